This design comes from an exercise in tuning for small area, a short achievable clock period and few clock cycles per item on the open sky130 flow, not from production work. Function was checked by simulation only, so behaviour that the tests miss may differ from the original. Order is by start time. A run may have started before the one above it ended, and the first run may already hold edits. Not every run is shown, and edits may drop behaviour that the tests do not exercise. Power is estimated from default activity; no workload was simulated.

===== design/flow/design.v =====
module pj_dec_core (
    input  wire [15:0]  rq,
    input  wire [5:0]   flen,
    input  wire [103:0] frame,
    output reg  [4:0]   res,
    output reg          rnv_some,
    output reg          rnv_val,
    output reg  [191:0] rval
);
    localparam [4:0] E_OK      = 5'd0;
    localparam [4:0] E_CORRUPT = 5'd2;
    localparam [4:0] E_BADARG  = 5'd4;
    localparam [4:0] E_UNKDATA = 5'd5;
    localparam [4:0] E_UNKCFG  = 5'd6;
    localparam [7:0] C_STATUS = 8'h40;
    localparam [7:0] C_TEMP   = 8'h47;
    localparam [7:0] C_CURR   = 8'h4F;
    localparam [7:0] C_CHG    = 8'h51;
    localparam [7:0] C_POFF   = 8'h62;
    localparam [7:0] C_BUTTON = 8'h6E;
    localparam [7:0] C_PWM    = 8'h75;
    localparam [7:0] C_TIME   = 8'hB0;
    localparam [7:0] C_ALARM  = 8'hB9;
    wire [3:0] op  = rq[15:12];
    wire       nvb = rq[11];
    wire [1:0] ch  = rq[10:9];
    wire       z   = rq[8];
    wire [7:0] cmd = rq[7:0];
    reg [7:0] f [0:12];
    integer i;
    always @* begin
        for (i = 0; i < 13; i = i + 1)
            f[i] = frame[8*i +: 8];
    end
    reg       known;
    reg [2:0] chans;
    reg [4:0] rlen;
    reg       is_cfg;
    always @* begin
        known  = 1'b1;
        chans  = 3'd1;
        rlen   = 5'd1;
        is_cfg = 1'b0;
        case (cmd)
            C_STATUS: rlen = 5'd1;
            C_TEMP:   rlen = 5'd1;
            C_CURR:   rlen = 5'd2;
            C_CHG:    begin rlen = 5'd1; is_cfg = 1'b1; end
            C_POFF:   rlen = 5'd1;
            C_BUTTON: begin rlen = 5'd12; chans = 3'd3; is_cfg = 1'b1; end
            C_PWM:    begin rlen = 5'd2; chans = 3'd2; is_cfg = 1'b1; end
            C_TIME:   rlen = 5'd7;
            C_ALARM:  rlen = 5'd7;
            default:  known = 1'b0;
        endcase
    end
    wire bad_arg = (op != 4'h7) || z || nvb || !known ||
                   ({1'b0, ch} >= chans) || (flen != {1'b0, rlen} + 6'd1);
    reg [7:0] ck;
    reg [7:0] ck_byte;
    always @* begin
        ck = 8'hFF;
        ck_byte = 8'h00;
        for (i = 0; i < 13; i = i + 1) begin
            if (i < rlen)
                ck = ck ^ f[i];
            if (i == rlen)
                ck_byte = f[i];
        end
    end
    wire ck_ok = (ck == ck_byte);
    function [4:0] popcount24;
        input [23:0] m;
        integer k;
        begin
            popcount24 = 5'd0;
            for (k = 0; k < 24; k = k + 1)
                popcount24 = popcount24 + {4'd0, m[k]};
        end
    endfunction
    function [4:0] lowest24;
        input [23:0] m;
        integer k;
        begin
            lowest24 = 5'd0;
            for (k = 23; k >= 0; k = k - 1)
                if (m[k]) lowest24 = k[4:0];
        end
    endfunction
    function [4:0] highest24;
        input [23:0] m;
        integer k;
        begin
            highest24 = 5'd0;
            for (k = 0; k < 24; k = k + 1)
                if (m[k]) highest24 = k[4:0];
        end
    endfunction
    function action_ok;
        input [7:0] code;
        begin
            action_ok = (code <= 8'h04) || (code >= 8'h11 && code <= 8'h1F);
        end
    endfunction
    function [6:0] action_scale;
        input [7:0] code;
        begin
            case (code)
                8'h01, 8'h02: action_scale = 7'd10;
                8'h03, 8'h04: action_scale = 7'd100;
                default:      action_scale = 7'd1;
            endcase
        end
    endfunction
    reg [15:0] v [0:11];
    reg        unk;
    reg [9:0]  raw;
    reg [21:0] duty_num;
    reg [4:0]  hn;
    reg [5:0]  sec, mnt;
    reg [23:0] hm;
    reg [4:0]  hpc, hlo, hhi;
    reg [6:0]  b5;
    reg [4:0]  dpc, dlo, dhi;
    reg        dom, periodic, hour12;
    always @* begin
        unk = 1'b0;
        for (i = 0; i < 12; i = i + 1)
            v[i] = 16'd0;
        raw = 10'd0;
        duty_num = 22'd0;
        hn = 5'd0;
        sec = 6'd0;
        mnt = 6'd0;
        hm = 24'd0;
        hpc = 5'd0; hlo = 5'd0; hhi = 5'd0;
        b5 = 7'd0;
        dpc = 5'd0; dlo = 5'd0; dhi = 5'd0;
        dom = 1'b0; periodic = 1'b0; hour12 = 1'b0;
        case (cmd)
            C_STATUS: begin
                v[0] = {15'd0, f[0][0]};
                v[1] = {15'd0, f[0][1]};
                v[2] = {14'd0, f[0][3:2]};
                v[3] = {14'd0, f[0][5:4]};
                v[4] = {14'd0, f[0][7:6]};
            end
            C_TEMP: begin
                v[0] = {{8{f[0][7]}}, f[0]};
            end
            C_CURR: begin
                v[0] = {f[1], f[0]};
            end
            C_CHG: begin
                v[0] = {15'd0, f[0][0]};
            end
            C_POFF: begin
                v[0] = {8'd0, f[0]};
            end
            C_PWM: begin
                raw = {f[1][1:0], f[0]};
                duty_num = raw * 22'd2000 + 22'd1023;
                v[0] = duty_num / 22'd2046;
            end
            C_BUTTON: begin
                for (i = 0; i < 6; i = i + 1) begin
                    if (!action_ok(f[2*i]))
                        unk = 1'b1;
                    v[2*i]   = {8'd0, f[2*i]};
                    v[2*i+1] = f[2*i+1] * action_scale(f[2*i]);
                end
            end
            C_TIME: begin
                sec = f[0][5:0];
                mnt = f[1][5:0];
                if (sec > 6'd59) unk = 1'b1;
                if (mnt > 6'd59) unk = 1'b1;
                v[0] = {10'd0, sec};
                v[1] = {10'd0, mnt};
                hn = f[2][4:0];
                if (!f[2][6]) begin
                    if (hn > 5'd23 || f[2][5]) unk = 1'b1;
                    v[2] = 16'd0;                        
                end else begin
                    if (hn < 5'd1 || hn > 5'd12) unk = 1'b1;
                    v[2] = f[2][5] ? 16'd2 : 16'd1;      
                end
                v[3] = {11'd0, hn};
                if (f[3][2:0] < 3'd1) unk = 1'b1;
                if (f[4][4:0] < 5'd1) unk = 1'b1;
                if (f[5][3:0] < 4'd1 || f[5][3:0] > 4'd12) unk = 1'b1;
                if (f[6][6:0] > 7'd99) unk = 1'b1;
                v[4] = {13'd0, f[3][2:0]};
                v[5] = {11'd0, f[4][4:0]};
                v[6] = {12'd0, f[5][3:0]};
                v[7] = {9'd0, f[6][6:0]} + 16'd2000;
            end
            C_ALARM: begin
                dom      = f[6][0];
                periodic = f[6][1];
                hour12   = f[6][2];
                sec = f[0][5:0];
                if (sec > 6'd59) unk = 1'b1;
                v[0] = {10'd0, sec};
                mnt = f[1][5:0];
                if (periodic) begin
                    if (mnt == 6'd0 || mnt > 6'd60) unk = 1'b1;
                    v[1] = 16'd1;
                end else begin
                    if (mnt > 6'd59) unk = 1'b1;
                    v[1] = 16'd0;
                end
                v[2] = {10'd0, mnt};
                hm  = {f[4], f[3], f[2]};
                hpc = popcount24(hm);
                hlo = lowest24(hm);
                hhi = highest24(hm);
                if (hpc == 5'd24) begin
                    v[3] = 16'd4;                        
                end else if (hpc == 5'd1) begin
                    if (!hour12) begin
                        v[3] = 16'd0;                    
                        v[4] = {11'd0, hlo};
                    end else if (hlo == 5'd0) begin
                        v[3] = 16'd1;                    
                        v[4] = 16'd12;
                    end else if (hlo < 5'd12) begin
                        v[3] = 16'd1;                    
                        v[4] = {11'd0, hlo};
                    end else if (hlo == 5'd12) begin
                        v[3] = 16'd2;                    
                        v[4] = 16'd12;
                    end else begin
                        v[3] = 16'd2;                    
                        v[4] = {11'd0, hlo} - 16'd12;
                    end
                end else if (hpc == 5'd2) begin
                    if (hour12) unk = 1'b1;
                    v[3] = 16'd3;                        
                    v[4] = {11'd0, hlo};
                    v[5] = {11'd0, hhi};
                end else begin
                    unk = 1'b1;
                end
                b5 = f[5][6:0];
                if (dom) begin
                    if (b5 < 7'd1 || b5 > 7'd31) unk = 1'b1;
                    v[6] = 16'd0;                        
                    v[7] = {9'd0, b5};
                end else begin
                    dpc = popcount24({17'd0, b5});
                    dlo = lowest24({17'd0, b5});
                    dhi = highest24({17'd0, b5});
                    if (dpc == 5'd7) begin
                        v[6] = 16'd3;                    
                    end else if (dpc == 5'd1) begin
                        v[6] = 16'd1;                    
                        v[7] = {11'd0, dlo} + 16'd1;
                    end else if (dpc == 5'd2) begin
                        v[6] = 16'd2;                    
                        v[7] = {11'd0, dlo} + 16'd1;
                        v[8] = {11'd0, dhi} + 16'd1;
                    end else begin
                        unk = 1'b1;
                    end
                end
            end
            default: ;
        endcase
    end
    always @* begin
        if (bad_arg)
            res = E_BADARG;
        else if (!ck_ok)
            res = E_CORRUPT;
        else if (unk)
            res = is_cfg ? E_UNKCFG : E_UNKDATA;
        else
            res = E_OK;
        rnv_some = (res == E_OK) && (cmd == C_CHG);
        rnv_val  = rnv_some && f[0][7];
        rval = 192'd0;
        if (res == E_OK)
            for (i = 0; i < 12; i = i + 1)
                rval[16*i +: 16] = v[i];
    end
endmodule
module pj_decoder (
    input  wire         clk,
    input  wire         rst,
    input  wire         in_valid,
    output wire         in_ready,
    input  wire [15:0]  rq,
    input  wire [5:0]   flen,
    input  wire [103:0] frame,
    output reg          out_valid,
    input  wire         out_ready,
    output reg  [4:0]   res,
    output reg          rnv_some,
    output reg          rnv_val,
    output reg  [191:0] rval
);
    wire [4:0]   d_res;
    wire         d_rnv_some;
    wire         d_rnv_val;
    wire [191:0] d_rval;
    pj_dec_core u_core (
        .rq       (rq),
        .flen     (flen),
        .frame    (frame),
        .res      (d_res),
        .rnv_some (d_rnv_some),
        .rnv_val  (d_rnv_val),
        .rval     (d_rval)
    );
    assign in_ready = !out_valid || out_ready;
    always @(posedge clk) begin
        if (rst) begin
            out_valid <= 1'b0;
            res       <= 5'd0;
            rnv_some  <= 1'b0;
            rnv_val   <= 1'b0;
            rval      <= 192'd0;
        end else if (in_ready) begin
            out_valid <= in_valid;
            if (in_valid) begin
                res      <= d_res;
                rnv_some <= d_rnv_some;
                rnv_val  <= d_rnv_val;
                rval     <= d_rval;
            end
        end
    end
endmodule

===== design/flow/run.sh =====
#!/bin/bash
# synth_recipe.tcl (not shown) runs the flow's synth.tcl, then flattens the netlist and writes it again
# the make line also repeats each setting of config.mk as NAME=value (left out here)
make -C /OpenROAD-flow-scripts/flow DESIGN_CONFIG=/design/flow/config.mk WORK_HOME=/design/flow/orfs CLKGATE_MAP_FILE= SYNTH_SCRIPT=/design/flow/synth_recipe.tcl finish

===== design/flow/config.mk =====
export PLATFORM = sky130hd
export DESIGN_NAME = pj_decoder
export DESIGN_NICKNAME = pj_decoder
export VERILOG_FILES = /design/flow/design.v
export SDC_FILE = /design/flow/constraint.sdc
export NUM_CORES = 4
export LEC_CHECK = 0
export CAP_MARGIN = 20
export CORE_MARGIN = 2
export CORE_UTILIZATION = 40
export SLEW_MARGIN = 20

===== design/flow/constraint.sdc =====
create_clock -name core_clock -period 16.0 [get_ports {clk}]
set_input_delay 3.2000 -clock core_clock [delete_from_list [all_inputs] [get_ports {clk}]]
set_output_delay 3.2000 -clock core_clock [all_outputs]
set_load 0.01 [all_outputs]

==> results of run 1 <==
## area by class of cell
| type | count | area [sq um] | area share |
|---|---|---|---|
| inverters | 412 | 1546 | 0.05033 |
| multi-input cells | 2640 | 20790 | 0.6765 |
| diodes | 5 | 12.51 | 0.0004072 |
| repair buffers | 380 | 3582 | 0.1166 |
| well taps | 855 | 1070 | 0.03481 |
| flip-flops and latches | 153 | 3063 | 0.09968 |
| clock inverters | 14 | 227.7 | 0.007411 |
| clock buffers | 18 | 439.2 | 0.01429 |
## power breakdown
part	internal [W]	switching [W]
clock network	0.000273	0.000218
logic	0.00229	0.00367
registers	0.000381	0.000000162
## metrics by stage
stage          std cells  hold WS [ns]  worst slack [ns]
2_1_floorplan       3406        0.4761             1.117
3_3_place_gp        4436        0.4384            0.1259
3_5_place_dp        4436        0.4447           0.05759
4_1_cts             4468        0.4530            0.5819
5_1_grt             4477        0.4743          -0.02680
6_report            4477        0.4503            0.6188
## flip-flops by register name (all words and copies together), names as in the netlist
| signal | count |
|---|---|
| rval | 147 |
| rnv_some | 1 |
| rnv_val | 1 |
| out_valid | 1 |
| res | 3 |
## layout by cell type (no fill, tap or decap), types with 9 or more instances in the layout
master,Yosys,routed
a211oi_1,48,48
a21o_1,37,37
a21oi_1,215,215
a22oi_1,133,133
a31oi_1,32,32
a32oi_1,12,12
and2_1,99,99
and3_1,30,29
buf_4,48,90
clkbuf_16,0,17
clkdlybuf4s50_1,0,288
conb_1,1,40
dfxtp_1,153,153
fa_1,170,170
ha_1,332,332
inv_1,409,409
mux2_2,11,11
mux2i_1,13,12
nand2_1,249,248
nand2b_1,39,39
nand3_1,59,57
nand4_1,20,20
nor2_1,318,316
nor2b_1,17,16
nor3_1,69,68
nor3b_1,15,14
nor4_1,29,27
o211ai_1,21,21
o21ai_0,108,108
o21ai_1,9,9
o21bai_1,46,46
o22ai_1,11,11
o31ai_1,14,13
or2_2,12,12
or3_1,18,18
xnor2_1,139,138
xor2_1,87,86
## what timing repair did
item	4_1_cts	5_1_grt
setup endpoints to repair	0	2
setup buffers	0	4
gates resized for setup	0	13
hold buffers	0	0
## kinds of logic after synthesis
family                   count (synthesis)  synth area share
AO/OA/AOI/OAI                          800            0.2083
XOR/XNOR                               228           0.07707
adder cells (fa/ha/maj)                502            0.2895
buffers and inverters                  613           0.09566
flip-flops                             153            0.1173
multiplexers                            26           0.01112
other                                    1         0.0001436
AND/OR/NAND/NOR                       1044            0.2009
## path summary, 6_finish.rpt
kind | from | endpoint | depth (start not counted)
setup / recovery | frame[1] | rval[0]$_SDFFE_PP0P_ | 43
hold / removal | rval[11]$_SDFFE_PP0P_ | rval[11]$_SDFFE_PP0P_ | 2
setup reg to reg | out_valid$_SDFFE_PP0N_ | rval[101]$_SDFFE_PP0P_ | 9
hold reg to reg | rval[11]$_SDFFE_PP0P_ | rval[11]$_SDFFE_PP0P_ | 2
## critical path: cells and delay by family
family,cells,cell delay [ns]
buf+inv,5,0.98
mux,3,0.91
compound gates,14,4.17
simple gates,14,3.71
fa+ha+maj,7,2.79
## routing by layer
layer	wire, um	vias up	track usage
li1	-	11984	-
met1	40130	11928	0.3596
met2	41750	908	0.4310
met3	7126	115	0.05643
met4	2425	4	0.08701
met5	25	-	0
==> out/metrics.csv, run 1 <==
stage;metric;value;unit
synth;commonest register cell after synthesis;dfxtp_1;
detailed_routing;DR DRC count;0;
clock_network;Skew-Pair Late Insertion Delay;0.51;ns
timing;pins over their slew limit;0;
worst_setup_path;CP Data Arrival Time;15.81;ns
detailed_routing;post-DR wirelength/cell;20.43;um
worst_setup_path;CP max stage delay;0.61;ns
global_routing;number of global-route vias before repair;23976;
synth;fraction of registers with async set or reset after synthesis;0;
detailed_routing;1st-pass router iterations;6;
detailed_routing;number of vias per cell;5.570;
clock_network;clk buf depth;2;
clock_network;clock sink count;153;
global_routing;global router's overall resource usage;0.2688;
detailed_routing;final WL;91.46;mm
min_path;path class of the lowest-slack min-delay path;flip-flop to flip-flop;
outcome;outcome;complete, no violations;
place;post-detailed-placement half-perimeter wirelength;73.22;mm
layout;Area growth, synth to finish;17.70;%
timing;share of the clock period used by the worst path after layout;0.9613;
timing;TNS Setup;0;ns
floorplan;I/O pin count;331;
floorplan;core region area;0.06446;sq mm
pwr;reported leakage power;14.27;nW
pwr;sum of internal, switching and leakage power;0.006830;W
timing;final hold violation count;0;
layout;proportion of layout cells with a drive suffix above 1;0.05999;
clock_network;TritonCTS clock tree;done;
layout;utilization of the core after routing;0.4767;
worst_setup_path;Critical Path Source Type;input pin;
synth;synthesized area;0.02611;sq mm
floorplan;Die W;259.5;um
timing;Slew headroom;0.2958;
clock_network;root buffer cell;clkbuf_16;
timing;number of failing setup endpoints in the final timing report;0;
layout;Post-layout nets;4236;
clock_network;htree depth;4;
floorplan;height of the chip;259.5;um
pwr;pwr/cell area;222.3;mW/mm^2
synth;flip-flop and latch count after synthesis;153;
worst_setup_path;highest net fanout along the worst path;9;
synth;number of synthesis warnings;4;
timing;fin crit period;15.38;ns
detailed_routing;initial DRC count;2049;
pwr;worst IR drop on VDD;0.2608;mV
job;number of maximum-capacitance constraint violations;0;
floorplan;floorplan row count;93;
clock_network;TritonCTS Buffers;17;
floorplan;starting density of the core;0.4050;
worst_setup_path;reg-to-reg setup timing slack;13.12;ns
global_routing;global-route wire length before repair;140.0;mm
synth;number of synthesized flops with an enable pin;0;
detailed_routing;number of nets with antenna violations after detailed routing;0;
timing;final setup skew;0.01485;ns
place;Port-buffer cells;290;
place;gp weighted congestion;0.9768;
floorplan;total die area;0.06732;sq mm
timing;highest achievable clock rate;65.01;MHz
synth;post-synth top area share;0.1591;
synth;area leader, netlist;ha_1;
worst_setup_path;worst setup path category;input pin to flip-flop;
synth;most used standard cell by instance count after synthesis;inv_1;
place;dpl cell area;0.02996;sq mm
synth;dominant cells by area after synthesis;ha_1, fa_1, dfxtp_1;
detailed_routing;count of vias placed by the detailed router;24939;
global_routing;largest net degree at the start of global routing;84;
worst_setup_path;Crit path required time;16.43;ns
clock_network;CTS clk-pin slew, worst paths;0.08;ns
synth;top cells by count, synth;inv_1, ha_1, nor2_1, nand2_1, a21oi_1;
timing;Worst Max-Slew Pin Slew;1.047;ns
synth;register area share after synthesis;0.1173;
synth;Synth Instances;3367;
global_routing;initial antenna violation count;7;
synth;number of different library cells in the post-synthesis netlist;114;
synth;Synth Area per Inst;7.754;sq um
worst_setup_path;Worst setup EP type;flip-flop;
worst_setup_path;Max stage delay cell, worst path;clkdlybuf4s50_1;
layout;post-route cell area;0.03073;sq mm
layout;# fillers;6528;
global_routing;total gr overflow;0;
Testbench counts, summed over its fixed seeds: cycles 8,008, items 8,000.
==> inputs of run 2 (changes only) <==
==> design/flow/design.v (replaced) <==
module pj_dec_core (
    input  wire [15:0]  rq,
    input  wire [5:0]   flen,
    input  wire [103:0] frame,
    output wire [4:0]   res,
    output wire         rnv_some,
    output wire         rnv_val,
    output wire [191:0] rval
);
    wire [7:0] f0  = frame[  7:  0];
    wire [7:0] f1  = frame[ 15:  8];
    wire [7:0] f2  = frame[ 23: 16];
    wire [7:0] f3  = frame[ 31: 24];
    wire [7:0] f4  = frame[ 39: 32];
    wire [7:0] f5  = frame[ 47: 40];
    wire [7:0] f6  = frame[ 55: 48];
    wire [7:0] f7  = frame[ 63: 56];
    wire [7:0] f8  = frame[ 71: 64];
    wire [7:0] f9  = frame[ 79: 72];
    wire [7:0] f10 = frame[ 87: 80];
    wire [7:0] f11 = frame[ 95: 88];
    wire [7:0] f12 = frame[103: 96];
    wire       base = (rq[15:12] == 4'h7) & ~rq[11] & ~rq[8];
    wire       ch0  = (rq[10:9] == 2'd0);
    wire [7:0] cmd  = rq[7:0];
    wire       len2  = (flen == 6'd2);
    wire       len3  = (flen == 6'd3);
    wire       len8  = (flen == 6'd8);
    wire       len13 = (flen == 6'd13);
    wire aS = base & ch0 & len2 & (cmd == 8'h40);            
    wire aT = base & ch0 & len2 & (cmd == 8'h47);            
    wire aC = base & ch0 & len3 & (cmd == 8'h4F);            
    wire aG = base & ch0 & len2 & (cmd == 8'h51);            
    wire aP = base & ch0 & len2 & (cmd == 8'h62);            
    wire aB = base & ~(rq[10] & rq[9]) & len13 & (cmd == 8'h6E);  
    wire aW = base & ~rq[10] & len3 & (cmd == 8'h75);        
    wire aR = base & ch0 & len8 & (cmd == 8'hB0);            
    wire aA = base & ch0 & len8 & (cmd == 8'hB9);            
    wire arg_ok = aS | aT | aC | aG | aP | aB | aW | aR | aA;
    wire [7:0] x1  = f0 ^ f1;
    wire [7:0] x2  = x1 ^ f2;
    wire [7:0] x7  = (x1 ^ (f2 ^ f3)) ^ ((f4 ^ f5) ^ (f6 ^ f7));
    wire [7:0] x12 = x7 ^ ((f8 ^ f9) ^ (f10 ^ f11)) ^ f12;
    wire k1 = &x1, k2 = &x2, k7 = &x7, k12 = &x12;
    wire gS = aS & k1, gT = aT & k1, gG = aG & k1, gP = aP & k1;
    wire gC = aC & k2, gW = aW & k2;
    wire gR = aR & k7, gA = aA & k7;
    wire gB = aB & k12;
    wire ck_ok = gS | gT | gG | gP | gC | gW | gR | gA | gB;
    function act_ok;
        input [7:0] c;
        act_ok = (c[7:5] == 3'd0) & (c[4] ? (c[3:0] != 4'd0) : (c[3:0] <= 4'd4));
    endfunction
    function [14:0] scaled;
        input [7:0] c;
        input [7:0] x;
        reg s10, s100;
        reg [10:0] x5;
        reg [12:0] x25;
        begin
            s10  = ~c[4] & ~c[2] & (c[1] ^ c[0]);
            s100 = ~c[4] & (c[2] | (c[1] & c[0]));
            x5   = {3'b000, x} + {1'b0, x, 2'b00};
            x25  = {2'b00, x5} + {x5, 2'b00};
            scaled = s100 ? {x25, 2'b00} :
                     s10  ? {3'b000, x5, 1'b0} : {7'd0, x};
        end
    endfunction
    wire unkB = ~(act_ok(f0) & act_ok(f2) & act_ok(f4) &
                  act_ok(f6) & act_ok(f8) & act_ok(f10));
    wire [14:0] bp0 = scaled(f0,  f1);
    wire [14:0] bp1 = scaled(f2,  f3);
    wire [14:0] bp2 = scaled(f4,  f5);
    wire [14:0] bp3 = scaled(f6,  f7);
    wire [14:0] bp4 = scaled(f8,  f9);
    wire [14:0] bp5 = scaled(f10, f11);
    wire [9:0] raw = {f1[1:0], f0};
    reg  [4:0] pwm_d;
    always @* begin
        case (raw)
            10'd0: pwm_d = 5'd0;
            10'd1: pwm_d = 5'd0;
            10'd2: pwm_d = 5'd0;
            10'd3: pwm_d = 5'd0;
            10'd4: pwm_d = 5'd0;
            10'd5: pwm_d = 5'd0;
            10'd6: pwm_d = 5'd0;
            10'd7: pwm_d = 5'd0;
            10'd8: pwm_d = 5'd0;
            10'd9: pwm_d = 5'd0;
            10'd10: pwm_d = 5'd0;
            10'd11: pwm_d = 5'd0;
            10'd12: pwm_d = 5'd0;
            10'd13: pwm_d = 5'd0;
            10'd14: pwm_d = 5'd0;
            10'd15: pwm_d = 5'd0;
            10'd16: pwm_d = 5'd0;
            10'd17: pwm_d = 5'd0;
            10'd18: pwm_d = 5'd0;
            10'd19: pwm_d = 5'd0;
            10'd20: pwm_d = 5'd0;
            10'd21: pwm_d = 5'd0;
            10'd22: pwm_d = 5'd0;
            10'd23: pwm_d = 5'd1;
            10'd24: pwm_d = 5'd1;
            10'd25: pwm_d = 5'd1;
            10'd26: pwm_d = 5'd1;
            10'd27: pwm_d = 5'd1;
            10'd28: pwm_d = 5'd1;
            10'd29: pwm_d = 5'd1;
            10'd30: pwm_d = 5'd1;
            10'd31: pwm_d = 5'd1;
            10'd32: pwm_d = 5'd1;
            10'd33: pwm_d = 5'd1;
            10'd34: pwm_d = 5'd1;
            10'd35: pwm_d = 5'd1;
            10'd36: pwm_d = 5'd1;
            10'd37: pwm_d = 5'd1;
            10'd38: pwm_d = 5'd1;
            10'd39: pwm_d = 5'd1;
            10'd40: pwm_d = 5'd1;
            10'd41: pwm_d = 5'd1;
            10'd42: pwm_d = 5'd1;
            10'd43: pwm_d = 5'd1;
            10'd44: pwm_d = 5'd1;
            10'd45: pwm_d = 5'd1;
            10'd46: pwm_d = 5'd1;
            10'd47: pwm_d = 5'd1;
            10'd48: pwm_d = 5'd1;
            10'd49: pwm_d = 5'd1;
            10'd50: pwm_d = 5'd1;
            10'd51: pwm_d = 5'd1;
            10'd52: pwm_d = 5'd1;
            10'd53: pwm_d = 5'd1;
            10'd54: pwm_d = 5'd1;
            10'd55: pwm_d = 5'd1;
            10'd56: pwm_d = 5'd1;
            10'd57: pwm_d = 5'd1;
            10'd58: pwm_d = 5'd1;
            10'd59: pwm_d = 5'd1;
            10'd60: pwm_d = 5'd1;
            10'd61: pwm_d = 5'd1;
            10'd62: pwm_d = 5'd1;
            10'd63: pwm_d = 5'd1;
            10'd64: pwm_d = 5'd1;
            10'd65: pwm_d = 5'd1;
            10'd66: pwm_d = 5'd1;
            10'd67: pwm_d = 5'd2;
            10'd68: pwm_d = 5'd2;
            10'd69: pwm_d = 5'd2;
            10'd70: pwm_d = 5'd2;
            10'd71: pwm_d = 5'd2;
            10'd72: pwm_d = 5'd2;
            10'd73: pwm_d = 5'd2;
            10'd74: pwm_d = 5'd2;
            10'd75: pwm_d = 5'd2;
            10'd76: pwm_d = 5'd2;
            10'd77: pwm_d = 5'd2;
            10'd78: pwm_d = 5'd2;
            10'd79: pwm_d = 5'd2;
            10'd80: pwm_d = 5'd2;
            10'd81: pwm_d = 5'd2;
            10'd82: pwm_d = 5'd2;
            10'd83: pwm_d = 5'd2;
            10'd84: pwm_d = 5'd2;
            10'd85: pwm_d = 5'd2;
            10'd86: pwm_d = 5'd2;
            10'd87: pwm_d = 5'd2;
            10'd88: pwm_d = 5'd2;
            10'd89: pwm_d = 5'd2;
            10'd90: pwm_d = 5'd2;
            10'd91: pwm_d = 5'd2;
            10'd92: pwm_d = 5'd2;
            10'd93: pwm_d = 5'd2;
            10'd94: pwm_d = 5'd2;
            10'd95: pwm_d = 5'd2;
            10'd96: pwm_d = 5'd2;
            10'd97: pwm_d = 5'd2;
            10'd98: pwm_d = 5'd2;
            10'd99: pwm_d = 5'd2;
            10'd100: pwm_d = 5'd2;
            10'd101: pwm_d = 5'd2;
            10'd102: pwm_d = 5'd2;
            10'd103: pwm_d = 5'd2;
            10'd104: pwm_d = 5'd2;
            10'd105: pwm_d = 5'd2;
            10'd106: pwm_d = 5'd2;
            10'd107: pwm_d = 5'd2;
            10'd108: pwm_d = 5'd2;
            10'd109: pwm_d = 5'd2;
            10'd110: pwm_d = 5'd2;
            10'd111: pwm_d = 5'd2;
            10'd112: pwm_d = 5'd3;
            10'd113: pwm_d = 5'd3;
            10'd114: pwm_d = 5'd3;
            10'd115: pwm_d = 5'd3;
            10'd116: pwm_d = 5'd3;
            10'd117: pwm_d = 5'd3;
            10'd118: pwm_d = 5'd3;
            10'd119: pwm_d = 5'd3;
            10'd120: pwm_d = 5'd3;
            10'd121: pwm_d = 5'd3;
            10'd122: pwm_d = 5'd3;
            10'd123: pwm_d = 5'd3;
            10'd124: pwm_d = 5'd3;
            10'd125: pwm_d = 5'd3;
            10'd126: pwm_d = 5'd3;
            10'd127: pwm_d = 5'd3;
            10'd128: pwm_d = 5'd3;
            10'd129: pwm_d = 5'd3;
            10'd130: pwm_d = 5'd3;
            10'd131: pwm_d = 5'd3;
            10'd132: pwm_d = 5'd3;
            10'd133: pwm_d = 5'd3;
            10'd134: pwm_d = 5'd3;
            10'd135: pwm_d = 5'd3;
            10'd136: pwm_d = 5'd3;
            10'd137: pwm_d = 5'd3;
            10'd138: pwm_d = 5'd3;
            10'd139: pwm_d = 5'd3;
            10'd140: pwm_d = 5'd3;
            10'd141: pwm_d = 5'd3;
            10'd142: pwm_d = 5'd3;
            10'd143: pwm_d = 5'd3;
            10'd144: pwm_d = 5'd3;
            10'd145: pwm_d = 5'd3;
            10'd146: pwm_d = 5'd3;
            10'd147: pwm_d = 5'd3;
            10'd148: pwm_d = 5'd3;
            10'd149: pwm_d = 5'd3;
            10'd150: pwm_d = 5'd3;
            10'd151: pwm_d = 5'd3;
            10'd152: pwm_d = 5'd3;
            10'd153: pwm_d = 5'd3;
            10'd154: pwm_d = 5'd3;
            10'd155: pwm_d = 5'd3;
            10'd156: pwm_d = 5'd4;
            10'd157: pwm_d = 5'd4;
            10'd158: pwm_d = 5'd4;
            10'd159: pwm_d = 5'd4;
            10'd160: pwm_d = 5'd4;
            10'd161: pwm_d = 5'd4;
            10'd162: pwm_d = 5'd4;
            10'd163: pwm_d = 5'd4;
            10'd164: pwm_d = 5'd4;
            10'd165: pwm_d = 5'd4;
            10'd166: pwm_d = 5'd4;
            10'd167: pwm_d = 5'd4;
            10'd168: pwm_d = 5'd4;
            10'd169: pwm_d = 5'd4;
            10'd170: pwm_d = 5'd4;
            10'd171: pwm_d = 5'd4;
            10'd172: pwm_d = 5'd4;
            10'd173: pwm_d = 5'd4;
            10'd174: pwm_d = 5'd4;
            10'd175: pwm_d = 5'd4;
            10'd176: pwm_d = 5'd4;
            10'd177: pwm_d = 5'd4;
            10'd178: pwm_d = 5'd4;
            10'd179: pwm_d = 5'd4;
            10'd180: pwm_d = 5'd4;
            10'd181: pwm_d = 5'd4;
            10'd182: pwm_d = 5'd4;
            10'd183: pwm_d = 5'd4;
            10'd184: pwm_d = 5'd4;
            10'd185: pwm_d = 5'd4;
            10'd186: pwm_d = 5'd4;
            10'd187: pwm_d = 5'd4;
            10'd188: pwm_d = 5'd4;
            10'd189: pwm_d = 5'd4;
            10'd190: pwm_d = 5'd4;
            10'd191: pwm_d = 5'd4;
            10'd192: pwm_d = 5'd4;
            10'd193: pwm_d = 5'd4;
            10'd194: pwm_d = 5'd4;
            10'd195: pwm_d = 5'd4;
            10'd196: pwm_d = 5'd4;
            10'd197: pwm_d = 5'd4;
            10'd198: pwm_d = 5'd4;
            10'd199: pwm_d = 5'd4;
            10'd200: pwm_d = 5'd4;
            10'd201: pwm_d = 5'd5;
            10'd202: pwm_d = 5'd5;
            10'd203: pwm_d = 5'd5;
            10'd204: pwm_d = 5'd5;
            10'd205: pwm_d = 5'd5;
            10'd206: pwm_d = 5'd5;
            10'd207: pwm_d = 5'd5;
            10'd208: pwm_d = 5'd5;
            10'd209: pwm_d = 5'd5;
            10'd210: pwm_d = 5'd5;
            10'd211: pwm_d = 5'd5;
            10'd212: pwm_d = 5'd5;
            10'd213: pwm_d = 5'd5;
            10'd214: pwm_d = 5'd5;
            10'd215: pwm_d = 5'd5;
            10'd216: pwm_d = 5'd5;
            10'd217: pwm_d = 5'd5;
            10'd218: pwm_d = 5'd5;
            10'd219: pwm_d = 5'd5;
            10'd220: pwm_d = 5'd5;
            10'd221: pwm_d = 5'd5;
            10'd222: pwm_d = 5'd5;
            10'd223: pwm_d = 5'd5;
            10'd224: pwm_d = 5'd5;
            10'd225: pwm_d = 5'd5;
            10'd226: pwm_d = 5'd5;
            10'd227: pwm_d = 5'd5;
            10'd228: pwm_d = 5'd5;
            10'd229: pwm_d = 5'd5;
            10'd230: pwm_d = 5'd5;
            10'd231: pwm_d = 5'd5;
            10'd232: pwm_d = 5'd5;
            10'd233: pwm_d = 5'd5;
            10'd234: pwm_d = 5'd5;
            10'd235: pwm_d = 5'd5;
            10'd236: pwm_d = 5'd5;
            10'd237: pwm_d = 5'd5;
            10'd238: pwm_d = 5'd5;
            10'd239: pwm_d = 5'd5;
            10'd240: pwm_d = 5'd5;
            10'd241: pwm_d = 5'd5;
            10'd242: pwm_d = 5'd5;
            10'd243: pwm_d = 5'd5;
            10'd244: pwm_d = 5'd5;
            10'd245: pwm_d = 5'd6;
            10'd246: pwm_d = 5'd6;
            10'd247: pwm_d = 5'd6;
            10'd248: pwm_d = 5'd6;
            10'd249: pwm_d = 5'd6;
            10'd250: pwm_d = 5'd6;
            10'd251: pwm_d = 5'd6;
            10'd252: pwm_d = 5'd6;
            10'd253: pwm_d = 5'd6;
            10'd254: pwm_d = 5'd6;
            10'd255: pwm_d = 5'd6;
            10'd256: pwm_d = 5'd6;
            10'd257: pwm_d = 5'd6;
            10'd258: pwm_d = 5'd6;
            10'd259: pwm_d = 5'd6;
            10'd260: pwm_d = 5'd6;
            10'd261: pwm_d = 5'd6;
            10'd262: pwm_d = 5'd6;
            10'd263: pwm_d = 5'd6;
            10'd264: pwm_d = 5'd6;
            10'd265: pwm_d = 5'd6;
            10'd266: pwm_d = 5'd6;
            10'd267: pwm_d = 5'd6;
            10'd268: pwm_d = 5'd6;
            10'd269: pwm_d = 5'd6;
            10'd270: pwm_d = 5'd6;
            10'd271: pwm_d = 5'd6;
            10'd272: pwm_d = 5'd6;
            10'd273: pwm_d = 5'd6;
            10'd274: pwm_d = 5'd6;
            10'd275: pwm_d = 5'd6;
            10'd276: pwm_d = 5'd6;
            10'd277: pwm_d = 5'd6;
            10'd278: pwm_d = 5'd6;
            10'd279: pwm_d = 5'd6;
            10'd280: pwm_d = 5'd6;
            10'd281: pwm_d = 5'd6;
            10'd282: pwm_d = 5'd6;
            10'd283: pwm_d = 5'd6;
            10'd284: pwm_d = 5'd6;
            10'd285: pwm_d = 5'd6;
            10'd286: pwm_d = 5'd6;
            10'd287: pwm_d = 5'd6;
            10'd288: pwm_d = 5'd6;
            10'd289: pwm_d = 5'd6;
            10'd290: pwm_d = 5'd7;
            10'd291: pwm_d = 5'd7;
            10'd292: pwm_d = 5'd7;
            10'd293: pwm_d = 5'd7;
            10'd294: pwm_d = 5'd7;
            10'd295: pwm_d = 5'd7;
            10'd296: pwm_d = 5'd7;
            10'd297: pwm_d = 5'd7;
            10'd298: pwm_d = 5'd7;
            10'd299: pwm_d = 5'd7;
            10'd300: pwm_d = 5'd7;
            10'd301: pwm_d = 5'd7;
            10'd302: pwm_d = 5'd7;
            10'd303: pwm_d = 5'd7;
            10'd304: pwm_d = 5'd7;
            10'd305: pwm_d = 5'd7;
            10'd306: pwm_d = 5'd7;
            10'd307: pwm_d = 5'd7;
            10'd308: pwm_d = 5'd7;
            10'd309: pwm_d = 5'd7;
            10'd310: pwm_d = 5'd7;
            10'd311: pwm_d = 5'd7;
            10'd312: pwm_d = 5'd7;
            10'd313: pwm_d = 5'd7;
            10'd314: pwm_d = 5'd7;
            10'd315: pwm_d = 5'd7;
            10'd316: pwm_d = 5'd7;
            10'd317: pwm_d = 5'd7;
            10'd318: pwm_d = 5'd7;
            10'd319: pwm_d = 5'd7;
            10'd320: pwm_d = 5'd7;
            10'd321: pwm_d = 5'd7;
            10'd322: pwm_d = 5'd7;
            10'd323: pwm_d = 5'd7;
            10'd324: pwm_d = 5'd7;
            10'd325: pwm_d = 5'd7;
            10'd326: pwm_d = 5'd7;
            10'd327: pwm_d = 5'd7;
            10'd328: pwm_d = 5'd7;
            10'd329: pwm_d = 5'd7;
            10'd330: pwm_d = 5'd7;
            10'd331: pwm_d = 5'd7;
            10'd332: pwm_d = 5'd7;
            10'd333: pwm_d = 5'd7;
            10'd334: pwm_d = 5'd8;
            10'd335: pwm_d = 5'd8;
            10'd336: pwm_d = 5'd8;
            10'd337: pwm_d = 5'd8;
            10'd338: pwm_d = 5'd8;
            10'd339: pwm_d = 5'd8;
            10'd340: pwm_d = 5'd8;
            10'd341: pwm_d = 5'd8;
            10'd342: pwm_d = 5'd8;
            10'd343: pwm_d = 5'd8;
            10'd344: pwm_d = 5'd8;
            10'd345: pwm_d = 5'd8;
            10'd346: pwm_d = 5'd8;
            10'd347: pwm_d = 5'd8;
            10'd348: pwm_d = 5'd8;
            10'd349: pwm_d = 5'd8;
            10'd350: pwm_d = 5'd8;
            10'd351: pwm_d = 5'd8;
            10'd352: pwm_d = 5'd8;
            10'd353: pwm_d = 5'd8;
            10'd354: pwm_d = 5'd8;
            10'd355: pwm_d = 5'd8;
            10'd356: pwm_d = 5'd8;
            10'd357: pwm_d = 5'd8;
            10'd358: pwm_d = 5'd8;
            10'd359: pwm_d = 5'd8;
            10'd360: pwm_d = 5'd8;
            10'd361: pwm_d = 5'd8;
            10'd362: pwm_d = 5'd8;
            10'd363: pwm_d = 5'd8;
            10'd364: pwm_d = 5'd8;
            10'd365: pwm_d = 5'd8;
            10'd366: pwm_d = 5'd8;
            10'd367: pwm_d = 5'd8;
            10'd368: pwm_d = 5'd8;
            10'd369: pwm_d = 5'd8;
            10'd370: pwm_d = 5'd8;
            10'd371: pwm_d = 5'd8;
            10'd372: pwm_d = 5'd8;
            10'd373: pwm_d = 5'd8;
            10'd374: pwm_d = 5'd8;
            10'd375: pwm_d = 5'd8;
            10'd376: pwm_d = 5'd8;
            10'd377: pwm_d = 5'd8;
            10'd378: pwm_d = 5'd8;
            10'd379: pwm_d = 5'd9;
            10'd380: pwm_d = 5'd9;
            10'd381: pwm_d = 5'd9;
            10'd382: pwm_d = 5'd9;
            10'd383: pwm_d = 5'd9;
            10'd384: pwm_d = 5'd9;
            10'd385: pwm_d = 5'd9;
            10'd386: pwm_d = 5'd9;
            10'd387: pwm_d = 5'd9;
            10'd388: pwm_d = 5'd9;
            10'd389: pwm_d = 5'd9;
            10'd390: pwm_d = 5'd9;
            10'd391: pwm_d = 5'd9;
            10'd392: pwm_d = 5'd9;
            10'd393: pwm_d = 5'd9;
            10'd394: pwm_d = 5'd9;
            10'd395: pwm_d = 5'd9;
            10'd396: pwm_d = 5'd9;
            10'd397: pwm_d = 5'd9;
            10'd398: pwm_d = 5'd9;
            10'd399: pwm_d = 5'd9;
            10'd400: pwm_d = 5'd9;
            10'd401: pwm_d = 5'd9;
            10'd402: pwm_d = 5'd9;
            10'd403: pwm_d = 5'd9;
            10'd404: pwm_d = 5'd9;
            10'd405: pwm_d = 5'd9;
            10'd406: pwm_d = 5'd9;
            10'd407: pwm_d = 5'd9;
            10'd408: pwm_d = 5'd9;
            10'd409: pwm_d = 5'd9;
            10'd410: pwm_d = 5'd9;
            10'd411: pwm_d = 5'd9;
            10'd412: pwm_d = 5'd9;
            10'd413: pwm_d = 5'd9;
            10'd414: pwm_d = 5'd9;
            10'd415: pwm_d = 5'd9;
            10'd416: pwm_d = 5'd9;
            10'd417: pwm_d = 5'd9;
            10'd418: pwm_d = 5'd9;
            10'd419: pwm_d = 5'd9;
            10'd420: pwm_d = 5'd9;
            10'd421: pwm_d = 5'd9;
            10'd422: pwm_d = 5'd9;
            10'd423: pwm_d = 5'd10;
            10'd424: pwm_d = 5'd10;
            10'd425: pwm_d = 5'd10;
            10'd426: pwm_d = 5'd10;
            10'd427: pwm_d = 5'd10;
            10'd428: pwm_d = 5'd10;
            10'd429: pwm_d = 5'd10;
            10'd430: pwm_d = 5'd10;
            10'd431: pwm_d = 5'd10;
            10'd432: pwm_d = 5'd10;
            10'd433: pwm_d = 5'd10;
            10'd434: pwm_d = 5'd10;
            10'd435: pwm_d = 5'd10;
            10'd436: pwm_d = 5'd10;
            10'd437: pwm_d = 5'd10;
            10'd438: pwm_d = 5'd10;
            10'd439: pwm_d = 5'd10;
            10'd440: pwm_d = 5'd10;
            10'd441: pwm_d = 5'd10;
            10'd442: pwm_d = 5'd10;
            10'd443: pwm_d = 5'd10;
            10'd444: pwm_d = 5'd10;
            10'd445: pwm_d = 5'd10;
            10'd446: pwm_d = 5'd10;
            10'd447: pwm_d = 5'd10;
            10'd448: pwm_d = 5'd10;
            10'd449: pwm_d = 5'd10;
            10'd450: pwm_d = 5'd10;
            10'd451: pwm_d = 5'd10;
            10'd452: pwm_d = 5'd10;
            10'd453: pwm_d = 5'd10;
            10'd454: pwm_d = 5'd10;
            10'd455: pwm_d = 5'd10;
            10'd456: pwm_d = 5'd10;
            10'd457: pwm_d = 5'd10;
            10'd458: pwm_d = 5'd10;
            10'd459: pwm_d = 5'd10;
            10'd460: pwm_d = 5'd10;
            10'd461: pwm_d = 5'd10;
            10'd462: pwm_d = 5'd10;
            10'd463: pwm_d = 5'd10;
            10'd464: pwm_d = 5'd10;
            10'd465: pwm_d = 5'd10;
            10'd466: pwm_d = 5'd10;
            10'd467: pwm_d = 5'd10;
            10'd468: pwm_d = 5'd11;
            10'd469: pwm_d = 5'd11;
            10'd470: pwm_d = 5'd11;
            10'd471: pwm_d = 5'd11;
            10'd472: pwm_d = 5'd11;
            10'd473: pwm_d = 5'd11;
            10'd474: pwm_d = 5'd11;
            10'd475: pwm_d = 5'd11;
            10'd476: pwm_d = 5'd11;
            10'd477: pwm_d = 5'd11;
            10'd478: pwm_d = 5'd11;
            10'd479: pwm_d = 5'd11;
            10'd480: pwm_d = 5'd11;
            10'd481: pwm_d = 5'd11;
            10'd482: pwm_d = 5'd11;
            10'd483: pwm_d = 5'd11;
            10'd484: pwm_d = 5'd11;
            10'd485: pwm_d = 5'd11;
            10'd486: pwm_d = 5'd11;
            10'd487: pwm_d = 5'd11;
            10'd488: pwm_d = 5'd11;
            10'd489: pwm_d = 5'd11;
            10'd490: pwm_d = 5'd11;
            10'd491: pwm_d = 5'd11;
            10'd492: pwm_d = 5'd11;
            10'd493: pwm_d = 5'd11;
            10'd494: pwm_d = 5'd11;
            10'd495: pwm_d = 5'd11;
            10'd496: pwm_d = 5'd11;
            10'd497: pwm_d = 5'd11;
            10'd498: pwm_d = 5'd11;
            10'd499: pwm_d = 5'd11;
            10'd500: pwm_d = 5'd11;
            10'd501: pwm_d = 5'd11;
            10'd502: pwm_d = 5'd11;
            10'd503: pwm_d = 5'd11;
            10'd504: pwm_d = 5'd11;
            10'd505: pwm_d = 5'd11;
            10'd506: pwm_d = 5'd11;
            10'd507: pwm_d = 5'd11;
            10'd508: pwm_d = 5'd11;
            10'd509: pwm_d = 5'd11;
            10'd510: pwm_d = 5'd11;
            10'd511: pwm_d = 5'd11;
            10'd512: pwm_d = 5'd12;
            10'd513: pwm_d = 5'd12;
            10'd514: pwm_d = 5'd12;
            10'd515: pwm_d = 5'd12;
            10'd516: pwm_d = 5'd12;
            10'd517: pwm_d = 5'd12;
            10'd518: pwm_d = 5'd12;
            10'd519: pwm_d = 5'd12;
            10'd520: pwm_d = 5'd12;
            10'd521: pwm_d = 5'd12;
            10'd522: pwm_d = 5'd12;
            10'd523: pwm_d = 5'd12;
            10'd524: pwm_d = 5'd12;
            10'd525: pwm_d = 5'd12;
            10'd526: pwm_d = 5'd12;
            10'd527: pwm_d = 5'd12;
            10'd528: pwm_d = 5'd12;
            10'd529: pwm_d = 5'd12;
            10'd530: pwm_d = 5'd12;
            10'd531: pwm_d = 5'd12;
            10'd532: pwm_d = 5'd12;
            10'd533: pwm_d = 5'd12;
            10'd534: pwm_d = 5'd12;
            10'd535: pwm_d = 5'd12;
            10'd536: pwm_d = 5'd12;
            10'd537: pwm_d = 5'd12;
            10'd538: pwm_d = 5'd12;
            10'd539: pwm_d = 5'd12;
            10'd540: pwm_d = 5'd12;
            10'd541: pwm_d = 5'd12;
            10'd542: pwm_d = 5'd12;
            10'd543: pwm_d = 5'd12;
            10'd544: pwm_d = 5'd12;
            10'd545: pwm_d = 5'd12;
            10'd546: pwm_d = 5'd12;
            10'd547: pwm_d = 5'd12;
            10'd548: pwm_d = 5'd12;
            10'd549: pwm_d = 5'd12;
            10'd550: pwm_d = 5'd12;
            10'd551: pwm_d = 5'd12;
            10'd552: pwm_d = 5'd12;
            10'd553: pwm_d = 5'd12;
            10'd554: pwm_d = 5'd12;
            10'd555: pwm_d = 5'd12;
            10'd556: pwm_d = 5'd13;
            10'd557: pwm_d = 5'd13;
            10'd558: pwm_d = 5'd13;
            10'd559: pwm_d = 5'd13;
            10'd560: pwm_d = 5'd13;
            10'd561: pwm_d = 5'd13;
            10'd562: pwm_d = 5'd13;
            10'd563: pwm_d = 5'd13;
            10'd564: pwm_d = 5'd13;
            10'd565: pwm_d = 5'd13;
            10'd566: pwm_d = 5'd13;
            10'd567: pwm_d = 5'd13;
            10'd568: pwm_d = 5'd13;
            10'd569: pwm_d = 5'd13;
            10'd570: pwm_d = 5'd13;
            10'd571: pwm_d = 5'd13;
            10'd572: pwm_d = 5'd13;
            10'd573: pwm_d = 5'd13;
            10'd574: pwm_d = 5'd13;
            10'd575: pwm_d = 5'd13;
            10'd576: pwm_d = 5'd13;
            10'd577: pwm_d = 5'd13;
            10'd578: pwm_d = 5'd13;
            10'd579: pwm_d = 5'd13;
            10'd580: pwm_d = 5'd13;
            10'd581: pwm_d = 5'd13;
            10'd582: pwm_d = 5'd13;
            10'd583: pwm_d = 5'd13;
            10'd584: pwm_d = 5'd13;
            10'd585: pwm_d = 5'd13;
            10'd586: pwm_d = 5'd13;
            10'd587: pwm_d = 5'd13;
            10'd588: pwm_d = 5'd13;
            10'd589: pwm_d = 5'd13;
            10'd590: pwm_d = 5'd13;
            10'd591: pwm_d = 5'd13;
            10'd592: pwm_d = 5'd13;
            10'd593: pwm_d = 5'd13;
            10'd594: pwm_d = 5'd13;
            10'd595: pwm_d = 5'd13;
            10'd596: pwm_d = 5'd13;
            10'd597: pwm_d = 5'd13;
            10'd598: pwm_d = 5'd13;
            10'd599: pwm_d = 5'd13;
            10'd600: pwm_d = 5'd13;
            10'd601: pwm_d = 5'd14;
            10'd602: pwm_d = 5'd14;
            10'd603: pwm_d = 5'd14;
            10'd604: pwm_d = 5'd14;
            10'd605: pwm_d = 5'd14;
            10'd606: pwm_d = 5'd14;
            10'd607: pwm_d = 5'd14;
            10'd608: pwm_d = 5'd14;
            10'd609: pwm_d = 5'd14;
            10'd610: pwm_d = 5'd14;
            10'd611: pwm_d = 5'd14;
            10'd612: pwm_d = 5'd14;
            10'd613: pwm_d = 5'd14;
            10'd614: pwm_d = 5'd14;
            10'd615: pwm_d = 5'd14;
            10'd616: pwm_d = 5'd14;
            10'd617: pwm_d = 5'd14;
            10'd618: pwm_d = 5'd14;
            10'd619: pwm_d = 5'd14;
            10'd620: pwm_d = 5'd14;
            10'd621: pwm_d = 5'd14;
            10'd622: pwm_d = 5'd14;
            10'd623: pwm_d = 5'd14;
            10'd624: pwm_d = 5'd14;
            10'd625: pwm_d = 5'd14;
            10'd626: pwm_d = 5'd14;
            10'd627: pwm_d = 5'd14;
            10'd628: pwm_d = 5'd14;
            10'd629: pwm_d = 5'd14;
            10'd630: pwm_d = 5'd14;
            10'd631: pwm_d = 5'd14;
            10'd632: pwm_d = 5'd14;
            10'd633: pwm_d = 5'd14;
            10'd634: pwm_d = 5'd14;
            10'd635: pwm_d = 5'd14;
            10'd636: pwm_d = 5'd14;
            10'd637: pwm_d = 5'd14;
            10'd638: pwm_d = 5'd14;
            10'd639: pwm_d = 5'd14;
            10'd640: pwm_d = 5'd14;
            10'd641: pwm_d = 5'd14;
            10'd642: pwm_d = 5'd14;
            10'd643: pwm_d = 5'd14;
            10'd644: pwm_d = 5'd14;
            10'd645: pwm_d = 5'd15;
            10'd646: pwm_d = 5'd15;
            10'd647: pwm_d = 5'd15;
            10'd648: pwm_d = 5'd15;
            10'd649: pwm_d = 5'd15;
            10'd650: pwm_d = 5'd15;
            10'd651: pwm_d = 5'd15;
            10'd652: pwm_d = 5'd15;
            10'd653: pwm_d = 5'd15;
            10'd654: pwm_d = 5'd15;
            10'd655: pwm_d = 5'd15;
            10'd656: pwm_d = 5'd15;
            10'd657: pwm_d = 5'd15;
            10'd658: pwm_d = 5'd15;
            10'd659: pwm_d = 5'd15;
            10'd660: pwm_d = 5'd15;
            10'd661: pwm_d = 5'd15;
            10'd662: pwm_d = 5'd15;
            10'd663: pwm_d = 5'd15;
            10'd664: pwm_d = 5'd15;
            10'd665: pwm_d = 5'd15;
            10'd666: pwm_d = 5'd15;
            10'd667: pwm_d = 5'd15;
            10'd668: pwm_d = 5'd15;
            10'd669: pwm_d = 5'd15;
            10'd670: pwm_d = 5'd15;
            10'd671: pwm_d = 5'd15;
            10'd672: pwm_d = 5'd15;
            10'd673: pwm_d = 5'd15;
            10'd674: pwm_d = 5'd15;
            10'd675: pwm_d = 5'd15;
            10'd676: pwm_d = 5'd15;
            10'd677: pwm_d = 5'd15;
            10'd678: pwm_d = 5'd15;
            10'd679: pwm_d = 5'd15;
            10'd680: pwm_d = 5'd15;
            10'd681: pwm_d = 5'd15;
            10'd682: pwm_d = 5'd15;
            10'd683: pwm_d = 5'd15;
            10'd684: pwm_d = 5'd15;
            10'd685: pwm_d = 5'd15;
            10'd686: pwm_d = 5'd15;
            10'd687: pwm_d = 5'd15;
            10'd688: pwm_d = 5'd15;
            10'd689: pwm_d = 5'd15;
            10'd690: pwm_d = 5'd16;
            10'd691: pwm_d = 5'd16;
            10'd692: pwm_d = 5'd16;
            10'd693: pwm_d = 5'd16;
            10'd694: pwm_d = 5'd16;
            10'd695: pwm_d = 5'd16;
            10'd696: pwm_d = 5'd16;
            10'd697: pwm_d = 5'd16;
            10'd698: pwm_d = 5'd16;
            10'd699: pwm_d = 5'd16;
            10'd700: pwm_d = 5'd16;
            10'd701: pwm_d = 5'd16;
            10'd702: pwm_d = 5'd16;
            10'd703: pwm_d = 5'd16;
            10'd704: pwm_d = 5'd16;
            10'd705: pwm_d = 5'd16;
            10'd706: pwm_d = 5'd16;
            10'd707: pwm_d = 5'd16;
            10'd708: pwm_d = 5'd16;
            10'd709: pwm_d = 5'd16;
            10'd710: pwm_d = 5'd16;
            10'd711: pwm_d = 5'd16;
            10'd712: pwm_d = 5'd16;
            10'd713: pwm_d = 5'd16;
            10'd714: pwm_d = 5'd16;
            10'd715: pwm_d = 5'd16;
            10'd716: pwm_d = 5'd16;
            10'd717: pwm_d = 5'd16;
            10'd718: pwm_d = 5'd16;
            10'd719: pwm_d = 5'd16;
            10'd720: pwm_d = 5'd16;
            10'd721: pwm_d = 5'd16;
            10'd722: pwm_d = 5'd16;
            10'd723: pwm_d = 5'd16;
            10'd724: pwm_d = 5'd16;
            10'd725: pwm_d = 5'd16;
            10'd726: pwm_d = 5'd16;
            10'd727: pwm_d = 5'd16;
            10'd728: pwm_d = 5'd16;
            10'd729: pwm_d = 5'd16;
            10'd730: pwm_d = 5'd16;
            10'd731: pwm_d = 5'd16;
            10'd732: pwm_d = 5'd16;
            10'd733: pwm_d = 5'd16;
            10'd734: pwm_d = 5'd17;
            10'd735: pwm_d = 5'd17;
            10'd736: pwm_d = 5'd17;
            10'd737: pwm_d = 5'd17;
            10'd738: pwm_d = 5'd17;
            10'd739: pwm_d = 5'd17;
            10'd740: pwm_d = 5'd17;
            10'd741: pwm_d = 5'd17;
            10'd742: pwm_d = 5'd17;
            10'd743: pwm_d = 5'd17;
            10'd744: pwm_d = 5'd17;
            10'd745: pwm_d = 5'd17;
            10'd746: pwm_d = 5'd17;
            10'd747: pwm_d = 5'd17;
            10'd748: pwm_d = 5'd17;
            10'd749: pwm_d = 5'd17;
            10'd750: pwm_d = 5'd17;
            10'd751: pwm_d = 5'd17;
            10'd752: pwm_d = 5'd17;
            10'd753: pwm_d = 5'd17;
            10'd754: pwm_d = 5'd17;
            10'd755: pwm_d = 5'd17;
            10'd756: pwm_d = 5'd17;
            10'd757: pwm_d = 5'd17;
            10'd758: pwm_d = 5'd17;
            10'd759: pwm_d = 5'd17;
            10'd760: pwm_d = 5'd17;
            10'd761: pwm_d = 5'd17;
            10'd762: pwm_d = 5'd17;
            10'd763: pwm_d = 5'd17;
            10'd764: pwm_d = 5'd17;
            10'd765: pwm_d = 5'd17;
            10'd766: pwm_d = 5'd17;
            10'd767: pwm_d = 5'd17;
            10'd768: pwm_d = 5'd17;
            10'd769: pwm_d = 5'd17;
            10'd770: pwm_d = 5'd17;
            10'd771: pwm_d = 5'd17;
            10'd772: pwm_d = 5'd17;
            10'd773: pwm_d = 5'd17;
            10'd774: pwm_d = 5'd17;
            10'd775: pwm_d = 5'd17;
            10'd776: pwm_d = 5'd17;
            10'd777: pwm_d = 5'd17;
            10'd778: pwm_d = 5'd17;
            10'd779: pwm_d = 5'd18;
            10'd780: pwm_d = 5'd18;
            10'd781: pwm_d = 5'd18;
            10'd782: pwm_d = 5'd18;
            10'd783: pwm_d = 5'd18;
            10'd784: pwm_d = 5'd18;
            10'd785: pwm_d = 5'd18;
            10'd786: pwm_d = 5'd18;
            10'd787: pwm_d = 5'd18;
            10'd788: pwm_d = 5'd18;
            10'd789: pwm_d = 5'd18;
            10'd790: pwm_d = 5'd18;
            10'd791: pwm_d = 5'd18;
            10'd792: pwm_d = 5'd18;
            10'd793: pwm_d = 5'd18;
            10'd794: pwm_d = 5'd18;
            10'd795: pwm_d = 5'd18;
            10'd796: pwm_d = 5'd18;
            10'd797: pwm_d = 5'd18;
            10'd798: pwm_d = 5'd18;
            10'd799: pwm_d = 5'd18;
            10'd800: pwm_d = 5'd18;
            10'd801: pwm_d = 5'd18;
            10'd802: pwm_d = 5'd18;
            10'd803: pwm_d = 5'd18;
            10'd804: pwm_d = 5'd18;
            10'd805: pwm_d = 5'd18;
            10'd806: pwm_d = 5'd18;
            10'd807: pwm_d = 5'd18;
            10'd808: pwm_d = 5'd18;
            10'd809: pwm_d = 5'd18;
            10'd810: pwm_d = 5'd18;
            10'd811: pwm_d = 5'd18;
            10'd812: pwm_d = 5'd18;
            10'd813: pwm_d = 5'd18;
            10'd814: pwm_d = 5'd18;
            10'd815: pwm_d = 5'd18;
            10'd816: pwm_d = 5'd18;
            10'd817: pwm_d = 5'd18;
            10'd818: pwm_d = 5'd18;
            10'd819: pwm_d = 5'd18;
            10'd820: pwm_d = 5'd18;
            10'd821: pwm_d = 5'd18;
            10'd822: pwm_d = 5'd18;
            10'd823: pwm_d = 5'd19;
            10'd824: pwm_d = 5'd19;
            10'd825: pwm_d = 5'd19;
            10'd826: pwm_d = 5'd19;
            10'd827: pwm_d = 5'd19;
            10'd828: pwm_d = 5'd19;
            10'd829: pwm_d = 5'd19;
            10'd830: pwm_d = 5'd19;
            10'd831: pwm_d = 5'd19;
            10'd832: pwm_d = 5'd19;
            10'd833: pwm_d = 5'd19;
            10'd834: pwm_d = 5'd19;
            10'd835: pwm_d = 5'd19;
            10'd836: pwm_d = 5'd19;
            10'd837: pwm_d = 5'd19;
            10'd838: pwm_d = 5'd19;
            10'd839: pwm_d = 5'd19;
            10'd840: pwm_d = 5'd19;
            10'd841: pwm_d = 5'd19;
            10'd842: pwm_d = 5'd19;
            10'd843: pwm_d = 5'd19;
            10'd844: pwm_d = 5'd19;
            10'd845: pwm_d = 5'd19;
            10'd846: pwm_d = 5'd19;
            10'd847: pwm_d = 5'd19;
            10'd848: pwm_d = 5'd19;
            10'd849: pwm_d = 5'd19;
            10'd850: pwm_d = 5'd19;
            10'd851: pwm_d = 5'd19;
            10'd852: pwm_d = 5'd19;
            10'd853: pwm_d = 5'd19;
            10'd854: pwm_d = 5'd19;
            10'd855: pwm_d = 5'd19;
            10'd856: pwm_d = 5'd19;
            10'd857: pwm_d = 5'd19;
            10'd858: pwm_d = 5'd19;
            10'd859: pwm_d = 5'd19;
            10'd860: pwm_d = 5'd19;
            10'd861: pwm_d = 5'd19;
            10'd862: pwm_d = 5'd19;
            10'd863: pwm_d = 5'd19;
            10'd864: pwm_d = 5'd19;
            10'd865: pwm_d = 5'd19;
            10'd866: pwm_d = 5'd19;
            10'd867: pwm_d = 5'd19;
            10'd868: pwm_d = 5'd20;
            10'd869: pwm_d = 5'd20;
            10'd870: pwm_d = 5'd20;
            10'd871: pwm_d = 5'd20;
            10'd872: pwm_d = 5'd20;
            10'd873: pwm_d = 5'd20;
            10'd874: pwm_d = 5'd20;
            10'd875: pwm_d = 5'd20;
            10'd876: pwm_d = 5'd20;
            10'd877: pwm_d = 5'd20;
            10'd878: pwm_d = 5'd20;
            10'd879: pwm_d = 5'd20;
            10'd880: pwm_d = 5'd20;
            10'd881: pwm_d = 5'd20;
            10'd882: pwm_d = 5'd20;
            10'd883: pwm_d = 5'd20;
            10'd884: pwm_d = 5'd20;
            10'd885: pwm_d = 5'd20;
            10'd886: pwm_d = 5'd20;
            10'd887: pwm_d = 5'd20;
            10'd888: pwm_d = 5'd20;
            10'd889: pwm_d = 5'd20;
            10'd890: pwm_d = 5'd20;
            10'd891: pwm_d = 5'd20;
            10'd892: pwm_d = 5'd20;
            10'd893: pwm_d = 5'd20;
            10'd894: pwm_d = 5'd20;
            10'd895: pwm_d = 5'd20;
            10'd896: pwm_d = 5'd20;
            10'd897: pwm_d = 5'd20;
            10'd898: pwm_d = 5'd20;
            10'd899: pwm_d = 5'd20;
            10'd900: pwm_d = 5'd20;
            10'd901: pwm_d = 5'd20;
            10'd902: pwm_d = 5'd20;
            10'd903: pwm_d = 5'd20;
            10'd904: pwm_d = 5'd20;
            10'd905: pwm_d = 5'd20;
            10'd906: pwm_d = 5'd20;
            10'd907: pwm_d = 5'd20;
            10'd908: pwm_d = 5'd20;
            10'd909: pwm_d = 5'd20;
            10'd910: pwm_d = 5'd20;
            10'd911: pwm_d = 5'd20;
            10'd912: pwm_d = 5'd21;
            10'd913: pwm_d = 5'd21;
            10'd914: pwm_d = 5'd21;
            10'd915: pwm_d = 5'd21;
            10'd916: pwm_d = 5'd21;
            10'd917: pwm_d = 5'd21;
            10'd918: pwm_d = 5'd21;
            10'd919: pwm_d = 5'd21;
            10'd920: pwm_d = 5'd21;
            10'd921: pwm_d = 5'd21;
            10'd922: pwm_d = 5'd21;
            10'd923: pwm_d = 5'd21;
            10'd924: pwm_d = 5'd21;
            10'd925: pwm_d = 5'd21;
            10'd926: pwm_d = 5'd21;
            10'd927: pwm_d = 5'd21;
            10'd928: pwm_d = 5'd21;
            10'd929: pwm_d = 5'd21;
            10'd930: pwm_d = 5'd21;
            10'd931: pwm_d = 5'd21;
            10'd932: pwm_d = 5'd21;
            10'd933: pwm_d = 5'd21;
            10'd934: pwm_d = 5'd21;
            10'd935: pwm_d = 5'd21;
            10'd936: pwm_d = 5'd21;
            10'd937: pwm_d = 5'd21;
            10'd938: pwm_d = 5'd21;
            10'd939: pwm_d = 5'd21;
            10'd940: pwm_d = 5'd21;
            10'd941: pwm_d = 5'd21;
            10'd942: pwm_d = 5'd21;
            10'd943: pwm_d = 5'd21;
            10'd944: pwm_d = 5'd21;
            10'd945: pwm_d = 5'd21;
            10'd946: pwm_d = 5'd21;
            10'd947: pwm_d = 5'd21;
            10'd948: pwm_d = 5'd21;
            10'd949: pwm_d = 5'd21;
            10'd950: pwm_d = 5'd21;
            10'd951: pwm_d = 5'd21;
            10'd952: pwm_d = 5'd21;
            10'd953: pwm_d = 5'd21;
            10'd954: pwm_d = 5'd21;
            10'd955: pwm_d = 5'd21;
            10'd956: pwm_d = 5'd21;
            10'd957: pwm_d = 5'd22;
            10'd958: pwm_d = 5'd22;
            10'd959: pwm_d = 5'd22;
            10'd960: pwm_d = 5'd22;
            10'd961: pwm_d = 5'd22;
            10'd962: pwm_d = 5'd22;
            10'd963: pwm_d = 5'd22;
            10'd964: pwm_d = 5'd22;
            10'd965: pwm_d = 5'd22;
            10'd966: pwm_d = 5'd22;
            10'd967: pwm_d = 5'd22;
            10'd968: pwm_d = 5'd22;
            10'd969: pwm_d = 5'd22;
            10'd970: pwm_d = 5'd22;
            10'd971: pwm_d = 5'd22;
            10'd972: pwm_d = 5'd22;
            10'd973: pwm_d = 5'd22;
            10'd974: pwm_d = 5'd22;
            10'd975: pwm_d = 5'd22;
            10'd976: pwm_d = 5'd22;
            10'd977: pwm_d = 5'd22;
            10'd978: pwm_d = 5'd22;
            10'd979: pwm_d = 5'd22;
            10'd980: pwm_d = 5'd22;
            10'd981: pwm_d = 5'd22;
            10'd982: pwm_d = 5'd22;
            10'd983: pwm_d = 5'd22;
            10'd984: pwm_d = 5'd22;
            10'd985: pwm_d = 5'd22;
            10'd986: pwm_d = 5'd22;
            10'd987: pwm_d = 5'd22;
            10'd988: pwm_d = 5'd22;
            10'd989: pwm_d = 5'd22;
            10'd990: pwm_d = 5'd22;
            10'd991: pwm_d = 5'd22;
            10'd992: pwm_d = 5'd22;
            10'd993: pwm_d = 5'd22;
            10'd994: pwm_d = 5'd22;
            10'd995: pwm_d = 5'd22;
            10'd996: pwm_d = 5'd22;
            10'd997: pwm_d = 5'd22;
            10'd998: pwm_d = 5'd22;
            10'd999: pwm_d = 5'd22;
            10'd1000: pwm_d = 5'd22;
            10'd1001: pwm_d = 5'd23;
            10'd1002: pwm_d = 5'd23;
            10'd1003: pwm_d = 5'd23;
            10'd1004: pwm_d = 5'd23;
            10'd1005: pwm_d = 5'd23;
            10'd1006: pwm_d = 5'd23;
            10'd1007: pwm_d = 5'd23;
            10'd1008: pwm_d = 5'd23;
            10'd1009: pwm_d = 5'd23;
            10'd1010: pwm_d = 5'd23;
            10'd1011: pwm_d = 5'd23;
            10'd1012: pwm_d = 5'd23;
            10'd1013: pwm_d = 5'd23;
            10'd1014: pwm_d = 5'd23;
            10'd1015: pwm_d = 5'd23;
            10'd1016: pwm_d = 5'd23;
            10'd1017: pwm_d = 5'd23;
            10'd1018: pwm_d = 5'd23;
            10'd1019: pwm_d = 5'd23;
            10'd1020: pwm_d = 5'd23;
            10'd1021: pwm_d = 5'd23;
            10'd1022: pwm_d = 5'd23;
            10'd1023: pwm_d = 5'd23;
            default: pwm_d = 5'd0;
        endcase
    end
    wire [9:0] duty = raw - {5'd0, pwm_d};
    wire unkR = (f0[5:0] > 6'd59) | (f1[5:0] > 6'd59) |
                (~f2[6] & ((f2[4:0] > 5'd23) | f2[5])) |
                ( f2[6] & ((f2[4:0] == 5'd0) | (f2[4:0] > 5'd12))) |
                (f3[2:0] == 3'd0) | (f4[4:0] == 5'd0) |
                (f5[3:0] == 4'd0) | (f5[3:0] > 4'd12) |
                (f6[6:0] > 7'd99);
    wire [1:0]  r_kind = {f2[6] & f2[5], f2[6] & ~f2[5]};
    wire [11:0] r_year = 12'd2000 + {5'd0, f6[6:0]};
    function [1:0] sat_add;
        input [1:0] a;
        input [1:0] b;
        sat_add = ({1'b0, a} + {1'b0, b} > 3'd3) ? 2'd3 : (a + b);
    endfunction
    function [1:0] cnt8;
        input [7:0] m;
        cnt8 = sat_add(sat_add(sat_add({1'b0, m[0]}, {1'b0, m[1]}),
                               sat_add({1'b0, m[2]}, {1'b0, m[3]})),
                       sat_add(sat_add({1'b0, m[4]}, {1'b0, m[5]}),
                               sat_add({1'b0, m[6]}, {1'b0, m[7]})));
    endfunction
    function [2:0] lo8;
        input [7:0] m;
        lo8 = m[0] ? 3'd0 : m[1] ? 3'd1 : m[2] ? 3'd2 : m[3] ? 3'd3 :
              m[4] ? 3'd4 : m[5] ? 3'd5 : m[6] ? 3'd6 : 3'd7;
    endfunction
    function [2:0] hi8;
        input [7:0] m;
        hi8 = m[7] ? 3'd7 : m[6] ? 3'd6 : m[5] ? 3'd5 : m[4] ? 3'd4 :
              m[3] ? 3'd3 : m[2] ? 3'd2 : m[1] ? 3'd1 : 3'd0;
    endfunction
    wire        dom  = f6[0];
    wire        per  = f6[1];
    wire        h12  = f6[2];
    wire [1:0] hc = sat_add(sat_add(cnt8(f2), cnt8(f3)), cnt8(f4));
    wire       h_all = &{f4, f3, f2};
    wire       h_one = (hc == 2'd1);
    wire       h_two = (hc == 2'd2);
    wire       nz2 = |f2, nz3 = |f3;
    wire       nz4 = |f4;
    wire [4:0] hlo = nz2 ? {2'b00, lo8(f2)} : nz3 ? {2'b01, lo8(f3)} : {2'b10, lo8(f4)};
    wire [4:0] hhi = nz4 ? {2'b10, hi8(f4)} : nz3 ? {2'b01, hi8(f3)} : {2'b00, hi8(f2)};
    wire       h_pm = (hlo >= 5'd12);
    wire [4:0] h_m12 = h_pm ? hlo - 5'd12 : hlo;
    wire [4:0] h_12 = (h_m12 == 5'd0) ? 5'd12 : h_m12;
    wire       unkAh = ~(h_all | h_one | (h_two & ~h12));
    wire [2:0] a_hcode = h_all ? 3'd4 : h_two ? 3'd3 :
                         ~h12 ? 3'd0 : h_pm ? 3'd2 : 3'd1;
    wire [4:0] a_hval  = h_all ? 5'd0 : (h_one & h12) ? h_12 : hlo;
    wire [4:0] a_hhi   = h_two ? hhi : 5'd0;
    wire [6:0] b5 = f5[6:0];
    wire [1:0] dc = cnt8({1'b0, b5});
    wire       d_all = &b5;
    wire       d_one = (dc == 2'd1);
    wire       d_two = (dc == 2'd2);
    wire [2:0] dlo = lo8({1'b0, b5});
    wire [2:0] dhi = hi8({1'b0, b5});
    wire       unkAd = dom ? ((b5[6:5] != 2'd0) | (b5[4:0] == 5'd0))
                           : ~(d_all | d_one | d_two);
    wire [1:0] a_dcode = dom ? 2'd0 : d_all ? 2'd3 : d_two ? 2'd2 : 2'd1;
    wire [4:0] a_d7    = dom ? b5[4:0] : d_all ? 5'd0 : {2'b00, dlo} + 5'd1;
    wire [2:0] a_d8    = (~dom & d_two) ? dhi + 3'd1 : 3'd0;
    wire unkA = (f0[5:0] > 6'd59) |
                (per ? ((f1[5:0] == 6'd0) | (f1[5:0] > 6'd60)) : (f1[5:0] > 6'd59)) |
                unkAh | unkAd;
    wire oS = gS, oT = gT, oC = gC, oG = gG, oP = gP, oW = gW;
    wire oB = gB & ~unkB;
    wire oR = gR & ~unkR;
    wire oA = gA & ~unkA;
    wire eB = gB & unkB;
    wire eRA = (gR & unkR) | (gA & unkA);
    assign res      = {2'b00, ~arg_ok | eB | eRA, arg_ok & (~ck_ok | eB), eRA};
    assign rnv_some = oG;
    assign rnv_val  = oG & f0[7];
    wire [15:0] v0, v1, v2, v3, v4, v5, v6, v7, v8, v9, v10, v11;
    wire oTCP = oT | oC | oP;
    assign v0[0]     = ((oS | oG | oTCP | oB | oR | oA) & f0[0]) | (oW & duty[0]);
    assign v0[5:1]   = ({5{oTCP | oB | oR | oA}} & f0[5:1]) | ({5{oW}} & duty[5:1]);
    assign v0[7:6]   = ({2{oTCP}} & f0[7:6]) | ({2{oW}} & duty[7:6]);
    assign v0[9:8]   = ({2{oT & f0[7]}}) | ({2{oC}} & f1[1:0]) | ({2{oW}} & duty[9:8]);
    assign v0[15:10] = ({6{oT & f0[7]}}) | ({6{oC}} & f1[7:2]);
    assign v1[0]     = (oS & f0[1]) | (oB & bp0[0]) | (oR & f1[0]) | (oA & per);
    assign v1[5:1]   = ({5{oB}} & bp0[5:1]) | ({5{oR}} & f1[5:1]);
    assign v1[14:6]  = {9{oB}} & bp0[14:6];
    assign v1[15]    = 1'b0;
    assign v2[1:0]   = ({2{oS}} & f0[3:2]) | ({2{oB}} & f2[1:0]) | ({2{oR}} & r_kind) |
                       ({2{oA}} & f1[1:0]);
    assign v2[4:2]   = ({3{oB}} & f2[4:2]) | ({3{oA}} & f1[4:2]);
    assign v2[5]     = oA & f1[5];
    assign v2[15:6]  = 10'd0;
    assign v3[1:0]   = ({2{oS}} & f0[5:4]) | ({2{oB}} & bp1[1:0]) | ({2{oR}} & f2[1:0]) |
                       ({2{oA}} & a_hcode[1:0]);
    assign v3[2]     = (oB & bp1[2]) | (oR & f2[2]) | (oA & a_hcode[2]);
    assign v3[4:3]   = ({2{oB}} & bp1[4:3]) | ({2{oR}} & f2[4:3]);
    assign v3[14:5]  = {10{oB}} & bp1[14:5];
    assign v3[15]    = 1'b0;
    assign v4[1:0]   = ({2{oS}} & f0[7:6]) | ({2{oB}} & f4[1:0]) | ({2{oR}} & f3[1:0]) |
                       ({2{oA}} & a_hval[1:0]);
    assign v4[2]     = (oB & f4[2]) | (oR & f3[2]) | (oA & a_hval[2]);
    assign v4[4:3]   = ({2{oB}} & f4[4:3]) | ({2{oA}} & a_hval[4:3]);
    assign v4[15:5]  = 11'd0;
    assign v5[4:0]   = ({5{oB}} & bp2[4:0]) | ({5{oR}} & f4[4:0]) | ({5{oA}} & a_hhi);
    assign v5[14:5]  = {10{oB}} & bp2[14:5];
    assign v5[15]    = 1'b0;
    assign v6[1:0]   = ({2{oB}} & f6[1:0]) | ({2{oR}} & f5[1:0]) | ({2{oA}} & a_dcode);
    assign v6[3:2]   = ({2{oB}} & f6[3:2]) | ({2{oR}} & f5[3:2]);
    assign v6[4]     = oB & f6[4];
    assign v6[15:5]  = 11'd0;
    assign v7[4:0]   = ({5{oB}} & bp3[4:0]) | ({5{oR}} & r_year[4:0]) | ({5{oA}} & a_d7);
    assign v7[11:5]  = ({7{oB}} & bp3[11:5]) | ({7{oR}} & r_year[11:5]);
    assign v7[14:12] = {3{oB}} & bp3[14:12];
    assign v7[15]    = 1'b0;
    assign v8[2:0]   = ({3{oB}} & f8[2:0]) | ({3{oA}} & a_d8);
    assign v8[4:3]   = {2{oB}} & f8[4:3];
    assign v8[15:5]  = 11'd0;
    assign v9        = {1'b0, {15{oB}} & bp4};
    assign v10       = {11'd0, {5{oB}} & f10[4:0]};
    assign v11       = {1'b0, {15{oB}} & bp5};
    assign rval = {v11, v10, v9, v8, v7, v6, v5, v4, v3, v2, v1, v0};
endmodule
module pj_decoder (
    input  wire         clk,
    input  wire         rst,
    input  wire         in_valid,
    output wire         in_ready,
    input  wire [15:0]  rq,
    input  wire [5:0]   flen,
    input  wire [103:0] frame,
    output reg          out_valid,
    input  wire         out_ready,
    output reg  [4:0]   res,
    output reg          rnv_some,
    output reg          rnv_val,
    output reg  [191:0] rval
);
    wire [4:0]   d_res;
    wire         d_rnv_some;
    wire         d_rnv_val;
    wire [191:0] d_rval;
    pj_dec_core u_core (
        .rq       (rq),
        .flen     (flen),
        .frame    (frame),
        .res      (d_res),
        .rnv_some (d_rnv_some),
        .rnv_val  (d_rnv_val),
        .rval     (d_rval)
    );
    assign in_ready = !out_valid || out_ready;
    always @(posedge clk) begin
        if (rst)
            out_valid <= 1'b0;
        else if (in_ready)
            out_valid <= in_valid;
    end
    always @(posedge clk) begin
        if (in_ready) begin
            res      <= d_res;
            rnv_some <= d_rnv_some;
            rnv_val  <= d_rnv_val;
            rval     <= d_rval;
        end
    end
endmodule
==> out/metrics.csv, run 2 <==
stage;metric;value;unit
outcome;outcome;aborted with a tool error;
synth;number of synthesis warnings;2;
outcome;step where the flow halted;synthesis (1_2_yosys);
outcome;error that ended the run;ERROR: TCL interpreter returned an error: Source files actually used in the design:;
Testbench counts for the RTL of run 2, summed over its fixed seeds: cycles 8,008, items 8,000.
==> inputs of run 3 (changes only) <==
==> design/flow/design.v (replaced) <==
module pj_dec_core (
    input  wire [15:0]  rq,
    input  wire [5:0]   flen,
    input  wire [103:0] frame,
    output wire [4:0]   res,
    output wire         rnv_some,
    output wire         rnv_val,
    output wire [191:0] rval
);
    wire [7:0] f0  = frame[  7:  0];
    wire [7:0] f1  = frame[ 15:  8];
    wire [7:0] f2  = frame[ 23: 16];
    wire [7:0] f3  = frame[ 31: 24];
    wire [7:0] f4  = frame[ 39: 32];
    wire [7:0] f5  = frame[ 47: 40];
    wire [7:0] f6  = frame[ 55: 48];
    wire [7:0] f7  = frame[ 63: 56];
    wire [7:0] f8  = frame[ 71: 64];
    wire [7:0] f9  = frame[ 79: 72];
    wire [7:0] f10 = frame[ 87: 80];
    wire [7:0] f11 = frame[ 95: 88];
    wire [7:0] f12 = frame[103: 96];
    wire       base = (rq[15:12] == 4'h7) & ~rq[11] & ~rq[8];
    wire       ch0  = (rq[10:9] == 2'd0);
    wire [7:0] cmd  = rq[7:0];
    wire       len2  = (flen == 6'd2);
    wire       len3  = (flen == 6'd3);
    wire       len8  = (flen == 6'd8);
    wire       len13 = (flen == 6'd13);
    wire aS = base & ch0 & len2 & (cmd == 8'h40);            
    wire aT = base & ch0 & len2 & (cmd == 8'h47);            
    wire aC = base & ch0 & len3 & (cmd == 8'h4F);            
    wire aG = base & ch0 & len2 & (cmd == 8'h51);            
    wire aP = base & ch0 & len2 & (cmd == 8'h62);            
    wire aB = base & ~(rq[10] & rq[9]) & len13 & (cmd == 8'h6E);  
    wire aW = base & ~rq[10] & len3 & (cmd == 8'h75);        
    wire aR = base & ch0 & len8 & (cmd == 8'hB0);            
    wire aA = base & ch0 & len8 & (cmd == 8'hB9);            
    wire arg_ok = aS | aT | aC | aG | aP | aB | aW | aR | aA;
    wire [7:0] x1  = f0 ^ f1;
    wire [7:0] x2  = x1 ^ f2;
    wire [7:0] x7  = (x1 ^ (f2 ^ f3)) ^ ((f4 ^ f5) ^ (f6 ^ f7));
    wire [7:0] x12 = x7 ^ ((f8 ^ f9) ^ (f10 ^ f11)) ^ f12;
    wire k1 = &x1, k2 = &x2, k7 = &x7, k12 = &x12;
    wire gS = aS & k1, gT = aT & k1, gG = aG & k1, gP = aP & k1;
    wire gC = aC & k2, gW = aW & k2;
    wire gR = aR & k7, gA = aA & k7;
    wire gB = aB & k12;
    wire ck_ok = gS | gT | gG | gP | gC | gW | gR | gA | gB;
    function act_ok;
        input [7:0] c;
        act_ok = (c[7:5] == 3'd0) & (c[4] ? (c[3:0] != 4'd0) : (c[3:0] <= 4'd4));
    endfunction
    function [14:0] scaled;
        input [7:0] c;
        input [7:0] x;
        reg s10, s100;
        reg [10:0] x5;
        reg [12:0] x25;
        begin
            s10  = ~c[4] & ~c[2] & (c[1] ^ c[0]);
            s100 = ~c[4] & (c[2] | (c[1] & c[0]));
            x5   = {3'b000, x} + {1'b0, x, 2'b00};
            x25  = {2'b00, x5} + {x5, 2'b00};
            scaled = s100 ? {x25, 2'b00} :
                     s10  ? {3'b000, x5, 1'b0} : {7'd0, x};
        end
    endfunction
    wire unkB = ~(act_ok(f0) & act_ok(f2) & act_ok(f4) &
                  act_ok(f6) & act_ok(f8) & act_ok(f10));
    wire [14:0] bp0 = scaled(f0,  f1);
    wire [14:0] bp1 = scaled(f2,  f3);
    wire [14:0] bp2 = scaled(f4,  f5);
    wire [14:0] bp3 = scaled(f6,  f7);
    wire [14:0] bp4 = scaled(f8,  f9);
    wire [14:0] bp5 = scaled(f10, f11);
    wire [9:0] raw = {f1[1:0], f0};
    reg  [2:0] pwm_dh;
    reg  [1:0] pwm_dl;
    always @* begin
        case (raw)
            10'd0: pwm_dh = 3'd0;
            10'd1: pwm_dh = 3'd0;
            10'd2: pwm_dh = 3'd0;
            10'd3: pwm_dh = 3'd0;
            10'd4: pwm_dh = 3'd0;
            10'd5: pwm_dh = 3'd0;
            10'd6: pwm_dh = 3'd0;
            10'd7: pwm_dh = 3'd0;
            10'd8: pwm_dh = 3'd0;
            10'd9: pwm_dh = 3'd0;
            10'd10: pwm_dh = 3'd0;
            10'd11: pwm_dh = 3'd0;
            10'd12: pwm_dh = 3'd0;
            10'd13: pwm_dh = 3'd0;
            10'd14: pwm_dh = 3'd0;
            10'd15: pwm_dh = 3'd0;
            10'd16: pwm_dh = 3'd0;
            10'd17: pwm_dh = 3'd0;
            10'd18: pwm_dh = 3'd0;
            10'd19: pwm_dh = 3'd0;
            10'd20: pwm_dh = 3'd0;
            10'd21: pwm_dh = 3'd0;
            10'd22: pwm_dh = 3'd0;
            10'd23: pwm_dh = 3'd0;
            10'd24: pwm_dh = 3'd0;
            10'd25: pwm_dh = 3'd0;
            10'd26: pwm_dh = 3'd0;
            10'd27: pwm_dh = 3'd0;
            10'd28: pwm_dh = 3'd0;
            10'd29: pwm_dh = 3'd0;
            10'd30: pwm_dh = 3'd0;
            10'd31: pwm_dh = 3'd0;
            10'd32: pwm_dh = 3'd0;
            10'd33: pwm_dh = 3'd0;
            10'd34: pwm_dh = 3'd0;
            10'd35: pwm_dh = 3'd0;
            10'd36: pwm_dh = 3'd0;
            10'd37: pwm_dh = 3'd0;
            10'd38: pwm_dh = 3'd0;
            10'd39: pwm_dh = 3'd0;
            10'd40: pwm_dh = 3'd0;
            10'd41: pwm_dh = 3'd0;
            10'd42: pwm_dh = 3'd0;
            10'd43: pwm_dh = 3'd0;
            10'd44: pwm_dh = 3'd0;
            10'd45: pwm_dh = 3'd0;
            10'd46: pwm_dh = 3'd0;
            10'd47: pwm_dh = 3'd0;
            10'd48: pwm_dh = 3'd0;
            10'd49: pwm_dh = 3'd0;
            10'd50: pwm_dh = 3'd0;
            10'd51: pwm_dh = 3'd0;
            10'd52: pwm_dh = 3'd0;
            10'd53: pwm_dh = 3'd0;
            10'd54: pwm_dh = 3'd0;
            10'd55: pwm_dh = 3'd0;
            10'd56: pwm_dh = 3'd0;
            10'd57: pwm_dh = 3'd0;
            10'd58: pwm_dh = 3'd0;
            10'd59: pwm_dh = 3'd0;
            10'd60: pwm_dh = 3'd0;
            10'd61: pwm_dh = 3'd0;
            10'd62: pwm_dh = 3'd0;
            10'd63: pwm_dh = 3'd0;
            10'd64: pwm_dh = 3'd0;
            10'd65: pwm_dh = 3'd0;
            10'd66: pwm_dh = 3'd0;
            10'd67: pwm_dh = 3'd0;
            10'd68: pwm_dh = 3'd0;
            10'd69: pwm_dh = 3'd0;
            10'd70: pwm_dh = 3'd0;
            10'd71: pwm_dh = 3'd0;
            10'd72: pwm_dh = 3'd0;
            10'd73: pwm_dh = 3'd0;
            10'd74: pwm_dh = 3'd0;
            10'd75: pwm_dh = 3'd0;
            10'd76: pwm_dh = 3'd0;
            10'd77: pwm_dh = 3'd0;
            10'd78: pwm_dh = 3'd0;
            10'd79: pwm_dh = 3'd0;
            10'd80: pwm_dh = 3'd0;
            10'd81: pwm_dh = 3'd0;
            10'd82: pwm_dh = 3'd0;
            10'd83: pwm_dh = 3'd0;
            10'd84: pwm_dh = 3'd0;
            10'd85: pwm_dh = 3'd0;
            10'd86: pwm_dh = 3'd0;
            10'd87: pwm_dh = 3'd0;
            10'd88: pwm_dh = 3'd0;
            10'd89: pwm_dh = 3'd0;
            10'd90: pwm_dh = 3'd0;
            10'd91: pwm_dh = 3'd0;
            10'd92: pwm_dh = 3'd0;
            10'd93: pwm_dh = 3'd0;
            10'd94: pwm_dh = 3'd0;
            10'd95: pwm_dh = 3'd0;
            10'd96: pwm_dh = 3'd0;
            10'd97: pwm_dh = 3'd0;
            10'd98: pwm_dh = 3'd0;
            10'd99: pwm_dh = 3'd0;
            10'd100: pwm_dh = 3'd0;
            10'd101: pwm_dh = 3'd0;
            10'd102: pwm_dh = 3'd0;
            10'd103: pwm_dh = 3'd0;
            10'd104: pwm_dh = 3'd0;
            10'd105: pwm_dh = 3'd0;
            10'd106: pwm_dh = 3'd0;
            10'd107: pwm_dh = 3'd0;
            10'd108: pwm_dh = 3'd0;
            10'd109: pwm_dh = 3'd0;
            10'd110: pwm_dh = 3'd0;
            10'd111: pwm_dh = 3'd0;
            10'd112: pwm_dh = 3'd0;
            10'd113: pwm_dh = 3'd0;
            10'd114: pwm_dh = 3'd0;
            10'd115: pwm_dh = 3'd0;
            10'd116: pwm_dh = 3'd0;
            10'd117: pwm_dh = 3'd0;
            10'd118: pwm_dh = 3'd0;
            10'd119: pwm_dh = 3'd0;
            10'd120: pwm_dh = 3'd0;
            10'd121: pwm_dh = 3'd0;
            10'd122: pwm_dh = 3'd0;
            10'd123: pwm_dh = 3'd0;
            10'd124: pwm_dh = 3'd0;
            10'd125: pwm_dh = 3'd0;
            10'd126: pwm_dh = 3'd0;
            10'd127: pwm_dh = 3'd0;
            10'd128: pwm_dh = 3'd0;
            10'd129: pwm_dh = 3'd0;
            10'd130: pwm_dh = 3'd0;
            10'd131: pwm_dh = 3'd0;
            10'd132: pwm_dh = 3'd0;
            10'd133: pwm_dh = 3'd0;
            10'd134: pwm_dh = 3'd0;
            10'd135: pwm_dh = 3'd0;
            10'd136: pwm_dh = 3'd0;
            10'd137: pwm_dh = 3'd0;
            10'd138: pwm_dh = 3'd0;
            10'd139: pwm_dh = 3'd0;
            10'd140: pwm_dh = 3'd0;
            10'd141: pwm_dh = 3'd0;
            10'd142: pwm_dh = 3'd0;
            10'd143: pwm_dh = 3'd0;
            10'd144: pwm_dh = 3'd0;
            10'd145: pwm_dh = 3'd0;
            10'd146: pwm_dh = 3'd0;
            10'd147: pwm_dh = 3'd0;
            10'd148: pwm_dh = 3'd0;
            10'd149: pwm_dh = 3'd0;
            10'd150: pwm_dh = 3'd0;
            10'd151: pwm_dh = 3'd0;
            10'd152: pwm_dh = 3'd0;
            10'd153: pwm_dh = 3'd0;
            10'd154: pwm_dh = 3'd0;
            10'd155: pwm_dh = 3'd0;
            10'd156: pwm_dh = 3'd1;
            10'd157: pwm_dh = 3'd1;
            10'd158: pwm_dh = 3'd1;
            10'd159: pwm_dh = 3'd1;
            10'd160: pwm_dh = 3'd1;
            10'd161: pwm_dh = 3'd1;
            10'd162: pwm_dh = 3'd1;
            10'd163: pwm_dh = 3'd1;
            10'd164: pwm_dh = 3'd1;
            10'd165: pwm_dh = 3'd1;
            10'd166: pwm_dh = 3'd1;
            10'd167: pwm_dh = 3'd1;
            10'd168: pwm_dh = 3'd1;
            10'd169: pwm_dh = 3'd1;
            10'd170: pwm_dh = 3'd1;
            10'd171: pwm_dh = 3'd1;
            10'd172: pwm_dh = 3'd1;
            10'd173: pwm_dh = 3'd1;
            10'd174: pwm_dh = 3'd1;
            10'd175: pwm_dh = 3'd1;
            10'd176: pwm_dh = 3'd1;
            10'd177: pwm_dh = 3'd1;
            10'd178: pwm_dh = 3'd1;
            10'd179: pwm_dh = 3'd1;
            10'd180: pwm_dh = 3'd1;
            10'd181: pwm_dh = 3'd1;
            10'd182: pwm_dh = 3'd1;
            10'd183: pwm_dh = 3'd1;
            10'd184: pwm_dh = 3'd1;
            10'd185: pwm_dh = 3'd1;
            10'd186: pwm_dh = 3'd1;
            10'd187: pwm_dh = 3'd1;
            10'd188: pwm_dh = 3'd1;
            10'd189: pwm_dh = 3'd1;
            10'd190: pwm_dh = 3'd1;
            10'd191: pwm_dh = 3'd1;
            10'd192: pwm_dh = 3'd1;
            10'd193: pwm_dh = 3'd1;
            10'd194: pwm_dh = 3'd1;
            10'd195: pwm_dh = 3'd1;
            10'd196: pwm_dh = 3'd1;
            10'd197: pwm_dh = 3'd1;
            10'd198: pwm_dh = 3'd1;
            10'd199: pwm_dh = 3'd1;
            10'd200: pwm_dh = 3'd1;
            10'd201: pwm_dh = 3'd1;
            10'd202: pwm_dh = 3'd1;
            10'd203: pwm_dh = 3'd1;
            10'd204: pwm_dh = 3'd1;
            10'd205: pwm_dh = 3'd1;
            10'd206: pwm_dh = 3'd1;
            10'd207: pwm_dh = 3'd1;
            10'd208: pwm_dh = 3'd1;
            10'd209: pwm_dh = 3'd1;
            10'd210: pwm_dh = 3'd1;
            10'd211: pwm_dh = 3'd1;
            10'd212: pwm_dh = 3'd1;
            10'd213: pwm_dh = 3'd1;
            10'd214: pwm_dh = 3'd1;
            10'd215: pwm_dh = 3'd1;
            10'd216: pwm_dh = 3'd1;
            10'd217: pwm_dh = 3'd1;
            10'd218: pwm_dh = 3'd1;
            10'd219: pwm_dh = 3'd1;
            10'd220: pwm_dh = 3'd1;
            10'd221: pwm_dh = 3'd1;
            10'd222: pwm_dh = 3'd1;
            10'd223: pwm_dh = 3'd1;
            10'd224: pwm_dh = 3'd1;
            10'd225: pwm_dh = 3'd1;
            10'd226: pwm_dh = 3'd1;
            10'd227: pwm_dh = 3'd1;
            10'd228: pwm_dh = 3'd1;
            10'd229: pwm_dh = 3'd1;
            10'd230: pwm_dh = 3'd1;
            10'd231: pwm_dh = 3'd1;
            10'd232: pwm_dh = 3'd1;
            10'd233: pwm_dh = 3'd1;
            10'd234: pwm_dh = 3'd1;
            10'd235: pwm_dh = 3'd1;
            10'd236: pwm_dh = 3'd1;
            10'd237: pwm_dh = 3'd1;
            10'd238: pwm_dh = 3'd1;
            10'd239: pwm_dh = 3'd1;
            10'd240: pwm_dh = 3'd1;
            10'd241: pwm_dh = 3'd1;
            10'd242: pwm_dh = 3'd1;
            10'd243: pwm_dh = 3'd1;
            10'd244: pwm_dh = 3'd1;
            10'd245: pwm_dh = 3'd1;
            10'd246: pwm_dh = 3'd1;
            10'd247: pwm_dh = 3'd1;
            10'd248: pwm_dh = 3'd1;
            10'd249: pwm_dh = 3'd1;
            10'd250: pwm_dh = 3'd1;
            10'd251: pwm_dh = 3'd1;
            10'd252: pwm_dh = 3'd1;
            10'd253: pwm_dh = 3'd1;
            10'd254: pwm_dh = 3'd1;
            10'd255: pwm_dh = 3'd1;
            10'd256: pwm_dh = 3'd1;
            10'd257: pwm_dh = 3'd1;
            10'd258: pwm_dh = 3'd1;
            10'd259: pwm_dh = 3'd1;
            10'd260: pwm_dh = 3'd1;
            10'd261: pwm_dh = 3'd1;
            10'd262: pwm_dh = 3'd1;
            10'd263: pwm_dh = 3'd1;
            10'd264: pwm_dh = 3'd1;
            10'd265: pwm_dh = 3'd1;
            10'd266: pwm_dh = 3'd1;
            10'd267: pwm_dh = 3'd1;
            10'd268: pwm_dh = 3'd1;
            10'd269: pwm_dh = 3'd1;
            10'd270: pwm_dh = 3'd1;
            10'd271: pwm_dh = 3'd1;
            10'd272: pwm_dh = 3'd1;
            10'd273: pwm_dh = 3'd1;
            10'd274: pwm_dh = 3'd1;
            10'd275: pwm_dh = 3'd1;
            10'd276: pwm_dh = 3'd1;
            10'd277: pwm_dh = 3'd1;
            10'd278: pwm_dh = 3'd1;
            10'd279: pwm_dh = 3'd1;
            10'd280: pwm_dh = 3'd1;
            10'd281: pwm_dh = 3'd1;
            10'd282: pwm_dh = 3'd1;
            10'd283: pwm_dh = 3'd1;
            10'd284: pwm_dh = 3'd1;
            10'd285: pwm_dh = 3'd1;
            10'd286: pwm_dh = 3'd1;
            10'd287: pwm_dh = 3'd1;
            10'd288: pwm_dh = 3'd1;
            10'd289: pwm_dh = 3'd1;
            10'd290: pwm_dh = 3'd1;
            10'd291: pwm_dh = 3'd1;
            10'd292: pwm_dh = 3'd1;
            10'd293: pwm_dh = 3'd1;
            10'd294: pwm_dh = 3'd1;
            10'd295: pwm_dh = 3'd1;
            10'd296: pwm_dh = 3'd1;
            10'd297: pwm_dh = 3'd1;
            10'd298: pwm_dh = 3'd1;
            10'd299: pwm_dh = 3'd1;
            10'd300: pwm_dh = 3'd1;
            10'd301: pwm_dh = 3'd1;
            10'd302: pwm_dh = 3'd1;
            10'd303: pwm_dh = 3'd1;
            10'd304: pwm_dh = 3'd1;
            10'd305: pwm_dh = 3'd1;
            10'd306: pwm_dh = 3'd1;
            10'd307: pwm_dh = 3'd1;
            10'd308: pwm_dh = 3'd1;
            10'd309: pwm_dh = 3'd1;
            10'd310: pwm_dh = 3'd1;
            10'd311: pwm_dh = 3'd1;
            10'd312: pwm_dh = 3'd1;
            10'd313: pwm_dh = 3'd1;
            10'd314: pwm_dh = 3'd1;
            10'd315: pwm_dh = 3'd1;
            10'd316: pwm_dh = 3'd1;
            10'd317: pwm_dh = 3'd1;
            10'd318: pwm_dh = 3'd1;
            10'd319: pwm_dh = 3'd1;
            10'd320: pwm_dh = 3'd1;
            10'd321: pwm_dh = 3'd1;
            10'd322: pwm_dh = 3'd1;
            10'd323: pwm_dh = 3'd1;
            10'd324: pwm_dh = 3'd1;
            10'd325: pwm_dh = 3'd1;
            10'd326: pwm_dh = 3'd1;
            10'd327: pwm_dh = 3'd1;
            10'd328: pwm_dh = 3'd1;
            10'd329: pwm_dh = 3'd1;
            10'd330: pwm_dh = 3'd1;
            10'd331: pwm_dh = 3'd1;
            10'd332: pwm_dh = 3'd1;
            10'd333: pwm_dh = 3'd1;
            10'd334: pwm_dh = 3'd2;
            10'd335: pwm_dh = 3'd2;
            10'd336: pwm_dh = 3'd2;
            10'd337: pwm_dh = 3'd2;
            10'd338: pwm_dh = 3'd2;
            10'd339: pwm_dh = 3'd2;
            10'd340: pwm_dh = 3'd2;
            10'd341: pwm_dh = 3'd2;
            10'd342: pwm_dh = 3'd2;
            10'd343: pwm_dh = 3'd2;
            10'd344: pwm_dh = 3'd2;
            10'd345: pwm_dh = 3'd2;
            10'd346: pwm_dh = 3'd2;
            10'd347: pwm_dh = 3'd2;
            10'd348: pwm_dh = 3'd2;
            10'd349: pwm_dh = 3'd2;
            10'd350: pwm_dh = 3'd2;
            10'd351: pwm_dh = 3'd2;
            10'd352: pwm_dh = 3'd2;
            10'd353: pwm_dh = 3'd2;
            10'd354: pwm_dh = 3'd2;
            10'd355: pwm_dh = 3'd2;
            10'd356: pwm_dh = 3'd2;
            10'd357: pwm_dh = 3'd2;
            10'd358: pwm_dh = 3'd2;
            10'd359: pwm_dh = 3'd2;
            10'd360: pwm_dh = 3'd2;
            10'd361: pwm_dh = 3'd2;
            10'd362: pwm_dh = 3'd2;
            10'd363: pwm_dh = 3'd2;
            10'd364: pwm_dh = 3'd2;
            10'd365: pwm_dh = 3'd2;
            10'd366: pwm_dh = 3'd2;
            10'd367: pwm_dh = 3'd2;
            10'd368: pwm_dh = 3'd2;
            10'd369: pwm_dh = 3'd2;
            10'd370: pwm_dh = 3'd2;
            10'd371: pwm_dh = 3'd2;
            10'd372: pwm_dh = 3'd2;
            10'd373: pwm_dh = 3'd2;
            10'd374: pwm_dh = 3'd2;
            10'd375: pwm_dh = 3'd2;
            10'd376: pwm_dh = 3'd2;
            10'd377: pwm_dh = 3'd2;
            10'd378: pwm_dh = 3'd2;
            10'd379: pwm_dh = 3'd2;
            10'd380: pwm_dh = 3'd2;
            10'd381: pwm_dh = 3'd2;
            10'd382: pwm_dh = 3'd2;
            10'd383: pwm_dh = 3'd2;
            10'd384: pwm_dh = 3'd2;
            10'd385: pwm_dh = 3'd2;
            10'd386: pwm_dh = 3'd2;
            10'd387: pwm_dh = 3'd2;
            10'd388: pwm_dh = 3'd2;
            10'd389: pwm_dh = 3'd2;
            10'd390: pwm_dh = 3'd2;
            10'd391: pwm_dh = 3'd2;
            10'd392: pwm_dh = 3'd2;
            10'd393: pwm_dh = 3'd2;
            10'd394: pwm_dh = 3'd2;
            10'd395: pwm_dh = 3'd2;
            10'd396: pwm_dh = 3'd2;
            10'd397: pwm_dh = 3'd2;
            10'd398: pwm_dh = 3'd2;
            10'd399: pwm_dh = 3'd2;
            10'd400: pwm_dh = 3'd2;
            10'd401: pwm_dh = 3'd2;
            10'd402: pwm_dh = 3'd2;
            10'd403: pwm_dh = 3'd2;
            10'd404: pwm_dh = 3'd2;
            10'd405: pwm_dh = 3'd2;
            10'd406: pwm_dh = 3'd2;
            10'd407: pwm_dh = 3'd2;
            10'd408: pwm_dh = 3'd2;
            10'd409: pwm_dh = 3'd2;
            10'd410: pwm_dh = 3'd2;
            10'd411: pwm_dh = 3'd2;
            10'd412: pwm_dh = 3'd2;
            10'd413: pwm_dh = 3'd2;
            10'd414: pwm_dh = 3'd2;
            10'd415: pwm_dh = 3'd2;
            10'd416: pwm_dh = 3'd2;
            10'd417: pwm_dh = 3'd2;
            10'd418: pwm_dh = 3'd2;
            10'd419: pwm_dh = 3'd2;
            10'd420: pwm_dh = 3'd2;
            10'd421: pwm_dh = 3'd2;
            10'd422: pwm_dh = 3'd2;
            10'd423: pwm_dh = 3'd2;
            10'd424: pwm_dh = 3'd2;
            10'd425: pwm_dh = 3'd2;
            10'd426: pwm_dh = 3'd2;
            10'd427: pwm_dh = 3'd2;
            10'd428: pwm_dh = 3'd2;
            10'd429: pwm_dh = 3'd2;
            10'd430: pwm_dh = 3'd2;
            10'd431: pwm_dh = 3'd2;
            10'd432: pwm_dh = 3'd2;
            10'd433: pwm_dh = 3'd2;
            10'd434: pwm_dh = 3'd2;
            10'd435: pwm_dh = 3'd2;
            10'd436: pwm_dh = 3'd2;
            10'd437: pwm_dh = 3'd2;
            10'd438: pwm_dh = 3'd2;
            10'd439: pwm_dh = 3'd2;
            10'd440: pwm_dh = 3'd2;
            10'd441: pwm_dh = 3'd2;
            10'd442: pwm_dh = 3'd2;
            10'd443: pwm_dh = 3'd2;
            10'd444: pwm_dh = 3'd2;
            10'd445: pwm_dh = 3'd2;
            10'd446: pwm_dh = 3'd2;
            10'd447: pwm_dh = 3'd2;
            10'd448: pwm_dh = 3'd2;
            10'd449: pwm_dh = 3'd2;
            10'd450: pwm_dh = 3'd2;
            10'd451: pwm_dh = 3'd2;
            10'd452: pwm_dh = 3'd2;
            10'd453: pwm_dh = 3'd2;
            10'd454: pwm_dh = 3'd2;
            10'd455: pwm_dh = 3'd2;
            10'd456: pwm_dh = 3'd2;
            10'd457: pwm_dh = 3'd2;
            10'd458: pwm_dh = 3'd2;
            10'd459: pwm_dh = 3'd2;
            10'd460: pwm_dh = 3'd2;
            10'd461: pwm_dh = 3'd2;
            10'd462: pwm_dh = 3'd2;
            10'd463: pwm_dh = 3'd2;
            10'd464: pwm_dh = 3'd2;
            10'd465: pwm_dh = 3'd2;
            10'd466: pwm_dh = 3'd2;
            10'd467: pwm_dh = 3'd2;
            10'd468: pwm_dh = 3'd2;
            10'd469: pwm_dh = 3'd2;
            10'd470: pwm_dh = 3'd2;
            10'd471: pwm_dh = 3'd2;
            10'd472: pwm_dh = 3'd2;
            10'd473: pwm_dh = 3'd2;
            10'd474: pwm_dh = 3'd2;
            10'd475: pwm_dh = 3'd2;
            10'd476: pwm_dh = 3'd2;
            10'd477: pwm_dh = 3'd2;
            10'd478: pwm_dh = 3'd2;
            10'd479: pwm_dh = 3'd2;
            10'd480: pwm_dh = 3'd2;
            10'd481: pwm_dh = 3'd2;
            10'd482: pwm_dh = 3'd2;
            10'd483: pwm_dh = 3'd2;
            10'd484: pwm_dh = 3'd2;
            10'd485: pwm_dh = 3'd2;
            10'd486: pwm_dh = 3'd2;
            10'd487: pwm_dh = 3'd2;
            10'd488: pwm_dh = 3'd2;
            10'd489: pwm_dh = 3'd2;
            10'd490: pwm_dh = 3'd2;
            10'd491: pwm_dh = 3'd2;
            10'd492: pwm_dh = 3'd2;
            10'd493: pwm_dh = 3'd2;
            10'd494: pwm_dh = 3'd2;
            10'd495: pwm_dh = 3'd2;
            10'd496: pwm_dh = 3'd2;
            10'd497: pwm_dh = 3'd2;
            10'd498: pwm_dh = 3'd2;
            10'd499: pwm_dh = 3'd2;
            10'd500: pwm_dh = 3'd2;
            10'd501: pwm_dh = 3'd2;
            10'd502: pwm_dh = 3'd2;
            10'd503: pwm_dh = 3'd2;
            10'd504: pwm_dh = 3'd2;
            10'd505: pwm_dh = 3'd2;
            10'd506: pwm_dh = 3'd2;
            10'd507: pwm_dh = 3'd2;
            10'd508: pwm_dh = 3'd2;
            10'd509: pwm_dh = 3'd2;
            10'd510: pwm_dh = 3'd2;
            10'd511: pwm_dh = 3'd2;
            10'd512: pwm_dh = 3'd3;
            10'd513: pwm_dh = 3'd3;
            10'd514: pwm_dh = 3'd3;
            10'd515: pwm_dh = 3'd3;
            10'd516: pwm_dh = 3'd3;
            10'd517: pwm_dh = 3'd3;
            10'd518: pwm_dh = 3'd3;
            10'd519: pwm_dh = 3'd3;
            10'd520: pwm_dh = 3'd3;
            10'd521: pwm_dh = 3'd3;
            10'd522: pwm_dh = 3'd3;
            10'd523: pwm_dh = 3'd3;
            10'd524: pwm_dh = 3'd3;
            10'd525: pwm_dh = 3'd3;
            10'd526: pwm_dh = 3'd3;
            10'd527: pwm_dh = 3'd3;
            10'd528: pwm_dh = 3'd3;
            10'd529: pwm_dh = 3'd3;
            10'd530: pwm_dh = 3'd3;
            10'd531: pwm_dh = 3'd3;
            10'd532: pwm_dh = 3'd3;
            10'd533: pwm_dh = 3'd3;
            10'd534: pwm_dh = 3'd3;
            10'd535: pwm_dh = 3'd3;
            10'd536: pwm_dh = 3'd3;
            10'd537: pwm_dh = 3'd3;
            10'd538: pwm_dh = 3'd3;
            10'd539: pwm_dh = 3'd3;
            10'd540: pwm_dh = 3'd3;
            10'd541: pwm_dh = 3'd3;
            10'd542: pwm_dh = 3'd3;
            10'd543: pwm_dh = 3'd3;
            10'd544: pwm_dh = 3'd3;
            10'd545: pwm_dh = 3'd3;
            10'd546: pwm_dh = 3'd3;
            10'd547: pwm_dh = 3'd3;
            10'd548: pwm_dh = 3'd3;
            10'd549: pwm_dh = 3'd3;
            10'd550: pwm_dh = 3'd3;
            10'd551: pwm_dh = 3'd3;
            10'd552: pwm_dh = 3'd3;
            10'd553: pwm_dh = 3'd3;
            10'd554: pwm_dh = 3'd3;
            10'd555: pwm_dh = 3'd3;
            10'd556: pwm_dh = 3'd3;
            10'd557: pwm_dh = 3'd3;
            10'd558: pwm_dh = 3'd3;
            10'd559: pwm_dh = 3'd3;
            10'd560: pwm_dh = 3'd3;
            10'd561: pwm_dh = 3'd3;
            10'd562: pwm_dh = 3'd3;
            10'd563: pwm_dh = 3'd3;
            10'd564: pwm_dh = 3'd3;
            10'd565: pwm_dh = 3'd3;
            10'd566: pwm_dh = 3'd3;
            10'd567: pwm_dh = 3'd3;
            10'd568: pwm_dh = 3'd3;
            10'd569: pwm_dh = 3'd3;
            10'd570: pwm_dh = 3'd3;
            10'd571: pwm_dh = 3'd3;
            10'd572: pwm_dh = 3'd3;
            10'd573: pwm_dh = 3'd3;
            10'd574: pwm_dh = 3'd3;
            10'd575: pwm_dh = 3'd3;
            10'd576: pwm_dh = 3'd3;
            10'd577: pwm_dh = 3'd3;
            10'd578: pwm_dh = 3'd3;
            10'd579: pwm_dh = 3'd3;
            10'd580: pwm_dh = 3'd3;
            10'd581: pwm_dh = 3'd3;
            10'd582: pwm_dh = 3'd3;
            10'd583: pwm_dh = 3'd3;
            10'd584: pwm_dh = 3'd3;
            10'd585: pwm_dh = 3'd3;
            10'd586: pwm_dh = 3'd3;
            10'd587: pwm_dh = 3'd3;
            10'd588: pwm_dh = 3'd3;
            10'd589: pwm_dh = 3'd3;
            10'd590: pwm_dh = 3'd3;
            10'd591: pwm_dh = 3'd3;
            10'd592: pwm_dh = 3'd3;
            10'd593: pwm_dh = 3'd3;
            10'd594: pwm_dh = 3'd3;
            10'd595: pwm_dh = 3'd3;
            10'd596: pwm_dh = 3'd3;
            10'd597: pwm_dh = 3'd3;
            10'd598: pwm_dh = 3'd3;
            10'd599: pwm_dh = 3'd3;
            10'd600: pwm_dh = 3'd3;
            10'd601: pwm_dh = 3'd3;
            10'd602: pwm_dh = 3'd3;
            10'd603: pwm_dh = 3'd3;
            10'd604: pwm_dh = 3'd3;
            10'd605: pwm_dh = 3'd3;
            10'd606: pwm_dh = 3'd3;
            10'd607: pwm_dh = 3'd3;
            10'd608: pwm_dh = 3'd3;
            10'd609: pwm_dh = 3'd3;
            10'd610: pwm_dh = 3'd3;
            10'd611: pwm_dh = 3'd3;
            10'd612: pwm_dh = 3'd3;
            10'd613: pwm_dh = 3'd3;
            10'd614: pwm_dh = 3'd3;
            10'd615: pwm_dh = 3'd3;
            10'd616: pwm_dh = 3'd3;
            10'd617: pwm_dh = 3'd3;
            10'd618: pwm_dh = 3'd3;
            10'd619: pwm_dh = 3'd3;
            10'd620: pwm_dh = 3'd3;
            10'd621: pwm_dh = 3'd3;
            10'd622: pwm_dh = 3'd3;
            10'd623: pwm_dh = 3'd3;
            10'd624: pwm_dh = 3'd3;
            10'd625: pwm_dh = 3'd3;
            10'd626: pwm_dh = 3'd3;
            10'd627: pwm_dh = 3'd3;
            10'd628: pwm_dh = 3'd3;
            10'd629: pwm_dh = 3'd3;
            10'd630: pwm_dh = 3'd3;
            10'd631: pwm_dh = 3'd3;
            10'd632: pwm_dh = 3'd3;
            10'd633: pwm_dh = 3'd3;
            10'd634: pwm_dh = 3'd3;
            10'd635: pwm_dh = 3'd3;
            10'd636: pwm_dh = 3'd3;
            10'd637: pwm_dh = 3'd3;
            10'd638: pwm_dh = 3'd3;
            10'd639: pwm_dh = 3'd3;
            10'd640: pwm_dh = 3'd3;
            10'd641: pwm_dh = 3'd3;
            10'd642: pwm_dh = 3'd3;
            10'd643: pwm_dh = 3'd3;
            10'd644: pwm_dh = 3'd3;
            10'd645: pwm_dh = 3'd3;
            10'd646: pwm_dh = 3'd3;
            10'd647: pwm_dh = 3'd3;
            10'd648: pwm_dh = 3'd3;
            10'd649: pwm_dh = 3'd3;
            10'd650: pwm_dh = 3'd3;
            10'd651: pwm_dh = 3'd3;
            10'd652: pwm_dh = 3'd3;
            10'd653: pwm_dh = 3'd3;
            10'd654: pwm_dh = 3'd3;
            10'd655: pwm_dh = 3'd3;
            10'd656: pwm_dh = 3'd3;
            10'd657: pwm_dh = 3'd3;
            10'd658: pwm_dh = 3'd3;
            10'd659: pwm_dh = 3'd3;
            10'd660: pwm_dh = 3'd3;
            10'd661: pwm_dh = 3'd3;
            10'd662: pwm_dh = 3'd3;
            10'd663: pwm_dh = 3'd3;
            10'd664: pwm_dh = 3'd3;
            10'd665: pwm_dh = 3'd3;
            10'd666: pwm_dh = 3'd3;
            10'd667: pwm_dh = 3'd3;
            10'd668: pwm_dh = 3'd3;
            10'd669: pwm_dh = 3'd3;
            10'd670: pwm_dh = 3'd3;
            10'd671: pwm_dh = 3'd3;
            10'd672: pwm_dh = 3'd3;
            10'd673: pwm_dh = 3'd3;
            10'd674: pwm_dh = 3'd3;
            10'd675: pwm_dh = 3'd3;
            10'd676: pwm_dh = 3'd3;
            10'd677: pwm_dh = 3'd3;
            10'd678: pwm_dh = 3'd3;
            10'd679: pwm_dh = 3'd3;
            10'd680: pwm_dh = 3'd3;
            10'd681: pwm_dh = 3'd3;
            10'd682: pwm_dh = 3'd3;
            10'd683: pwm_dh = 3'd3;
            10'd684: pwm_dh = 3'd3;
            10'd685: pwm_dh = 3'd3;
            10'd686: pwm_dh = 3'd3;
            10'd687: pwm_dh = 3'd3;
            10'd688: pwm_dh = 3'd3;
            10'd689: pwm_dh = 3'd3;
            10'd690: pwm_dh = 3'd4;
            10'd691: pwm_dh = 3'd4;
            10'd692: pwm_dh = 3'd4;
            10'd693: pwm_dh = 3'd4;
            10'd694: pwm_dh = 3'd4;
            10'd695: pwm_dh = 3'd4;
            10'd696: pwm_dh = 3'd4;
            10'd697: pwm_dh = 3'd4;
            10'd698: pwm_dh = 3'd4;
            10'd699: pwm_dh = 3'd4;
            10'd700: pwm_dh = 3'd4;
            10'd701: pwm_dh = 3'd4;
            10'd702: pwm_dh = 3'd4;
            10'd703: pwm_dh = 3'd4;
            10'd704: pwm_dh = 3'd4;
            10'd705: pwm_dh = 3'd4;
            10'd706: pwm_dh = 3'd4;
            10'd707: pwm_dh = 3'd4;
            10'd708: pwm_dh = 3'd4;
            10'd709: pwm_dh = 3'd4;
            10'd710: pwm_dh = 3'd4;
            10'd711: pwm_dh = 3'd4;
            10'd712: pwm_dh = 3'd4;
            10'd713: pwm_dh = 3'd4;
            10'd714: pwm_dh = 3'd4;
            10'd715: pwm_dh = 3'd4;
            10'd716: pwm_dh = 3'd4;
            10'd717: pwm_dh = 3'd4;
            10'd718: pwm_dh = 3'd4;
            10'd719: pwm_dh = 3'd4;
            10'd720: pwm_dh = 3'd4;
            10'd721: pwm_dh = 3'd4;
            10'd722: pwm_dh = 3'd4;
            10'd723: pwm_dh = 3'd4;
            10'd724: pwm_dh = 3'd4;
            10'd725: pwm_dh = 3'd4;
            10'd726: pwm_dh = 3'd4;
            10'd727: pwm_dh = 3'd4;
            10'd728: pwm_dh = 3'd4;
            10'd729: pwm_dh = 3'd4;
            10'd730: pwm_dh = 3'd4;
            10'd731: pwm_dh = 3'd4;
            10'd732: pwm_dh = 3'd4;
            10'd733: pwm_dh = 3'd4;
            10'd734: pwm_dh = 3'd4;
            10'd735: pwm_dh = 3'd4;
            10'd736: pwm_dh = 3'd4;
            10'd737: pwm_dh = 3'd4;
            10'd738: pwm_dh = 3'd4;
            10'd739: pwm_dh = 3'd4;
            10'd740: pwm_dh = 3'd4;
            10'd741: pwm_dh = 3'd4;
            10'd742: pwm_dh = 3'd4;
            10'd743: pwm_dh = 3'd4;
            10'd744: pwm_dh = 3'd4;
            10'd745: pwm_dh = 3'd4;
            10'd746: pwm_dh = 3'd4;
            10'd747: pwm_dh = 3'd4;
            10'd748: pwm_dh = 3'd4;
            10'd749: pwm_dh = 3'd4;
            10'd750: pwm_dh = 3'd4;
            10'd751: pwm_dh = 3'd4;
            10'd752: pwm_dh = 3'd4;
            10'd753: pwm_dh = 3'd4;
            10'd754: pwm_dh = 3'd4;
            10'd755: pwm_dh = 3'd4;
            10'd756: pwm_dh = 3'd4;
            10'd757: pwm_dh = 3'd4;
            10'd758: pwm_dh = 3'd4;
            10'd759: pwm_dh = 3'd4;
            10'd760: pwm_dh = 3'd4;
            10'd761: pwm_dh = 3'd4;
            10'd762: pwm_dh = 3'd4;
            10'd763: pwm_dh = 3'd4;
            10'd764: pwm_dh = 3'd4;
            10'd765: pwm_dh = 3'd4;
            10'd766: pwm_dh = 3'd4;
            10'd767: pwm_dh = 3'd4;
            10'd768: pwm_dh = 3'd4;
            10'd769: pwm_dh = 3'd4;
            10'd770: pwm_dh = 3'd4;
            10'd771: pwm_dh = 3'd4;
            10'd772: pwm_dh = 3'd4;
            10'd773: pwm_dh = 3'd4;
            10'd774: pwm_dh = 3'd4;
            10'd775: pwm_dh = 3'd4;
            10'd776: pwm_dh = 3'd4;
            10'd777: pwm_dh = 3'd4;
            10'd778: pwm_dh = 3'd4;
            10'd779: pwm_dh = 3'd4;
            10'd780: pwm_dh = 3'd4;
            10'd781: pwm_dh = 3'd4;
            10'd782: pwm_dh = 3'd4;
            10'd783: pwm_dh = 3'd4;
            10'd784: pwm_dh = 3'd4;
            10'd785: pwm_dh = 3'd4;
            10'd786: pwm_dh = 3'd4;
            10'd787: pwm_dh = 3'd4;
            10'd788: pwm_dh = 3'd4;
            10'd789: pwm_dh = 3'd4;
            10'd790: pwm_dh = 3'd4;
            10'd791: pwm_dh = 3'd4;
            10'd792: pwm_dh = 3'd4;
            10'd793: pwm_dh = 3'd4;
            10'd794: pwm_dh = 3'd4;
            10'd795: pwm_dh = 3'd4;
            10'd796: pwm_dh = 3'd4;
            10'd797: pwm_dh = 3'd4;
            10'd798: pwm_dh = 3'd4;
            10'd799: pwm_dh = 3'd4;
            10'd800: pwm_dh = 3'd4;
            10'd801: pwm_dh = 3'd4;
            10'd802: pwm_dh = 3'd4;
            10'd803: pwm_dh = 3'd4;
            10'd804: pwm_dh = 3'd4;
            10'd805: pwm_dh = 3'd4;
            10'd806: pwm_dh = 3'd4;
            10'd807: pwm_dh = 3'd4;
            10'd808: pwm_dh = 3'd4;
            10'd809: pwm_dh = 3'd4;
            10'd810: pwm_dh = 3'd4;
            10'd811: pwm_dh = 3'd4;
            10'd812: pwm_dh = 3'd4;
            10'd813: pwm_dh = 3'd4;
            10'd814: pwm_dh = 3'd4;
            10'd815: pwm_dh = 3'd4;
            10'd816: pwm_dh = 3'd4;
            10'd817: pwm_dh = 3'd4;
            10'd818: pwm_dh = 3'd4;
            10'd819: pwm_dh = 3'd4;
            10'd820: pwm_dh = 3'd4;
            10'd821: pwm_dh = 3'd4;
            10'd822: pwm_dh = 3'd4;
            10'd823: pwm_dh = 3'd4;
            10'd824: pwm_dh = 3'd4;
            10'd825: pwm_dh = 3'd4;
            10'd826: pwm_dh = 3'd4;
            10'd827: pwm_dh = 3'd4;
            10'd828: pwm_dh = 3'd4;
            10'd829: pwm_dh = 3'd4;
            10'd830: pwm_dh = 3'd4;
            10'd831: pwm_dh = 3'd4;
            10'd832: pwm_dh = 3'd4;
            10'd833: pwm_dh = 3'd4;
            10'd834: pwm_dh = 3'd4;
            10'd835: pwm_dh = 3'd4;
            10'd836: pwm_dh = 3'd4;
            10'd837: pwm_dh = 3'd4;
            10'd838: pwm_dh = 3'd4;
            10'd839: pwm_dh = 3'd4;
            10'd840: pwm_dh = 3'd4;
            10'd841: pwm_dh = 3'd4;
            10'd842: pwm_dh = 3'd4;
            10'd843: pwm_dh = 3'd4;
            10'd844: pwm_dh = 3'd4;
            10'd845: pwm_dh = 3'd4;
            10'd846: pwm_dh = 3'd4;
            10'd847: pwm_dh = 3'd4;
            10'd848: pwm_dh = 3'd4;
            10'd849: pwm_dh = 3'd4;
            10'd850: pwm_dh = 3'd4;
            10'd851: pwm_dh = 3'd4;
            10'd852: pwm_dh = 3'd4;
            10'd853: pwm_dh = 3'd4;
            10'd854: pwm_dh = 3'd4;
            10'd855: pwm_dh = 3'd4;
            10'd856: pwm_dh = 3'd4;
            10'd857: pwm_dh = 3'd4;
            10'd858: pwm_dh = 3'd4;
            10'd859: pwm_dh = 3'd4;
            10'd860: pwm_dh = 3'd4;
            10'd861: pwm_dh = 3'd4;
            10'd862: pwm_dh = 3'd4;
            10'd863: pwm_dh = 3'd4;
            10'd864: pwm_dh = 3'd4;
            10'd865: pwm_dh = 3'd4;
            10'd866: pwm_dh = 3'd4;
            10'd867: pwm_dh = 3'd4;
            10'd868: pwm_dh = 3'd5;
            10'd869: pwm_dh = 3'd5;
            10'd870: pwm_dh = 3'd5;
            10'd871: pwm_dh = 3'd5;
            10'd872: pwm_dh = 3'd5;
            10'd873: pwm_dh = 3'd5;
            10'd874: pwm_dh = 3'd5;
            10'd875: pwm_dh = 3'd5;
            10'd876: pwm_dh = 3'd5;
            10'd877: pwm_dh = 3'd5;
            10'd878: pwm_dh = 3'd5;
            10'd879: pwm_dh = 3'd5;
            10'd880: pwm_dh = 3'd5;
            10'd881: pwm_dh = 3'd5;
            10'd882: pwm_dh = 3'd5;
            10'd883: pwm_dh = 3'd5;
            10'd884: pwm_dh = 3'd5;
            10'd885: pwm_dh = 3'd5;
            10'd886: pwm_dh = 3'd5;
            10'd887: pwm_dh = 3'd5;
            10'd888: pwm_dh = 3'd5;
            10'd889: pwm_dh = 3'd5;
            10'd890: pwm_dh = 3'd5;
            10'd891: pwm_dh = 3'd5;
            10'd892: pwm_dh = 3'd5;
            10'd893: pwm_dh = 3'd5;
            10'd894: pwm_dh = 3'd5;
            10'd895: pwm_dh = 3'd5;
            10'd896: pwm_dh = 3'd5;
            10'd897: pwm_dh = 3'd5;
            10'd898: pwm_dh = 3'd5;
            10'd899: pwm_dh = 3'd5;
            10'd900: pwm_dh = 3'd5;
            10'd901: pwm_dh = 3'd5;
            10'd902: pwm_dh = 3'd5;
            10'd903: pwm_dh = 3'd5;
            10'd904: pwm_dh = 3'd5;
            10'd905: pwm_dh = 3'd5;
            10'd906: pwm_dh = 3'd5;
            10'd907: pwm_dh = 3'd5;
            10'd908: pwm_dh = 3'd5;
            10'd909: pwm_dh = 3'd5;
            10'd910: pwm_dh = 3'd5;
            10'd911: pwm_dh = 3'd5;
            10'd912: pwm_dh = 3'd5;
            10'd913: pwm_dh = 3'd5;
            10'd914: pwm_dh = 3'd5;
            10'd915: pwm_dh = 3'd5;
            10'd916: pwm_dh = 3'd5;
            10'd917: pwm_dh = 3'd5;
            10'd918: pwm_dh = 3'd5;
            10'd919: pwm_dh = 3'd5;
            10'd920: pwm_dh = 3'd5;
            10'd921: pwm_dh = 3'd5;
            10'd922: pwm_dh = 3'd5;
            10'd923: pwm_dh = 3'd5;
            10'd924: pwm_dh = 3'd5;
            10'd925: pwm_dh = 3'd5;
            10'd926: pwm_dh = 3'd5;
            10'd927: pwm_dh = 3'd5;
            10'd928: pwm_dh = 3'd5;
            10'd929: pwm_dh = 3'd5;
            10'd930: pwm_dh = 3'd5;
            10'd931: pwm_dh = 3'd5;
            10'd932: pwm_dh = 3'd5;
            10'd933: pwm_dh = 3'd5;
            10'd934: pwm_dh = 3'd5;
            10'd935: pwm_dh = 3'd5;
            10'd936: pwm_dh = 3'd5;
            10'd937: pwm_dh = 3'd5;
            10'd938: pwm_dh = 3'd5;
            10'd939: pwm_dh = 3'd5;
            10'd940: pwm_dh = 3'd5;
            10'd941: pwm_dh = 3'd5;
            10'd942: pwm_dh = 3'd5;
            10'd943: pwm_dh = 3'd5;
            10'd944: pwm_dh = 3'd5;
            10'd945: pwm_dh = 3'd5;
            10'd946: pwm_dh = 3'd5;
            10'd947: pwm_dh = 3'd5;
            10'd948: pwm_dh = 3'd5;
            10'd949: pwm_dh = 3'd5;
            10'd950: pwm_dh = 3'd5;
            10'd951: pwm_dh = 3'd5;
            10'd952: pwm_dh = 3'd5;
            10'd953: pwm_dh = 3'd5;
            10'd954: pwm_dh = 3'd5;
            10'd955: pwm_dh = 3'd5;
            10'd956: pwm_dh = 3'd5;
            10'd957: pwm_dh = 3'd5;
            10'd958: pwm_dh = 3'd5;
            10'd959: pwm_dh = 3'd5;
            10'd960: pwm_dh = 3'd5;
            10'd961: pwm_dh = 3'd5;
            10'd962: pwm_dh = 3'd5;
            10'd963: pwm_dh = 3'd5;
            10'd964: pwm_dh = 3'd5;
            10'd965: pwm_dh = 3'd5;
            10'd966: pwm_dh = 3'd5;
            10'd967: pwm_dh = 3'd5;
            10'd968: pwm_dh = 3'd5;
            10'd969: pwm_dh = 3'd5;
            10'd970: pwm_dh = 3'd5;
            10'd971: pwm_dh = 3'd5;
            10'd972: pwm_dh = 3'd5;
            10'd973: pwm_dh = 3'd5;
            10'd974: pwm_dh = 3'd5;
            10'd975: pwm_dh = 3'd5;
            10'd976: pwm_dh = 3'd5;
            10'd977: pwm_dh = 3'd5;
            10'd978: pwm_dh = 3'd5;
            10'd979: pwm_dh = 3'd5;
            10'd980: pwm_dh = 3'd5;
            10'd981: pwm_dh = 3'd5;
            10'd982: pwm_dh = 3'd5;
            10'd983: pwm_dh = 3'd5;
            10'd984: pwm_dh = 3'd5;
            10'd985: pwm_dh = 3'd5;
            10'd986: pwm_dh = 3'd5;
            10'd987: pwm_dh = 3'd5;
            10'd988: pwm_dh = 3'd5;
            10'd989: pwm_dh = 3'd5;
            10'd990: pwm_dh = 3'd5;
            10'd991: pwm_dh = 3'd5;
            10'd992: pwm_dh = 3'd5;
            10'd993: pwm_dh = 3'd5;
            10'd994: pwm_dh = 3'd5;
            10'd995: pwm_dh = 3'd5;
            10'd996: pwm_dh = 3'd5;
            10'd997: pwm_dh = 3'd5;
            10'd998: pwm_dh = 3'd5;
            10'd999: pwm_dh = 3'd5;
            10'd1000: pwm_dh = 3'd5;
            10'd1001: pwm_dh = 3'd5;
            10'd1002: pwm_dh = 3'd5;
            10'd1003: pwm_dh = 3'd5;
            10'd1004: pwm_dh = 3'd5;
            10'd1005: pwm_dh = 3'd5;
            10'd1006: pwm_dh = 3'd5;
            10'd1007: pwm_dh = 3'd5;
            10'd1008: pwm_dh = 3'd5;
            10'd1009: pwm_dh = 3'd5;
            10'd1010: pwm_dh = 3'd5;
            10'd1011: pwm_dh = 3'd5;
            10'd1012: pwm_dh = 3'd5;
            10'd1013: pwm_dh = 3'd5;
            10'd1014: pwm_dh = 3'd5;
            10'd1015: pwm_dh = 3'd5;
            10'd1016: pwm_dh = 3'd5;
            10'd1017: pwm_dh = 3'd5;
            10'd1018: pwm_dh = 3'd5;
            10'd1019: pwm_dh = 3'd5;
            10'd1020: pwm_dh = 3'd5;
            10'd1021: pwm_dh = 3'd5;
            10'd1022: pwm_dh = 3'd5;
            10'd1023: pwm_dh = 3'd5;
            default: pwm_dh = 3'd0;
        endcase
    end
    always @* begin
        case (raw)
            10'd0: pwm_dl = 2'd0;
            10'd1: pwm_dl = 2'd0;
            10'd2: pwm_dl = 2'd0;
            10'd3: pwm_dl = 2'd0;
            10'd4: pwm_dl = 2'd0;
            10'd5: pwm_dl = 2'd0;
            10'd6: pwm_dl = 2'd0;
            10'd7: pwm_dl = 2'd0;
            10'd8: pwm_dl = 2'd0;
            10'd9: pwm_dl = 2'd0;
            10'd10: pwm_dl = 2'd0;
            10'd11: pwm_dl = 2'd0;
            10'd12: pwm_dl = 2'd0;
            10'd13: pwm_dl = 2'd0;
            10'd14: pwm_dl = 2'd0;
            10'd15: pwm_dl = 2'd0;
            10'd16: pwm_dl = 2'd0;
            10'd17: pwm_dl = 2'd0;
            10'd18: pwm_dl = 2'd0;
            10'd19: pwm_dl = 2'd0;
            10'd20: pwm_dl = 2'd0;
            10'd21: pwm_dl = 2'd0;
            10'd22: pwm_dl = 2'd0;
            10'd23: pwm_dl = 2'd1;
            10'd24: pwm_dl = 2'd1;
            10'd25: pwm_dl = 2'd1;
            10'd26: pwm_dl = 2'd1;
            10'd27: pwm_dl = 2'd1;
            10'd28: pwm_dl = 2'd1;
            10'd29: pwm_dl = 2'd1;
            10'd30: pwm_dl = 2'd1;
            10'd31: pwm_dl = 2'd1;
            10'd32: pwm_dl = 2'd1;
            10'd33: pwm_dl = 2'd1;
            10'd34: pwm_dl = 2'd1;
            10'd35: pwm_dl = 2'd1;
            10'd36: pwm_dl = 2'd1;
            10'd37: pwm_dl = 2'd1;
            10'd38: pwm_dl = 2'd1;
            10'd39: pwm_dl = 2'd1;
            10'd40: pwm_dl = 2'd1;
            10'd41: pwm_dl = 2'd1;
            10'd42: pwm_dl = 2'd1;
            10'd43: pwm_dl = 2'd1;
            10'd44: pwm_dl = 2'd1;
            10'd45: pwm_dl = 2'd1;
            10'd46: pwm_dl = 2'd1;
            10'd47: pwm_dl = 2'd1;
            10'd48: pwm_dl = 2'd1;
            10'd49: pwm_dl = 2'd1;
            10'd50: pwm_dl = 2'd1;
            10'd51: pwm_dl = 2'd1;
            10'd52: pwm_dl = 2'd1;
            10'd53: pwm_dl = 2'd1;
            10'd54: pwm_dl = 2'd1;
            10'd55: pwm_dl = 2'd1;
            10'd56: pwm_dl = 2'd1;
            10'd57: pwm_dl = 2'd1;
            10'd58: pwm_dl = 2'd1;
            10'd59: pwm_dl = 2'd1;
            10'd60: pwm_dl = 2'd1;
            10'd61: pwm_dl = 2'd1;
            10'd62: pwm_dl = 2'd1;
            10'd63: pwm_dl = 2'd1;
            10'd64: pwm_dl = 2'd1;
            10'd65: pwm_dl = 2'd1;
            10'd66: pwm_dl = 2'd1;
            10'd67: pwm_dl = 2'd2;
            10'd68: pwm_dl = 2'd2;
            10'd69: pwm_dl = 2'd2;
            10'd70: pwm_dl = 2'd2;
            10'd71: pwm_dl = 2'd2;
            10'd72: pwm_dl = 2'd2;
            10'd73: pwm_dl = 2'd2;
            10'd74: pwm_dl = 2'd2;
            10'd75: pwm_dl = 2'd2;
            10'd76: pwm_dl = 2'd2;
            10'd77: pwm_dl = 2'd2;
            10'd78: pwm_dl = 2'd2;
            10'd79: pwm_dl = 2'd2;
            10'd80: pwm_dl = 2'd2;
            10'd81: pwm_dl = 2'd2;
            10'd82: pwm_dl = 2'd2;
            10'd83: pwm_dl = 2'd2;
            10'd84: pwm_dl = 2'd2;
            10'd85: pwm_dl = 2'd2;
            10'd86: pwm_dl = 2'd2;
            10'd87: pwm_dl = 2'd2;
            10'd88: pwm_dl = 2'd2;
            10'd89: pwm_dl = 2'd2;
            10'd90: pwm_dl = 2'd2;
            10'd91: pwm_dl = 2'd2;
            10'd92: pwm_dl = 2'd2;
            10'd93: pwm_dl = 2'd2;
            10'd94: pwm_dl = 2'd2;
            10'd95: pwm_dl = 2'd2;
            10'd96: pwm_dl = 2'd2;
            10'd97: pwm_dl = 2'd2;
            10'd98: pwm_dl = 2'd2;
            10'd99: pwm_dl = 2'd2;
            10'd100: pwm_dl = 2'd2;
            10'd101: pwm_dl = 2'd2;
            10'd102: pwm_dl = 2'd2;
            10'd103: pwm_dl = 2'd2;
            10'd104: pwm_dl = 2'd2;
            10'd105: pwm_dl = 2'd2;
            10'd106: pwm_dl = 2'd2;
            10'd107: pwm_dl = 2'd2;
            10'd108: pwm_dl = 2'd2;
            10'd109: pwm_dl = 2'd2;
            10'd110: pwm_dl = 2'd2;
            10'd111: pwm_dl = 2'd2;
            10'd112: pwm_dl = 2'd3;
            10'd113: pwm_dl = 2'd3;
            10'd114: pwm_dl = 2'd3;
            10'd115: pwm_dl = 2'd3;
            10'd116: pwm_dl = 2'd3;
            10'd117: pwm_dl = 2'd3;
            10'd118: pwm_dl = 2'd3;
            10'd119: pwm_dl = 2'd3;
            10'd120: pwm_dl = 2'd3;
            10'd121: pwm_dl = 2'd3;
            10'd122: pwm_dl = 2'd3;
            10'd123: pwm_dl = 2'd3;
            10'd124: pwm_dl = 2'd3;
            10'd125: pwm_dl = 2'd3;
            10'd126: pwm_dl = 2'd3;
            10'd127: pwm_dl = 2'd3;
            10'd128: pwm_dl = 2'd3;
            10'd129: pwm_dl = 2'd3;
            10'd130: pwm_dl = 2'd3;
            10'd131: pwm_dl = 2'd3;
            10'd132: pwm_dl = 2'd3;
            10'd133: pwm_dl = 2'd3;
            10'd134: pwm_dl = 2'd3;
            10'd135: pwm_dl = 2'd3;
            10'd136: pwm_dl = 2'd3;
            10'd137: pwm_dl = 2'd3;
            10'd138: pwm_dl = 2'd3;
            10'd139: pwm_dl = 2'd3;
            10'd140: pwm_dl = 2'd3;
            10'd141: pwm_dl = 2'd3;
            10'd142: pwm_dl = 2'd3;
            10'd143: pwm_dl = 2'd3;
            10'd144: pwm_dl = 2'd3;
            10'd145: pwm_dl = 2'd3;
            10'd146: pwm_dl = 2'd3;
            10'd147: pwm_dl = 2'd3;
            10'd148: pwm_dl = 2'd3;
            10'd149: pwm_dl = 2'd3;
            10'd150: pwm_dl = 2'd3;
            10'd151: pwm_dl = 2'd3;
            10'd152: pwm_dl = 2'd3;
            10'd153: pwm_dl = 2'd3;
            10'd154: pwm_dl = 2'd3;
            10'd155: pwm_dl = 2'd3;
            10'd156: pwm_dl = 2'd0;
            10'd157: pwm_dl = 2'd0;
            10'd158: pwm_dl = 2'd0;
            10'd159: pwm_dl = 2'd0;
            10'd160: pwm_dl = 2'd0;
            10'd161: pwm_dl = 2'd0;
            10'd162: pwm_dl = 2'd0;
            10'd163: pwm_dl = 2'd0;
            10'd164: pwm_dl = 2'd0;
            10'd165: pwm_dl = 2'd0;
            10'd166: pwm_dl = 2'd0;
            10'd167: pwm_dl = 2'd0;
            10'd168: pwm_dl = 2'd0;
            10'd169: pwm_dl = 2'd0;
            10'd170: pwm_dl = 2'd0;
            10'd171: pwm_dl = 2'd0;
            10'd172: pwm_dl = 2'd0;
            10'd173: pwm_dl = 2'd0;
            10'd174: pwm_dl = 2'd0;
            10'd175: pwm_dl = 2'd0;
            10'd176: pwm_dl = 2'd0;
            10'd177: pwm_dl = 2'd0;
            10'd178: pwm_dl = 2'd0;
            10'd179: pwm_dl = 2'd0;
            10'd180: pwm_dl = 2'd0;
            10'd181: pwm_dl = 2'd0;
            10'd182: pwm_dl = 2'd0;
            10'd183: pwm_dl = 2'd0;
            10'd184: pwm_dl = 2'd0;
            10'd185: pwm_dl = 2'd0;
            10'd186: pwm_dl = 2'd0;
            10'd187: pwm_dl = 2'd0;
            10'd188: pwm_dl = 2'd0;
            10'd189: pwm_dl = 2'd0;
            10'd190: pwm_dl = 2'd0;
            10'd191: pwm_dl = 2'd0;
            10'd192: pwm_dl = 2'd0;
            10'd193: pwm_dl = 2'd0;
            10'd194: pwm_dl = 2'd0;
            10'd195: pwm_dl = 2'd0;
            10'd196: pwm_dl = 2'd0;
            10'd197: pwm_dl = 2'd0;
            10'd198: pwm_dl = 2'd0;
            10'd199: pwm_dl = 2'd0;
            10'd200: pwm_dl = 2'd0;
            10'd201: pwm_dl = 2'd1;
            10'd202: pwm_dl = 2'd1;
            10'd203: pwm_dl = 2'd1;
            10'd204: pwm_dl = 2'd1;
            10'd205: pwm_dl = 2'd1;
            10'd206: pwm_dl = 2'd1;
            10'd207: pwm_dl = 2'd1;
            10'd208: pwm_dl = 2'd1;
            10'd209: pwm_dl = 2'd1;
            10'd210: pwm_dl = 2'd1;
            10'd211: pwm_dl = 2'd1;
            10'd212: pwm_dl = 2'd1;
            10'd213: pwm_dl = 2'd1;
            10'd214: pwm_dl = 2'd1;
            10'd215: pwm_dl = 2'd1;
            10'd216: pwm_dl = 2'd1;
            10'd217: pwm_dl = 2'd1;
            10'd218: pwm_dl = 2'd1;
            10'd219: pwm_dl = 2'd1;
            10'd220: pwm_dl = 2'd1;
            10'd221: pwm_dl = 2'd1;
            10'd222: pwm_dl = 2'd1;
            10'd223: pwm_dl = 2'd1;
            10'd224: pwm_dl = 2'd1;
            10'd225: pwm_dl = 2'd1;
            10'd226: pwm_dl = 2'd1;
            10'd227: pwm_dl = 2'd1;
            10'd228: pwm_dl = 2'd1;
            10'd229: pwm_dl = 2'd1;
            10'd230: pwm_dl = 2'd1;
            10'd231: pwm_dl = 2'd1;
            10'd232: pwm_dl = 2'd1;
            10'd233: pwm_dl = 2'd1;
            10'd234: pwm_dl = 2'd1;
            10'd235: pwm_dl = 2'd1;
            10'd236: pwm_dl = 2'd1;
            10'd237: pwm_dl = 2'd1;
            10'd238: pwm_dl = 2'd1;
            10'd239: pwm_dl = 2'd1;
            10'd240: pwm_dl = 2'd1;
            10'd241: pwm_dl = 2'd1;
            10'd242: pwm_dl = 2'd1;
            10'd243: pwm_dl = 2'd1;
            10'd244: pwm_dl = 2'd1;
            10'd245: pwm_dl = 2'd2;
            10'd246: pwm_dl = 2'd2;
            10'd247: pwm_dl = 2'd2;
            10'd248: pwm_dl = 2'd2;
            10'd249: pwm_dl = 2'd2;
            10'd250: pwm_dl = 2'd2;
            10'd251: pwm_dl = 2'd2;
            10'd252: pwm_dl = 2'd2;
            10'd253: pwm_dl = 2'd2;
            10'd254: pwm_dl = 2'd2;
            10'd255: pwm_dl = 2'd2;
            10'd256: pwm_dl = 2'd2;
            10'd257: pwm_dl = 2'd2;
            10'd258: pwm_dl = 2'd2;
            10'd259: pwm_dl = 2'd2;
            10'd260: pwm_dl = 2'd2;
            10'd261: pwm_dl = 2'd2;
            10'd262: pwm_dl = 2'd2;
            10'd263: pwm_dl = 2'd2;
            10'd264: pwm_dl = 2'd2;
            10'd265: pwm_dl = 2'd2;
            10'd266: pwm_dl = 2'd2;
            10'd267: pwm_dl = 2'd2;
            10'd268: pwm_dl = 2'd2;
            10'd269: pwm_dl = 2'd2;
            10'd270: pwm_dl = 2'd2;
            10'd271: pwm_dl = 2'd2;
            10'd272: pwm_dl = 2'd2;
            10'd273: pwm_dl = 2'd2;
            10'd274: pwm_dl = 2'd2;
            10'd275: pwm_dl = 2'd2;
            10'd276: pwm_dl = 2'd2;
            10'd277: pwm_dl = 2'd2;
            10'd278: pwm_dl = 2'd2;
            10'd279: pwm_dl = 2'd2;
            10'd280: pwm_dl = 2'd2;
            10'd281: pwm_dl = 2'd2;
            10'd282: pwm_dl = 2'd2;
            10'd283: pwm_dl = 2'd2;
            10'd284: pwm_dl = 2'd2;
            10'd285: pwm_dl = 2'd2;
            10'd286: pwm_dl = 2'd2;
            10'd287: pwm_dl = 2'd2;
            10'd288: pwm_dl = 2'd2;
            10'd289: pwm_dl = 2'd2;
            10'd290: pwm_dl = 2'd3;
            10'd291: pwm_dl = 2'd3;
            10'd292: pwm_dl = 2'd3;
            10'd293: pwm_dl = 2'd3;
            10'd294: pwm_dl = 2'd3;
            10'd295: pwm_dl = 2'd3;
            10'd296: pwm_dl = 2'd3;
            10'd297: pwm_dl = 2'd3;
            10'd298: pwm_dl = 2'd3;
            10'd299: pwm_dl = 2'd3;
            10'd300: pwm_dl = 2'd3;
            10'd301: pwm_dl = 2'd3;
            10'd302: pwm_dl = 2'd3;
            10'd303: pwm_dl = 2'd3;
            10'd304: pwm_dl = 2'd3;
            10'd305: pwm_dl = 2'd3;
            10'd306: pwm_dl = 2'd3;
            10'd307: pwm_dl = 2'd3;
            10'd308: pwm_dl = 2'd3;
            10'd309: pwm_dl = 2'd3;
            10'd310: pwm_dl = 2'd3;
            10'd311: pwm_dl = 2'd3;
            10'd312: pwm_dl = 2'd3;
            10'd313: pwm_dl = 2'd3;
            10'd314: pwm_dl = 2'd3;
            10'd315: pwm_dl = 2'd3;
            10'd316: pwm_dl = 2'd3;
            10'd317: pwm_dl = 2'd3;
            10'd318: pwm_dl = 2'd3;
            10'd319: pwm_dl = 2'd3;
            10'd320: pwm_dl = 2'd3;
            10'd321: pwm_dl = 2'd3;
            10'd322: pwm_dl = 2'd3;
            10'd323: pwm_dl = 2'd3;
            10'd324: pwm_dl = 2'd3;
            10'd325: pwm_dl = 2'd3;
            10'd326: pwm_dl = 2'd3;
            10'd327: pwm_dl = 2'd3;
            10'd328: pwm_dl = 2'd3;
            10'd329: pwm_dl = 2'd3;
            10'd330: pwm_dl = 2'd3;
            10'd331: pwm_dl = 2'd3;
            10'd332: pwm_dl = 2'd3;
            10'd333: pwm_dl = 2'd3;
            10'd334: pwm_dl = 2'd0;
            10'd335: pwm_dl = 2'd0;
            10'd336: pwm_dl = 2'd0;
            10'd337: pwm_dl = 2'd0;
            10'd338: pwm_dl = 2'd0;
            10'd339: pwm_dl = 2'd0;
            10'd340: pwm_dl = 2'd0;
            10'd341: pwm_dl = 2'd0;
            10'd342: pwm_dl = 2'd0;
            10'd343: pwm_dl = 2'd0;
            10'd344: pwm_dl = 2'd0;
            10'd345: pwm_dl = 2'd0;
            10'd346: pwm_dl = 2'd0;
            10'd347: pwm_dl = 2'd0;
            10'd348: pwm_dl = 2'd0;
            10'd349: pwm_dl = 2'd0;
            10'd350: pwm_dl = 2'd0;
            10'd351: pwm_dl = 2'd0;
            10'd352: pwm_dl = 2'd0;
            10'd353: pwm_dl = 2'd0;
            10'd354: pwm_dl = 2'd0;
            10'd355: pwm_dl = 2'd0;
            10'd356: pwm_dl = 2'd0;
            10'd357: pwm_dl = 2'd0;
            10'd358: pwm_dl = 2'd0;
            10'd359: pwm_dl = 2'd0;
            10'd360: pwm_dl = 2'd0;
            10'd361: pwm_dl = 2'd0;
            10'd362: pwm_dl = 2'd0;
            10'd363: pwm_dl = 2'd0;
            10'd364: pwm_dl = 2'd0;
            10'd365: pwm_dl = 2'd0;
            10'd366: pwm_dl = 2'd0;
            10'd367: pwm_dl = 2'd0;
            10'd368: pwm_dl = 2'd0;
            10'd369: pwm_dl = 2'd0;
            10'd370: pwm_dl = 2'd0;
            10'd371: pwm_dl = 2'd0;
            10'd372: pwm_dl = 2'd0;
            10'd373: pwm_dl = 2'd0;
            10'd374: pwm_dl = 2'd0;
            10'd375: pwm_dl = 2'd0;
            10'd376: pwm_dl = 2'd0;
            10'd377: pwm_dl = 2'd0;
            10'd378: pwm_dl = 2'd0;
            10'd379: pwm_dl = 2'd1;
            10'd380: pwm_dl = 2'd1;
            10'd381: pwm_dl = 2'd1;
            10'd382: pwm_dl = 2'd1;
            10'd383: pwm_dl = 2'd1;
            10'd384: pwm_dl = 2'd1;
            10'd385: pwm_dl = 2'd1;
            10'd386: pwm_dl = 2'd1;
            10'd387: pwm_dl = 2'd1;
            10'd388: pwm_dl = 2'd1;
            10'd389: pwm_dl = 2'd1;
            10'd390: pwm_dl = 2'd1;
            10'd391: pwm_dl = 2'd1;
            10'd392: pwm_dl = 2'd1;
            10'd393: pwm_dl = 2'd1;
            10'd394: pwm_dl = 2'd1;
            10'd395: pwm_dl = 2'd1;
            10'd396: pwm_dl = 2'd1;
            10'd397: pwm_dl = 2'd1;
            10'd398: pwm_dl = 2'd1;
            10'd399: pwm_dl = 2'd1;
            10'd400: pwm_dl = 2'd1;
            10'd401: pwm_dl = 2'd1;
            10'd402: pwm_dl = 2'd1;
            10'd403: pwm_dl = 2'd1;
            10'd404: pwm_dl = 2'd1;
            10'd405: pwm_dl = 2'd1;
            10'd406: pwm_dl = 2'd1;
            10'd407: pwm_dl = 2'd1;
            10'd408: pwm_dl = 2'd1;
            10'd409: pwm_dl = 2'd1;
            10'd410: pwm_dl = 2'd1;
            10'd411: pwm_dl = 2'd1;
            10'd412: pwm_dl = 2'd1;
            10'd413: pwm_dl = 2'd1;
            10'd414: pwm_dl = 2'd1;
            10'd415: pwm_dl = 2'd1;
            10'd416: pwm_dl = 2'd1;
            10'd417: pwm_dl = 2'd1;
            10'd418: pwm_dl = 2'd1;
            10'd419: pwm_dl = 2'd1;
            10'd420: pwm_dl = 2'd1;
            10'd421: pwm_dl = 2'd1;
            10'd422: pwm_dl = 2'd1;
            10'd423: pwm_dl = 2'd2;
            10'd424: pwm_dl = 2'd2;
            10'd425: pwm_dl = 2'd2;
            10'd426: pwm_dl = 2'd2;
            10'd427: pwm_dl = 2'd2;
            10'd428: pwm_dl = 2'd2;
            10'd429: pwm_dl = 2'd2;
            10'd430: pwm_dl = 2'd2;
            10'd431: pwm_dl = 2'd2;
            10'd432: pwm_dl = 2'd2;
            10'd433: pwm_dl = 2'd2;
            10'd434: pwm_dl = 2'd2;
            10'd435: pwm_dl = 2'd2;
            10'd436: pwm_dl = 2'd2;
            10'd437: pwm_dl = 2'd2;
            10'd438: pwm_dl = 2'd2;
            10'd439: pwm_dl = 2'd2;
            10'd440: pwm_dl = 2'd2;
            10'd441: pwm_dl = 2'd2;
            10'd442: pwm_dl = 2'd2;
            10'd443: pwm_dl = 2'd2;
            10'd444: pwm_dl = 2'd2;
            10'd445: pwm_dl = 2'd2;
            10'd446: pwm_dl = 2'd2;
            10'd447: pwm_dl = 2'd2;
            10'd448: pwm_dl = 2'd2;
            10'd449: pwm_dl = 2'd2;
            10'd450: pwm_dl = 2'd2;
            10'd451: pwm_dl = 2'd2;
            10'd452: pwm_dl = 2'd2;
            10'd453: pwm_dl = 2'd2;
            10'd454: pwm_dl = 2'd2;
            10'd455: pwm_dl = 2'd2;
            10'd456: pwm_dl = 2'd2;
            10'd457: pwm_dl = 2'd2;
            10'd458: pwm_dl = 2'd2;
            10'd459: pwm_dl = 2'd2;
            10'd460: pwm_dl = 2'd2;
            10'd461: pwm_dl = 2'd2;
            10'd462: pwm_dl = 2'd2;
            10'd463: pwm_dl = 2'd2;
            10'd464: pwm_dl = 2'd2;
            10'd465: pwm_dl = 2'd2;
            10'd466: pwm_dl = 2'd2;
            10'd467: pwm_dl = 2'd2;
            10'd468: pwm_dl = 2'd3;
            10'd469: pwm_dl = 2'd3;
            10'd470: pwm_dl = 2'd3;
            10'd471: pwm_dl = 2'd3;
            10'd472: pwm_dl = 2'd3;
            10'd473: pwm_dl = 2'd3;
            10'd474: pwm_dl = 2'd3;
            10'd475: pwm_dl = 2'd3;
            10'd476: pwm_dl = 2'd3;
            10'd477: pwm_dl = 2'd3;
            10'd478: pwm_dl = 2'd3;
            10'd479: pwm_dl = 2'd3;
            10'd480: pwm_dl = 2'd3;
            10'd481: pwm_dl = 2'd3;
            10'd482: pwm_dl = 2'd3;
            10'd483: pwm_dl = 2'd3;
            10'd484: pwm_dl = 2'd3;
            10'd485: pwm_dl = 2'd3;
            10'd486: pwm_dl = 2'd3;
            10'd487: pwm_dl = 2'd3;
            10'd488: pwm_dl = 2'd3;
            10'd489: pwm_dl = 2'd3;
            10'd490: pwm_dl = 2'd3;
            10'd491: pwm_dl = 2'd3;
            10'd492: pwm_dl = 2'd3;
            10'd493: pwm_dl = 2'd3;
            10'd494: pwm_dl = 2'd3;
            10'd495: pwm_dl = 2'd3;
            10'd496: pwm_dl = 2'd3;
            10'd497: pwm_dl = 2'd3;
            10'd498: pwm_dl = 2'd3;
            10'd499: pwm_dl = 2'd3;
            10'd500: pwm_dl = 2'd3;
            10'd501: pwm_dl = 2'd3;
            10'd502: pwm_dl = 2'd3;
            10'd503: pwm_dl = 2'd3;
            10'd504: pwm_dl = 2'd3;
            10'd505: pwm_dl = 2'd3;
            10'd506: pwm_dl = 2'd3;
            10'd507: pwm_dl = 2'd3;
            10'd508: pwm_dl = 2'd3;
            10'd509: pwm_dl = 2'd3;
            10'd510: pwm_dl = 2'd3;
            10'd511: pwm_dl = 2'd3;
            10'd512: pwm_dl = 2'd0;
            10'd513: pwm_dl = 2'd0;
            10'd514: pwm_dl = 2'd0;
            10'd515: pwm_dl = 2'd0;
            10'd516: pwm_dl = 2'd0;
            10'd517: pwm_dl = 2'd0;
            10'd518: pwm_dl = 2'd0;
            10'd519: pwm_dl = 2'd0;
            10'd520: pwm_dl = 2'd0;
            10'd521: pwm_dl = 2'd0;
            10'd522: pwm_dl = 2'd0;
            10'd523: pwm_dl = 2'd0;
            10'd524: pwm_dl = 2'd0;
            10'd525: pwm_dl = 2'd0;
            10'd526: pwm_dl = 2'd0;
            10'd527: pwm_dl = 2'd0;
            10'd528: pwm_dl = 2'd0;
            10'd529: pwm_dl = 2'd0;
            10'd530: pwm_dl = 2'd0;
            10'd531: pwm_dl = 2'd0;
            10'd532: pwm_dl = 2'd0;
            10'd533: pwm_dl = 2'd0;
            10'd534: pwm_dl = 2'd0;
            10'd535: pwm_dl = 2'd0;
            10'd536: pwm_dl = 2'd0;
            10'd537: pwm_dl = 2'd0;
            10'd538: pwm_dl = 2'd0;
            10'd539: pwm_dl = 2'd0;
            10'd540: pwm_dl = 2'd0;
            10'd541: pwm_dl = 2'd0;
            10'd542: pwm_dl = 2'd0;
            10'd543: pwm_dl = 2'd0;
            10'd544: pwm_dl = 2'd0;
            10'd545: pwm_dl = 2'd0;
            10'd546: pwm_dl = 2'd0;
            10'd547: pwm_dl = 2'd0;
            10'd548: pwm_dl = 2'd0;
            10'd549: pwm_dl = 2'd0;
            10'd550: pwm_dl = 2'd0;
            10'd551: pwm_dl = 2'd0;
            10'd552: pwm_dl = 2'd0;
            10'd553: pwm_dl = 2'd0;
            10'd554: pwm_dl = 2'd0;
            10'd555: pwm_dl = 2'd0;
            10'd556: pwm_dl = 2'd1;
            10'd557: pwm_dl = 2'd1;
            10'd558: pwm_dl = 2'd1;
            10'd559: pwm_dl = 2'd1;
            10'd560: pwm_dl = 2'd1;
            10'd561: pwm_dl = 2'd1;
            10'd562: pwm_dl = 2'd1;
            10'd563: pwm_dl = 2'd1;
            10'd564: pwm_dl = 2'd1;
            10'd565: pwm_dl = 2'd1;
            10'd566: pwm_dl = 2'd1;
            10'd567: pwm_dl = 2'd1;
            10'd568: pwm_dl = 2'd1;
            10'd569: pwm_dl = 2'd1;
            10'd570: pwm_dl = 2'd1;
            10'd571: pwm_dl = 2'd1;
            10'd572: pwm_dl = 2'd1;
            10'd573: pwm_dl = 2'd1;
            10'd574: pwm_dl = 2'd1;
            10'd575: pwm_dl = 2'd1;
            10'd576: pwm_dl = 2'd1;
            10'd577: pwm_dl = 2'd1;
            10'd578: pwm_dl = 2'd1;
            10'd579: pwm_dl = 2'd1;
            10'd580: pwm_dl = 2'd1;
            10'd581: pwm_dl = 2'd1;
            10'd582: pwm_dl = 2'd1;
            10'd583: pwm_dl = 2'd1;
            10'd584: pwm_dl = 2'd1;
            10'd585: pwm_dl = 2'd1;
            10'd586: pwm_dl = 2'd1;
            10'd587: pwm_dl = 2'd1;
            10'd588: pwm_dl = 2'd1;
            10'd589: pwm_dl = 2'd1;
            10'd590: pwm_dl = 2'd1;
            10'd591: pwm_dl = 2'd1;
            10'd592: pwm_dl = 2'd1;
            10'd593: pwm_dl = 2'd1;
            10'd594: pwm_dl = 2'd1;
            10'd595: pwm_dl = 2'd1;
            10'd596: pwm_dl = 2'd1;
            10'd597: pwm_dl = 2'd1;
            10'd598: pwm_dl = 2'd1;
            10'd599: pwm_dl = 2'd1;
            10'd600: pwm_dl = 2'd1;
            10'd601: pwm_dl = 2'd2;
            10'd602: pwm_dl = 2'd2;
            10'd603: pwm_dl = 2'd2;
            10'd604: pwm_dl = 2'd2;
            10'd605: pwm_dl = 2'd2;
            10'd606: pwm_dl = 2'd2;
            10'd607: pwm_dl = 2'd2;
            10'd608: pwm_dl = 2'd2;
            10'd609: pwm_dl = 2'd2;
            10'd610: pwm_dl = 2'd2;
            10'd611: pwm_dl = 2'd2;
            10'd612: pwm_dl = 2'd2;
            10'd613: pwm_dl = 2'd2;
            10'd614: pwm_dl = 2'd2;
            10'd615: pwm_dl = 2'd2;
            10'd616: pwm_dl = 2'd2;
            10'd617: pwm_dl = 2'd2;
            10'd618: pwm_dl = 2'd2;
            10'd619: pwm_dl = 2'd2;
            10'd620: pwm_dl = 2'd2;
            10'd621: pwm_dl = 2'd2;
            10'd622: pwm_dl = 2'd2;
            10'd623: pwm_dl = 2'd2;
            10'd624: pwm_dl = 2'd2;
            10'd625: pwm_dl = 2'd2;
            10'd626: pwm_dl = 2'd2;
            10'd627: pwm_dl = 2'd2;
            10'd628: pwm_dl = 2'd2;
            10'd629: pwm_dl = 2'd2;
            10'd630: pwm_dl = 2'd2;
            10'd631: pwm_dl = 2'd2;
            10'd632: pwm_dl = 2'd2;
            10'd633: pwm_dl = 2'd2;
            10'd634: pwm_dl = 2'd2;
            10'd635: pwm_dl = 2'd2;
            10'd636: pwm_dl = 2'd2;
            10'd637: pwm_dl = 2'd2;
            10'd638: pwm_dl = 2'd2;
            10'd639: pwm_dl = 2'd2;
            10'd640: pwm_dl = 2'd2;
            10'd641: pwm_dl = 2'd2;
            10'd642: pwm_dl = 2'd2;
            10'd643: pwm_dl = 2'd2;
            10'd644: pwm_dl = 2'd2;
            10'd645: pwm_dl = 2'd3;
            10'd646: pwm_dl = 2'd3;
            10'd647: pwm_dl = 2'd3;
            10'd648: pwm_dl = 2'd3;
            10'd649: pwm_dl = 2'd3;
            10'd650: pwm_dl = 2'd3;
            10'd651: pwm_dl = 2'd3;
            10'd652: pwm_dl = 2'd3;
            10'd653: pwm_dl = 2'd3;
            10'd654: pwm_dl = 2'd3;
            10'd655: pwm_dl = 2'd3;
            10'd656: pwm_dl = 2'd3;
            10'd657: pwm_dl = 2'd3;
            10'd658: pwm_dl = 2'd3;
            10'd659: pwm_dl = 2'd3;
            10'd660: pwm_dl = 2'd3;
            10'd661: pwm_dl = 2'd3;
            10'd662: pwm_dl = 2'd3;
            10'd663: pwm_dl = 2'd3;
            10'd664: pwm_dl = 2'd3;
            10'd665: pwm_dl = 2'd3;
            10'd666: pwm_dl = 2'd3;
            10'd667: pwm_dl = 2'd3;
            10'd668: pwm_dl = 2'd3;
            10'd669: pwm_dl = 2'd3;
            10'd670: pwm_dl = 2'd3;
            10'd671: pwm_dl = 2'd3;
            10'd672: pwm_dl = 2'd3;
            10'd673: pwm_dl = 2'd3;
            10'd674: pwm_dl = 2'd3;
            10'd675: pwm_dl = 2'd3;
            10'd676: pwm_dl = 2'd3;
            10'd677: pwm_dl = 2'd3;
            10'd678: pwm_dl = 2'd3;
            10'd679: pwm_dl = 2'd3;
            10'd680: pwm_dl = 2'd3;
            10'd681: pwm_dl = 2'd3;
            10'd682: pwm_dl = 2'd3;
            10'd683: pwm_dl = 2'd3;
            10'd684: pwm_dl = 2'd3;
            10'd685: pwm_dl = 2'd3;
            10'd686: pwm_dl = 2'd3;
            10'd687: pwm_dl = 2'd3;
            10'd688: pwm_dl = 2'd3;
            10'd689: pwm_dl = 2'd3;
            10'd690: pwm_dl = 2'd0;
            10'd691: pwm_dl = 2'd0;
            10'd692: pwm_dl = 2'd0;
            10'd693: pwm_dl = 2'd0;
            10'd694: pwm_dl = 2'd0;
            10'd695: pwm_dl = 2'd0;
            10'd696: pwm_dl = 2'd0;
            10'd697: pwm_dl = 2'd0;
            10'd698: pwm_dl = 2'd0;
            10'd699: pwm_dl = 2'd0;
            10'd700: pwm_dl = 2'd0;
            10'd701: pwm_dl = 2'd0;
            10'd702: pwm_dl = 2'd0;
            10'd703: pwm_dl = 2'd0;
            10'd704: pwm_dl = 2'd0;
            10'd705: pwm_dl = 2'd0;
            10'd706: pwm_dl = 2'd0;
            10'd707: pwm_dl = 2'd0;
            10'd708: pwm_dl = 2'd0;
            10'd709: pwm_dl = 2'd0;
            10'd710: pwm_dl = 2'd0;
            10'd711: pwm_dl = 2'd0;
            10'd712: pwm_dl = 2'd0;
            10'd713: pwm_dl = 2'd0;
            10'd714: pwm_dl = 2'd0;
            10'd715: pwm_dl = 2'd0;
            10'd716: pwm_dl = 2'd0;
            10'd717: pwm_dl = 2'd0;
            10'd718: pwm_dl = 2'd0;
            10'd719: pwm_dl = 2'd0;
            10'd720: pwm_dl = 2'd0;
            10'd721: pwm_dl = 2'd0;
            10'd722: pwm_dl = 2'd0;
            10'd723: pwm_dl = 2'd0;
            10'd724: pwm_dl = 2'd0;
            10'd725: pwm_dl = 2'd0;
            10'd726: pwm_dl = 2'd0;
            10'd727: pwm_dl = 2'd0;
            10'd728: pwm_dl = 2'd0;
            10'd729: pwm_dl = 2'd0;
            10'd730: pwm_dl = 2'd0;
            10'd731: pwm_dl = 2'd0;
            10'd732: pwm_dl = 2'd0;
            10'd733: pwm_dl = 2'd0;
            10'd734: pwm_dl = 2'd1;
            10'd735: pwm_dl = 2'd1;
            10'd736: pwm_dl = 2'd1;
            10'd737: pwm_dl = 2'd1;
            10'd738: pwm_dl = 2'd1;
            10'd739: pwm_dl = 2'd1;
            10'd740: pwm_dl = 2'd1;
            10'd741: pwm_dl = 2'd1;
            10'd742: pwm_dl = 2'd1;
            10'd743: pwm_dl = 2'd1;
            10'd744: pwm_dl = 2'd1;
            10'd745: pwm_dl = 2'd1;
            10'd746: pwm_dl = 2'd1;
            10'd747: pwm_dl = 2'd1;
            10'd748: pwm_dl = 2'd1;
            10'd749: pwm_dl = 2'd1;
            10'd750: pwm_dl = 2'd1;
            10'd751: pwm_dl = 2'd1;
            10'd752: pwm_dl = 2'd1;
            10'd753: pwm_dl = 2'd1;
            10'd754: pwm_dl = 2'd1;
            10'd755: pwm_dl = 2'd1;
            10'd756: pwm_dl = 2'd1;
            10'd757: pwm_dl = 2'd1;
            10'd758: pwm_dl = 2'd1;
            10'd759: pwm_dl = 2'd1;
            10'd760: pwm_dl = 2'd1;
            10'd761: pwm_dl = 2'd1;
            10'd762: pwm_dl = 2'd1;
            10'd763: pwm_dl = 2'd1;
            10'd764: pwm_dl = 2'd1;
            10'd765: pwm_dl = 2'd1;
            10'd766: pwm_dl = 2'd1;
            10'd767: pwm_dl = 2'd1;
            10'd768: pwm_dl = 2'd1;
            10'd769: pwm_dl = 2'd1;
            10'd770: pwm_dl = 2'd1;
            10'd771: pwm_dl = 2'd1;
            10'd772: pwm_dl = 2'd1;
            10'd773: pwm_dl = 2'd1;
            10'd774: pwm_dl = 2'd1;
            10'd775: pwm_dl = 2'd1;
            10'd776: pwm_dl = 2'd1;
            10'd777: pwm_dl = 2'd1;
            10'd778: pwm_dl = 2'd1;
            10'd779: pwm_dl = 2'd2;
            10'd780: pwm_dl = 2'd2;
            10'd781: pwm_dl = 2'd2;
            10'd782: pwm_dl = 2'd2;
            10'd783: pwm_dl = 2'd2;
            10'd784: pwm_dl = 2'd2;
            10'd785: pwm_dl = 2'd2;
            10'd786: pwm_dl = 2'd2;
            10'd787: pwm_dl = 2'd2;
            10'd788: pwm_dl = 2'd2;
            10'd789: pwm_dl = 2'd2;
            10'd790: pwm_dl = 2'd2;
            10'd791: pwm_dl = 2'd2;
            10'd792: pwm_dl = 2'd2;
            10'd793: pwm_dl = 2'd2;
            10'd794: pwm_dl = 2'd2;
            10'd795: pwm_dl = 2'd2;
            10'd796: pwm_dl = 2'd2;
            10'd797: pwm_dl = 2'd2;
            10'd798: pwm_dl = 2'd2;
            10'd799: pwm_dl = 2'd2;
            10'd800: pwm_dl = 2'd2;
            10'd801: pwm_dl = 2'd2;
            10'd802: pwm_dl = 2'd2;
            10'd803: pwm_dl = 2'd2;
            10'd804: pwm_dl = 2'd2;
            10'd805: pwm_dl = 2'd2;
            10'd806: pwm_dl = 2'd2;
            10'd807: pwm_dl = 2'd2;
            10'd808: pwm_dl = 2'd2;
            10'd809: pwm_dl = 2'd2;
            10'd810: pwm_dl = 2'd2;
            10'd811: pwm_dl = 2'd2;
            10'd812: pwm_dl = 2'd2;
            10'd813: pwm_dl = 2'd2;
            10'd814: pwm_dl = 2'd2;
            10'd815: pwm_dl = 2'd2;
            10'd816: pwm_dl = 2'd2;
            10'd817: pwm_dl = 2'd2;
            10'd818: pwm_dl = 2'd2;
            10'd819: pwm_dl = 2'd2;
            10'd820: pwm_dl = 2'd2;
            10'd821: pwm_dl = 2'd2;
            10'd822: pwm_dl = 2'd2;
            10'd823: pwm_dl = 2'd3;
            10'd824: pwm_dl = 2'd3;
            10'd825: pwm_dl = 2'd3;
            10'd826: pwm_dl = 2'd3;
            10'd827: pwm_dl = 2'd3;
            10'd828: pwm_dl = 2'd3;
            10'd829: pwm_dl = 2'd3;
            10'd830: pwm_dl = 2'd3;
            10'd831: pwm_dl = 2'd3;
            10'd832: pwm_dl = 2'd3;
            10'd833: pwm_dl = 2'd3;
            10'd834: pwm_dl = 2'd3;
            10'd835: pwm_dl = 2'd3;
            10'd836: pwm_dl = 2'd3;
            10'd837: pwm_dl = 2'd3;
            10'd838: pwm_dl = 2'd3;
            10'd839: pwm_dl = 2'd3;
            10'd840: pwm_dl = 2'd3;
            10'd841: pwm_dl = 2'd3;
            10'd842: pwm_dl = 2'd3;
            10'd843: pwm_dl = 2'd3;
            10'd844: pwm_dl = 2'd3;
            10'd845: pwm_dl = 2'd3;
            10'd846: pwm_dl = 2'd3;
            10'd847: pwm_dl = 2'd3;
            10'd848: pwm_dl = 2'd3;
            10'd849: pwm_dl = 2'd3;
            10'd850: pwm_dl = 2'd3;
            10'd851: pwm_dl = 2'd3;
            10'd852: pwm_dl = 2'd3;
            10'd853: pwm_dl = 2'd3;
            10'd854: pwm_dl = 2'd3;
            10'd855: pwm_dl = 2'd3;
            10'd856: pwm_dl = 2'd3;
            10'd857: pwm_dl = 2'd3;
            10'd858: pwm_dl = 2'd3;
            10'd859: pwm_dl = 2'd3;
            10'd860: pwm_dl = 2'd3;
            10'd861: pwm_dl = 2'd3;
            10'd862: pwm_dl = 2'd3;
            10'd863: pwm_dl = 2'd3;
            10'd864: pwm_dl = 2'd3;
            10'd865: pwm_dl = 2'd3;
            10'd866: pwm_dl = 2'd3;
            10'd867: pwm_dl = 2'd3;
            10'd868: pwm_dl = 2'd0;
            10'd869: pwm_dl = 2'd0;
            10'd870: pwm_dl = 2'd0;
            10'd871: pwm_dl = 2'd0;
            10'd872: pwm_dl = 2'd0;
            10'd873: pwm_dl = 2'd0;
            10'd874: pwm_dl = 2'd0;
            10'd875: pwm_dl = 2'd0;
            10'd876: pwm_dl = 2'd0;
            10'd877: pwm_dl = 2'd0;
            10'd878: pwm_dl = 2'd0;
            10'd879: pwm_dl = 2'd0;
            10'd880: pwm_dl = 2'd0;
            10'd881: pwm_dl = 2'd0;
            10'd882: pwm_dl = 2'd0;
            10'd883: pwm_dl = 2'd0;
            10'd884: pwm_dl = 2'd0;
            10'd885: pwm_dl = 2'd0;
            10'd886: pwm_dl = 2'd0;
            10'd887: pwm_dl = 2'd0;
            10'd888: pwm_dl = 2'd0;
            10'd889: pwm_dl = 2'd0;
            10'd890: pwm_dl = 2'd0;
            10'd891: pwm_dl = 2'd0;
            10'd892: pwm_dl = 2'd0;
            10'd893: pwm_dl = 2'd0;
            10'd894: pwm_dl = 2'd0;
            10'd895: pwm_dl = 2'd0;
            10'd896: pwm_dl = 2'd0;
            10'd897: pwm_dl = 2'd0;
            10'd898: pwm_dl = 2'd0;
            10'd899: pwm_dl = 2'd0;
            10'd900: pwm_dl = 2'd0;
            10'd901: pwm_dl = 2'd0;
            10'd902: pwm_dl = 2'd0;
            10'd903: pwm_dl = 2'd0;
            10'd904: pwm_dl = 2'd0;
            10'd905: pwm_dl = 2'd0;
            10'd906: pwm_dl = 2'd0;
            10'd907: pwm_dl = 2'd0;
            10'd908: pwm_dl = 2'd0;
            10'd909: pwm_dl = 2'd0;
            10'd910: pwm_dl = 2'd0;
            10'd911: pwm_dl = 2'd0;
            10'd912: pwm_dl = 2'd1;
            10'd913: pwm_dl = 2'd1;
            10'd914: pwm_dl = 2'd1;
            10'd915: pwm_dl = 2'd1;
            10'd916: pwm_dl = 2'd1;
            10'd917: pwm_dl = 2'd1;
            10'd918: pwm_dl = 2'd1;
            10'd919: pwm_dl = 2'd1;
            10'd920: pwm_dl = 2'd1;
            10'd921: pwm_dl = 2'd1;
            10'd922: pwm_dl = 2'd1;
            10'd923: pwm_dl = 2'd1;
            10'd924: pwm_dl = 2'd1;
            10'd925: pwm_dl = 2'd1;
            10'd926: pwm_dl = 2'd1;
            10'd927: pwm_dl = 2'd1;
            10'd928: pwm_dl = 2'd1;
            10'd929: pwm_dl = 2'd1;
            10'd930: pwm_dl = 2'd1;
            10'd931: pwm_dl = 2'd1;
            10'd932: pwm_dl = 2'd1;
            10'd933: pwm_dl = 2'd1;
            10'd934: pwm_dl = 2'd1;
            10'd935: pwm_dl = 2'd1;
            10'd936: pwm_dl = 2'd1;
            10'd937: pwm_dl = 2'd1;
            10'd938: pwm_dl = 2'd1;
            10'd939: pwm_dl = 2'd1;
            10'd940: pwm_dl = 2'd1;
            10'd941: pwm_dl = 2'd1;
            10'd942: pwm_dl = 2'd1;
            10'd943: pwm_dl = 2'd1;
            10'd944: pwm_dl = 2'd1;
            10'd945: pwm_dl = 2'd1;
            10'd946: pwm_dl = 2'd1;
            10'd947: pwm_dl = 2'd1;
            10'd948: pwm_dl = 2'd1;
            10'd949: pwm_dl = 2'd1;
            10'd950: pwm_dl = 2'd1;
            10'd951: pwm_dl = 2'd1;
            10'd952: pwm_dl = 2'd1;
            10'd953: pwm_dl = 2'd1;
            10'd954: pwm_dl = 2'd1;
            10'd955: pwm_dl = 2'd1;
            10'd956: pwm_dl = 2'd1;
            10'd957: pwm_dl = 2'd2;
            10'd958: pwm_dl = 2'd2;
            10'd959: pwm_dl = 2'd2;
            10'd960: pwm_dl = 2'd2;
            10'd961: pwm_dl = 2'd2;
            10'd962: pwm_dl = 2'd2;
            10'd963: pwm_dl = 2'd2;
            10'd964: pwm_dl = 2'd2;
            10'd965: pwm_dl = 2'd2;
            10'd966: pwm_dl = 2'd2;
            10'd967: pwm_dl = 2'd2;
            10'd968: pwm_dl = 2'd2;
            10'd969: pwm_dl = 2'd2;
            10'd970: pwm_dl = 2'd2;
            10'd971: pwm_dl = 2'd2;
            10'd972: pwm_dl = 2'd2;
            10'd973: pwm_dl = 2'd2;
            10'd974: pwm_dl = 2'd2;
            10'd975: pwm_dl = 2'd2;
            10'd976: pwm_dl = 2'd2;
            10'd977: pwm_dl = 2'd2;
            10'd978: pwm_dl = 2'd2;
            10'd979: pwm_dl = 2'd2;
            10'd980: pwm_dl = 2'd2;
            10'd981: pwm_dl = 2'd2;
            10'd982: pwm_dl = 2'd2;
            10'd983: pwm_dl = 2'd2;
            10'd984: pwm_dl = 2'd2;
            10'd985: pwm_dl = 2'd2;
            10'd986: pwm_dl = 2'd2;
            10'd987: pwm_dl = 2'd2;
            10'd988: pwm_dl = 2'd2;
            10'd989: pwm_dl = 2'd2;
            10'd990: pwm_dl = 2'd2;
            10'd991: pwm_dl = 2'd2;
            10'd992: pwm_dl = 2'd2;
            10'd993: pwm_dl = 2'd2;
            10'd994: pwm_dl = 2'd2;
            10'd995: pwm_dl = 2'd2;
            10'd996: pwm_dl = 2'd2;
            10'd997: pwm_dl = 2'd2;
            10'd998: pwm_dl = 2'd2;
            10'd999: pwm_dl = 2'd2;
            10'd1000: pwm_dl = 2'd2;
            10'd1001: pwm_dl = 2'd3;
            10'd1002: pwm_dl = 2'd3;
            10'd1003: pwm_dl = 2'd3;
            10'd1004: pwm_dl = 2'd3;
            10'd1005: pwm_dl = 2'd3;
            10'd1006: pwm_dl = 2'd3;
            10'd1007: pwm_dl = 2'd3;
            10'd1008: pwm_dl = 2'd3;
            10'd1009: pwm_dl = 2'd3;
            10'd1010: pwm_dl = 2'd3;
            10'd1011: pwm_dl = 2'd3;
            10'd1012: pwm_dl = 2'd3;
            10'd1013: pwm_dl = 2'd3;
            10'd1014: pwm_dl = 2'd3;
            10'd1015: pwm_dl = 2'd3;
            10'd1016: pwm_dl = 2'd3;
            10'd1017: pwm_dl = 2'd3;
            10'd1018: pwm_dl = 2'd3;
            10'd1019: pwm_dl = 2'd3;
            10'd1020: pwm_dl = 2'd3;
            10'd1021: pwm_dl = 2'd3;
            10'd1022: pwm_dl = 2'd3;
            10'd1023: pwm_dl = 2'd3;
            default: pwm_dl = 2'd0;
        endcase
    end
    wire [4:0] pwm_d = {pwm_dh, pwm_dl};
    wire [9:0] duty = raw - {5'd0, pwm_d};
    wire unkR = (f0[5:0] > 6'd59) | (f1[5:0] > 6'd59) |
                (~f2[6] & ((f2[4:0] > 5'd23) | f2[5])) |
                ( f2[6] & ((f2[4:0] == 5'd0) | (f2[4:0] > 5'd12))) |
                (f3[2:0] == 3'd0) | (f4[4:0] == 5'd0) |
                (f5[3:0] == 4'd0) | (f5[3:0] > 4'd12) |
                (f6[6:0] > 7'd99);
    wire [1:0]  r_kind = {f2[6] & f2[5], f2[6] & ~f2[5]};
    wire [11:0] r_year = 12'd2000 + {5'd0, f6[6:0]};
    function [1:0] sat_add;
        input [1:0] a;
        input [1:0] b;
        sat_add = ({1'b0, a} + {1'b0, b} > 3'd3) ? 2'd3 : (a + b);
    endfunction
    function [1:0] cnt8;
        input [7:0] m;
        cnt8 = sat_add(sat_add(sat_add({1'b0, m[0]}, {1'b0, m[1]}),
                               sat_add({1'b0, m[2]}, {1'b0, m[3]})),
                       sat_add(sat_add({1'b0, m[4]}, {1'b0, m[5]}),
                               sat_add({1'b0, m[6]}, {1'b0, m[7]})));
    endfunction
    function [2:0] lo8;
        input [7:0] m;
        lo8 = m[0] ? 3'd0 : m[1] ? 3'd1 : m[2] ? 3'd2 : m[3] ? 3'd3 :
              m[4] ? 3'd4 : m[5] ? 3'd5 : m[6] ? 3'd6 : 3'd7;
    endfunction
    function [2:0] hi8;
        input [7:0] m;
        hi8 = m[7] ? 3'd7 : m[6] ? 3'd6 : m[5] ? 3'd5 : m[4] ? 3'd4 :
              m[3] ? 3'd3 : m[2] ? 3'd2 : m[1] ? 3'd1 : 3'd0;
    endfunction
    wire        dom  = f6[0];
    wire        per  = f6[1];
    wire        h12  = f6[2];
    wire [1:0] hc = sat_add(sat_add(cnt8(f2), cnt8(f3)), cnt8(f4));
    wire       h_all = &{f4, f3, f2};
    wire       h_one = (hc == 2'd1);
    wire       h_two = (hc == 2'd2);
    wire       nz2 = |f2, nz3 = |f3;
    wire       nz4 = |f4;
    wire [4:0] hlo = nz2 ? {2'b00, lo8(f2)} : nz3 ? {2'b01, lo8(f3)} : {2'b10, lo8(f4)};
    wire [4:0] hhi = nz4 ? {2'b10, hi8(f4)} : nz3 ? {2'b01, hi8(f3)} : {2'b00, hi8(f2)};
    wire       h_pm = (hlo >= 5'd12);
    wire [4:0] h_m12 = h_pm ? hlo - 5'd12 : hlo;
    wire [4:0] h_12 = (h_m12 == 5'd0) ? 5'd12 : h_m12;
    wire       unkAh = ~(h_all | h_one | (h_two & ~h12));
    wire [2:0] a_hcode = h_all ? 3'd4 : h_two ? 3'd3 :
                         ~h12 ? 3'd0 : h_pm ? 3'd2 : 3'd1;
    wire [4:0] a_hval  = h_all ? 5'd0 : (h_one & h12) ? h_12 : hlo;
    wire [4:0] a_hhi   = h_two ? hhi : 5'd0;
    wire [6:0] b5 = f5[6:0];
    wire [1:0] dc = cnt8({1'b0, b5});
    wire       d_all = &b5;
    wire       d_one = (dc == 2'd1);
    wire       d_two = (dc == 2'd2);
    wire [2:0] dlo = lo8({1'b0, b5});
    wire [2:0] dhi = hi8({1'b0, b5});
    wire       unkAd = dom ? ((b5[6:5] != 2'd0) | (b5[4:0] == 5'd0))
                           : ~(d_all | d_one | d_two);
    wire [1:0] a_dcode = dom ? 2'd0 : d_all ? 2'd3 : d_two ? 2'd2 : 2'd1;
    wire [4:0] a_d7    = dom ? b5[4:0] : d_all ? 5'd0 : {2'b00, dlo} + 5'd1;
    wire [2:0] a_d8    = (~dom & d_two) ? dhi + 3'd1 : 3'd0;
    wire unkA = (f0[5:0] > 6'd59) |
                (per ? ((f1[5:0] == 6'd0) | (f1[5:0] > 6'd60)) : (f1[5:0] > 6'd59)) |
                unkAh | unkAd;
    wire oS = gS, oT = gT, oC = gC, oG = gG, oP = gP, oW = gW;
    wire oB = gB & ~unkB;
    wire oR = gR & ~unkR;
    wire oA = gA & ~unkA;
    wire eB = gB & unkB;
    wire eRA = (gR & unkR) | (gA & unkA);
    assign res      = {2'b00, ~arg_ok | eB | eRA, arg_ok & (~ck_ok | eB), eRA};
    assign rnv_some = oG;
    assign rnv_val  = oG & f0[7];
    wire [15:0] v0, v1, v2, v3, v4, v5, v6, v7, v8, v9, v10, v11;
    wire oTCP = oT | oC | oP;
    assign v0[0]     = ((oS | oG | oTCP | oB | oR | oA) & f0[0]) | (oW & duty[0]);
    assign v0[5:1]   = ({5{oTCP | oB | oR | oA}} & f0[5:1]) | ({5{oW}} & duty[5:1]);
    assign v0[7:6]   = ({2{oTCP}} & f0[7:6]) | ({2{oW}} & duty[7:6]);
    assign v0[9:8]   = ({2{oT & f0[7]}}) | ({2{oC}} & f1[1:0]) | ({2{oW}} & duty[9:8]);
    assign v0[15:10] = ({6{oT & f0[7]}}) | ({6{oC}} & f1[7:2]);
    assign v1[0]     = (oS & f0[1]) | (oB & bp0[0]) | (oR & f1[0]) | (oA & per);
    assign v1[5:1]   = ({5{oB}} & bp0[5:1]) | ({5{oR}} & f1[5:1]);
    assign v1[14:6]  = {9{oB}} & bp0[14:6];
    assign v1[15]    = 1'b0;
    assign v2[1:0]   = ({2{oS}} & f0[3:2]) | ({2{oB}} & f2[1:0]) | ({2{oR}} & r_kind) |
                       ({2{oA}} & f1[1:0]);
    assign v2[4:2]   = ({3{oB}} & f2[4:2]) | ({3{oA}} & f1[4:2]);
    assign v2[5]     = oA & f1[5];
    assign v2[15:6]  = 10'd0;
    assign v3[1:0]   = ({2{oS}} & f0[5:4]) | ({2{oB}} & bp1[1:0]) | ({2{oR}} & f2[1:0]) |
                       ({2{oA}} & a_hcode[1:0]);
    assign v3[2]     = (oB & bp1[2]) | (oR & f2[2]) | (oA & a_hcode[2]);
    assign v3[4:3]   = ({2{oB}} & bp1[4:3]) | ({2{oR}} & f2[4:3]);
    assign v3[14:5]  = {10{oB}} & bp1[14:5];
    assign v3[15]    = 1'b0;
    assign v4[1:0]   = ({2{oS}} & f0[7:6]) | ({2{oB}} & f4[1:0]) | ({2{oR}} & f3[1:0]) |
                       ({2{oA}} & a_hval[1:0]);
    assign v4[2]     = (oB & f4[2]) | (oR & f3[2]) | (oA & a_hval[2]);
    assign v4[4:3]   = ({2{oB}} & f4[4:3]) | ({2{oA}} & a_hval[4:3]);
    assign v4[15:5]  = 11'd0;
    assign v5[4:0]   = ({5{oB}} & bp2[4:0]) | ({5{oR}} & f4[4:0]) | ({5{oA}} & a_hhi);
    assign v5[14:5]  = {10{oB}} & bp2[14:5];
    assign v5[15]    = 1'b0;
    assign v6[1:0]   = ({2{oB}} & f6[1:0]) | ({2{oR}} & f5[1:0]) | ({2{oA}} & a_dcode);
    assign v6[3:2]   = ({2{oB}} & f6[3:2]) | ({2{oR}} & f5[3:2]);
    assign v6[4]     = oB & f6[4];
    assign v6[15:5]  = 11'd0;
    assign v7[4:0]   = ({5{oB}} & bp3[4:0]) | ({5{oR}} & r_year[4:0]) | ({5{oA}} & a_d7);
    assign v7[11:5]  = ({7{oB}} & bp3[11:5]) | ({7{oR}} & r_year[11:5]);
    assign v7[14:12] = {3{oB}} & bp3[14:12];
    assign v7[15]    = 1'b0;
    assign v8[2:0]   = ({3{oB}} & f8[2:0]) | ({3{oA}} & a_d8);
    assign v8[4:3]   = {2{oB}} & f8[4:3];
    assign v8[15:5]  = 11'd0;
    assign v9        = {1'b0, {15{oB}} & bp4};
    assign v10       = {11'd0, {5{oB}} & f10[4:0]};
    assign v11       = {1'b0, {15{oB}} & bp5};
    assign rval = {v11, v10, v9, v8, v7, v6, v5, v4, v3, v2, v1, v0};
endmodule
module pj_decoder (
    input  wire         clk,
    input  wire         rst,
    input  wire         in_valid,
    output wire         in_ready,
    input  wire [15:0]  rq,
    input  wire [5:0]   flen,
    input  wire [103:0] frame,
    output reg          out_valid,
    input  wire         out_ready,
    output reg  [4:0]   res,
    output reg          rnv_some,
    output reg          rnv_val,
    output reg  [191:0] rval
);
    wire [4:0]   d_res;
    wire         d_rnv_some;
    wire         d_rnv_val;
    wire [191:0] d_rval;
    pj_dec_core u_core (
        .rq       (rq),
        .flen     (flen),
        .frame    (frame),
        .res      (d_res),
        .rnv_some (d_rnv_some),
        .rnv_val  (d_rnv_val),
        .rval     (d_rval)
    );
    assign in_ready = !out_valid || out_ready;
    always @(posedge clk) begin
        if (rst)
            out_valid <= 1'b0;
        else if (in_ready)
            out_valid <= in_valid;
    end
    always @(posedge clk) begin
        if (in_ready) begin
            res      <= d_res;
            rnv_some <= d_rnv_some;
            rnv_val  <= d_rnv_val;
            rval     <= d_rval;
        end
    end
endmodule
==> out/metrics.csv, run 3 <==
stage;metric;value;unit
worst_setup_path;reg-to-reg setup timing slack;14.10;ns
floorplan;height of the chip;198.4;um
synth;arithmetic-cell share of the synthesized area counting full adders, half adders and majority gates;0.1757;
global_routing;global-route wire length before repair;76.53;mm
timing;setup repair after global routing missed its margin;no;
clock_network;root buffer cell;clkbuf_16;
global_routing;initial antenna violation count;3;
layout;most used cells in the layout excluding fill and tap cells;clkdlybuf4s50_1, nor2_1, ha_1, edfxtp_1, inv_1;
detailed_routing;post-DR wirelength/cell;20.23;um
synth;Synth Area per Inst;8.872;sq um
synth;dominant cells by area after synthesis;edfxtp_1, ha_1, xnor2_1;
synth;flip-flop and latch count after synthesis;138;
layout;Area growth, synth to finish;23.48;%
clock_network;cts repair resizes;0;
floorplan;starting density of the core;0.4040;
synth;most used standard cell by instance count after synthesis;nor2_1;
timing;Worst Max-Slew Pin Slew;0.9818;ns
clock_network;TritonCTS clock tree;done;
synth;simple-gate share of the synthesized area;0.1605;
timing;TNS Setup;0;ns
clock_network;clk buf depth;2;
synth;synthesized area;0.01511;sq mm
detailed_routing;count of vias placed by the detailed router;13611;
timing;number of failing setup endpoints in the final timing report;0;
place;post-detailed-placement half-perimeter wirelength;38.97;mm
synth;register area share after synthesis;0.2736;
synth;largest family of logic cells by synthesized area;compound AO/OA/AOI/OAI gates;
detailed_routing;final WL;49.70;mm
layout;number of flip-flops in the largest register;132;
detailed_routing;1st-pass router iterations;5;
min_path;path class of the lowest-slack min-delay path;flip-flop to flip-flop;
outcome;outcome;complete, no violations;
synth;post-synth top area share;0.2723;
synth;commonest register cell after synthesis;edfxtp_1;
timing;Slew headroom;0.3454;
clock_network;hold-fix buffers at CTS;0;
detailed_routing;number of nets with antenna violations after detailed routing;0;
worst_setup_path;chain of cells forming the critical path;clkdlybuf4s50_1 > inv_1 > ha_1 > ha_1 > fa_1 > or2_2 > ha_1 > fa_1 > or2_2 > ha_1 > fa_1 > or2_2 > ha_1 > inv_1 > fa_1 > nor3_1 > a21oi_1 > o21ai_0 > nand3_1 > nor3_2 > buf_4 > nand2_1 > o32ai_1;
worst_setup_path;CP Data Arrival Time;9.84;ns
layout;most frequent standard cell in the layout excluding fill and tap cells;clkdlybuf4s50_1;
clock_network;clock sink count;138;
worst_setup_path;Max stage delay cell, worst path;clkdlybuf4s50_1;
layout;largest register by flop count;rval;
pwr;reported leakage power;7.951;nW
floorplan;I/O pin count;331;
worst_setup_path;Top delay family on crit path;adder cells;
worst_setup_path;highest net fanout along the worst path;10;
floorplan;total die area;0.03934;sq mm
worst_setup_path;most repeated library cell on the critical path;ha_1;
worst_setup_path;CP max stage delay;0.72;ns
floorplan;floorplan row count;71;
worst_setup_path;buffers and inverters on the worst path;4;
clock_network;Skew-Pair Late Insertion Delay;0.47;ns
job;number of maximum-capacitance constraint violations;0;
timing;highest achievable clock rate;104.3;MHz
clock_network;TritonCTS Buffers;17;
global_routing;largest net degree at the start of global routing;79;
global_routing;number of global-route vias before repair;13398;
synth;number of different library cells in the post-synthesis netlist;76;
clock_network;number of buffers inserted by post-CTS setup repair;0;
pwr;worst IR drop on VDD;0.08717;mV
pwr;pwr/cell area;82.65;mW/mm^2
worst_setup_path;Worst setup EP type;flip-flop;
layout;proportion of layout cells with a drive suffix above 1;0.04424;
detailed_routing;DR DRC count;0;
global_routing;total gr overflow;0;
timing;pins over their slew limit;0;
synth;top cells by count, synth;nor2_1, ha_1, edfxtp_1, inv_1, nand2_1;
timing;final hold violation count;0;
place;Port-buffer cells;268;
layout;Post-layout nets;2257;
worst_setup_path;Critical Path Source Type;input pin;
synth;fraction of registers with async set or reset after synthesis;0;
place;gp weighted congestion;0.9130;
timing;fin crit period;9.587;ns
floorplan;Die W;198.4;um
worst_setup_path;Crit path required time;16.26;ns
synth;number of synthesis warnings;2;
detailed_routing;initial DRC count;886;
synth;area leader, netlist;edfxtp_1;
global_routing;global router's overall resource usage;0.2555;
timing;Final Worst Setup Slack;6.413;ns
synth;post-synthesis compound-gate area fraction;0.1833;
clock_network;CTS clk-pin slew, worst paths;0.07;ns
floorplan;core region area;0.03740;sq mm
synth;fraction of synthesized area in multiplexers;0.002733;
synth;number of synthesized flops with an enable pin;137;
detailed_routing;number of vias per cell;5.540;
worst_setup_path;worst setup path category;input pin to flip-flop;
timing;final setup skew;0.007140;ns
synth;xor-xnor portion of the synthesized cell area;0.1176;
clock_network;htree depth;4;
place;pre-CTS WS;6.026;ns
synth;Synth Instances;1703;
timing;share of the clock period used by the worst path after layout;0.5992;
-- run 3: metrics by stage --
stage / hold WS (ns) / std cells / util / instance area, sq um / total power, W
after CTS: 0.9481 / 2455 / 0.4987 / 18650 / 0.001548
after global routing: 0.9850 / 2457 / 0.4988 / 18660 / 0.001643
final: 0.9308 / 2457 / 0.4988 / 18660 / 0.001542
after floorplan: 3.269 / 1764 / - / 15340 / 0.0009156
after global placement: 0.9010 / 2423 / 0.4816 / 18010 / 0.001087
after detailed placement: 0.9275 / 2423 / 0.4816 / 18010 / 0.001095
-- run 3: path summary, 6_finish.rpt --
path / start / cells past startpoint / to
worst max register to register: out_valid$_SDFFE_PP0P_ / 2 / rval[59]$_DFFE_PP_
worst min-delay path: out_valid$_SDFFE_PP0P_ / 1 / rval[188]$_DFFE_PP_
worst max-delay path: frame[20] / 23 / rval[68]$_DFFE_PP_
worst min register to register: out_valid$_SDFFE_PP0P_ / 1 / rval[188]$_DFFE_PP_
-- run 3: final cells by class --
class | instances | area [sq um]
flip-flops and latches | 138 | 4134
clock inverters | 9 | 161.4
multi-input cells | 1351 | 9911
well taps | 511 | 639.4
clock buffers | 23 | 478.0
fillers | 3473 | 18740
inverters | 138 | 518.0
diodes | 2 | 5.005
repair buffers | 285 | 2810
-- run 3: power breakdown --
| group | internal [W] | leakage (nW) | total (W) | switching (W) |
|---|---|---|---|---|
| sequential | 0.000410 | 1.59 | 0.000416 | 0.00000548 |
| combinational | 0.000310 | 6.05 | 0.000682 | 0.000371 |
| clock | 0.000274 | 0.304 | 0.000445 | 0.000170 |
-- run 3: cell families (layout without fill, tap and decap cells) --
family	after synthesis	after routing
AOI/OAI and AO/OA	429	429
xor gates and xnor gates	157	157
adders and majority gates	196	196
buffers and inverters	275	455
DFF	138	138
muxes	4	4
other	1	64
and+or+nand+nor	503	503
-- run 3: metal layers --
| layer | up-vias | share of wire | global-route usage |
|---|---|---|---|
| met5 | - | 0.00022 | 0 |
| met2 | 515 | 0.47 | 0.4186 |
| met3 | 74 | 0.076 | 0.06183 |
| met4 | 2 | 0.024 | 0.08215 |
| met1 | 6566 | 0.43 | 0.3308 |
| li1 | 6454 | - | - |
Testbench counts for the RTL of run 3, summed over its fixed seeds: cycles 8,008, items 8,000.
==> inputs of run 4 (changes only) <==
--- a/design/flow/design.v
+++ b/design/flow/design.v
@@ -1,10 +1,8 @@
-module pj_dec_core (
+module pj_dec_pre (
     input  wire [15:0]  rq,
     input  wire [5:0]   flen,
     input  wire [103:0] frame,
-    output wire [4:0]   res,
-    output wire         rnv_some,
-    output wire         rnv_val,
-    output wire [191:0] rval
+    output wire [8:0]   sel,       
+    output wire         arg_ok     
 );
     wire [7:0] f0  = frame[  7:  0];
@@ -37,5 +35,5 @@
     wire aR = base & ch0 & len8 & (cmd == 8'hB0);            
     wire aA = base & ch0 & len8 & (cmd == 8'hB9);            
-    wire arg_ok = aS | aT | aC | aG | aP | aB | aW | aR | aA;
+    assign arg_ok = aS | aT | aC | aG | aP | aB | aW | aR | aA;
     wire [7:0] x1  = f0 ^ f1;
     wire [7:0] x2  = x1 ^ f2;
@@ -47,5 +45,30 @@
     wire gR = aR & k7, gA = aA & k7;
     wire gB = aB & k12;
-    wire ck_ok = gS | gT | gG | gP | gC | gW | gR | gA | gB;
+    assign sel = {gA, gR, gW, gB, gP, gG, gC, gT, gS};
+endmodule
+module pj_dec_post (
+    input  wire [8:0]   sel,
+    input  wire         arg_ok,
+    input  wire [95:0]  pay,       
+    output wire [4:0]   res,
+    output wire         rnv_some,
+    output wire         rnv_val,
+    output wire [191:0] rval
+);
+    wire [7:0] f0  = pay[  7:  0];
+    wire [7:0] f1  = pay[ 15:  8];
+    wire [7:0] f2  = pay[ 23: 16];
+    wire [7:0] f3  = pay[ 31: 24];
+    wire [7:0] f4  = pay[ 39: 32];
+    wire [7:0] f5  = pay[ 47: 40];
+    wire [7:0] f6  = pay[ 55: 48];
+    wire [7:0] f7  = pay[ 63: 56];
+    wire [7:0] f8  = pay[ 71: 64];
+    wire [7:0] f9  = pay[ 79: 72];
+    wire [7:0] f10 = pay[ 87: 80];
+    wire [7:0] f11 = pay[ 95: 88];
+    wire gS = sel[0], gT = sel[1], gC = sel[2], gG = sel[3], gP = sel[4];
+    wire gB = sel[5], gW = sel[6], gR = sel[7], gA = sel[8];
+    wire ck_ok = |sel;
     function act_ok;
         input [7:0] c;
@@ -2267,21 +2290,17 @@
     output reg          out_valid,
     input  wire         out_ready,
-    output reg  [4:0]   res,
-    output reg          rnv_some,
-    output reg          rnv_val,
-    output reg  [191:0] rval
+    output wire [4:0]   res,
+    output wire         rnv_some,
+    output wire         rnv_val,
+    output wire [191:0] rval
 );
-    wire [4:0]   d_res;
-    wire         d_rnv_some;
-    wire         d_rnv_val;
-    wire [191:0] d_rval;
-    pj_dec_core u_core (
-        .rq       (rq),
-        .flen     (flen),
-        .frame    (frame),
-        .res      (d_res),
-        .rnv_some (d_rnv_some),
-        .rnv_val  (d_rnv_val),
-        .rval     (d_rval)
+    wire [8:0] d_sel;
+    wire       d_arg_ok;
+    pj_dec_pre u_pre (
+        .rq     (rq),
+        .flen   (flen),
+        .frame  (frame),
+        .sel    (d_sel),
+        .arg_ok (d_arg_ok)
     );
     assign in_ready = !out_valid || out_ready;
@@ -2292,11 +2311,22 @@
             out_valid <= in_valid;
     end
+    reg [8:0]  q_sel;
+    reg        q_arg_ok;
+    reg [95:0] q_pay;
     always @(posedge clk) begin
         if (in_ready) begin
-            res      <= d_res;
-            rnv_some <= d_rnv_some;
-            rnv_val  <= d_rnv_val;
-            rval     <= d_rval;
+            q_sel    <= d_sel;
+            q_arg_ok <= d_arg_ok;
+            q_pay    <= frame[95:0];
         end
     end
+    pj_dec_post u_post (
+        .sel      (q_sel),
+        .arg_ok   (q_arg_ok),
+        .pay      (q_pay),
+        .res      (res),
+        .rnv_some (rnv_some),
+        .rnv_val  (rnv_val),
+        .rval     (rval)
+    );
 endmodule
==> out/metrics.csv, run 4 <==
stage;metric;value;unit
worst_setup_path;most repeated library cell on the critical path;ha_1;
detailed_routing;post-DR wirelength/cell;20.55;um
floorplan;core region area;0.03643;sq mm
synth;register area share after synthesis;0.2247;
layout;number of flip-flops in the largest register;96;
place;Port-buffer cells;268;
synth;top cells by count, synth;nor2_1, ha_1, xnor2_1, inv_1, nand2_1;
clock_network;htree depth;3;
synth;flip-flop and latch count after synthesis;112;
pwr;reported leakage power;7.159;nW
pwr;switching power;0.0006253;W
timing;pins over their slew limit;0;
place;post-detailed-placement half-perimeter wirelength;41.07;mm
global_routing;global router's overall resource usage;0.2582;
min_path;path class of the lowest-slack min-delay path;flip-flop to flip-flop;
timing;Worst Hold Margin;1.260;ns
worst_setup_path;buffers and inverters on the worst path;3;
outcome;outcome;complete, no violations;
detailed_routing;final WL;50.31;mm
synth;most used standard cell by instance count after synthesis;nor2_1;
worst_setup_path;chain of cells forming the critical path;inv_1 > ha_1 > ha_1 > fa_1 > or2_2 > ha_1 > fa_1 > or2_2 > ha_1 > fa_1 > or2_2 > ha_1 > inv_1 > fa_1 > nor3_1 > a21oi_1 > o22ai_1 > nand3_1 > nor2_4 > o21ai_1 > o21bai_1 > nand3_1 > clkdlybuf4s50_1;
worst_setup_path;Worst setup EP type;primary output;
pwr;share of total power in sequential cells;0.264;
global_routing;number of global-route vias before repair;13530;
clock_network;number of buffers inserted by post-CTS setup repair;0;
clock_network;TritonCTS Buffers;9;
worst_setup_path;highest net fanout along the worst path;20;
synth;area leader, netlist;edfxtp_1;
floorplan;Die W;195.7;um
pwr;sum of internal, switching and leakage power;0.001455;W
synth;post-synth top area share;0.2165;
timing;share of the clock period used by the worst path after layout;0.6735;
floorplan;I/O pin count;331;
synth;fraction of registers with async set or reset after synthesis;0;
layout;most frequent standard cell in the layout excluding fill and tap cells;clkdlybuf4s50_1;
clock_network;TritonCTS clock tree;done;
detailed_routing;initial DRC count;1291;
layout;most used cells in the layout excluding fill and tap cells;clkdlybuf4s50_1, nor2_1, ha_1, xnor2_1, inv_1;
floorplan;total die area;0.03830;sq mm
timing;final hold violation count;0;
job;number of maximum-capacitance constraint violations;0;
synth;number of synthesis warnings;2;
synth;dominant cells by area after synthesis;edfxtp_1, ha_1, xnor2_1;
synth;synthesized area;0.01470;sq mm
detailed_routing;count of vias placed by the detailed router;13923;
clock_network;CTS clk-pin slew, worst paths;0.10;ns
pwr;pwr/cell area;81.55;mW/mm^2
layout;largest register by flop count;q_pay;
worst_setup_path;Critical Path Source Type;flip-flop;
clock_network;clk buf depth;2;
place;pre-CTS WS;5.359;ns
timing;TNS Setup;0;ns
floorplan;height of the chip;195.7;um
worst_setup_path;CP max stage delay;0.81;ns
pwr;proportion of power drawn by the clock network;0.165;
timing;setup repair after global routing missed its margin;no;
clock_network;cts repair resizes;0;
detailed_routing;1st-pass router iterations;6;
timing;number of failing setup endpoints in the final timing report;0;
worst_setup_path;worst setup path category;flip-flop to primary output;
detailed_routing;number of nets with antenna violations after detailed routing;0;
worst_setup_path;CP Data Arrival Time;7.58;ns
layout;proportion of layout cells with a drive suffix above 1;0.04456;
pwr;proportion of total power due to net switching;0.4297;
timing;final setup skew;0.01824;ns
global_routing;total gr overflow;0;
layout;Post-layout nets;2297;
worst_setup_path;Crit path required time;12.80;ns
synth;number of different library cells in the post-synthesis netlist;97;
timing;Slew headroom;0.2993;
global_routing;global-route wire length before repair;76.89;mm
global_routing;initial antenna violation count;4;
clock_network;Skew-Pair Late Insertion Delay;0.38;ns
clock_network;root buffer cell;clkbuf_16;
pwr;combinational share of power;0.571;
synth;number of synthesized flops with an enable pin;106;
synth;Synth Instances;1742;
detailed_routing;number of vias per cell;5.688;
layout;final cell count without fillers;2448;
floorplan;starting density of the core;0.4035;
clock_network;hold-fix buffers at CTS;0;
synth;Synth Area per Inst;8.439;sq um
worst_setup_path;Top delay family on crit path;adder cells;
place;gp weighted congestion;0.9342;
clock_network;clock sink count;112;
timing;highest achievable clock rate;92.80;MHz
place;Inst Count DP;2427;
layout;Area growth, synth to finish;21.39;%
global_routing;largest net degree at the start of global routing;67;
synth;commonest register cell after synthesis;edfxtp_1;
timing;Final Worst Setup Slack;5.224;ns
worst_setup_path;Max stage delay cell, worst path;edfxtp_1;
pwr;worst IR drop on VDD;0.04476;mV
floorplan;floorplan row count;70;
detailed_routing;DR DRC count;0;
timing;fin crit period;10.78;ns
timing;Worst Max-Slew Pin Slew;1.047;ns
pwr;internal power component;0.0008300;W
## run 4: per-layer routing
metal / global-route usage / part of all wire
met1: 0.3534 / 0.44
met2: 0.4183 / 0.46
met3: 0.03369 / 0.068
met4: 0.09456 / 0.033
met5: 0 / 0
## run 4: power groups by stage
stage / sequential [W] / clock [W] / combinational, W
after floorplan: 0.000369 / 0 / 0.000641
after global placement: 0.000389 / 0 / 0.000809
after detailed placement: 0.000390 / 0 / 0.000819
after CTS: 0.000383 / 0.000245 / 0.000826
after global routing: 0.000388 / 0.000254 / 0.000930
final: 0.000385 / 0.000240 / 0.000830
## run 4: path summary, 6_finish.rpt
path	startpoint	to	slack [ns]	depth (start not counted)
setup reg to reg	out_valid$_SDFFE_PP0N_	u_post.pwm_dl[0]$_DFF_P_	12.31	9
hold / removal	out_valid$_SDFFE_PP0N_	out_valid$_SDFFE_PP0N_	1.26	2
hold reg to reg	out_valid$_SDFFE_PP0N_	out_valid$_SDFFE_PP0N_	1.26	2
setup / recovery	q_pay[20]$_DFFE_PN_	rval[48]	5.22	23
## run 4: per-stage QoR
stage                     utilization  instance area (sq um)
final                          0.4898                  17850
after CTS                      0.4893                  17830
after global routing           0.4898                  17850
after global placement         0.4809                  17520
after floorplan                     -                  14930
after detailed placement       0.4809                  17520
## run 4: worst reg2reg max path, cell delays in order (launching register included)
cell and delay [ns]:
dfxtp_1 0.35, nand2b_4 0.72, buf_4 0.82, mux2_2 0.47, o21ai_0 0.31, a21oi_1 0.12
o21ai_0 0.30, o21bai_1 0.16, a31oi_1 0.11, o21a_1 0.24
## run 4: logic make-up after synthesis
family	Yosys count	share of synthesized area
simple gates	540	0.1805
compound gates	446	0.2074
buf+inv	242	0.08119
fa+ha+maj	197	0.1814
xor+xnor	181	0.1078
flops	112	0.2247
mux	23	0.01668
other cells	1	0.0002551
## run 4: area by class of cell
class / instances / area (sq um)
fillers: 3486 / 18590
multi-input cells: 1449 / 10450
flip-flops and latches: 112 / 3303
repair buffers: 272 / 2713
well taps: 468 / 585.6
inverters: 126 / 473.0
clock buffers: 9 / 225.2
clock inverters: 7 / 81.33
diodes: 5 / 12.51
Testbench counts for the RTL of run 4, summed over its fixed seeds: cycles 8,008, items 8,000.
==> inputs of run 5 (changes only) <==
--- a/design/flow/design.v
+++ b/design/flow/design.v
@@ -1,8 +1,10 @@
-module pj_dec_pre (
+module pj_dec_core (
     input  wire [15:0]  rq,
     input  wire [5:0]   flen,
     input  wire [103:0] frame,
-    output wire [8:0]   sel,       
-    output wire         arg_ok     
+    output wire [4:0]   res,
+    output wire         rnv_some,
+    output wire         rnv_val,
+    output wire [191:0] rval
 );
     wire [7:0] f0  = frame[  7:  0];
@@ -35,5 +37,5 @@
     wire aR = base & ch0 & len8 & (cmd == 8'hB0);            
     wire aA = base & ch0 & len8 & (cmd == 8'hB9);            
-    assign arg_ok = aS | aT | aC | aG | aP | aB | aW | aR | aA;
+    wire arg_ok = aS | aT | aC | aG | aP | aB | aW | aR | aA;
     wire [7:0] x1  = f0 ^ f1;
     wire [7:0] x2  = x1 ^ f2;
@@ -45,57 +47,107 @@
     wire gR = aR & k7, gA = aA & k7;
     wire gB = aB & k12;
-    assign sel = {gA, gR, gW, gB, gP, gG, gC, gT, gS};
-endmodule
-module pj_dec_post (
-    input  wire [8:0]   sel,
-    input  wire         arg_ok,
-    input  wire [95:0]  pay,       
-    output wire [4:0]   res,
-    output wire         rnv_some,
-    output wire         rnv_val,
-    output wire [191:0] rval
-);
-    wire [7:0] f0  = pay[  7:  0];
-    wire [7:0] f1  = pay[ 15:  8];
-    wire [7:0] f2  = pay[ 23: 16];
-    wire [7:0] f3  = pay[ 31: 24];
-    wire [7:0] f4  = pay[ 39: 32];
-    wire [7:0] f5  = pay[ 47: 40];
-    wire [7:0] f6  = pay[ 55: 48];
-    wire [7:0] f7  = pay[ 63: 56];
-    wire [7:0] f8  = pay[ 71: 64];
-    wire [7:0] f9  = pay[ 79: 72];
-    wire [7:0] f10 = pay[ 87: 80];
-    wire [7:0] f11 = pay[ 95: 88];
-    wire gS = sel[0], gT = sel[1], gC = sel[2], gG = sel[3], gP = sel[4];
-    wire gB = sel[5], gW = sel[6], gR = sel[7], gA = sel[8];
-    wire ck_ok = |sel;
+    wire ck_ok = gS | gT | gG | gP | gC | gW | gR | gA | gB;
     function act_ok;
         input [7:0] c;
-        act_ok = (c[7:5] == 3'd0) & (c[4] ? (c[3:0] != 4'd0) : (c[3:0] <= 4'd4));
+        act_ok = (c[7:5] == 3'd0) &
+                 (c[4] ? (c[3:0] != 4'd0) : (~c[3] & (~c[2] | (~c[1] & ~c[0]))));
+    endfunction
+    wire unkB = ~(act_ok(f0) & act_ok(f2) & act_ok(f4) &
+                  act_ok(f6) & act_ok(f8) & act_ok(f10));
+    function ge60;           
+        input [5:0] x;
+        ge60 = &x[5:2];
+    endfunction
+    wire sec_bad = ge60(f0[5:0]);
+    wire min_bad = ge60(f1[5:0]);
+    wire unkR = sec_bad | min_bad |
+                (~f2[6] & ((f2[4] & f2[3]) | f2[5])) |                           
+                ( f2[6] & ((f2[4:0] == 5'd0) |
+                           f2[4] | (f2[3] & f2[2] & (f2[1] | f2[0])))) |         
+                (f3[2:0] == 3'd0) | (f4[4:0] == 5'd0) |
+                (f5[3:0] == 4'd0) | (f5[3] & f5[2] & (f5[1] | f5[0])) |          
+                (f6[6] & f6[5] & (f6[4] | f6[3] | f6[2]));                        
+    function [1:0] sat_add;
+        input [1:0] a;
+        input [1:0] b;
+        sat_add = {a[1] | b[1] | (a[0] & b[0]), (a[0] ^ b[0]) | (a[1] & b[1]) |
+                   (a[1] & b[0]) | (a[0] & b[1])};
+    endfunction
+    function [1:0] cnt8;
+        input [7:0] m;
+        cnt8 = sat_add(sat_add(sat_add({1'b0, m[0]}, {1'b0, m[1]}),
+                               sat_add({1'b0, m[2]}, {1'b0, m[3]})),
+                       sat_add(sat_add({1'b0, m[4]}, {1'b0, m[5]}),
+                               sat_add({1'b0, m[6]}, {1'b0, m[7]})));
+    endfunction
+    wire       dom  = f6[0];
+    wire       per  = f6[1];
+    wire       h12  = f6[2];
+    wire [1:0] hc = sat_add(sat_add(cnt8(f2), cnt8(f3)), cnt8(f4));
+    wire       h_all = &{f4, f3, f2};
+    wire       h_one = (hc == 2'd1);
+    wire       h_two = (hc == 2'd2);
+    wire       h_pm  = (f3[7:4] != 4'd0) | (f4 != 8'd0);
+    wire       unkAh = ~(h_all | h_one | (h_two & ~h12));
+    wire [2:0] hcode = h_all ? 3'd4 : h_two ? 3'd3 : ~h12 ? 3'd0 : h_pm ? 3'd2 : 3'd1;
+    wire       h12v  = h_one & h12;
+    wire [6:0] b5 = f5[6:0];
+    wire [1:0] dc = cnt8({1'b0, b5});
+    wire       d_all = &b5;
+    wire       d_one = (dc == 2'd1);
+    wire       d_two = (dc == 2'd2);
+    wire       unkAd = dom ? ((b5[6:5] != 2'd0) | (b5[4:0] == 5'd0))
+                           : ~(d_all | d_one | d_two);
+    wire [1:0] dcode = dom ? 2'd0 : d_all ? 2'd3 : d_two ? 2'd2 : 2'd1;
+    wire unkA = sec_bad |
+                (per ? ((f1[5:0] == 6'd0) | (min_bad & (f1[1] | f1[0]))) : min_bad) |
+                unkAh | unkAd;
+    wire eB  = gB & unkB;
+    wire eRA = (gR & unkR) | (gA & unkA);
+    assign res = {2'b00, ~arg_ok | eB | eRA, arg_ok & (~ck_ok | eB), eRA};
+    wire oS = gS, oT = gT, oC = gC, oG = gG, oP = gP, oW = gW;
+    wire oB = gB & ~unkB;
+    wire oR = gR & ~unkR;
+    wire oA = gA & ~unkA;
+    assign rnv_some = oG;
+    assign rnv_val  = oG & f0[7];
+    function [13:0] radd;    
+        input [12:0] a, b;
+        integer i;
+        reg cy;
+        begin
+            cy = 1'b0;
+            for (i = 0; i < 13; i = i + 1) begin
+                radd[i] = a[i] ^ b[i] ^ cy;
+                cy = (a[i] & b[i]) | (cy & (a[i] ^ b[i]));
+            end
+            radd[13] = cy;
+        end
     endfunction
     function [14:0] scaled;
-        input [7:0] c;
+        input [4:0] c;
         input [7:0] x;
         reg s10, s100;
-        reg [10:0] x5;
-        reg [12:0] x25;
+        reg [13:0] x5, x25;
+        reg [12:0] ta, tb, tc;
         begin
             s10  = ~c[4] & ~c[2] & (c[1] ^ c[0]);
             s100 = ~c[4] & (c[2] | (c[1] & c[0]));
-            x5   = {3'b000, x} + {1'b0, x, 2'b00};
-            x25  = {2'b00, x5} + {x5, 2'b00};
-            scaled = s100 ? {x25, 2'b00} :
-                     s10  ? {3'b000, x5, 1'b0} : {7'd0, x};
+            x5   = radd({5'd0, x}, {3'd0, x, 2'b00});
+            ta   = {5'd0, x};
+            tb   = {2'd0, x, 3'd0};
+            tc   = {1'b0, x, 4'd0};
+            x25  = radd(ta ^ tb ^ tc, {((ta & tb) | (ta & tc) | (tb & tc)), 1'b0});
+            scaled = ({15{s100}} & {x25[12:0], 2'b00}) |
+                     ({15{s10}}  & {3'b000, x5[10:0], 1'b0}) |
+                     ({15{~s10 & ~s100}} & {7'd0, x});
         end
     endfunction
-    wire unkB = ~(act_ok(f0) & act_ok(f2) & act_ok(f4) &
-                  act_ok(f6) & act_ok(f8) & act_ok(f10));
-    wire [14:0] bp0 = scaled(f0,  f1);
-    wire [14:0] bp1 = scaled(f2,  f3);
-    wire [14:0] bp2 = scaled(f4,  f5);
-    wire [14:0] bp3 = scaled(f6,  f7);
-    wire [14:0] bp4 = scaled(f8,  f9);
-    wire [14:0] bp5 = scaled(f10, f11);
+    wire [14:0] bp0 = scaled(f0[4:0],  f1);
+    wire [14:0] bp1 = scaled(f2[4:0],  f3);
+    wire [14:0] bp2 = scaled(f4[4:0],  f5);
+    wire [14:0] bp3 = scaled(f6[4:0],  f7);
+    wire [14:0] bp4 = scaled(f8[4:0],  f9);
+    wire [14:0] bp5 = scaled(f10[4:0], f11);
     wire [9:0] raw = {f1[1:0], f0};
     reg  [2:0] pwm_dh;
@@ -2161,24 +2213,19 @@
     wire [4:0] pwm_d = {pwm_dh, pwm_dl};
     wire [9:0] duty = raw - {5'd0, pwm_d};
-    wire unkR = (f0[5:0] > 6'd59) | (f1[5:0] > 6'd59) |
-                (~f2[6] & ((f2[4:0] > 5'd23) | f2[5])) |
-                ( f2[6] & ((f2[4:0] == 5'd0) | (f2[4:0] > 5'd12))) |
-                (f3[2:0] == 3'd0) | (f4[4:0] == 5'd0) |
-                (f5[3:0] == 4'd0) | (f5[3:0] > 4'd12) |
-                (f6[6:0] > 7'd99);
     wire [1:0]  r_kind = {f2[6] & f2[5], f2[6] & ~f2[5]};
-    wire [11:0] r_year = 12'd2000 + {5'd0, f6[6:0]};
-    function [1:0] sat_add;
-        input [1:0] a;
-        input [1:0] b;
-        sat_add = ({1'b0, a} + {1'b0, b} > 3'd3) ? 2'd3 : (a + b);
-    endfunction
-    function [1:0] cnt8;
-        input [7:0] m;
-        cnt8 = sat_add(sat_add(sat_add({1'b0, m[0]}, {1'b0, m[1]}),
-                               sat_add({1'b0, m[2]}, {1'b0, m[3]})),
-                       sat_add(sat_add({1'b0, m[4]}, {1'b0, m[5]}),
-                               sat_add({1'b0, m[6]}, {1'b0, m[7]})));
-    endfunction
+    reg  [7:0]  r_yhi;
+    always @* begin
+        case (f6[6:4])
+            3'd0: r_yhi = 8'd125;
+            3'd1: r_yhi = 8'd126;
+            3'd2: r_yhi = 8'd127;
+            3'd3: r_yhi = 8'd128;
+            3'd4: r_yhi = 8'd129;
+            3'd5: r_yhi = 8'd130;
+            3'd6: r_yhi = 8'd131;
+            default: r_yhi = 8'd132;
+        endcase
+    end
+    wire [11:0] r_year = {r_yhi, f6[3:0]};
     function [2:0] lo8;
         input [7:0] m;
@@ -2191,47 +2238,34 @@
               m[3] ? 3'd3 : m[2] ? 3'd2 : m[1] ? 3'd1 : 3'd0;
     endfunction
-    wire        dom  = f6[0];
-    wire        per  = f6[1];
-    wire        h12  = f6[2];
-    wire [1:0] hc = sat_add(sat_add(cnt8(f2), cnt8(f3)), cnt8(f4));
-    wire       h_all = &{f4, f3, f2};
-    wire       h_one = (hc == 2'd1);
-    wire       h_two = (hc == 2'd2);
-    wire       nz2 = |f2, nz3 = |f3;
-    wire       nz4 = |f4;
-    wire [4:0] hlo = nz2 ? {2'b00, lo8(f2)} : nz3 ? {2'b01, lo8(f3)} : {2'b10, lo8(f4)};
-    wire [4:0] hhi = nz4 ? {2'b10, hi8(f4)} : nz3 ? {2'b01, hi8(f3)} : {2'b00, hi8(f2)};
-    wire       h_pm = (hlo >= 5'd12);
-    wire [4:0] h_m12 = h_pm ? hlo - 5'd12 : hlo;
-    wire [4:0] h_12 = (h_m12 == 5'd0) ? 5'd12 : h_m12;
-    wire       unkAh = ~(h_all | h_one | (h_two & ~h12));
-    wire [2:0] a_hcode = h_all ? 3'd4 : h_two ? 3'd3 :
-                         ~h12 ? 3'd0 : h_pm ? 3'd2 : 3'd1;
-    wire [4:0] a_hval  = h_all ? 5'd0 : (h_one & h12) ? h_12 : hlo;
-    wire [4:0] a_hhi   = h_two ? hhi : 5'd0;
-    wire [6:0] b5 = f5[6:0];
-    wire [1:0] dc = cnt8({1'b0, b5});
-    wire       d_all = &b5;
-    wire       d_one = (dc == 2'd1);
-    wire       d_two = (dc == 2'd2);
-    wire [2:0] dlo = lo8({1'b0, b5});
-    wire [2:0] dhi = hi8({1'b0, b5});
-    wire       unkAd = dom ? ((b5[6:5] != 2'd0) | (b5[4:0] == 5'd0))
-                           : ~(d_all | d_one | d_two);
-    wire [1:0] a_dcode = dom ? 2'd0 : d_all ? 2'd3 : d_two ? 2'd2 : 2'd1;
-    wire [4:0] a_d7    = dom ? b5[4:0] : d_all ? 5'd0 : {2'b00, dlo} + 5'd1;
-    wire [2:0] a_d8    = (~dom & d_two) ? dhi + 3'd1 : 3'd0;
-    wire unkA = (f0[5:0] > 6'd59) |
-                (per ? ((f1[5:0] == 6'd0) | (f1[5:0] > 6'd60)) : (f1[5:0] > 6'd59)) |
-                unkAh | unkAd;
-    wire oS = gS, oT = gT, oC = gC, oG = gG, oP = gP, oW = gW;
-    wire oB = gB & ~unkB;
-    wire oR = gR & ~unkR;
-    wire oA = gA & ~unkA;
-    wire eB = gB & unkB;
-    wire eRA = (gR & unkR) | (gA & unkA);
-    assign res      = {2'b00, ~arg_ok | eB | eRA, arg_ok & (~ck_ok | eB), eRA};
-    assign rnv_some = oG;
-    assign rnv_val  = oG & f0[7];
+    wire [4:0] hlo = (f2 != 8'd0) ? {2'b00, lo8(f2)} :
+                     (f3 != 8'd0) ? {2'b01, lo8(f3)} : {2'b10, lo8(f4)};
+    wire [4:0] hhi = (f4 != 8'd0) ? {2'b10, hi8(f4)} :
+                     (f3 != 8'd0) ? {2'b01, hi8(f3)} : {2'b00, hi8(f2)};
+    reg  [4:0] h_12;
+    always @* begin
+        case (hlo)
+            5'd0:  h_12 = 5'd12;
+            5'd13: h_12 = 5'd1;
+            5'd14: h_12 = 5'd2;
+            5'd15: h_12 = 5'd3;
+            5'd16: h_12 = 5'd4;
+            5'd17: h_12 = 5'd5;
+            5'd18: h_12 = 5'd6;
+            5'd19: h_12 = 5'd7;
+            5'd20: h_12 = 5'd8;
+            5'd21: h_12 = 5'd9;
+            5'd22: h_12 = 5'd10;
+            5'd23: h_12 = 5'd11;
+            default: h_12 = hlo;
+        endcase
+    end
+    wire [4:0] a_hval = hcode[2] ? 5'd0 : h12v ? h_12 : hlo;
+    wire [4:0] a_hhi  = (hcode == 3'd3) ? hhi : 5'd0;
+    wire [2:0] dlo1 = b5[0] ? 3'd1 : b5[1] ? 3'd2 : b5[2] ? 3'd3 : b5[3] ? 3'd4 :
+                      b5[4] ? 3'd5 : b5[5] ? 3'd6 : 3'd7;
+    wire [2:0] dhi1 = b5[6] ? 3'd7 : b5[5] ? 3'd6 : b5[4] ? 3'd5 : b5[3] ? 3'd4 :
+                      b5[2] ? 3'd3 : b5[1] ? 3'd2 : 3'd1;
+    wire [4:0] a_d7 = dom ? b5[4:0] : (dcode == 2'd3) ? 5'd0 : {2'b00, dlo1};
+    wire [2:0] a_d8 = (dcode == 2'd2) ? dhi1 : 3'd0;
     wire [15:0] v0, v1, v2, v3, v4, v5, v6, v7, v8, v9, v10, v11;
     wire oTCP = oT | oC | oP;
@@ -2251,6 +2285,6 @@
     assign v2[15:6]  = 10'd0;
     assign v3[1:0]   = ({2{oS}} & f0[5:4]) | ({2{oB}} & bp1[1:0]) | ({2{oR}} & f2[1:0]) |
-                       ({2{oA}} & a_hcode[1:0]);
-    assign v3[2]     = (oB & bp1[2]) | (oR & f2[2]) | (oA & a_hcode[2]);
+                       ({2{oA}} & hcode[1:0]);
+    assign v3[2]     = (oB & bp1[2]) | (oR & f2[2]) | (oA & hcode[2]);
     assign v3[4:3]   = ({2{oB}} & bp1[4:3]) | ({2{oR}} & f2[4:3]);
     assign v3[14:5]  = {10{oB}} & bp1[14:5];
@@ -2264,5 +2298,5 @@
     assign v5[14:5]  = {10{oB}} & bp2[14:5];
     assign v5[15]    = 1'b0;
-    assign v6[1:0]   = ({2{oB}} & f6[1:0]) | ({2{oR}} & f5[1:0]) | ({2{oA}} & a_dcode);
+    assign v6[1:0]   = ({2{oB}} & f6[1:0]) | ({2{oR}} & f5[1:0]) | ({2{oA}} & dcode);
     assign v6[3:2]   = ({2{oB}} & f6[3:2]) | ({2{oR}} & f5[3:2]);
     assign v6[4]     = oB & f6[4];
@@ -2290,17 +2324,21 @@
     output reg          out_valid,
     input  wire         out_ready,
-    output wire [4:0]   res,
-    output wire         rnv_some,
-    output wire         rnv_val,
-    output wire [191:0] rval
+    output reg  [4:0]   res,
+    output reg          rnv_some,
+    output reg          rnv_val,
+    output reg  [191:0] rval
 );
-    wire [8:0] d_sel;
-    wire       d_arg_ok;
-    pj_dec_pre u_pre (
-        .rq     (rq),
-        .flen   (flen),
-        .frame  (frame),
-        .sel    (d_sel),
-        .arg_ok (d_arg_ok)
+    wire [4:0]   d_res;
+    wire         d_rnv_some;
+    wire         d_rnv_val;
+    wire [191:0] d_rval;
+    pj_dec_core u_core (
+        .rq       (rq),
+        .flen     (flen),
+        .frame    (frame),
+        .res      (d_res),
+        .rnv_some (d_rnv_some),
+        .rnv_val  (d_rnv_val),
+        .rval     (d_rval)
     );
     assign in_ready = !out_valid || out_ready;
@@ -2311,22 +2349,11 @@
             out_valid <= in_valid;
     end
-    reg [8:0]  q_sel;
-    reg        q_arg_ok;
-    reg [95:0] q_pay;
     always @(posedge clk) begin
         if (in_ready) begin
-            q_sel    <= d_sel;
-            q_arg_ok <= d_arg_ok;
-            q_pay    <= frame[95:0];
+            res      <= d_res;
+            rnv_some <= d_rnv_some;
+            rnv_val  <= d_rnv_val;
+            rval     <= d_rval;
         end
     end
-    pj_dec_post u_post (
-        .sel      (q_sel),
-        .arg_ok   (q_arg_ok),
-        .pay      (q_pay),
-        .res      (res),
-        .rnv_some (rnv_some),
-        .rnv_val  (rnv_val),
-        .rval     (rval)
-    );
 endmodule
==> out/metrics.csv, run 5 <==
stage;metric;value;unit
timing;final setup skew;0.007312;ns
synth;area leader, netlist;edfxtp_1;
detailed_routing;1st-pass router iterations;8;
clock_network;Skew-Pair Late Insertion Delay;0.44;ns
layout;Area growth, synth to finish;24.37;%
pwr;proportion of power drawn by the clock network;0.316;
global_routing;number of global-route vias before repair;12040;
detailed_routing;DR DRC count;0;
synth;flip-flop and latch count after synthesis;138;
timing;share of the clock period used by the worst path after layout;0.5434;
layout;# fillers;3254;
min_path;launch point of the worst hold path;out_valid$_SDFFE_PP0P_;
global_routing;global-route wire length before repair;73.31;mm
worst_setup_path;CP Data Arrival Time;8.96;ns
floorplan;Die W;191.8;um
layout;number of flip-flops in the largest register;132;
layout;most used cells in the layout excluding fill and tap cells;clkdlybuf4s50_1, inv_1, edfxtp_1, nor2_1, ha_1;
floorplan;floorplan row count;68;
clock_network;CTS clk-pin slew, worst paths;0.07;ns
min_path;number of instances on the worst hold path;1;
clock_network;cts repair resizes;0;
timing;Worst Max-Slew Pin Slew;1.065;ns
min_path;endpoint of the worst hold-timing path;res[0]$_DFFE_PP_;
place;dpl cell area;0.01698;sq mm
timing;pins over their slew limit;0;
detailed_routing;met3 routed wirelength;3.470;mm
min_path;path class of the lowest-slack min-delay path;flip-flop to flip-flop;
floorplan;height of the chip;191.8;um
clock_network;clk buf depth;2;
worst_setup_path;worst setup path startpoint;frame[27];
clock_network;hold-fix buffers at CTS;0;
floorplan;starting density of the core;0.4074;
place;post-detailed-placement half-perimeter wirelength;37.97;mm
synth;fraction of registers with async set or reset after synthesis;0;
place;gp weighted congestion;0.9398;
worst_setup_path;reg-to-reg critical path startpoint;out_valid$_SDFFE_PP0P_;
worst_setup_path;Worst setup EP type;flip-flop;
layout;Post-layout nets;1996;
detailed_routing;post-DR wirelength/cell;22.87;um
worst_setup_path;Critical Path Source Type;input pin;
clock_network;TritonCTS clock tree;done;
synth;number of synthesis warnings;2;
synth;synthesized area;0.01411;sq mm
synth;Synth Area per Inst;9.957;sq um
layout;post-route cell area;0.01755;sq mm
synth;commonest register cell after synthesis;edfxtp_1;
timing;highest achievable clock rate;115.0;MHz
layout;largest register by flop count;rval;
clock_network;TritonCTS Buffers;17;
global_routing;initial antenna violation count;2;
floorplan;total die area;0.03679;sq mm
synth;number of different library cells in the post-synthesis netlist;82;
timing;final hold violation count;0;
synth;Synth Instances;1417;
detailed_routing;number of nets with antenna violations after detailed routing;0;
pwr;share of total power in sequential cells;0.332;
synth;number of synthesized flops with an enable pin;137;
layout;area used by multi-input combinational logic;0.008892;sq mm
worst_setup_path;Crit path required time;16.26;ns
pwr;proportion of total power due to net switching;0.3305;
synth;dominant cells by area after synthesis;edfxtp_1, fa_1, ha_1;
floorplan;I/O pin count;331;
synth;post-synth top area share;0.2916;
pwr;internal power component;0.0008402;W
synth;most used standard cell by instance count after synthesis;inv_1;
detailed_routing;count of vias placed by the detailed router;11922;
outcome;outcome;complete, no violations;
place;Port-buffer cells;268;
worst_setup_path;worst setup path category;input pin to flip-flop;
clock_network;number of buffers inserted by post-CTS setup repair;0;
clock_network;htree depth;4;
pwr;combinational share of power;0.352;
pwr;worst IR drop on VDD;0.07795;mV
detailed_routing;final WL;48.51;mm
timing;fin crit period;8.694;ns
synth;register area share after synthesis;0.2930;
timing;setup repair after global routing missed its margin;no;
floorplan;core region area;0.03463;sq mm
layout;most frequent standard cell in the layout excluding fill and tap cells;clkdlybuf4s50_1;
timing;number of failing setup endpoints in the final timing report;0;
layout;proportion of layout cells with a drive suffix above 1;0.03848;
timing;Slew headroom;0.2845;
detailed_routing;topmost layer with routed signal wires;met4;
job;number of maximum-capacitance constraint violations;0;
global_routing;total gr overflow;0;
worst_setup_path;highest net fanout along the worst path;10;
layout;Sequential Area;0.004134;sq mm
detailed_routing;metal2 WL;22.96;mm
pwr;pwr/cell area;71.52;mW/mm^2
worst_setup_path;depth of the worst register-to-register path;3;
pwr;switching power;0.0004147;W
timing;TNS Setup;0;ns
clock_network;root buffer cell;clkbuf_16;
worst_setup_path;reg-to-reg setup timing slack;13.35;ns
clock_network;clock sink count;138;
pwr;reported leakage power;7.500;nW
detailed_routing;number of vias per cell;5.621;
detailed_routing;met1 wire length;20.58;mm
worst_setup_path;Worst R2R End;rval[99]$_DFFE_PP_;
global_routing;global router's overall resource usage;0.2670;
synth;top cells by count, synth;inv_1, edfxtp_1, nor2_1, ha_1, fa_1;
detailed_routing;initial DRC count;1002;
global_routing;largest net degree at the start of global routing;65;
-- run 5: changes by cell type in the layout (fill, tap and decap cells not counted), moves of 34 or more --
cell	previous run	this run
a21oi_1	94	57
nor2_1	191	136
xnor2_1	126	36
xor2_1	55	12
ha_1	170	123
nand2_1	118	63
fa_1	27	92
inv_1	122	156
-- run 5: final cells by class --
type / count / share of cell area
clock buffers: 19 / 0.02467
repair buffers: 283 / 0.1593
flip-flops and latches: 138 / 0.2356
multi-input cells: 1054 / 0.5068
well taps: 455 / 0.03244
clock inverters: 12 / 0.007202
diodes: 3 / 0.0004278
inverters: 157 / 0.03359
-- run 5: worst max-delay path: stages --
cell             delay, ns
clkdlybuf4s50_1       0.76
inv_1                 0.31
ha_1                  0.37
ha_1                  0.18
or3_1                 0.42
a2111oi_0             0.38
o21bai_1              0.16
ha_1                  0.32
nand2b_1              0.16
ha_1                  0.32
a31o_2                0.22
or4_1                 0.43
a211oi_1              0.37
o2111ai_1             0.52
buf_4                 0.37
nor2_1                0.17
a222oi_1              0.12
o21ai_0               0.16
-- run 5: per-layer routing --
layer  vias up  GRT usage
met2       562     0.4361
met4         0    0.09586
met3        72    0.04330
met5         -          0
met1      5867     0.3581
li1       5421          -
-- run 5: cells by family after synthesis --
family / Yosys count / synth area share
AND/OR/NAND/NOR: 381 / 0.1380
AO/OA/AOI/OAI: 315 / 0.1532
buffers and inverters: 286 / 0.09427
adder cells (fa/ha/maj): 215 / 0.2396
flip-flops: 138 / 0.2930
XOR/XNOR: 79 / 0.07928
multiplexers: 2 / 0.002306
other: 1 / 0.0002658
-- run 5: through the flow --
stage               total power (W)  setup WS, ns  instances  utilization  hold slack, ns
floorplan                 0.0007090         6.209       1478            -           3.269
global placement          0.0008600         7.061       2087       0.4904           1.033
detailed placement        0.0008635         6.924       2087       0.4904           1.058
CTS                        0.001262         7.368       2118       0.5065           1.065
global route               0.001324         7.004       2119       0.5066           1.104
finish                     0.001255         7.306       2121       0.5067           1.037
-- run 5: how the worst max path moves through the flow --
stage / to / slack, ns
after global routing: rval[49]$_DFFE_PP_ / 7.00
after global placement: rval[49]$_DFFE_PP_ / 7.06
after CTS: rval[49]$_DFFE_PP_ / 7.37
after detailed placement: rval[49]$_DFFE_PP_ / 6.92
after floorplan: in_ready / 6.21
final: rval[49]$_DFFE_PP_ / 7.31
-- run 5: power by group through the flow --
stage	sequential (W)	clock (W)	combinational (W)
3_3_place_gp	0.000424	0	0.000436
5_1_grt	0.000417	0.000417	0.000489
4_1_cts	0.000416	0.000403	0.000443
6_report	0.000416	0.000397	0.000442
2_1_floorplan	0.000432	0	0.000277
3_5_place_dp	0.000424	0	0.000440
Testbench counts for the RTL of run 5, summed over its fixed seeds: cycles 8,008, items 8,000.
==> inputs of run 6 (changes only) <==
--- a/design/flow/design.v
+++ b/design/flow/design.v
@@ -68,24 +68,25 @@
                 (f5[3:0] == 4'd0) | (f5[3] & f5[2] & (f5[1] | f5[0])) |          
                 (f6[6] & f6[5] & (f6[4] | f6[3] | f6[2]));                        
-    function [1:0] sat_add;
-        input [1:0] a;
-        input [1:0] b;
-        sat_add = {a[1] | b[1] | (a[0] & b[0]), (a[0] ^ b[0]) | (a[1] & b[1]) |
-                   (a[1] & b[0]) | (a[0] & b[1])};
+    function [2:0] th_add;
+        input [2:0] a;
+        input [2:0] b;
+        th_add = {a[2] | b[2] | (a[1] & b[0]) | (a[0] & b[1]),
+                  a[1] | b[1] | (a[0] & b[0]),
+                  a[0] | b[0]};
     endfunction
-    function [1:0] cnt8;
+    function [2:0] cnt8;
         input [7:0] m;
-        cnt8 = sat_add(sat_add(sat_add({1'b0, m[0]}, {1'b0, m[1]}),
-                               sat_add({1'b0, m[2]}, {1'b0, m[3]})),
-                       sat_add(sat_add({1'b0, m[4]}, {1'b0, m[5]}),
-                               sat_add({1'b0, m[6]}, {1'b0, m[7]})));
+        cnt8 = th_add(th_add(th_add({2'b00, m[0]}, {2'b00, m[1]}),
+                             th_add({2'b00, m[2]}, {2'b00, m[3]})),
+                      th_add(th_add({2'b00, m[4]}, {2'b00, m[5]}),
+                             th_add({2'b00, m[6]}, {2'b00, m[7]})));
     endfunction
     wire       dom  = f6[0];
     wire       per  = f6[1];
     wire       h12  = f6[2];
-    wire [1:0] hc = sat_add(sat_add(cnt8(f2), cnt8(f3)), cnt8(f4));
+    wire [2:0] hc = th_add(th_add(cnt8(f2), cnt8(f3)), cnt8(f4));
     wire       h_all = &{f4, f3, f2};
-    wire       h_one = (hc == 2'd1);
-    wire       h_two = (hc == 2'd2);
+    wire       h_one = hc[0] & ~hc[1];
+    wire       h_two = hc[1] & ~hc[2];
     wire       h_pm  = (f3[7:4] != 4'd0) | (f4 != 8'd0);
     wire       unkAh = ~(h_all | h_one | (h_two & ~h12));
@@ -93,8 +94,8 @@
     wire       h12v  = h_one & h12;
     wire [6:0] b5 = f5[6:0];
-    wire [1:0] dc = cnt8({1'b0, b5});
+    wire [2:0] dc = cnt8({1'b0, b5});
     wire       d_all = &b5;
-    wire       d_one = (dc == 2'd1);
-    wire       d_two = (dc == 2'd2);
+    wire       d_one = dc[0] & ~dc[1];
+    wire       d_two = dc[1] & ~dc[2];
     wire       unkAd = dom ? ((b5[6:5] != 2'd0) | (b5[4:0] == 5'd0))
                            : ~(d_all | d_one | d_two);
@@ -2342,13 +2343,18 @@
         .rval     (d_rval)
     );
+    reg  out_valid_n;
+    wire load = out_valid_n || out_ready;
     assign in_ready = !out_valid || out_ready;
     always @(posedge clk) begin
-        if (rst)
-            out_valid <= 1'b0;
-        else if (in_ready)
-            out_valid <= in_valid;
+        if (rst) begin
+            out_valid   <= 1'b0;
+            out_valid_n <= 1'b1;
+        end else if (in_ready) begin
+            out_valid   <= in_valid;
+            out_valid_n <= !in_valid;
+        end
     end
     always @(posedge clk) begin
-        if (in_ready) begin
+        if (load) begin
             res      <= d_res;
             rnv_some <= d_rnv_some;
==> design/flow/flow/run.sh (new file) <==
#!/bin/bash
# The standard layout (standard.sh, unchanged synthesis and steps), with one
# change: the buffers that buffer_ports puts on every input and output port
# are sky130_fd_sc_hd__buf_2 cells instead of the cell it picks by default.
# make's full output goes to standard.log in this folder; each tool's own
# log is under orfs/logs/.
set -euo pipefail
export BUFFER_PORTS_ARGS="-buffer_cell sky130_fd_sc_hd__buf_2"
bash standard.sh > standard.log 2>&1
==> design/flow/standard.sh (new file) <==
#!/bin/bash
# synth_recipe.tcl (not shown) runs the flow's synth.tcl, then flattens the netlist and writes it again
# the make line also repeats each setting of config.mk as NAME=value (left out here)
make -C /OpenROAD-flow-scripts/flow DESIGN_CONFIG=/design/flow/config.mk WORK_HOME=/design/flow/orfs CLKGATE_MAP_FILE= SYNTH_SCRIPT=/design/flow/synth_recipe.tcl "${@:-finish}"
removed: design/flow/run.sh
==> out/metrics.csv, run 6 <==
stage;metric;value;unit
worst_setup_path;Max stage delay cell, worst path;fa_1;
worst_setup_path;worst setup path category;input pin to flip-flop;
timing;Final Worst Setup Slack;8.986;ns
clock_network;root buffer cell;clkbuf_16;
layout;ANT cells;0;
worst_setup_path;chain of cells forming the critical path;buf_2 > inv_1 > fa_1 > inv_1 > ha_1 > fa_1 > fa_1 > fa_1 > fa_1 > fa_1 > inv_1 > fa_1 > nor4_2;
clock_network;hold-fix buffers at CTS;0;
synth;flip-flop and latch count after synthesis;139;
worst_setup_path;most repeated library cell on the critical path;fa_1;
synth;register area share after synthesis;0.2965;
floorplan;starting density of the core;0.4055;
timing;highest achievable clock rate;142.6;MHz
synth;commonest register cell after synthesis;edfxtp_1;
place;dpl cell area;0.01537;sq mm
synth;number of different library cells in the post-synthesis netlist;83;
detailed_routing;DR DRC count;0;
pwr;worst IR drop on VDD;0.07724;mV
job;number of maximum-capacitance constraint violations;0;
clock_network;TritonCTS Buffers;17;
pwr;pwr/cell area;73.82;mW/mm^2
pwr;reported leakage power;7.511;nW
clock_network;TritonCTS clock tree;done;
synth;Synth Instances;1460;
clock_network;number of buffers inserted by post-CTS setup repair;0;
clock_network;cts repair resizes;0;
layout;most frequent standard cell in the layout excluding fill and tap cells;buf_2;
global_routing;initial antenna violation count;2;
clock_network;clk buf depth;2;
worst_setup_path;Worst setup EP type;flip-flop;
timing;number of failing setup endpoints in the final timing report;0;
synth;number of synthesis warnings;2;
layout;area used by multi-input combinational logic;0.008653;sq mm
outcome;outcome;complete, no violations;
layout;number of flip-flops in the largest register;132;
synth;fraction of registers with async set or reset after synthesis;0;
layout;proportion of layout cells with a drive suffix above 1;0.1964;
layout;# fillers;3426;
min_path;launch point of the worst hold path;out_valid_n$_SDFFE_PP1P_;
worst_setup_path;CP max stage delay;0.58;ns
detailed_routing;number of vias per cell;5.615;
synth;synthesized area;0.01401;sq mm
global_routing;global router's overall resource usage;0.2555;
min_path;path class of the lowest-slack min-delay path;flip-flop to flip-flop;
detailed_routing;initial DRC count;1143;
floorplan;floorplan row count;68;
timing;Slew headroom;0.3670;
synth;dominant cells by area after synthesis;edfxtp_1, fa_1, ha_1;
synth;most used standard cell by instance count after synthesis;inv_1;
place;Port-buffer cells;268;
synth;top cells by count, synth;inv_1, nor2_1, edfxtp_1, nand2_1, fa_1;
detailed_routing;1st-pass router iterations;5;
layout;post-route cell area;0.01593;sq mm
worst_setup_path;Worst R2R End;rval[15]$_DFFE_PP_;
worst_setup_path;depth of the worst register-to-register path;3;
worst_setup_path;reg-to-reg setup timing slack;13.49;ns
synth;number of synthesized flops with an enable pin;137;
clock_network;CTS clk-pin slew, worst paths;0.07;ns
layout;largest register by flop count;rval;
clock_network;htree depth;4;
timing;fin crit period;7.014;ns
layout;Sequential Area;0.004154;sq mm
min_path;number of instances on the worst hold path;2;
timing;setup repair after global routing missed its margin;no;
worst_setup_path;CP Data Arrival Time;7.29;ns
synth;Synth Area per Inst;9.595;sq um
detailed_routing;final WL;46.12;mm
clock_network;Skew-Pair Late Insertion Delay;0.46;ns
worst_setup_path;Crit path required time;16.28;ns
detailed_routing;post-DR wirelength/cell;21.55;um
worst_setup_path;reg-to-reg critical path startpoint;out_valid_n$_SDFFE_PP1P_;
place;gp weighted congestion;0.9666;
floorplan;total die area;0.03653;sq mm
detailed_routing;number of nets with antenna violations after detailed routing;0;
floorplan;I/O pin count;331;
floorplan;height of the chip;191.1;um
timing;pins over their slew limit;0;
synth;area leader, netlist;edfxtp_1;
pwr;sum of internal, switching and leakage power;0.001176;W
min_path;endpoint of the worst hold-timing path;out_valid_n$_SDFFE_PP1P_;
layout;most used cells in the layout excluding fill and tap cells;buf_2, inv_1, nor2_1, edfxtp_1, nand2_1;
timing;final setup skew;0.02139;ns
place;pre-CTS WS;8.541;ns
place;post-detailed-placement half-perimeter wirelength;35.71;mm
global_routing;global-route wire length before repair;70.38;mm
global_routing;total gr overflow;0;
timing;share of the clock period used by the worst path after layout;0.4384;
layout;Post-layout nets;1980;
global_routing;number of global-route vias before repair;11918;
floorplan;Die W;191.1;um
clock_network;clock sink count;139;
floorplan;core region area;0.03454;sq mm
layout;Area growth, synth to finish;13.72;%
global_routing;largest net degree at the start of global routing;73;
worst_setup_path;highest net fanout along the worst path;17;
timing;TNS Setup;0;ns
synth;post-synth top area share;0.2937;
detailed_routing;count of vias placed by the detailed router;12016;
worst_setup_path;Critical Path Source Type;input pin;
timing;final hold violation count;0;
timing;Worst Max-Slew Pin Slew;0.9495;ns
## run 6: cell types whose count changed in the layout (fill, tap and decap cells not counted), moves of 8 or more
cell and change:
a21o_1 -10, a21oi_1 +12, buf_2 +268, buf_4 -8
clkdlybuf4s50_1 -268, ha_1 -36, nand2_1 +34, nand3_1 +12
nor2_1 +15, nor3_1 +10, nor4_1 -9, o21bai_1 -10
## run 6: area by class of cell
type,count,area share
clock inverters,15,0.008404
repair buffers,275,0.08750
multi-input cells,1079,0.5432
well taps,455,0.03574
clock buffers,17,0.02670
inverters,160,0.03770
flip-flops and latches,139,0.2608
## run 6: through the flow
step           cells    util  hold WS (ns)
6_report        2140  0.4612        0.4501
5_1_grt         2140  0.4612        0.4763
4_1_cts         2140  0.4611        0.4596
3_5_place_dp    2108  0.4449        0.4501
3_3_place_gp    2108  0.4449        0.4332
2_1_floorplan   1521       -        0.4149
## run 6: critical path, delay by kind of cell
family	cells	cell delay [ns]
fa+ha+maj	8	3.15
buf+inv	4	0.68
simple gates	1	0.25
## run 6: power by group
| part | switching [W] | total, W | internal, W |
|---|---|---|---|
| Sequential | 0.00000451 | 0.000418 | 0.000413 |
| Combinational | 0.000217 | 0.000369 | 0.000152 |
| Clock | 0.000185 | 0.000389 | 0.000204 |
## run 6: worst max-delay path by stage
| stage | to | depth (start not counted) | startpoint | slack (ns) |
|---|---|---|---|---|
| global placement | rval[60]$_DFFE_PP_ | 13 | frame[24] | 8.61 |
| global route | rval[67]$_DFFE_PP_ | 12 | frame[28] | 8.82 |
| CTS | rval[60]$_DFFE_PP_ | 13 | frame[24] | 9.01 |
| floorplan | rval[61]$_DFFE_PP_ | 15 | frame[26] | 8.84 |
| detailed placement | rval[60]$_DFFE_PP_ | 13 | frame[24] | 8.54 |
| finish | rval[60]$_DFFE_PP_ | 13 | frame[24] | 8.99 |
## run 6: cell families after synthesis
family / after synthesis / synth area share
flip-flops: 139 / 0.2965
multiplexers: 2 / 0.001429
other: 1 / 0.0002677
adder cells (fa/ha/maj): 182 / 0.2106
XOR/XNOR: 79 / 0.07985
AO/OA/AOI/OAI: 324 / 0.1588
buffers and inverters: 303 / 0.1028
AND/OR/NAND/NOR: 430 / 0.1497
## run 6: routing by layer
| metal | share of wire | global-route usage | vias up |
|---|---|---|---|
| met3 | 0.073 | 0.04571 | 71 |
| met5 | 0.00059 | 0 | - |
| li1 | - | - | 5491 |
| met2 | 0.47 | 0.4147 | 570 |
| met4 | 0.026 | 0.09408 | 4 |
| met1 | 0.43 | 0.3412 | 5880 |
Testbench counts for the RTL of run 6, summed over its fixed seeds: cycles 8,008, items 8,000.
==> inputs of run 7 (changes only) <==
--- a/design/flow/config.mk
+++ b/design/flow/config.mk
@@ -8,4 +8,5 @@
 export CAP_MARGIN = 20
 export CORE_MARGIN = 2
-export CORE_UTILIZATION = 40
+export CORE_UTILIZATION = 65
+export CTS_BUF_LIST = sky130_fd_sc_hd__clkbuf_4 sky130_fd_sc_hd__clkbuf_8
 export SLEW_MARGIN = 20
==> out/metrics.csv, run 7 <==
stage;metric;value;unit
timing;highest achievable clock rate;143.9;MHz
detailed_routing;1st-pass router iterations;8;
detailed_routing;DR DRC count;0;
worst_setup_path;chain of cells forming the critical path;buf_2 > inv_1 > ha_1 > and2_1 > nand2_1 > maj3_1 > nor3_1 > o21ai_0 > a21boi_1 > and3_1 > nand2b_1 > o32ai_1;
clock_network;CTS clk-pin slew, worst paths;0.09;ns
floorplan;floorplan row count;53;
worst_setup_path;highest net fanout along the worst path;16;
global_routing;number of global-route vias before repair;12225;
timing;Slew headroom;0.2719;
detailed_routing;count of vias placed by the detailed router;12694;
global_routing;global-route wire length before repair;66.62;mm
floorplan;height of the chip;150.8;um
synth;post-synth top area share;0.2937;
detailed_routing;number of vias per cell;6.470;
clock_network;clock sink count;139;
layout;Post-layout nets;1979;
synth;Synth Area per Inst;9.595;sq um
clock_network;hold-fix buffers at CTS;0;
clock_network;htree depth;4;
floorplan;I/O pin count;331;
floorplan;Die W;150.8;um
pwr;worst IR drop on VDD;0.05071;mV
global_routing;initial antenna violation count;5;
pwr;pwr/cell area;72.12;mW/mm^2
job;number of maximum-capacitance constraint violations;0;
clock_network;Skew-Pair Late Insertion Delay;0.49;ns
worst_setup_path;Crit path required time;16.27;ns
pwr;reported leakage power;7.439;nW
synth;top cells by count, synth;inv_1, nor2_1, edfxtp_1, nand2_1, fa_1;
clock_network;cts repair resizes;0;
place;gp weighted congestion;0.9759;
timing;Worst Max-Slew Pin Slew;1.092;ns
layout;most used cells in the layout excluding fill and tap cells;buf_2, inv_1, nor2_1, edfxtp_1, nand2_1;
outcome;outcome;complete, no violations;
detailed_routing;final WL;43.84;mm
worst_setup_path;Max stage delay cell, worst path;and3_1;
detailed_routing;initial DRC count;1601;
synth;most used standard cell by instance count after synthesis;inv_1;
layout;largest register by flop count;rval;
synth;register area share after synthesis;0.2965;
floorplan;total die area;0.02274;sq mm
clock_network;TritonCTS Buffers;17;
timing;setup repair after global routing missed its margin;no;
global_routing;total gr overflow;0;
layout;most frequent standard cell in the layout excluding fill and tap cells;buf_2;
synth;dominant cells by area after synthesis;edfxtp_1, fa_1, ha_1;
detailed_routing;post-DR wirelength/cell;22.34;um
synth;number of synthesized flops with an enable pin;137;
synth;flip-flop and latch count after synthesis;139;
clock_network;number of buffers inserted by post-CTS setup repair;0;
layout;proportion of layout cells with a drive suffix above 1;0.1960;
timing;final setup skew;0.01240;ns
clock_network;root buffer cell;clkbuf_8;
synth;area leader, netlist;edfxtp_1;
layout;number of flip-flops in the largest register;132;
layout;Area growth, synth to finish;11.12;%
timing;pins over their slew limit;0;
timing;number of failing setup endpoints in the final timing report;0;
worst_setup_path;Top delay family on crit path;simple AND/OR/NAND/NOR gates;
synth;Synth Instances;1460;
layout;# fillers;1570;
timing;final hold violation count;0;
timing;fin crit period;6.949;ns
detailed_routing;number of nets with antenna violations after detailed routing;0;
synth;number of synthesis warnings;2;
global_routing;largest net degree at the start of global routing;85;
timing;share of the clock period used by the worst path after layout;0.4343;
floorplan;core region area;0.02109;sq mm
worst_setup_path;Worst setup EP type;flip-flop;
min_path;path class of the lowest-slack min-delay path;flip-flop to flip-flop;
place;Port-buffer cells;268;
synth;fraction of registers with async set or reset after synthesis;0;
synth;number of different library cells in the post-synthesis netlist;83;
worst_setup_path;CP Data Arrival Time;7.22;ns
timing;TNS Setup;0;ns
worst_setup_path;Critical Path Source Type;input pin;
worst_setup_path;buffers and inverters on the worst path;2;
place;post-detailed-placement half-perimeter wirelength;32.98;mm
timing;Final Worst Setup Slack;9.051;ns
floorplan;starting density of the core;0.6643;
clock_network;clk buf depth;2;
place;pre-CTS WS;8.523;ns
synth;synthesized area;0.01401;sq mm
worst_setup_path;worst setup path category;input pin to flip-flop;
synth;commonest register cell after synthesis;edfxtp_1;
worst_setup_path;CP max stage delay;0.77;ns
clock_network;TritonCTS clock tree;done;
global_routing;global router's overall resource usage;0.3874;
==> run 7: cell counts after synthesis <==
Identical to the previous run, type by type.
==> run 7: cells by family (layout without fill, tap and decap cells) <==
kind of cell | Yosys count | in the layout | share of synthesized area
simple gates | 430 | 430 | 0.1497
compound gates | 324 | 324 | 0.1588
buf+inv | 303 | 466 | 0.1028
fa+ha+maj | 182 | 182 | 0.2106
flops | 139 | 139 | 0.2965
xor+xnor | 79 | 79 | 0.07985
mux | 2 | 2 | 0.001429
other cells | 1 | 65 | 0.0002677
==> run 7: stage by stage <==
stage	instance area (sq um)	utilization	cells	hold WS, ns	total power (W)
3_3_place_gp	15140	0.7178	1927	0.4326	0.0007761
2_1_floorplan	14240	-	1521	0.4149	0.0006842
5_1_grt	15560	0.7380	1961	0.4853	0.001171
4_1_cts	15560	0.7378	1959	0.4773	0.001113
3_5_place_dp	15140	0.7178	1927	0.4613	0.0007879
6_report	15570	0.7382	1962	0.4675	0.001123
==> run 7: worst register-to-register path, cell delays in order (launching register included) <==
cell	delay, ns
dfxtp_1	0.34
or2_4	0.73
buf_4	0.87
==> run 7: metal layers <==
metal | GRT usage | part of all wire
met4 | 0.1879 | 0.046
met3 | 0.09247 | 0.12
met5 | 0 | 0.00059
met2 | 0.6061 | 0.46
met1 | 0.5107 | 0.38
==> run 7: area by class of cell <==
type	count	area (sq um)	share of cell area
clock inverter	14	181.4	0.01165
clock buffer	18	241.5	0.01551
antenna	3	7.507	0.0004823
tap	275	344.1	0.02210
inverter	160	600.6	0.03858
sequential	139	4154	0.2669
multi-input combinational	1079	8651	0.5557
timing repair buffer	274	1386	0.08906
==> run 7: path summary, 6_finish.rpt <==
check | start | to | slack [ns] | depth (start not counted)
worst min register to register | out_valid_n$_SDFFE_PP1P_ | out_valid_n$_SDFFE_PP1P_ | 0.47 | 2
worst min-delay path | out_valid_n$_SDFFE_PP1P_ | out_valid_n$_SDFFE_PP1P_ | 0.47 | 2
worst max register to register | out_valid_n$_SDFFE_PP1P_ | rval[115]$_DFFE_PP_ | 13.58 | 2
worst max-delay path | frame[28] | rval[68]$_DFFE_PP_ | 9.05 | 12
==> run 7: power by group <==
group | internal [W] | switching, W | total, W
clock network | 0.000159 | 0.000175 | 0.000334
logic | 0.000154 | 0.000218 | 0.000372
registers | 0.000413 | 0.00000428 | 0.000417
total | 0.000726 | 0.000397 | 0.00112
==> inputs of run 8 (changes only) <==
==> design/flow/flow/run.sh (replaced) <==
#!/bin/bash
# The standard layout (standard.sh, unchanged synthesis and steps), with one
# change: the buffers that buffer_ports puts on the ports are
# sky130_fd_sc_hd__buf_2 cells on the inputs and sky130_fd_sc_hd__buf_1 cells
# on the outputs (flow/pre_gpl.tcl) instead of the cell it picks by default,
# and the resizer's timing repair aims at a setup slack of 9.4 ns (the
# constraints, clock period included, are the standard ones).
# make's full output goes to standard.log in this folder; each tool's own
# log is under orfs/logs/.
set -euo pipefail
export BUFFER_PORTS_ARGS="-inputs -buffer_cell sky130_fd_sc_hd__buf_2"
export PRE_GLOBAL_PLACE_TCL="$PWD/flow/pre_gpl.tcl"
export SETUP_SLACK_MARGIN=9.4
bash standard.sh > standard.log 2>&1
==> design/flow/flow/pre_gpl.tcl (new file) <==
# Runs just before global placement's own buffer_ports (which run.sh limits
# to the inputs): buffer every output port with a sky130_fd_sc_hd__buf_1.
buffer_ports -outputs -buffer_cell sky130_fd_sc_hd__buf_1
==> out/metrics.csv, run 8 <==
stage;metric;value;unit
job;number of maximum-capacitance constraint violations;0;
timing;setup repair after global routing missed its margin;yes;
pwr;worst IR drop on VDD;0.05069;mV
detailed_routing;DR DRC count;0;
synth;Synth Instances;1460;
clock_network;CTS clk-pin slew, worst paths;0.09;ns
clock_network;TritonCTS clock tree;done;
min_path;endpoint of the worst hold-timing path;out_valid_n$_SDFFE_PP1P_;
worst_setup_path;Critical Path Source Type;input pin;
synth;dominant cells by area after synthesis;edfxtp_1, fa_1, ha_1;
min_path;path class of the lowest-slack min-delay path;flip-flop to flip-flop;
timing;share of the clock period used by the worst path after layout;0.4165;
worst_setup_path;reg-to-reg setup timing slack;13.63;ns
global_routing;largest net degree at the start of global routing;71;
clock_network;root buffer cell;clkbuf_8;
detailed_routing;final WL;43.15;mm
synth;number of synthesis warnings;2;
timing;final hold violation count;0;
timing;Worst Max-Slew Pin Slew;1.115;ns
synth;number of synthesized flops with an enable pin;137;
outcome;outcome;complete, no violations;
synth;area leader, netlist;edfxtp_1;
layout;proportion of layout cells with a drive suffix above 1;0.1631;
timing;Slew headroom;0.2496;
floorplan;height of the chip;150.8;um
clock_network;htree depth;4;
detailed_routing;initial DRC count;1661;
worst_setup_path;depth of the worst register-to-register path;2;
layout;Area growth, synth to finish;7.789;%
layout;most used cells in the layout excluding fill and tap cells;nor2_1, inv_1, edfxtp_1, buf_2, nand2_1;
floorplan;I/O pin count;331;
worst_setup_path;Worst setup EP type;primary output;
floorplan;floorplan row count;53;
floorplan;core region area;0.02109;sq mm
timing;Worst Hold Margin;0.4539;ns
place;post-detailed-placement half-perimeter wirelength;32.37;mm
synth;Synth Area per Inst;9.595;sq um
floorplan;total die area;0.02274;sq mm
timing;fin crit period;6.664;ns
timing;highest achievable clock rate;150.1;MHz
worst_setup_path;highest net fanout along the worst path;2;
timing;TNS Setup;0;ns
detailed_routing;count of vias placed by the detailed router;12116;
synth;register area share after synthesis;0.2965;
place;gp weighted congestion;0.9847;
global_routing;global router's overall resource usage;0.3772;
clock_network;clock sink count;139;
layout;# fillers;1624;
detailed_routing;number of vias per cell;6.610;
global_routing;total gr overflow;0;
worst_setup_path;reg-to-reg critical path startpoint;out_valid_n$_SDFFE_PP1P_;
layout;utilization of the core after routing;0.7160;
timing;pins over their slew limit;0;
clock_network;Skew-Pair Late Insertion Delay;0.47;ns
worst_setup_path;Crit path required time;12.80;ns
detailed_routing;1st-pass router iterations;12;
pwr;pwr/cell area;72.54;mW/mm^2
worst_setup_path;Worst R2R End;rval[115]$_DFFE_PP_;
synth;synthesized area;0.01401;sq mm
synth;commonest register cell after synthesis;edfxtp_1;
synth;flip-flop and latch count after synthesis;139;
worst_setup_path;worst setup path category;input pin to primary output;
detailed_routing;post-DR wirelength/cell;23.54;um
global_routing;initial antenna violation count;2;
worst_setup_path;CP Data Arrival Time;3.46;ns
synth;number of different library cells in the post-synthesis netlist;83;
place;Port-buffer cells;268;
synth;top cells by count, synth;inv_1, nor2_1, edfxtp_1, nand2_1, fa_1;
synth;most used standard cell by instance count after synthesis;inv_1;
timing;number of failing setup endpoints in the final timing report;0;
detailed_routing;number of nets with antenna violations after detailed routing;0;
global_routing;global-route wire length before repair;65.07;mm
min_path;number of instances on the worst hold path;2;
layout;Post-layout nets;1852;
synth;fraction of registers with async set or reset after synthesis;0;
layout;number of flip-flops in the largest register;132;
floorplan;starting density of the core;0.6643;
global_routing;number of global-route vias before repair;11657;
pwr;reported leakage power;6.712;nW
layout;largest register by flop count;rval;
min_path;launch point of the worst hold path;out_valid_n$_SDFFE_PP1P_;
clock_network;TritonCTS Buffers;17;
floorplan;Die W;150.8;um
layout;most frequent standard cell in the layout excluding fill and tap cells;nor2_1;
timing;final setup skew;0.01094;ns
synth;post-synth top area share;0.2937;
clock_network;clk buf depth;2;
-- run 8: final cells by class --
type	instances	area, sq um	area share
well taps	275	344.1	0.02279
clock inverters	15	161.4	0.01069
repair buffers	147	818.3	0.05419
clock buffers	17	234.0	0.01550
diodes	1	2.502	0.0001657
multi-input cells	1079	8745	0.5791
flip-flops and latches	139	4154	0.2751
inverters	160	640.6	0.04243
-- run 8: worst max-delay path, stage by stage --
cell and delay [ns]:
buf_6 0.10, nor2b_4 0.11, inv_2 0.06
-- run 8: how the worst max path moves through the flow --
stage / slack [ns] / to / start / depth (start not counted)
2_1_floorplan: 9.22 / rval[61]$_DFFE_PP_ / frame[24] / 15
3_3_place_gp: 8.90 / rval[29]$_DFFE_PP_ / frame[9] / 15
3_5_place_dp: 8.79 / rval[29]$_DFFE_PP_ / frame[9] / 15
4_1_cts: 9.29 / in_ready / out_ready / 3
5_1_grt: 9.26 / rval[9]$_DFFE_PP_ / frame[3] / 19
6_report: 9.34 / in_ready / out_ready / 3
-- run 8: per-stage QoR --
step / cell area [sq um] / std cells / setup WS, ns / power, W
after floorplan: 14420 / 1521 / 9.220 / 0.0006922
after global placement: 14540 / 1788 / 8.895 / 0.0007717
after detailed placement: 14540 / 1788 / 8.787 / 0.0007821
after CTS: 14960 / 1821 / 9.290 / 0.001084
after global routing: 15100 / 1833 / 9.261 / 0.001143
final: 15100 / 1833 / 9.336 / 0.001095
-- run 8: layer usage --
layer | wire length [um] | up-vias | global-route usage
met5 | 0 | - | 0
met4 | 1782 | 0 | 0.1453
li1 | - | 5252 | -
met2 | 20110 | 929 | 0.5902
met3 | 4982 | 160 | 0.1039
met1 | 16280 | 5775 | 0.5035
-- run 8: report_power, final --
group / total (W) / switching, W / internal (W)
clock network: 0.000307 / 0.000166 / 0.000141
registers: 0.000429 / 0.0000148 / 0.000414
logic: 0.000360 / 0.000208 / 0.000152
total: 0.00110 / 0.000389 / 0.000706
-- run 8: cell families after synthesis --
kind of cell | share of synthesized area
and+or+nand+nor | 0.1497
AOI/OAI and AO/OA | 0.1588
buffers and inverters | 0.1028
adders and majority gates | 0.2106
DFF | 0.2965
xor gates and xnor gates | 0.07985
muxes | 0.001429
other | 0.0002677
-- run 8: what timing repair did --
action	4_1_cts	5_1_grt
endpoints found under the setup margin	7	23
setup buffers	1	11
pin swaps	0	1
endpoints found under the hold margin	0	0
hold buffers	0	0
gates resized for setup	5	20

## afterwards: timing with drivers on the ports
How much do the figures lean on ideal ports? The routed layouts below were timed once more, with nothing changed but the port constraints. Step 1: set_driving_cell puts a clkbuf_16 on clk and a buf_2 on each other input, an assumption about the parent block. Step 2 adds t to the input delays and takes it off the output delays; t is the mean of the earliest and latest rising clock arrival at the registers after step 1. Input paths then give back, and output paths get back, about the clock's delay inside the block. Slacks: ideal / step 1 / step 2; pairs: ideal / step 1.
run | t (ns) | setup WS [ns] | slew at the worst register clock pin (ns)
run 1 | 0.562 | 0.619 / 0.657 / 0.095 | 0.08 / 0.08
run 3 | 0.512 | 6.413 / 6.431 / 5.919 | 0.07 / 0.07
run 4 | 0.419 | 5.224 / 5.175 / 5.595 | 0.10 / 0.10
run 5 | 0.485 | 7.306 / 7.331 / 6.846 | 0.07 / 0.07
run 6 | 0.499 | 8.986 / 9.015 / 8.516 | 0.08 / 0.08
run 7 | 0.517 | 9.051 / 9.066 / 8.549 | 0.11 / 0.11
run 8 | 0.512 | 9.336 / 9.303 / 8.883 | 0.10 / 0.10
After both steps every run listed still meets setup and hold. The setup slack of run 1, which loses most, moves by +0.038 ns with the drivers and by -0.524 ns with both steps.
